This is an optimization exercise on Yosys and OpenROAD, whose aim is small area, a short achievable clock period and few clock cycles, not a production implementation.
RTL that was checked went through simulation tests only; none was proved equivalent to the original.
Order is by start time. A run may have started before the one above it ended, and the first run may already hold edits.
Not every run is shown, and edits may drop behaviour that the tests do not exercise.
Function not checked in runs 3 to 6 and 9: the RTL went through the layout flow alone.

$ cat config.mk
export PLATFORM = sky130hd
export DESIGN_NAME = kw26_core
export DESIGN_NICKNAME = kw26_core
export VERILOG_FILES = /design/flow/design.v
export SDC_FILE = /design/flow/constraint.sdc
export NUM_CORES = 4
export LEC_CHECK = 0
export CAP_MARGIN = 20
export CORE_MARGIN = 2
export CORE_UTILIZATION = 40
export PLACE_DENSITY = 0.6
export SLEW_MARGIN = 20
$ cat constraint.sdc
create_clock -name core_clock -period 8.0 [get_ports {clk}]
set_input_delay 1.6000 -clock core_clock [delete_from_list [all_inputs] [get_ports {clk}]]
set_output_delay 1.6000 -clock core_clock [all_outputs]
set_load 0.01 [all_outputs]
$ cat design.v
module kw26_core (
    input  wire        clk,
    input  wire        rst,           
    input  wire        cmd_valid,
    output wire        cmd_ready,
    input  wire [99:0] cmd,
    output reg         out_valid,
    output reg  [7:0]  out_data,
    output reg         resp_valid,
    output reg  [3:0]  resp_status
);
    localparam [3:0] OP_KEY_LOAD   = 4'h1,
                     OP_KS_STEP    = 4'h2,
                     OP_KS_ADVANCE = 4'h3,
                     OP_KS_PEEK    = 4'h4,
                     OP_MSG_START  = 4'h5,
                     OP_ENC        = 4'h6,
                     OP_DEC        = 4'h7;
    localparam [3:0] ST_OK        = 4'd0,
                     ST_INVKEY    = 4'd1,
                     ST_ENCODING  = 4'd3,
                     ST_ILLEGAL   = 4'd4,
                     ST_SEQUENCE  = 4'd5;
    localparam [1:0] PH_UNINIT  = 2'd0,
                     PH_KEYED   = 2'd1,
                     PH_RUNNING = 2'd2;
    localparam [4:0] CODE_LTRS = 5'd31,
                     CODE_FIGS = 5'd27;
    localparam [2:0] S_IDLE   = 3'd0,
                     S_STEP   = 3'd1,
                     S_GROUP  = 3'd2,
                     S_PEEK   = 3'd3,
                     S_POW    = 3'd4,
                     S_EVAL   = 3'd5;
    function [30:0] step_a(input [30:0] s);
        step_a = {s[29:0], s[30] ^ s[2]};
    endfunction
    function [28:0] step_b(input [28:0] s);
        step_b = {s[27:0], s[28] ^ s[1]};
    endfunction
    function [22:0] step_c(input [22:0] s);
        step_c = {s[21:0], s[22] ^ s[4]};
    endfunction
    function combine(input a, input b, input c);
        reg [7:0] tt;
        begin
            tt = 8'h62;
            combine = tt[{a, b, c}];
        end
    endfunction
    function [30:0] sqr_a(input [30:0] r);
        reg [60:0] t;
        integer i;
        begin
            t = 61'd0;
            for (i = 0; i < 31; i = i + 1) t[2*i] = r[i];
            for (i = 60; i >= 31; i = i - 1)
                if (t[i]) begin
                    t[i]      = 1'b0;
                    t[i - 31] = t[i - 31] ^ 1'b1;
                    t[i - 3]  = t[i - 3]  ^ 1'b1;
                end
            sqr_a = t[30:0];
        end
    endfunction
    function [28:0] sqr_b(input [28:0] r);
        reg [56:0] t;
        integer i;
        begin
            t = 57'd0;
            for (i = 0; i < 29; i = i + 1) t[2*i] = r[i];
            for (i = 56; i >= 29; i = i - 1)
                if (t[i]) begin
                    t[i]      = 1'b0;
                    t[i - 29] = t[i - 29] ^ 1'b1;
                    t[i - 2]  = t[i - 2]  ^ 1'b1;
                end
            sqr_b = t[28:0];
        end
    endfunction
    function [22:0] sqr_c(input [22:0] r);
        reg [44:0] t;
        integer i;
        begin
            t = 45'd0;
            for (i = 0; i < 23; i = i + 1) t[2*i] = r[i];
            for (i = 44; i >= 23; i = i - 1)
                if (t[i]) begin
                    t[i]      = 1'b0;
                    t[i - 23] = t[i - 23] ^ 1'b1;
                    t[i - 5]  = t[i - 5]  ^ 1'b1;
                end
            sqr_c = t[22:0];
        end
    endfunction
    function [30:0] mulx_a(input [30:0] r);
        mulx_a = {r[29:0], 1'b0} ^ (r[30] ? 31'h0000_0001 | (31'd1 << 28) : 31'd0);
    endfunction
    function [28:0] mulx_b(input [28:0] r);
        mulx_b = {r[27:0], 1'b0} ^ (r[28] ? 29'h0000_0001 | (29'd1 << 27) : 29'd0);
    endfunction
    function [22:0] mulx_c(input [22:0] r);
        mulx_c = {r[21:0], 1'b0} ^ (r[22] ? 23'h00_0001 | (23'd1 << 18) : 23'd0);
    endfunction
    function [7:0] tab_ltrs(input [4:0] c);
        case (c)
            5'd0:  tab_ltrs = 8'h00;  5'd1:  tab_ltrs = 8'h45;
            5'd2:  tab_ltrs = 8'h0A;  5'd3:  tab_ltrs = 8'h41;
            5'd4:  tab_ltrs = 8'h20;  5'd5:  tab_ltrs = 8'h53;
            5'd6:  tab_ltrs = 8'h49;  5'd7:  tab_ltrs = 8'h55;
            5'd8:  tab_ltrs = 8'h0D;  5'd9:  tab_ltrs = 8'h44;
            5'd10: tab_ltrs = 8'h52;  5'd11: tab_ltrs = 8'h4A;
            5'd12: tab_ltrs = 8'h4E;  5'd13: tab_ltrs = 8'h46;
            5'd14: tab_ltrs = 8'h43;  5'd15: tab_ltrs = 8'h4B;
            5'd16: tab_ltrs = 8'h54;  5'd17: tab_ltrs = 8'h5A;
            5'd18: tab_ltrs = 8'h4C;  5'd19: tab_ltrs = 8'h57;
            5'd20: tab_ltrs = 8'h48;  5'd21: tab_ltrs = 8'h59;
            5'd22: tab_ltrs = 8'h50;  5'd23: tab_ltrs = 8'h51;
            5'd24: tab_ltrs = 8'h4F;  5'd25: tab_ltrs = 8'h42;
            5'd26: tab_ltrs = 8'h47;  5'd28: tab_ltrs = 8'h4D;
            5'd29: tab_ltrs = 8'h58;  5'd30: tab_ltrs = 8'h56;
            default: tab_ltrs = 8'h00;
        endcase
    endfunction
    function [7:0] tab_figs(input [4:0] c);
        case (c)
            5'd0:  tab_figs = 8'h00;  5'd1:  tab_figs = 8'h33;
            5'd2:  tab_figs = 8'h0A;  5'd3:  tab_figs = 8'h2D;
            5'd4:  tab_figs = 8'h20;  5'd5:  tab_figs = 8'h27;
            5'd6:  tab_figs = 8'h38;  5'd7:  tab_figs = 8'h37;
            5'd8:  tab_figs = 8'h0D;  5'd9:  tab_figs = 8'h05;
            5'd10: tab_figs = 8'h34;  5'd11: tab_figs = 8'h07;
            5'd12: tab_figs = 8'h2C;  5'd13: tab_figs = 8'h21;
            5'd14: tab_figs = 8'h3A;  5'd15: tab_figs = 8'h28;
            5'd16: tab_figs = 8'h35;  5'd17: tab_figs = 8'h2B;
            5'd18: tab_figs = 8'h29;  5'd19: tab_figs = 8'h32;
            5'd20: tab_figs = 8'h23;  5'd21: tab_figs = 8'h36;
            5'd22: tab_figs = 8'h30;  5'd23: tab_figs = 8'h31;
            5'd24: tab_figs = 8'h39;  5'd25: tab_figs = 8'h3F;
            5'd26: tab_figs = 8'h26;  5'd28: tab_figs = 8'h2E;
            5'd29: tab_figs = 8'h2F;  5'd30: tab_figs = 8'h3D;
            default: tab_figs = 8'h00;
        endcase
    endfunction
    function [5:0] find_ltrs(input [7:0] ch);
        integer i;
        begin
            find_ltrs = 6'd0;
            for (i = 0; i < 32; i = i + 1)
                if (i != 27 && i != 31 && tab_ltrs(i[4:0]) == ch)
                    find_ltrs = {1'b1, i[4:0]};
        end
    endfunction
    function [5:0] find_figs(input [7:0] ch);
        integer i;
        begin
            find_figs = 6'd0;
            for (i = 0; i < 32; i = i + 1)
                if (i != 27 && i != 31 && tab_figs(i[4:0]) == ch)
                    find_figs = {1'b1, i[4:0]};
        end
    endfunction
    wire [3:0]  op  = cmd[99:96];
    wire [95:0] arg = cmd[95:0];
    reg illegal;
    always @(*) begin
        case (op)
            OP_KEY_LOAD:   illegal = 1'b0;
            OP_KS_STEP:    illegal = |arg;
            OP_KS_ADVANCE: illegal = 1'b0;
            OP_KS_PEEK:    illegal = |arg[95:32];
            OP_MSG_START:  illegal = |arg;
            OP_ENC:        illegal = |arg[95:8];
            OP_DEC:        illegal = |arg[95:5];
            default:       illegal = 1'b1;
        endcase
    end
    wire [31:0] seed_a = arg[95:64];
    wire [31:0] seed_b = arg[63:32];
    wire [31:0] seed_c = arg[31:0];
    wire key_ok = (seed_a != 32'd0) && (seed_a[31] == 1'b0) &&
                  (seed_b != 32'd0) && (seed_b[31:29] == 3'd0) &&
                  (seed_c != 32'd0) && (seed_c[31:23] == 9'd0);
    wire [5:0] enc_l = find_ltrs(arg[7:0]);
    wire [5:0] enc_f = find_figs(arg[7:0]);
    reg [30:0] reg_a;       
    reg [28:0] reg_b;       
    reg [22:0] reg_c;       
    reg [30:0] cv_a;        
    reg [28:0] cv_b;
    reg [22:0] cv_c;
    reg        shift;       
    reg [1:0]  phase;
    reg [2:0]  state;
    reg        is_dec;      
    reg [4:0]  grp;         
    reg        grp2_pend;   
    reg [4:0]  grp2;
    reg        new_shift;   
    reg [2:0]  bitcnt;      
    reg [3:0]  ks;          
    reg [30:0] pk_a;        
    reg [28:0] pk_b;
    reg [22:0] pk_c;
    reg [31:0] pk_cnt;
    reg [95:0] adv_n;       
    reg [6:0]  adv_cnt;
    reg [30:0] r_a;         
    reg [28:0] r_b;
    reg [22:0] r_c;
    reg [30:0] acc_a;       
    reg [28:0] acc_b;
    reg [22:0] acc_c;
    assign cmd_ready = (state == S_IDLE);
    wire z_main = combine(reg_a[30], reg_b[28], reg_c[22]);
    wire z_peek = combine(pk_a[30], pk_b[28], pk_c[22]);
    wire [4:0] grp_out = grp ^ {ks, z_main};
    always @(posedge clk) begin
        if (rst) begin
            state       <= S_IDLE;
            phase       <= PH_UNINIT;
            shift       <= 1'b0;
            out_valid   <= 1'b0;
            out_data    <= 8'd0;
            resp_valid  <= 1'b0;
            resp_status <= ST_OK;
        end else begin
            out_valid  <= 1'b0;
            resp_valid <= 1'b0;
            case (state)
            S_IDLE: begin
                if (cmd_valid) begin
                    if (illegal) begin
                        resp_valid  <= 1'b1;
                        resp_status <= ST_ILLEGAL;
                    end else if ((op == OP_KEY_LOAD) != (phase == PH_UNINIT)) begin
                        resp_valid  <= 1'b1;
                        resp_status <= ST_SEQUENCE;
                    end else begin
                        case (op)
                        OP_KEY_LOAD: begin
                            resp_valid <= 1'b1;
                            if (key_ok) begin
                                resp_status <= ST_OK;
                                reg_a <= seed_a[30:0];
                                reg_b <= seed_b[28:0];
                                reg_c <= seed_c[22:0];
                                cv_a  <= seed_a[30:0];
                                cv_b  <= seed_b[28:0];
                                cv_c  <= seed_c[22:0];
                                shift <= 1'b0;
                                phase <= PH_KEYED;
                            end else begin
                                resp_status <= ST_INVKEY;
                            end
                        end
                        OP_KS_STEP: begin
                            state <= S_STEP;
                        end
                        OP_KS_ADVANCE: begin
                            adv_n   <= arg;
                            adv_cnt <= 7'd0;
                            r_a     <= 31'd1;
                            r_b     <= 29'd1;
                            r_c     <= 23'd1;
                            state   <= S_POW;
                        end
                        OP_KS_PEEK: begin
                            pk_a   <= cv_a;
                            pk_b   <= cv_b;
                            pk_c   <= cv_c;
                            pk_cnt <= arg[31:0];
                            if (arg[31:0] == 32'd0) begin
                                resp_valid  <= 1'b1;
                                resp_status <= ST_OK;
                            end else begin
                                state <= S_PEEK;
                            end
                        end
                        OP_MSG_START: begin
                            shift       <= 1'b0;
                            resp_valid  <= 1'b1;
                            resp_status <= ST_OK;
                        end
                        OP_ENC: begin
                            if (!shift && enc_l[5]) begin
                                grp       <= enc_l[4:0];
                                grp2_pend <= 1'b0;
                                new_shift <= 1'b0;
                                is_dec    <= 1'b0;
                                bitcnt    <= 3'd0;
                                state     <= S_GROUP;
                            end else if (shift && enc_f[5]) begin
                                grp       <= enc_f[4:0];
                                grp2_pend <= 1'b0;
                                new_shift <= 1'b1;
                                is_dec    <= 1'b0;
                                bitcnt    <= 3'd0;
                                state     <= S_GROUP;
                            end else if (!shift && enc_f[5]) begin
                                grp       <= CODE_FIGS;
                                grp2      <= enc_f[4:0];
                                grp2_pend <= 1'b1;
                                new_shift <= 1'b1;
                                is_dec    <= 1'b0;
                                bitcnt    <= 3'd0;
                                state     <= S_GROUP;
                            end else if (shift && enc_l[5]) begin
                                grp       <= CODE_LTRS;
                                grp2      <= enc_l[4:0];
                                grp2_pend <= 1'b1;
                                new_shift <= 1'b0;
                                is_dec    <= 1'b0;
                                bitcnt    <= 3'd0;
                                state     <= S_GROUP;
                            end else begin
                                resp_valid  <= 1'b1;
                                resp_status <= ST_ENCODING;
                            end
                        end
                        OP_DEC: begin
                            grp       <= arg[4:0];
                            grp2_pend <= 1'b0;
                            is_dec    <= 1'b1;
                            bitcnt    <= 3'd0;
                            state     <= S_GROUP;
                        end
                        default: begin
                            resp_valid  <= 1'b1;
                            resp_status <= ST_ILLEGAL;
                        end
                        endcase
                    end
                end
            end
            S_STEP: begin
                reg_a       <= step_a(reg_a);
                reg_b       <= step_b(reg_b);
                reg_c       <= step_c(reg_c);
                out_valid   <= 1'b1;
                out_data    <= {7'd0, z_main};
                resp_valid  <= 1'b1;
                resp_status <= ST_OK;
                state       <= S_IDLE;
            end
            S_GROUP: begin
                reg_a  <= step_a(reg_a);
                reg_b  <= step_b(reg_b);
                reg_c  <= step_c(reg_c);
                ks     <= {ks[2:0], z_main};
                bitcnt <= bitcnt + 3'd1;
                if (bitcnt == 3'd4) begin
                    bitcnt <= 3'd0;
                    phase  <= PH_RUNNING;
                    if (is_dec) begin
                        if (grp_out == CODE_LTRS) begin
                            shift <= 1'b0;
                        end else if (grp_out == CODE_FIGS) begin
                            shift <= 1'b1;
                        end else begin
                            out_valid <= 1'b1;
                            out_data  <= shift ? tab_figs(grp_out) : tab_ltrs(grp_out);
                        end
                        resp_valid  <= 1'b1;
                        resp_status <= ST_OK;
                        state       <= S_IDLE;
                    end else begin
                        out_valid <= 1'b1;
                        out_data  <= {3'd0, grp_out};
                        if (grp2_pend) begin
                            grp       <= grp2;
                            grp2_pend <= 1'b0;
                        end else begin
                            shift       <= new_shift;
                            resp_valid  <= 1'b1;
                            resp_status <= ST_OK;
                            state       <= S_IDLE;
                        end
                    end
                end
            end
            S_PEEK: begin
                pk_a      <= step_a(pk_a);
                pk_b      <= step_b(pk_b);
                pk_c      <= step_c(pk_c);
                pk_cnt    <= pk_cnt - 32'd1;
                out_valid <= 1'b1;
                out_data  <= {7'd0, z_peek};
                if (pk_cnt == 32'd1) begin
                    resp_valid  <= 1'b1;
                    resp_status <= ST_OK;
                    state       <= S_IDLE;
                end
            end
            S_POW: begin
                r_a <= adv_n[95] ? mulx_a(sqr_a(r_a)) : sqr_a(r_a);
                r_b <= adv_n[95] ? mulx_b(sqr_b(r_b)) : sqr_b(r_b);
                r_c <= adv_n[95] ? mulx_c(sqr_c(r_c)) : sqr_c(r_c);
                adv_n   <= {adv_n[94:0], 1'b0};
                adv_cnt <= adv_cnt + 7'd1;
                if (adv_cnt == 7'd95) begin
                    adv_cnt <= 7'd0;
                    acc_a   <= 31'd0;
                    acc_b   <= 29'd0;
                    acc_c   <= 23'd0;
                    state   <= S_EVAL;
                end
            end
            S_EVAL: begin
                reg_a   <= step_a(reg_a);
                reg_b   <= step_b(reg_b);
                reg_c   <= step_c(reg_c);
                acc_a   <= acc_a ^ (r_a[0] ? reg_a : 31'd0);
                acc_b   <= acc_b ^ (r_b[0] ? reg_b : 29'd0);
                acc_c   <= acc_c ^ (r_c[0] ? reg_c : 23'd0);
                r_a     <= {1'b0, r_a[30:1]};
                r_b     <= {1'b0, r_b[28:1]};
                r_c     <= {1'b0, r_c[22:1]};
                adv_cnt <= adv_cnt + 7'd1;
                if (adv_cnt == 7'd31) begin
                    reg_a       <= acc_a;
                    reg_b       <= acc_b;
                    reg_c       <= acc_c;
                    resp_valid  <= 1'b1;
                    resp_status <= ST_OK;
                    state       <= S_IDLE;
                end
            end
            default: state <= S_IDLE;
            endcase
        end
    end
endmodule
$ cat run.sh
#!/bin/bash
# synth_recipe.tcl (not shown) runs the flow's synth.tcl, then flattens the netlist and writes it again
# the make line also repeats each setting of config.mk as NAME=value (left out here)
make -C /OpenROAD-flow-scripts/flow DESIGN_CONFIG=/design/flow/config.mk WORK_HOME=/design/flow/orfs CLKGATE_MAP_FILE= SYNTH_SCRIPT=/design/flow/synth_recipe.tcl finish
==> key figures, run 1 <==
Timing
  – Worst-Margin Slew: 1.09 ns
  – Final setup violation count: 0
  – RSZ-0062 raised after global routing: false
  – Tmin final: 5.42 ns
  – Final worst-path cycle share: 0.677
  – Clock Skew: 0.0255 ns
  – Max Slew Vio Count: 0
  – FMAX: 0.185 GHz
  – Final hold vios: 0
  – Rel. slew slack: 0.276

Clock network
  – Post-CTS setup buffers: 0
  – Clk slew on worst S/H paths: approximately 0.05 ns
  – Clock latency (worst-skew pair): between 0.6 and 0.7 ns
  – CTS Hold Bufs: 0
  – Root Buffer: clkbuf_16
  – Post_cts resized: 0
  – Worst-case clock buffer depth: 3
  – CTS tree: built
  – H-tree depth: 3
  – Clock sink count: 588
  – CTS buffer count: between 60 and 70

Placement
  – Final RePlAce weighted congestion: 0.813
  – DPL Wire Length: 46,700 um
  – PortBufs: about 120

Route
  – Drt pass-1 iters: 8
  – Residual DRC: 0
  – Avg Vias per Cell: between 5 and 6
  – DRT antenna net count: 0
  – Drt wl/cell: 19.5 um
  – Initial DRC Count: 2,540
  – Routed wire length: roughly 75,000 um
  – Via count: around 21,000

Floorplanning
  – I/O pin cnt: 118
  – Core Area: 71,500 um^2
  – Starting Density: 0.404
  – Die X: approximately 270 um
  – Rows: 98
  – Die Area: 74,300 um^2
  – Die H: 273 um

Worst setup path
  – Arr. time, crit path: 5.71 ns
  – Worst Setup End Kind: register
  – CP required: 8.29 ns
  – Startpoint types: input pin
  – Worst setup path class: input pin to register
  – Crit-path max FO: 16

Run status
  – Status: finished clean

Yosys
  – Synthesized instance count: 2,776
  – Yosys top cell area share: 0.593
  – Sequential area share after synthesis: 0.606
  – Synth Flop Type: edfxtp_1
  – Post-synth EDFFs: 570
  – Flops & latches, synth: between 500 and 600
  – Synth top area cells: edfxtp_1 59%, nand2_1 10%, xor2_1 4.3%, nor2_1 3.2%, a222oi_1 2.8%
  – Yosys Warn Count: 1
  – Post-synth top area cell: edfxtp_1
  – FFs w/ async S/R, synth: 0
  – Synth unique cells: 76
  – Syn_area_per_cell: 10.4 um^2
  – Post-Syn Area: between 20,000 and 30,000 um^2

Finish
  – Most frequent cells in the layout: 780 x nand2_1, 570 x edfxtp_1, 241 x nor2_1
  – Fin util: 0.463
  – Commonest non-fill, non-tap cell in the layout: nand2_1
  – Area Growth Syn to Fin: 14.6%
  – Layout cell share with drive strength beyond 1: 0.0581
  – Nets: 2,946

Global routing
  – Total GRT Usage: 0.199
  – Largest net degree at the start of global routing: 94
  – Grt total ovfl: 0
  – Global-route wire length before repair: 118,000 um
  – Initial antenna violation count: 1
  – Vias in the first global route: 20,900

Run
  – Max Cap Viol: 0

Min path
  – Min-delay worst type: register to register
flip-flops by register name (all words and copies together), names as in the netlist, 29 cells and up:
signal,count
cv_a,31
acc_b,29
acc_a,31
pk_cnt,32
r_a,31
pk_b,29
r_b,29
cv_b,29
reg_b,29
pk_a,31
adv_n,96
reg_a,31
worst max-delay path: stages:
cell,delay [ns]
clkdlybuf4s50_1,0.50
nor4_1,0.52
nand4_1,0.15
nor3_1,0.69
a31oi_1,0.30
nor3_4,0.40
nand2_2,0.10
or4_4,0.47
nor2b_4,0.65
buf_4,0.31
cell usage after synthesis, types with 4 or more instances:
library cell  number
a32o_1             6
nor2_1           246
a31oi_1           12
o41ai_1            4
or3_1              9
nand2b_1          11
dfxtp_1           18
inv_1            106
edfxtp_1         570
nand3b_1           6
nand3_1           24
clkbuf_1         150
buf_1             21
a211oi_1          11
o22ai_1           13
o32ai_1            6
mux2i_1           22
nand4_1            8
nor2b_1           13
nor3b_1            4
a22o_1             8
nor3_1            32
a221oi_1           9
a21oi_1          106
o21ai_0          155
a211o_1            6
nand2_1          783
xnor2_1           58
o31ai_1            6
and3_1             5
xor2_1           142
nor4_1            27
ha_1              15
o211ai_1          11
a222oi_1          80
and2_1             6
cell families after synthesis:
kind of cell,Yosys count,share of synthesized area
xor gates and xnor gates,202,0.0623
muxes,24,0.00841
adders and majority gates,15,0.00651
AOI/OAI and AO/OA,471,0.110
other,1,0.000130
buffers and inverters,284,0.0378
and+or+nand+nor,1191,0.169
DFF,588,0.606
stage by stage:
stage | instance area, um^2 | std cells | setup WS, ns | setup TNS [ns] | hold slack (ns)
floorplan | 28900 | 2777 | -0.840 | -117.57 | 0.448
global placement | 31100 | 3709 | 1.95 | 0 | 0.458
detailed placement | 31100 | 3709 | 1.91 | 0 | 0.461
CTS | 33100 | 3826 | 2.53 | 0 | 0.471
global route | 33100 | 3826 | 2.45 | 0 | 0.508
finish | 33100 | 3827 | 2.58 | 0 | 0.462
final cells by class:
type	instances	area (um^2)
diodes	1	2.50
clock buffers	79	1720
clock inverters	38	275
fillers	6514	38400
inverters	108	405
multi-input cells	1905	10400
flip-flops and latches	588	17500
well taps	950	1190
repair buffers	158	1590
worst paths after layout:
kind / from / to / slack, ns / cells past startpoint
setup / recovery: cmd[59] / cv_c[11]$_DFFE_PP_ / 2.58 / 10
hold / removal: out_data[4]$_SDFFE_PP0P_ / out_data[4]$_SDFFE_PP0P_ / 0.46 / 2
setup reg to reg: state[2]$_SDFFE_PP0P_ / reg_c[0]$_DFFE_PP_ / 3.47 / 7
hold reg to reg: out_data[4]$_SDFFE_PP0P_ / out_data[4]$_SDFFE_PP0P_ / 0.46 / 2
routing by layer:
layer,vias up,global-route usage,share of wire,wire length [um]
met5,-,0,0,0
met4,0,0.0545,0.019,1410
met3,93,0.0268,0.055,4140
met2,674,0.331,0.48,36000
met1,10400,0.274,0.44,33000
li1,9914,-,-,-
Testbench counts, summed over its fixed seeds: cycles 6,306.
Power of run 1 is not shown: the default activity estimate is doubtful for this run.
==> inputs of run 2 (changes only) <==
==> design.v (replaced) <==
module kw26_core (
    input  wire        clk,
    input  wire        rst,           
    input  wire        cmd_valid,
    output wire        cmd_ready,
    input  wire [99:0] cmd,
    output reg         out_valid,
    output reg  [7:0]  out_data,
    output reg         resp_valid,
    output reg  [3:0]  resp_status
);
    localparam [3:0] OP_KEY_LOAD   = 4'h1,
                     OP_KS_STEP    = 4'h2,
                     OP_KS_ADVANCE = 4'h3,
                     OP_KS_PEEK    = 4'h4,
                     OP_MSG_START  = 4'h5,
                     OP_ENC        = 4'h6,
                     OP_DEC        = 4'h7;
    localparam [3:0] ST_OK        = 4'd0,
                     ST_INVKEY    = 4'd1,
                     ST_ENCODING  = 4'd3,
                     ST_ILLEGAL   = 4'd4,
                     ST_SEQUENCE  = 4'd5;
    localparam [4:0] CODE_LTRS = 5'd31,
                     CODE_FIGS = 5'd27;
    localparam [1:0] S_IDLE = 2'd0,
                     S_GRP2 = 2'd1,
                     S_PEEK = 2'd2,
                     S_FIX  = 2'd3;
    function [30:0] step_a(input [30:0] s);
        step_a = {s[29:0], s[30] ^ s[2]};
    endfunction
    function [28:0] step_b(input [28:0] s);
        step_b = {s[27:0], s[28] ^ s[1]};
    endfunction
    function [22:0] step_c(input [22:0] s);
        step_c = {s[21:0], s[22] ^ s[4]};
    endfunction
    function [30:0] step5_a(input [30:0] s);
        step5_a = step_a(step_a(step_a(step_a(step_a(s)))));
    endfunction
    function [28:0] step5_b(input [28:0] s);
        step5_b = step_b(step_b(step_b(step_b(step_b(s)))));
    endfunction
    function [22:0] step5_c(input [22:0] s);
        step5_c = step_c(step_c(step_c(step_c(step_c(s)))));
    endfunction
    function [30:0] dec_a(input [30:0] s);
        reg [61:0] y;
        integer j;
        begin
            for (j = 0; j < 31; j = j + 1) y[j] = s[30-j];
            for (j = 31; j < 62; j = j + 1) y[j] = y[j-31] ^ y[j-3];
            for (j = 0; j < 31; j = j + 1) dec_a[30-j] = y[2*j];
        end
    endfunction
    function [28:0] dec_b(input [28:0] s);
        reg [57:0] y;
        integer j;
        begin
            for (j = 0; j < 29; j = j + 1) y[j] = s[28-j];
            for (j = 29; j < 58; j = j + 1) y[j] = y[j-29] ^ y[j-2];
            for (j = 0; j < 29; j = j + 1) dec_b[28-j] = y[2*j];
        end
    endfunction
    function [22:0] dec_c(input [22:0] s);
        reg [45:0] y;
        integer j;
        begin
            for (j = 0; j < 23; j = j + 1) y[j] = s[22-j];
            for (j = 23; j < 46; j = j + 1) y[j] = y[j-23] ^ y[j-5];
            for (j = 0; j < 23; j = j + 1) dec_c[22-j] = y[2*j];
        end
    endfunction
    function combine(input a, input b, input c);
        reg [7:0] tt;
        begin
            tt = 8'h62;
            combine = tt[{a, b, c}];
        end
    endfunction
    function [7:0] tab_ltrs(input [4:0] c);
        case (c)
            5'd0:  tab_ltrs = 8'h00;  5'd1:  tab_ltrs = 8'h45;
            5'd2:  tab_ltrs = 8'h0A;  5'd3:  tab_ltrs = 8'h41;
            5'd4:  tab_ltrs = 8'h20;  5'd5:  tab_ltrs = 8'h53;
            5'd6:  tab_ltrs = 8'h49;  5'd7:  tab_ltrs = 8'h55;
            5'd8:  tab_ltrs = 8'h0D;  5'd9:  tab_ltrs = 8'h44;
            5'd10: tab_ltrs = 8'h52;  5'd11: tab_ltrs = 8'h4A;
            5'd12: tab_ltrs = 8'h4E;  5'd13: tab_ltrs = 8'h46;
            5'd14: tab_ltrs = 8'h43;  5'd15: tab_ltrs = 8'h4B;
            5'd16: tab_ltrs = 8'h54;  5'd17: tab_ltrs = 8'h5A;
            5'd18: tab_ltrs = 8'h4C;  5'd19: tab_ltrs = 8'h57;
            5'd20: tab_ltrs = 8'h48;  5'd21: tab_ltrs = 8'h59;
            5'd22: tab_ltrs = 8'h50;  5'd23: tab_ltrs = 8'h51;
            5'd24: tab_ltrs = 8'h4F;  5'd25: tab_ltrs = 8'h42;
            5'd26: tab_ltrs = 8'h47;  5'd28: tab_ltrs = 8'h4D;
            5'd29: tab_ltrs = 8'h58;  5'd30: tab_ltrs = 8'h56;
            default: tab_ltrs = 8'h00;
        endcase
    endfunction
    function [7:0] tab_figs(input [4:0] c);
        case (c)
            5'd0:  tab_figs = 8'h00;  5'd1:  tab_figs = 8'h33;
            5'd2:  tab_figs = 8'h0A;  5'd3:  tab_figs = 8'h2D;
            5'd4:  tab_figs = 8'h20;  5'd5:  tab_figs = 8'h27;
            5'd6:  tab_figs = 8'h38;  5'd7:  tab_figs = 8'h37;
            5'd8:  tab_figs = 8'h0D;  5'd9:  tab_figs = 8'h05;
            5'd10: tab_figs = 8'h34;  5'd11: tab_figs = 8'h07;
            5'd12: tab_figs = 8'h2C;  5'd13: tab_figs = 8'h21;
            5'd14: tab_figs = 8'h3A;  5'd15: tab_figs = 8'h28;
            5'd16: tab_figs = 8'h35;  5'd17: tab_figs = 8'h2B;
            5'd18: tab_figs = 8'h29;  5'd19: tab_figs = 8'h32;
            5'd20: tab_figs = 8'h23;  5'd21: tab_figs = 8'h36;
            5'd22: tab_figs = 8'h30;  5'd23: tab_figs = 8'h31;
            5'd24: tab_figs = 8'h39;  5'd25: tab_figs = 8'h3F;
            5'd26: tab_figs = 8'h26;  5'd28: tab_figs = 8'h2E;
            5'd29: tab_figs = 8'h2F;  5'd30: tab_figs = 8'h3D;
            default: tab_figs = 8'h00;
        endcase
    endfunction
    function [6:0] find_ch(input [7:0] ch);
        integer i;
        begin
            find_ch = 7'd0;
            for (i = 0; i < 32; i = i + 1)
                if (i != 27 && i != 31) begin
                    if (tab_ltrs(i[4:0]) == ch) find_ch = find_ch | {2'b10, i[4:0]};
                    if (tab_figs(i[4:0]) == ch) find_ch = find_ch | {2'b01, i[4:0]};
                end
        end
    endfunction
    wire [3:0]  op  = cmd[99:96];
    wire [95:0] arg = cmd[95:0];
    reg illegal;
    always @(*) begin
        case (op)
            OP_KEY_LOAD:   illegal = 1'b0;
            OP_KS_STEP:    illegal = |arg;
            OP_KS_ADVANCE: illegal = 1'b0;
            OP_KS_PEEK:    illegal = |arg[95:32];
            OP_MSG_START:  illegal = |arg;
            OP_ENC:        illegal = |arg[95:8];
            OP_DEC:        illegal = |arg[95:5];
            default:       illegal = 1'b1;
        endcase
    end
    wire [31:0] seed_a = arg[95:64];
    wire [31:0] seed_b = arg[63:32];
    wire [31:0] seed_c = arg[31:0];
    wire key_ok = (seed_a != 32'd0) && (seed_a[31] == 1'b0) &&
                  (seed_b != 32'd0) && (seed_b[31:29] == 3'd0) &&
                  (seed_c != 32'd0) && (seed_c[31:23] == 9'd0);
    wire [6:0] enc = find_ch(arg[7:0]);
    wire       enc_l = enc[6];
    wire       enc_f = enc[5];
    wire [4:0] enc_code = enc[4:0];
    reg [30:0] ra;
    reg [28:0] rb;
    reg [22:0] rc;
    reg [30:0] cva;
    reg [28:0] cvb;
    reg [22:0] cvc;
    reg [30:0] pa;          
    reg [28:0] pb;
    reg [22:0] pc;
    reg [31:0] pcnt;
    reg        keyed;
    reg        shift;       
    reg [1:0]  state;
    reg [4:0]  grp2;
    reg [4:0]  acnt;        
    reg [1:0]  car_a;       
    reg [1:0]  car_b;
    reg [2:0]  car_c;
    wire idle     = (state == S_IDLE);
    wire adv_hold = idle && keyed && (op == OP_KS_ADVANCE);
    wire adv_last = (acnt == 5'd30);
    assign cmd_ready = idle && !(keyed && (op == OP_KS_ADVANCE) && !adv_last);
    wire take = cmd_valid && cmd_ready;
    wire z_main = combine(ra[30], rb[28], rc[22]);
    wire z_cv   = combine(cva[30], cvb[28], cvc[22]);
    wire z_peek = combine(pa[30], pb[28], pc[22]);
    wire [4:0] ks5 = {combine(ra[30], rb[28], rc[22]),
                      combine(ra[29], rb[27], rc[21]),
                      combine(ra[28], rb[26], rc[20]),
                      combine(ra[27], rb[25], rc[19]),
                      combine(ra[26], rb[24], rc[18])};
    wire [30:0] a0 = arg[30:0], a1 = arg[61:31], a2 = arg[92:62];
    wire [30:0] a3 = {28'd0, arg[95:93]};
    wire [28:0] b0 = arg[28:0], b1 = arg[57:29], b2 = arg[86:58];
    wire [28:0] b3 = {20'd0, arg[95:87]};
    wire [22:0] c0 = arg[22:0], c1 = arg[45:23], c2 = arg[68:46], c3 = arg[91:69];
    wire [22:0] c4 = {19'd0, arg[95:92]};
    wire [2:0] sum_a = a0[acnt] + a1[acnt] + a2[acnt] + a3[acnt] + car_a;
    wire [2:0] sum_b = b0[acnt] + b1[acnt] + b2[acnt] + b3[acnt] + car_b;
    wire [3:0] sum_c = c0[acnt] + c1[acnt] + c2[acnt] + c3[acnt] + c4[acnt] + car_c;
    wire [30:0] adv_a = dec_a(sum_a[0] ? step_a(ra) : ra);
    wire [28:0] adv_b = dec_b(sum_b[0] ? step_b(rb) : rb);
    wire [22:0] adv_c = dec_c(sum_c[0] ? step_c(rc) : rc);
    wire [1:0] nca = (acnt <= 5'd30) ? sum_a[2:1] : car_a;
    wire [1:0] ncb = (acnt <= 5'd28) ? sum_b[2:1] : (car_b != 2'd0 ? car_b - 2'd1 : 2'd0);
    always @(posedge clk) begin
        if (state == S_PEEK) begin
            pa <= step_a(pa);
            pb <= step_b(pb);
            pc <= step_c(pc);
        end else begin
            pa <= step_a(cva);
            pb <= step_b(cvb);
            pc <= step_c(cvc);
        end
        if (rst) begin
            state       <= S_IDLE;
            keyed       <= 1'b0;
            shift       <= 1'b0;
            out_valid   <= 1'b0;
            resp_valid  <= 1'b0;
            acnt        <= 5'd0;
            car_a       <= 2'd0;
            car_b       <= 2'd0;
            car_c       <= 3'd0;
        end else begin
            out_valid  <= 1'b0;
            resp_valid <= 1'b0;
            case (state)
            S_IDLE: begin
                if (cmd_valid && adv_hold) begin
                    ra    <= adv_a;
                    car_a <= sum_a[2:1];
                    if (acnt <= 5'd28) begin
                        rb    <= adv_b;
                        car_b <= sum_b[2:1];
                    end else if (car_b != 2'd0) begin
                        rb    <= step_b(rb);
                        car_b <= car_b - 2'd1;
                    end
                    if (acnt <= 5'd22) begin
                        rc    <= adv_c;
                        car_c <= sum_c[3:1];
                    end else if (car_c != 3'd0) begin
                        rc    <= step_c(rc);
                        car_c <= car_c - 3'd1;
                    end
                    acnt <= acnt + 5'd1;
                    if (adv_last) begin
                        acnt <= 5'd0;
                        if (nca == 2'd0 && ncb == 2'd0) begin
                            resp_valid  <= 1'b1;
                            resp_status <= ST_OK;
                        end else begin
                            state <= S_FIX;
                        end
                    end
                end else if (cmd_valid) begin
                    if (illegal) begin
                        resp_valid  <= 1'b1;
                        resp_status <= ST_ILLEGAL;
                    end else if ((op == OP_KEY_LOAD) == keyed) begin
                        resp_valid  <= 1'b1;
                        resp_status <= ST_SEQUENCE;
                    end else begin
                        case (op)
                        OP_KEY_LOAD: begin
                            resp_valid <= 1'b1;
                            if (key_ok) begin
                                resp_status <= ST_OK;
                                ra    <= seed_a[30:0];
                                rb    <= seed_b[28:0];
                                rc    <= seed_c[22:0];
                                cva   <= seed_a[30:0];
                                cvb   <= seed_b[28:0];
                                cvc   <= seed_c[22:0];
                                shift <= 1'b0;
                                keyed <= 1'b1;
                            end else begin
                                resp_status <= ST_INVKEY;
                            end
                        end
                        OP_KS_STEP: begin
                            ra          <= step_a(ra);
                            rb          <= step_b(rb);
                            rc          <= step_c(rc);
                            out_valid   <= 1'b1;
                            out_data    <= {7'd0, z_main};
                            resp_valid  <= 1'b1;
                            resp_status <= ST_OK;
                        end
                        OP_KS_PEEK: begin
                            out_data <= {7'd0, z_cv};
                            pcnt     <= arg[31:0];
                            if (arg[31:0] == 32'd0) begin
                                resp_valid  <= 1'b1;
                                resp_status <= ST_OK;
                            end else begin
                                out_valid <= 1'b1;
                                if (arg[31:0] == 32'd1) begin
                                    resp_valid  <= 1'b1;
                                    resp_status <= ST_OK;
                                end else begin
                                    state <= S_PEEK;
                                end
                            end
                        end
                        OP_MSG_START: begin
                            shift       <= 1'b0;
                            resp_valid  <= 1'b1;
                            resp_status <= ST_OK;
                        end
                        OP_ENC: begin
                            if ((!shift && enc_l) || (shift && enc_f)) begin
                                ra          <= step5_a(ra);
                                rb          <= step5_b(rb);
                                rc          <= step5_c(rc);
                                out_valid   <= 1'b1;
                                out_data    <= {3'd0, enc_code ^ ks5};
                                resp_valid  <= 1'b1;
                                resp_status <= ST_OK;
                            end else if (enc_l || enc_f) begin
                                ra        <= step5_a(ra);
                                rb        <= step5_b(rb);
                                rc        <= step5_c(rc);
                                out_valid <= 1'b1;
                                out_data  <= {3'd0, (shift ? CODE_LTRS : CODE_FIGS) ^ ks5};
                                grp2      <= enc_code;
                                shift     <= !shift;
                                state     <= S_GRP2;
                            end else begin
                                resp_valid  <= 1'b1;
                                resp_status <= ST_ENCODING;
                            end
                        end
                        OP_DEC: begin
                            ra          <= step5_a(ra);
                            rb          <= step5_b(rb);
                            rc          <= step5_c(rc);
                            resp_valid  <= 1'b1;
                            resp_status <= ST_OK;
                            if ((arg[4:0] ^ ks5) == CODE_LTRS) begin
                                shift <= 1'b0;
                            end else if ((arg[4:0] ^ ks5) == CODE_FIGS) begin
                                shift <= 1'b1;
                            end else begin
                                out_valid <= 1'b1;
                                out_data  <= shift ? tab_figs(arg[4:0] ^ ks5)
                                                   : tab_ltrs(arg[4:0] ^ ks5);
                            end
                        end
                        default: begin
                            resp_valid  <= 1'b1;
                            resp_status <= ST_ILLEGAL;
                        end
                        endcase
                    end
                end
            end
            S_GRP2: begin
                ra          <= step5_a(ra);
                rb          <= step5_b(rb);
                rc          <= step5_c(rc);
                out_valid   <= 1'b1;
                out_data    <= {3'd0, grp2 ^ ks5};
                resp_valid  <= 1'b1;
                resp_status <= ST_OK;
                state       <= S_IDLE;
            end
            S_PEEK: begin
                pcnt      <= pcnt - 32'd1;
                out_valid <= 1'b1;
                out_data  <= {7'd0, z_peek};
                if (pcnt == 32'd2) begin
                    resp_valid  <= 1'b1;
                    resp_status <= ST_OK;
                    state       <= S_IDLE;
                end
            end
            S_FIX: begin
                if (car_a != 2'd0) begin
                    ra    <= step_a(ra);
                    car_a <= car_a - 2'd1;
                end
                if (car_b != 2'd0) begin
                    rb    <= step_b(rb);
                    car_b <= car_b - 2'd1;
                end
                if (car_a <= 2'd1 && car_b <= 2'd1) begin
                    resp_valid  <= 1'b1;
                    resp_status <= ST_OK;
                    state       <= S_IDLE;
                end
            end
            endcase
        end
    end
endmodule
==> run 2 against run 1 <==
  * Critical path depth is 8 higher
  * Critical endpoint is now rb[0]$_DFFE_PP_
  * Final cell count is 20% lower
  * Clock skew is 0.0032 ns higher
==> key figures, run 2 <==
Route
  – Residual DRC: 0 (unchanged)
  – Drt pass-1 iters: 8 (unchanged)
  – Via count: 19,700 (-6.9%)
  – Avg Vias per Cell: 6.41 (+16%)
  – Routed wire length: 76,800 um (+2.9%)
  – DRT antenna net count: 0 (unchanged)
  – Drt wl/cell: 25.1 um (+29%)
  – Initial DRC Count: 2,515 (-0.98%)

Worst setup path
  – Crit-path max FO: 20 (+4)
  – CP Buf/Inv Count: 3 (+1)
  – Worst Setup End Kind: register
  – Startpoint types: register
  – CP required: 8.42 ns (+0.13 ns)
  – Family with the most delay on the worst path: simple AND/OR/NAND/NOR gates
  – Arr. time, crit path: 7.11 ns (+1.40 ns)
  – Crit path cell chain: inv_1 -> nor2_1 -> buf_4 -> nand2_1 -> o21ai_0 -> nand2_1 -> a311oi_1 -> a31o_2 -> fa_1 -> fa_1 -> buf_4 -> mux2i_1 -> xnor2_4 -> xnor3_2 -> xnor2_4 -> xnor2_1 -> or4_1 -> nand3_1
  – Worst setup path class: register to register
  – Crit-path slowest cell: dfxtp_2
  – Largest stage delay, worst path: 0.74 ns (+0.05 ns)

Finish
  – Layout cell share with drive strength beyond 1: 0.116 (+0.0576)
  – Top reg by flops: pcnt
  – Ant diodes: 0 (-1)
  – Area of the multi-input gates: 12,400 um^2 (+19%)
  – Fill count: 5,129 (-21%)
  – Nets: 2,482 (-16%)
  – Most frequent cells in the layout: 213 x edfxtp_1, 202 x a21oi_1, 189 x nor2_1
  – Register area: 8420 um^2 (-52%)
  – Area Growth Syn to Fin: 12.7%
  – Max reg flops: 32 (-67%)
  – Commonest non-fill, non-tap cell in the layout: edfxtp_1

Min path
  – Min-delay worst type: register to register

Timing
  – Rel. slew slack: 0.258 (-0.0184)
  – Worst-Margin Slew: 1.10 ns (+0.0190 ns)
  – RSZ-0062 raised after global routing: false
  – Setup TNS: 0 ns (unchanged)
  – Final setup violation count: 0 (unchanged)
  – Final worst-path cycle share: 0.836 (+0.158)
  – Final hold vios: 0 (unchanged)
  – Max Slew Vio Count: 0 (unchanged)
  – Clock Skew: 0.0287 ns (+0.00319 ns)
  – Tmin final: 6.68 ns (+1.27 ns)
  – FMAX: 0.150 GHz (-19%)

Yosys
  – Post-Syn Area: 22,000 um^2 (-24%)
  – FFs w/ async S/R, synth: 0 (unchanged)
  – Yosys Warn Count: 1 (unchanged)
  – Flops & latches, synth: 314 (-47%)
  – Post-synth EDFFs: 213 (-63%)
  – Yosys top cell area share: 0.291 (-0.302)
  – Sequential area share after synthesis: 0.383 (-0.222)
  – Syn_area_per_cell: 9.19 um^2 (-12%)
  – Post-synth top cells: 215 x clkbuf_1, 213 x edfxtp_1, 202 x a21oi_1, 194 x nor2_1, 183 x nand2_1
  – Post-synth top area cell: edfxtp_1
  – Synth Flop Type: edfxtp_1
  – Synth unique cells: 87 (+14%)
  – Synthesized instance count: 2,389 (-14%)
  – Most numerous cell in the Yosys netlist: clkbuf_1
  – Synth top area cells: edfxtp_1 29%, dfxtp_1 9.2%, mux2_2 4.7%, a21oi_1 4.6%, xnor2_1 4.0%

Clock network
  – Root Buffer: clkbuf_16
  – Post_cts resized: 0 (unchanged)
  – CTS buffer count: 38 (-43%)
  – Clk slew on worst S/H paths: 0.06 ns (about the same)
  – CTS tree: built
  – Clock sink count: 314 (-47%)
  – Post-CTS setup buffers: 0 (unchanged)
  – CTS Hold Bufs: 0 (unchanged)
  – Worst-case clock buffer depth: 3 (unchanged)
  – Clock latency (worst-skew pair): 0.58 ns (-0.03 ns)
  – H-tree depth: 2 (-1)

Floorplanning
  – Die Area: 56,800 um^2 (-24%)
  – Die H: 238 um (-13%)
  – I/O pin cnt: 118 (unchanged)
  – Rows: 85 (-13%)
  – Core Area: 54,000 um^2 (-24%)
  – Die X: 238 um (-13%)
  – Starting Density: 0.406 (+0.00291)

Placement
  – Final RePlAce weighted congestion: 0.939 (+15%)
  – PortBufs: 115 (unchanged)
  – DPL Wire Length: 51,400 um (+10%)

Run status
  – Status: finished clean

Global routing
  – Vias in the first global route: 18,500 (-11%)
  – Largest net degree at the start of global routing: 120 (+28%)
  – Grt total ovfl: 0 (unchanged)
  – Global-route wire length before repair: 116,000 um (-1.6%)
  – Initial antenna violation count: 0 (-1)
  – Total GRT Usage: 0.263 (+0.0634)

Run
  – Max Cap Viol: 0 (unchanged)
-- run 2: cell count changes after synthesis, sizes merged, moves of 64 or more --
cell and delta:
dfxtp +83, a222oi -77, a22oi +81, clkbuf +64, a21oi +96, xor2 -90
nand2 -601, edfxtp -357, mux2 +90
-- run 2: worst register-to-register path, delay by kind of cell (launching register included) --
family / cells / cell delay [ns]
AOI/OAI and AO/OA: 3 / 0.79
xor gates and xnor gates: 4 / 1.15
adders and majority gates: 2 / 1.09
buffers and inverters: 3 / 1.17
DFF: 1 / 0.74
muxes: 1 / 0.42
and+or+nand+nor: 5 / 1.18
-- run 2: worst paths after layout --
check / from / cells after the start / slack, ns / to
hold / removal: pc[5]$_DFF_P_ / 1 / 0.45 / pc[6]$_DFF_P_
setup reg to reg: acnt[0]$_SDFFE_PP0P_ / 18 / 1.32 / rb[0]$_DFFE_PP_
setup / recovery: acnt[0]$_SDFFE_PP0P_ / 18 / 1.32 / rb[0]$_DFFE_PP_
hold reg to reg: pc[5]$_DFF_P_ / 1 / 0.45 / pc[6]$_DFF_P_
-- run 2: area by class of cell --
cell class,count,share of cell area
clock buffer,53,0.0424
timing repair buffer,167,0.0637
inverter,57,0.00865
sequential,314,0.340
clock inverter,16,0.00688
multi-input combinational,1761,0.503
tap,696,0.0352
-- run 2: metrics by stage --
stage / worst slack [ns] / cells / utilization / instance area, um^2 / hold WS, ns
6_report: 1.32 / 3064 / 0.458 / 24700 / 0.447
5_1_grt: 1.09 / 3064 / 0.458 / 24700 / 0.461
4_1_cts: 1.34 / 3063 / 0.457 / 24700 / 0.454
3_5_place_dp: 0.773 / 2994 / 0.435 / 23500 / 0.438
3_3_place_gp: 0.841 / 2994 / 0.435 / 23500 / 0.438
2_1_floorplan: 1.11 / 2390 / - / 22000 / 0.433
-- run 2: cell families after synthesis --
kind of cell             count (synthesis)  synth area share
buffers and inverters                  315            0.0548
flip-flops                             314             0.383
other                                    1          0.000171
AND/OR/NAND/NOR                        623             0.133
adder cells (fa/ha/maj)                 40            0.0259
AO/OA/AOI/OAI                          730             0.217
multiplexers                           208             0.119
XOR/XNOR                               158            0.0674
-- run 2: routing by layer --
layer | vias up | wire length [um] | track usage
met5 | - | 0 | 0
met4 | 0 | 2210 | 0.0856
met3 | 147 | 6410 | 0.0434
met2 | 1086 | 34900 | 0.412
met1 | 9585 | 33300 | 0.369
li1 | 8835 | - | -
Testbench counts for the RTL of run 2, summed over its fixed seeds: cycles 1,507.
Power of run 2 is not shown: the default activity estimate is doubtful for this run.
==> inputs of run 3 (changes only) <==
==> design.v (replaced) <==
module kw26_core (
    input  wire        clk,
    input  wire        rst,           
    input  wire        cmd_valid,
    output wire        cmd_ready,
    input  wire [99:0] cmd,
    output reg         out_valid,
    output reg  [7:0]  out_data,
    output reg         resp_valid,
    output reg  [3:0]  resp_status
);
    localparam [3:0] OP_KEY_LOAD   = 4'h1,
                     OP_KS_STEP    = 4'h2,
                     OP_KS_ADVANCE = 4'h3,
                     OP_KS_PEEK    = 4'h4,
                     OP_MSG_START  = 4'h5,
                     OP_ENC        = 4'h6,
                     OP_DEC        = 4'h7;
    localparam [3:0] ST_OK        = 4'd0,
                     ST_INVKEY    = 4'd1,
                     ST_ENCODING  = 4'd3,
                     ST_ILLEGAL   = 4'd4,
                     ST_SEQUENCE  = 4'd5;
    localparam [4:0] CODE_LTRS = 5'd31,
                     CODE_FIGS = 5'd27;
    function [30:0] step_a(input [30:0] s);
        step_a = {s[29:0], s[30] ^ s[2]};
    endfunction
    function [28:0] step_b(input [28:0] s);
        step_b = {s[27:0], s[28] ^ s[1]};
    endfunction
    function [22:0] step_c(input [22:0] s);
        step_c = {s[21:0], s[22] ^ s[4]};
    endfunction
    function [30:0] step5_a(input [30:0] s);
        step5_a = step_a(step_a(step_a(step_a(step_a(s)))));
    endfunction
    function [28:0] step5_b(input [28:0] s);
        step5_b = step_b(step_b(step_b(step_b(step_b(s)))));
    endfunction
    function [22:0] step5_c(input [22:0] s);
        step5_c = step_c(step_c(step_c(step_c(step_c(s)))));
    endfunction
    function [30:0] dec_a(input [30:0] s);
        reg [61:0] y;
        integer j;
        begin
            for (j = 0; j < 31; j = j + 1) y[j] = s[30-j];
            for (j = 31; j < 62; j = j + 1) y[j] = y[j-31] ^ y[j-3];
            for (j = 0; j < 31; j = j + 1) dec_a[30-j] = y[2*j];
        end
    endfunction
    function [28:0] dec_b(input [28:0] s);
        reg [57:0] y;
        integer j;
        begin
            for (j = 0; j < 29; j = j + 1) y[j] = s[28-j];
            for (j = 29; j < 58; j = j + 1) y[j] = y[j-29] ^ y[j-2];
            for (j = 0; j < 29; j = j + 1) dec_b[28-j] = y[2*j];
        end
    endfunction
    function [22:0] dec_c(input [22:0] s);
        reg [45:0] y;
        integer j;
        begin
            for (j = 0; j < 23; j = j + 1) y[j] = s[22-j];
            for (j = 23; j < 46; j = j + 1) y[j] = y[j-23] ^ y[j-5];
            for (j = 0; j < 23; j = j + 1) dec_c[22-j] = y[2*j];
        end
    endfunction
    function combine(input a, input b, input c);
        reg [7:0] tt;
        begin
            tt = 8'h62;
            combine = tt[{a, b, c}];
        end
    endfunction
    function [7:0] tab_ltrs(input [4:0] c);
        case (c)
            5'd0:  tab_ltrs = 8'h00;  5'd1:  tab_ltrs = 8'h45;
            5'd2:  tab_ltrs = 8'h0A;  5'd3:  tab_ltrs = 8'h41;
            5'd4:  tab_ltrs = 8'h20;  5'd5:  tab_ltrs = 8'h53;
            5'd6:  tab_ltrs = 8'h49;  5'd7:  tab_ltrs = 8'h55;
            5'd8:  tab_ltrs = 8'h0D;  5'd9:  tab_ltrs = 8'h44;
            5'd10: tab_ltrs = 8'h52;  5'd11: tab_ltrs = 8'h4A;
            5'd12: tab_ltrs = 8'h4E;  5'd13: tab_ltrs = 8'h46;
            5'd14: tab_ltrs = 8'h43;  5'd15: tab_ltrs = 8'h4B;
            5'd16: tab_ltrs = 8'h54;  5'd17: tab_ltrs = 8'h5A;
            5'd18: tab_ltrs = 8'h4C;  5'd19: tab_ltrs = 8'h57;
            5'd20: tab_ltrs = 8'h48;  5'd21: tab_ltrs = 8'h59;
            5'd22: tab_ltrs = 8'h50;  5'd23: tab_ltrs = 8'h51;
            5'd24: tab_ltrs = 8'h4F;  5'd25: tab_ltrs = 8'h42;
            5'd26: tab_ltrs = 8'h47;  5'd28: tab_ltrs = 8'h4D;
            5'd29: tab_ltrs = 8'h58;  5'd30: tab_ltrs = 8'h56;
            default: tab_ltrs = 8'h00;
        endcase
    endfunction
    function [7:0] tab_figs(input [4:0] c);
        case (c)
            5'd0:  tab_figs = 8'h00;  5'd1:  tab_figs = 8'h33;
            5'd2:  tab_figs = 8'h0A;  5'd3:  tab_figs = 8'h2D;
            5'd4:  tab_figs = 8'h20;  5'd5:  tab_figs = 8'h27;
            5'd6:  tab_figs = 8'h38;  5'd7:  tab_figs = 8'h37;
            5'd8:  tab_figs = 8'h0D;  5'd9:  tab_figs = 8'h05;
            5'd10: tab_figs = 8'h34;  5'd11: tab_figs = 8'h07;
            5'd12: tab_figs = 8'h2C;  5'd13: tab_figs = 8'h21;
            5'd14: tab_figs = 8'h3A;  5'd15: tab_figs = 8'h28;
            5'd16: tab_figs = 8'h35;  5'd17: tab_figs = 8'h2B;
            5'd18: tab_figs = 8'h29;  5'd19: tab_figs = 8'h32;
            5'd20: tab_figs = 8'h23;  5'd21: tab_figs = 8'h36;
            5'd22: tab_figs = 8'h30;  5'd23: tab_figs = 8'h31;
            5'd24: tab_figs = 8'h39;  5'd25: tab_figs = 8'h3F;
            5'd26: tab_figs = 8'h26;  5'd28: tab_figs = 8'h2E;
            5'd29: tab_figs = 8'h2F;  5'd30: tab_figs = 8'h3D;
            default: tab_figs = 8'h00;
        endcase
    endfunction
    function [6:0] find_ch(input [7:0] ch);
        integer i;
        begin
            find_ch = 7'd0;
            for (i = 0; i < 32; i = i + 1)
                if (i != 27 && i != 31) begin
                    if (tab_ltrs(i[4:0]) == ch) find_ch = find_ch | {2'b10, i[4:0]};
                    if (tab_figs(i[4:0]) == ch) find_ch = find_ch | {2'b01, i[4:0]};
                end
        end
    endfunction
    wire [3:0]  op  = cmd[99:96];
    wire [95:0] arg = cmd[95:0];
    reg illegal;
    always @(*) begin
        case (op)
            OP_KEY_LOAD:   illegal = 1'b0;
            OP_KS_STEP:    illegal = |arg;
            OP_KS_ADVANCE: illegal = 1'b0;
            OP_KS_PEEK:    illegal = |arg[95:32];
            OP_MSG_START:  illegal = |arg;
            OP_ENC:        illegal = |arg[95:8];
            OP_DEC:        illegal = |arg[95:5];
            default:       illegal = 1'b1;
        endcase
    end
    wire [31:0] seed_a = arg[95:64];
    wire [31:0] seed_b = arg[63:32];
    wire [31:0] seed_c = arg[31:0];
    wire key_ok = (seed_a != 32'd0) && (seed_a[31] == 1'b0) &&
                  (seed_b != 32'd0) && (seed_b[31:29] == 3'd0) &&
                  (seed_c != 32'd0) && (seed_c[31:23] == 9'd0);
    wire [6:0] enc = find_ch(arg[7:0]);
    wire       enc_l = enc[6];
    wire       enc_f = enc[5];
    wire [4:0] enc_code = enc[4:0];
    reg [30:0] ra;
    reg [28:0] rb;
    reg [22:0] rc;
    reg [30:0] cva;
    reg [28:0] cvb;
    reg [22:0] cvc;
    reg [30:0] pa;          
    reg [28:0] pb;
    reg [22:0] pc;
    reg [95:0] nreg;        
    reg        keyed;
    reg        shift;       
    reg        s_grp2, s_peek, s_adv, s_fix;
    reg [4:0]  grp2;
    reg [4:0]  acnt;        
    reg        dg_a, dg_b, dg_c;    
    reg [1:0]  car_a;       
    reg [1:0]  car_b;
    reg [2:0]  car_c;
    wire idle = !(s_grp2 || s_peek || s_adv || s_fix);
    assign cmd_ready = idle;
    wire take = cmd_valid && idle;
    wire z_main = combine(ra[30], rb[28], rc[22]);
    wire z_cv   = combine(cva[30], cvb[28], cvc[22]);
    wire z_peek = combine(pa[30], pb[28], pc[22]);
    wire [4:0] ks5 = {combine(ra[30], rb[28], rc[22]),
                      combine(ra[29], rb[27], rc[21]),
                      combine(ra[28], rb[26], rc[20]),
                      combine(ra[27], rb[25], rc[19]),
                      combine(ra[26], rb[24], rc[18])};
    wire [4:0] dsym = arg[4:0] ^ ks5;
    function [2:0] cnt4(input [3:0] v);
        cnt4 = v[0] + v[1] + v[2] + v[3];
    endfunction
    function [2:0] cnt5(input [4:0] v);
        cnt5 = v[0] + v[1] + v[2] + v[3] + v[4];
    endfunction
    wire [2:0] first_a = cnt4({arg[0], arg[31], arg[62], arg[93]});
    wire [2:0] first_b = cnt4({arg[0], arg[29], arg[58], arg[87]});
    wire [2:0] first_c = cnt5({arg[0], arg[23], arg[46], arg[69], arg[92]});
    wire [2:0] sum_a = cnt4({nreg[1], nreg[32], nreg[63], nreg[94]}) + car_a;
    wire [2:0] sum_b = cnt4({nreg[1], nreg[30], nreg[59], nreg[88]}) + car_b;
    wire [3:0] sum_c = cnt5({nreg[1], nreg[24], nreg[47], nreg[70], nreg[93]}) + car_c;
    always @(posedge clk) begin
        if (s_peek) begin
            pa <= step_a(pa);
            pb <= step_b(pb);
            pc <= step_c(pc);
        end else begin
            pa <= step_a(cva);
            pb <= step_b(cvb);
            pc <= step_c(cvc);
        end
        if (idle)
            nreg <= arg;
        else if (s_peek)
            nreg[31:0] <= nreg[31:0] - 32'd1;
        else
            nreg <= {1'b0, nreg[95:1]};
        if (!keyed) begin
            ra  <= seed_a[30:0];
            rb  <= seed_b[28:0];
            rc  <= seed_c[22:0];
            cva <= seed_a[30:0];
            cvb <= seed_b[28:0];
            cvc <= seed_c[22:0];
        end
        if (rst) begin
            s_grp2      <= 1'b0;
            s_peek      <= 1'b0;
            s_adv       <= 1'b0;
            s_fix       <= 1'b0;
            keyed       <= 1'b0;
            shift       <= 1'b0;
            out_valid   <= 1'b0;
            resp_valid  <= 1'b0;
        end else begin
            out_valid   <= 1'b0;
            resp_valid  <= 1'b0;
            resp_status <= ST_OK;
            if (take) begin
                if (illegal) begin
                    resp_valid  <= 1'b1;
                    resp_status <= ST_ILLEGAL;
                end else if ((op == OP_KEY_LOAD) == keyed) begin
                    resp_valid  <= 1'b1;
                    resp_status <= ST_SEQUENCE;
                end else begin
                    case (op)
                    OP_KEY_LOAD: begin
                        resp_valid <= 1'b1;
                        if (key_ok) begin
                            shift <= 1'b0;
                            keyed <= 1'b1;
                        end else begin
                            resp_status <= ST_INVKEY;
                        end
                    end
                    OP_KS_STEP: begin
                        ra         <= step_a(ra);
                        rb         <= step_b(rb);
                        rc         <= step_c(rc);
                        out_valid  <= 1'b1;
                        out_data   <= {7'd0, z_main};
                        resp_valid <= 1'b1;
                    end
                    OP_KS_ADVANCE: begin
                        s_adv <= 1'b1;
                        acnt  <= 5'd0;
                        dg_a  <= first_a[0];
                        dg_b  <= first_b[0];
                        dg_c  <= first_c[0];
                        car_a <= first_a[2:1];
                        car_b <= first_b[2:1];
                        car_c <= {1'b0, first_c[2:1]};
                    end
                    OP_KS_PEEK: begin
                        out_data <= {7'd0, z_cv};
                        if (arg[31:0] == 32'd0) begin
                            resp_valid <= 1'b1;
                        end else begin
                            out_valid <= 1'b1;
                            if (arg[31:0] == 32'd1)
                                resp_valid <= 1'b1;
                            else
                                s_peek <= 1'b1;
                        end
                    end
                    OP_MSG_START: begin
                        shift      <= 1'b0;
                        resp_valid <= 1'b1;
                    end
                    OP_ENC: begin
                        if ((!shift && enc_l) || (shift && enc_f)) begin
                            ra         <= step5_a(ra);
                            rb         <= step5_b(rb);
                            rc         <= step5_c(rc);
                            out_valid  <= 1'b1;
                            out_data   <= {3'd0, enc_code ^ ks5};
                            resp_valid <= 1'b1;
                        end else if (enc_l || enc_f) begin
                            ra        <= step5_a(ra);
                            rb        <= step5_b(rb);
                            rc        <= step5_c(rc);
                            out_valid <= 1'b1;
                            out_data  <= {3'd0, (shift ? CODE_LTRS : CODE_FIGS) ^ ks5};
                            grp2      <= enc_code;
                            shift     <= !shift;
                            s_grp2    <= 1'b1;
                        end else begin
                            resp_valid  <= 1'b1;
                            resp_status <= ST_ENCODING;
                        end
                    end
                    OP_DEC: begin
                        ra         <= step5_a(ra);
                        rb         <= step5_b(rb);
                        rc         <= step5_c(rc);
                        resp_valid <= 1'b1;
                        if (dsym == CODE_LTRS) begin
                            shift <= 1'b0;
                        end else if (dsym == CODE_FIGS) begin
                            shift <= 1'b1;
                        end else begin
                            out_valid <= 1'b1;
                            out_data  <= shift ? tab_figs(dsym) : tab_ltrs(dsym);
                        end
                    end
                    default: begin
                        resp_valid  <= 1'b1;
                        resp_status <= ST_ILLEGAL;
                    end
                    endcase
                end
            end
            if (s_grp2) begin
                ra         <= step5_a(ra);
                rb         <= step5_b(rb);
                rc         <= step5_c(rc);
                out_valid  <= 1'b1;
                out_data   <= {3'd0, grp2 ^ ks5};
                resp_valid <= 1'b1;
                s_grp2     <= 1'b0;
            end
            if (s_peek) begin
                out_valid <= 1'b1;
                out_data  <= {7'd0, z_peek};
                if (nreg[31:0] == 32'd2) begin
                    resp_valid <= 1'b1;
                    s_peek     <= 1'b0;
                end
            end
            if (s_adv) begin
                acnt <= acnt + 5'd1;
                ra   <= dec_a(dg_a ? step_a(ra) : ra);
                if (acnt != 5'd30) begin
                    dg_a  <= sum_a[0];
                    car_a <= sum_a[2:1];
                end
                if (acnt <= 5'd28) begin
                    rb <= dec_b(dg_b ? step_b(rb) : rb);
                    if (acnt != 5'd28) begin
                        dg_b  <= sum_b[0];
                        car_b <= sum_b[2:1];
                    end
                end else if (car_b != 2'd0) begin
                    rb    <= step_b(rb);
                    car_b <= car_b - 2'd1;
                end
                if (acnt <= 5'd22) begin
                    rc <= dec_c(dg_c ? step_c(rc) : rc);
                    if (acnt != 5'd22) begin
                        dg_c  <= sum_c[0];
                        car_c <= sum_c[3:1];
                    end
                end else if (car_c != 3'd0) begin
                    rc    <= step_c(rc);
                    car_c <= car_c - 3'd1;
                end
                if (acnt == 5'd30) begin
                    s_adv <= 1'b0;
                    if (car_a == 2'd0 && car_b <= 2'd1 && car_c <= 3'd1)
                        resp_valid <= 1'b1;
                    else
                        s_fix <= 1'b1;
                end
            end
            if (s_fix) begin
                if (car_a != 2'd0) begin
                    ra    <= step_a(ra);
                    car_a <= car_a - 2'd1;
                end
                if (car_b != 2'd0) begin
                    rb    <= step_b(rb);
                    car_b <= car_b - 2'd1;
                end
                if (car_c != 3'd0) begin
                    rc    <= step_c(rc);
                    car_c <= car_c - 3'd1;
                end
                if (car_a <= 2'd1 && car_b <= 2'd1 && car_c <= 3'd1) begin
                    resp_valid <= 1'b1;
                    s_fix      <= 1'b0;
                end
            end
        end
    end
endmodule
--- a/config.mk
+++ b/config.mk
@@ -5,8 +5,10 @@
 export SDC_FILE = /design/flow/constraint.sdc
 export NUM_CORES = 4
 export LEC_CHECK = 0
+export ABC_CLOCK_PERIOD_IN_PS = 3500
 export CAP_MARGIN = 20
 export CORE_MARGIN = 2
 export CORE_UTILIZATION = 40
 export PLACE_DENSITY = 0.6
+export SETUP_SLACK_MARGIN = 4.5
 export SLEW_MARGIN = 20
==> run 3 against run 2 <==
  * Sequential share of layout area decreased by 3.6 points
  * Via count increased by 16%
  * Global-route usage increased by 0.72 points
  * Still clean
  * Design area increased by 26%
  * First-iteration DRC count decreased by 0.12%
  * Register-to-register slack improved by 3.2 ns
  * Non-clock buffer count increased by 134
  * Final cell count increased by 18%
  * Worst setup slack improved by 2.7 ns
  * Synthesized area increased by 12%
  * Clock skew decreased by 0.0080 ns
==> key figures, run 3 <==
Run status
  – Status: finished clean

Floorplanning
  – I/O pin cnt: 118 (unchanged)
  – Die Area: 63,200 um^2 (+11%)
  – Rows: 90 (+5.9%)
  – Die H: 251 um (+5.5%)
  – Core Area: 60,500 um^2 (+12%)
  – Starting Density: 0.405 (-0.00143)
  – Die X: 251 um (+5.5%)

Global routing
  – Total GRT Usage: 0.270 (+0.00723)
  – Largest net degree at the start of global routing: 102 (-15%)
  – Initial antenna violation count: 3 (+3)
  – Vias in the first global route: 21,500 (+16%)
  – Global-route wire length before repair: 133,000 um (+15%)
  – Grt total ovfl: 0 (unchanged)

Worst setup path
  – Crit-path max FO: 6 (-70%)
  – Arr. time, crit path: 4.41 ns (-2.70 ns)
  – Crit-path slowest cell: a221o_1
  – Worst setup path class: input pin to register
  – CP required: 8.47 ns (+0.05 ns)
  – Family with the most delay on the worst path: compound AO/OA/AOI/OAI gates
  – Worst Setup End Kind: register
  – Crit path cell chain: clkdlybuf4s15_2 -> nor4_2 -> nand2_1 -> nor3_4 -> buf_12 -> nand3_4 -> nor4_4 -> o31ai_4 -> buf_12 -> a221o_1 -> a41oi_4 -> a221oi_2 -> o31a_1
  – Largest stage delay, worst path: 0.40 ns (-0.34 ns)
  – Most used cell, CP: buf_12
  – Startpoint types: input pin
  – CP Buf/Inv Count: 3 (unchanged)

Clock network
  – Root Buffer: clkbuf_16
  – Clock sink count: 383 (+22%)
  – Clock latency (worst-skew pair): 0.58 ns (about the same)
  – CTS tree: built
  – CTS buffer count: 44 (+16%)
  – Clk slew on worst S/H paths: 0.06 ns (about the same)
  – H-tree depth: 2 (unchanged)
  – Worst-case clock buffer depth: 3 (unchanged)

Yosys
  – Post-synth top area cell: edfxtp_1
  – Syn_area_per_cell: 8.94 um^2 (-2.7%)
  – Synth top area cells: edfxtp_1 22%, dfxtp_1 17%, mux2_2 10%, o21ai_0 4.7%, nand2_1 3.9%
  – Most numerous cell in the Yosys netlist: nand2_1
  – Sequential area share after synthesis: 0.385 (+0.00205)
  – Yosys top cell area share: 0.217 (-0.0743)
  – Synth Flop Type: dfxtp_1
  – Synthesized instance count: 2,739 (+15%)
  – Flops & latches, synth: 383 (+22%)
  – Post-synth top cells: 253 x nand2_1, 230 x o21ai_0, 219 x mux2_2, 206 x dfxtp_1, 203 x nor2_1
  – Synth unique cells: 96 (+10%)
  – FFs w/ async S/R, synth: 0 (unchanged)
  – Post-synth EDFFs: 177 (-17%)
  – Yosys Warn Count: 1 (unchanged)
  – Post-Syn Area: 24,500 um^2 (+12%)

Finish
  – Fin util: 0.514 (+0.0559)
  – Nets: 2,960 (+19%)
  – Area Growth Syn to Fin: 26.8%
  – Layout cell share with drive strength beyond 1: 0.302 (+0.186)
  – Max reg flops: 96 (+200%)
  – Non-filler instance count after layout: 3,629 (+18%)
  – Fill count: 5,376 (+4.8%)
  – Most frequent cells in the layout: 247 x nand2_1, 219 x mux2_2, 204 x o21ai_0
  – Commonest non-fill, non-tap cell in the layout: nand2_1
  – Top reg by flops: nreg

Run
  – Max Cap Viol: 0 (unchanged)

Route
  – Initial DRC Count: 2,512 (-0.12%)
  – Routed wire length: 88,800 um (+16%)
  – Drt wl/cell: 24.5 um (-2.4%)
  – Avg Vias per Cell: 6.29 (-2.0%)
  – Drt pass-1 iters: 6 (-2)
  – DRT antenna net count: 0 (unchanged)
  – Residual DRC: 0 (unchanged)
  – Via count: 22,800 (+16%)

Placement
  – Inst Count DP: 3,397 (+13%)
  – DPL Wire Length: 53,400 um (+3.9%)
  – Worst slack, placed: 1.70 ns (+0.930 ns)
  – PortBufs: 115 (unchanged)
  – Final RePlAce weighted congestion: 0.912 (-2.9%)

Timing
  – FMAX: 0.254 GHz (+70%)
  – Setup TNS: 0 ns (unchanged)
  – Max Slew Vio Count: 0 (unchanged)
  – Tmin final: 3.94 ns (-2.75 ns)
  – Final hold vios: 0 (unchanged)
  – Rel. slew slack: 0.189 (-0.0687)
  – Post-route worst setup slack: 4.06 ns (+2.75 ns)
  – RSZ-0062 raised after global routing: true
  – Clock Skew: 0.0207 ns (-0.00796 ns)
  – Worst-Margin Slew: 1.22 ns (+0.112 ns)
  – Final setup violation count: 0 (unchanged)
  – Final worst-path cycle share: 0.492 (-0.343)

Min path
  – Min-delay worst type: register to register
run 3: cell families (layout without fill, tap and decap cells):
logic type,count (synthesis),in the layout,share of synthesized area
muxes,291,291,0.132
other,1,3,0.000153
buffers and inverters,331,431,0.0556
DFF,383,383,0.385
adders and majority gates,45,45,0.0270
xor gates and xnor gates,151,152,0.0585
AOI/OAI and AO/OA,742,747,0.189
and+or+nand+nor,795,795,0.152
run 3: timing repair:
item / CTS / global route
endpoints found under the setup margin: 131 / 111
resized for setup: 680 / 142
hold buffers: 0 / 0
cloned: 25 / 3
setup buffers: 99 / 23
pin swaps: 160 / 117
run 3: cell type report:
type                    instances  area, um^2  area share
clock buffers                  56        1200      0.0385
well taps                     782         978      0.0315
inverters                      50         211     0.00681
diodes                          1        2.50   0.0000806
multi-input cells            2032       15500       0.498
flip-flops and latches        383        9460       0.304
repair buffers                301        3440       0.111
clock inverters                24         323      0.0104
run 3: path summary, 6_finish.rpt:
check	from	to	slack, ns	cells after the start
worst max register to register	keyed$_SDFFE_PP0P_	rb[6]$_DFF_P_	4.55	11
worst min register to register	pb[2]$_DFF_P_	pb[3]$_DFF_P_	0.45	1
worst min-delay path	pb[2]$_DFF_P_	pb[3]$_DFF_P_	0.45	1
worst max-delay path	cmd[40]	rb[6]$_DFF_P_	4.06	13
run 3: metrics by stage:
step	hold slack (ns)	cell area, um^2
final	0.447	31100
after global routing	0.466	31100
after CTS	0.450	30300
after detailed placement	0.439	26300
after global placement	0.436	26300
after floorplan	0.433	25200
run 3: metal layers:
| metal | vias up | GRT usage | part of all wire |
|---|---|---|---|
| met5 | - | 0 | 0.00030 |
| met4 | 4 | 0.119 | 0.045 |
| met3 | 257 | 0.0512 | 0.093 |
| met2 | 1260 | 0.412 | 0.44 |
| met1 | 11100 | 0.372 | 0.42 |
| li1 | 10200 | - | - |
run 3: worst reg2reg max path, cell delays in order, from the launching register on:
cell and delay (ns):
dfxtp_4 0.59, clkinvlp_4 0.13, buf_4 0.34, xnor2_2 0.45, nand3_4 0.13, nor4_4 0.33
o31ai_4 0.14, buf_12 0.16, a221o_1 0.40, a41oi_4 0.29, a221oi_2 0.06, o31a_1 0.31
Power of run 3 is not shown: the default activity estimate is doubtful for this run.
==> inputs of run 4 (changes only) <==
==> design.v (replaced) <==
module kw26_core (
    input  wire        clk,
    input  wire        rst,           
    input  wire        cmd_valid,
    output wire        cmd_ready,
    input  wire [99:0] cmd,
    output reg         out_valid,
    output reg  [7:0]  out_data,
    output reg         resp_valid,
    output reg  [3:0]  resp_status
);
    localparam [3:0] OP_KEY_LOAD   = 4'h1,
                     OP_KS_STEP    = 4'h2,
                     OP_KS_ADVANCE = 4'h3,
                     OP_KS_PEEK    = 4'h4,
                     OP_MSG_START  = 4'h5,
                     OP_ENC        = 4'h6,
                     OP_DEC        = 4'h7;
    localparam [3:0] ST_OK        = 4'd0,
                     ST_INVKEY    = 4'd1,
                     ST_ENCODING  = 4'd3,
                     ST_ILLEGAL   = 4'd4,
                     ST_SEQUENCE  = 4'd5;
    localparam [4:0] CODE_LTRS = 5'd31,
                     CODE_FIGS = 5'd27;
    function [30:0] step_a(input [30:0] s);
        step_a = {s[29:0], s[30] ^ s[2]};
    endfunction
    function [28:0] step_b(input [28:0] s);
        step_b = {s[27:0], s[28] ^ s[1]};
    endfunction
    function [22:0] step_c(input [22:0] s);
        step_c = {s[21:0], s[22] ^ s[4]};
    endfunction
    function [30:0] step5_a(input [30:0] s);
        step5_a = step_a(step_a(step_a(step_a(step_a(s)))));
    endfunction
    function [28:0] step5_b(input [28:0] s);
        step5_b = step_b(step_b(step_b(step_b(step_b(s)))));
    endfunction
    function [22:0] step5_c(input [22:0] s);
        step5_c = step_c(step_c(step_c(step_c(step_c(s)))));
    endfunction
    function [30:0] dec_a(input [30:0] s);
        reg [61:0] y;
        integer j;
        begin
            for (j = 0; j < 31; j = j + 1) y[j] = s[30-j];
            for (j = 31; j < 62; j = j + 1) y[j] = y[j-31] ^ y[j-3];
            for (j = 0; j < 31; j = j + 1) dec_a[30-j] = y[2*j];
        end
    endfunction
    function [28:0] dec_b(input [28:0] s);
        reg [57:0] y;
        integer j;
        begin
            for (j = 0; j < 29; j = j + 1) y[j] = s[28-j];
            for (j = 29; j < 58; j = j + 1) y[j] = y[j-29] ^ y[j-2];
            for (j = 0; j < 29; j = j + 1) dec_b[28-j] = y[2*j];
        end
    endfunction
    function [22:0] dec_c(input [22:0] s);
        reg [45:0] y;
        integer j;
        begin
            for (j = 0; j < 23; j = j + 1) y[j] = s[22-j];
            for (j = 23; j < 46; j = j + 1) y[j] = y[j-23] ^ y[j-5];
            for (j = 0; j < 23; j = j + 1) dec_c[22-j] = y[2*j];
        end
    endfunction
    function combine(input a, input b, input c);
        reg [7:0] tt;
        begin
            tt = 8'h62;
            combine = tt[{a, b, c}];
        end
    endfunction
    function [7:0] tab_ltrs(input [4:0] c);
        case (c)
            5'd0:  tab_ltrs = 8'h00;  5'd1:  tab_ltrs = 8'h45;
            5'd2:  tab_ltrs = 8'h0A;  5'd3:  tab_ltrs = 8'h41;
            5'd4:  tab_ltrs = 8'h20;  5'd5:  tab_ltrs = 8'h53;
            5'd6:  tab_ltrs = 8'h49;  5'd7:  tab_ltrs = 8'h55;
            5'd8:  tab_ltrs = 8'h0D;  5'd9:  tab_ltrs = 8'h44;
            5'd10: tab_ltrs = 8'h52;  5'd11: tab_ltrs = 8'h4A;
            5'd12: tab_ltrs = 8'h4E;  5'd13: tab_ltrs = 8'h46;
            5'd14: tab_ltrs = 8'h43;  5'd15: tab_ltrs = 8'h4B;
            5'd16: tab_ltrs = 8'h54;  5'd17: tab_ltrs = 8'h5A;
            5'd18: tab_ltrs = 8'h4C;  5'd19: tab_ltrs = 8'h57;
            5'd20: tab_ltrs = 8'h48;  5'd21: tab_ltrs = 8'h59;
            5'd22: tab_ltrs = 8'h50;  5'd23: tab_ltrs = 8'h51;
            5'd24: tab_ltrs = 8'h4F;  5'd25: tab_ltrs = 8'h42;
            5'd26: tab_ltrs = 8'h47;  5'd28: tab_ltrs = 8'h4D;
            5'd29: tab_ltrs = 8'h58;  5'd30: tab_ltrs = 8'h56;
            default: tab_ltrs = 8'h00;
        endcase
    endfunction
    function [7:0] tab_figs(input [4:0] c);
        case (c)
            5'd0:  tab_figs = 8'h00;  5'd1:  tab_figs = 8'h33;
            5'd2:  tab_figs = 8'h0A;  5'd3:  tab_figs = 8'h2D;
            5'd4:  tab_figs = 8'h20;  5'd5:  tab_figs = 8'h27;
            5'd6:  tab_figs = 8'h38;  5'd7:  tab_figs = 8'h37;
            5'd8:  tab_figs = 8'h0D;  5'd9:  tab_figs = 8'h05;
            5'd10: tab_figs = 8'h34;  5'd11: tab_figs = 8'h07;
            5'd12: tab_figs = 8'h2C;  5'd13: tab_figs = 8'h21;
            5'd14: tab_figs = 8'h3A;  5'd15: tab_figs = 8'h28;
            5'd16: tab_figs = 8'h35;  5'd17: tab_figs = 8'h2B;
            5'd18: tab_figs = 8'h29;  5'd19: tab_figs = 8'h32;
            5'd20: tab_figs = 8'h23;  5'd21: tab_figs = 8'h36;
            5'd22: tab_figs = 8'h30;  5'd23: tab_figs = 8'h31;
            5'd24: tab_figs = 8'h39;  5'd25: tab_figs = 8'h3F;
            5'd26: tab_figs = 8'h26;  5'd28: tab_figs = 8'h2E;
            5'd29: tab_figs = 8'h2F;  5'd30: tab_figs = 8'h3D;
            default: tab_figs = 8'h00;
        endcase
    endfunction
    function [6:0] find_ch(input [7:0] ch);
        integer i;
        begin
            find_ch = 7'd0;
            for (i = 0; i < 32; i = i + 1)
                if (i != 27 && i != 31) begin
                    if (tab_ltrs(i[4:0]) == ch) find_ch = find_ch | {2'b10, i[4:0]};
                    if (tab_figs(i[4:0]) == ch) find_ch = find_ch | {2'b01, i[4:0]};
                end
        end
    endfunction
    wire [3:0]  op  = cmd[99:96];
    wire [95:0] arg = cmd[95:0];
    reg illegal;
    always @(*) begin
        case (op)
            OP_KEY_LOAD:   illegal = 1'b0;
            OP_KS_STEP:    illegal = |arg;
            OP_KS_ADVANCE: illegal = 1'b0;
            OP_KS_PEEK:    illegal = |arg[95:32];
            OP_MSG_START:  illegal = |arg;
            OP_ENC:        illegal = |arg[95:8];
            OP_DEC:        illegal = |arg[95:5];
            default:       illegal = 1'b1;
        endcase
    end
    wire [31:0] seed_a = arg[95:64];
    wire [31:0] seed_b = arg[63:32];
    wire [31:0] seed_c = arg[31:0];
    wire key_ok = (seed_a != 32'd0) && (seed_a[31] == 1'b0) &&
                  (seed_b != 32'd0) && (seed_b[31:29] == 3'd0) &&
                  (seed_c != 32'd0) && (seed_c[31:23] == 9'd0);
    wire [6:0] enc = find_ch(arg[7:0]);
    reg        keyed;
    wire       seq_err = (op == OP_KEY_LOAD) == keyed;
    reg [3:0] d_status;
    always @(*) begin
        if (illegal)                                     d_status = ST_ILLEGAL;
        else if (seq_err)                                d_status = ST_SEQUENCE;
        else if (op == OP_KEY_LOAD && !key_ok)           d_status = ST_INVKEY;
        else if (op == OP_ENC && enc[6:5] == 2'b00)      d_status = ST_ENCODING;
        else                                             d_status = ST_OK;
    end
    wire d_ok = !illegal && !seq_err;
    wire peek_zero = (arg[31:0] == 32'd0);
    reg [30:0] ra;
    reg [28:0] rb;
    reg [22:0] rc;
    reg [30:0] cva;
    reg [28:0] cvb;
    reg [22:0] cvc;
    reg [30:0] pa;          
    reg [28:0] pb;
    reg [22:0] pc;
    reg [95:0] nreg;        
    reg        shift;       
    reg        m_resp;      
    reg        m_msg;       
    reg        m_step, m_enc, m_grp2, m_dec, m_peek, m_adv, m_fix;
    reg [3:0]  e_status;
    reg [4:0]  e_sym;       
    reg        e_inl, e_inf;
    reg [3:0]  acnt;        
    reg [1:0]  dg_a, dg_b, dg_c;    
    reg [2:0]  car_a;       
    reg [2:0]  car_b;
    reg [2:0]  car_c;
    wire z_main = combine(ra[30], rb[28], rc[22]);
    wire z_peek = combine(pa[30], pb[28], pc[22]);
    wire [4:0] ks5 = {combine(ra[30], rb[28], rc[22]),
                      combine(ra[29], rb[27], rc[21]),
                      combine(ra[28], rb[26], rc[20]),
                      combine(ra[27], rb[25], rc[19]),
                      combine(ra[26], rb[24], rc[18])};
    wire [4:0] dsym = e_sym ^ ks5;
    wire enc_one = shift ? e_inf : e_inl;     
    wire adv_done = ({car_a[1:0], dg_a[1]} == 3'd0) && car_b <= 3'd1 && car_c <= 3'd1;
    wire fix_done = car_a <= 3'd1 && car_b <= 3'd1 && car_c <= 3'd1;
    wire peek_last = (nreg[31:0] == 32'd1);
    assign cmd_ready = !(m_enc && !enc_one) &&
                       !(m_peek && !peek_last) &&
                       !(m_adv && !(acnt == 4'd15 && adv_done)) &&
                       !(m_fix && !fix_done);
    wire take = cmd_valid && cmd_ready;
    function [2:0] cnt4(input [3:0] v);
        cnt4 = v[0] + v[1] + v[2] + v[3];
    endfunction
    function [2:0] cnt5(input [4:0] v);
        cnt5 = v[0] + v[1] + v[2] + v[3] + v[4];
    endfunction
    function [3:0] pair_a(input [95:0] v, input single);
        pair_a = cnt4({v[0], v[31], v[62], v[93]}) + (single ? 4'd0 : {cnt4({v[1], v[32], v[63], v[94]}), 1'b0});
    endfunction
    function [3:0] pair_b(input [95:0] v, input single);
        pair_b = cnt4({v[0], v[29], v[58], v[87]}) + (single ? 4'd0 : {cnt4({v[1], v[30], v[59], v[88]}), 1'b0});
    endfunction
    function [3:0] pair_c(input [95:0] v, input single);
        pair_c = cnt5({v[0], v[23], v[46], v[69], v[92]}) + (single ? 4'd0 : {cnt5({v[1], v[24], v[47], v[70], v[93]}), 1'b0});
    endfunction
    wire [3:0] first_a = pair_a(arg, 1'b0);
    wire [3:0] first_b = pair_b(arg, 1'b0);
    wire [3:0] first_c = pair_c(arg, 1'b0);
    wire [95:0] nahead = {2'b00, nreg[95:2]};
    wire [4:0] sum_a = pair_a(nahead, acnt == 4'd14) + car_a;
    wire [4:0] sum_b = pair_b(nahead, acnt == 4'd13) + car_b;
    wire [4:0] sum_c = pair_c(nahead, acnt == 4'd10) + car_c;
    wire [30:0] a1 = dec_a(dg_a[0] ? step_a(ra) : ra);
    wire [30:0] a2 = dec_a(dg_a[1] ? step_a(a1) : a1);
    wire [28:0] b1 = dec_b(dg_b[0] ? step_b(rb) : rb);
    wire [28:0] b2 = dec_b(dg_b[1] ? step_b(b1) : b1);
    wire [22:0] c1 = dec_c(dg_c[0] ? step_c(rc) : rc);
    wire [22:0] c2 = dec_c(dg_c[1] ? step_c(c1) : c1);
    always @(posedge clk) begin
        if (m_peek && !peek_last) begin
            pa <= step_a(pa);
            pb <= step_b(pb);
            pc <= step_c(pc);
        end else begin
            pa <= cva;
            pb <= cvb;
            pc <= cvc;
        end
        if (cmd_ready)
            nreg <= arg;
        else if (m_peek)
            nreg[31:0] <= nreg[31:0] - 32'd1;
        else
            nreg <= {2'b00, nreg[95:2]};
        if (!keyed) begin
            ra  <= seed_a[30:0];
            rb  <= seed_b[28:0];
            rc  <= seed_c[22:0];
            cva <= seed_a[30:0];
            cvb <= seed_b[28:0];
            cvc <= seed_c[22:0];
        end
        if (rst) begin
            keyed      <= 1'b0;
            shift      <= 1'b0;
            out_valid  <= 1'b0;
            resp_valid <= 1'b0;
            m_resp     <= 1'b0;
            m_step     <= 1'b0;
            m_enc      <= 1'b0;
            m_grp2     <= 1'b0;
            m_dec      <= 1'b0;
            m_peek     <= 1'b0;
            m_adv      <= 1'b0;
            m_fix      <= 1'b0;
        end else begin
            out_valid   <= 1'b0;
            resp_valid  <= 1'b0;
            resp_status <= ST_OK;
            if (m_resp) begin
                resp_valid  <= 1'b1;
                resp_status <= e_status;
                if (m_msg)
                    shift <= 1'b0;
                m_resp <= 1'b0;
            end
            if (m_step) begin
                ra         <= step_a(ra);
                rb         <= step_b(rb);
                rc         <= step_c(rc);
                out_valid  <= 1'b1;
                out_data   <= {7'd0, z_main};
                resp_valid <= 1'b1;
                m_step     <= 1'b0;
            end
            if (m_enc || m_grp2) begin
                ra        <= step5_a(ra);
                rb        <= step5_b(rb);
                rc        <= step5_c(rc);
                out_valid <= 1'b1;
            end
            if (m_enc) begin
                m_enc <= 1'b0;
                if (enc_one) begin
                    out_data   <= {3'd0, e_sym ^ ks5};
                    resp_valid <= 1'b1;
                end else begin
                    out_data <= {3'd0, (shift ? CODE_LTRS : CODE_FIGS) ^ ks5};
                    shift    <= !shift;
                    m_grp2   <= 1'b1;
                end
            end
            if (m_grp2) begin
                out_data   <= {3'd0, e_sym ^ ks5};
                resp_valid <= 1'b1;
                m_grp2     <= 1'b0;
            end
            if (m_dec) begin
                ra         <= step5_a(ra);
                rb         <= step5_b(rb);
                rc         <= step5_c(rc);
                resp_valid <= 1'b1;
                m_dec      <= 1'b0;
                if (dsym == CODE_LTRS) begin
                    shift <= 1'b0;
                end else if (dsym == CODE_FIGS) begin
                    shift <= 1'b1;
                end else begin
                    out_valid <= 1'b1;
                    out_data  <= shift ? tab_figs(dsym) : tab_ltrs(dsym);
                end
            end
            if (m_peek) begin
                out_valid <= 1'b1;
                out_data  <= {7'd0, z_peek};
                if (peek_last) begin
                    resp_valid <= 1'b1;
                    m_peek     <= 1'b0;
                end
            end
            if (m_adv) begin
                acnt <= acnt + 4'd1;
                if (acnt != 4'd15) begin
                    ra    <= a2;
                    dg_a  <= sum_a[1:0];
                    car_a <= sum_a[4:2];
                end else begin
                    ra    <= a1;
                    car_a <= {car_a[1:0], dg_a[1]};
                end
                if (acnt < 4'd14) begin
                    rb    <= b2;
                    dg_b  <= sum_b[1:0];
                    car_b <= sum_b[4:2];
                end else if (acnt == 4'd14) begin
                    rb    <= b1;
                    car_b <= {car_b[1:0], dg_b[1]};
                end else if (car_b != 3'd0) begin
                    rb    <= step_b(rb);
                    car_b <= car_b - 3'd1;
                end
                if (acnt < 4'd11) begin
                    rc    <= c2;
                    dg_c  <= sum_c[1:0];
                    car_c <= sum_c[4:2];
                end else if (acnt == 4'd11) begin
                    rc    <= c1;
                    car_c <= {car_c[1:0], dg_c[1]};
                end else if (car_c != 3'd0) begin
                    rc    <= step_c(rc);
                    car_c <= car_c - 3'd1;
                end
                if (acnt == 4'd15) begin
                    m_adv <= 1'b0;
                    if (adv_done)
                        resp_valid <= 1'b1;
                    else
                        m_fix <= 1'b1;
                end
            end
            if (m_fix) begin
                if (car_a != 3'd0) begin
                    ra    <= step_a(ra);
                    car_a <= car_a - 3'd1;
                end
                if (car_b != 3'd0) begin
                    rb    <= step_b(rb);
                    car_b <= car_b - 3'd1;
                end
                if (car_c != 3'd0) begin
                    rc    <= step_c(rc);
                    car_c <= car_c - 3'd1;
                end
                if (fix_done) begin
                    resp_valid <= 1'b1;
                    m_fix      <= 1'b0;
                end
            end
            if (take) begin
                e_status <= d_status;
                m_msg    <= (op == OP_MSG_START) && d_ok;
                e_sym    <= (op == OP_ENC) ? enc[4:0] : arg[4:0];
                e_inl    <= enc[6];
                e_inf    <= enc[5];
                acnt     <= 4'd0;
                dg_a     <= first_a[1:0];
                dg_b     <= first_b[1:0];
                dg_c     <= first_c[1:0];
                car_a    <= {1'b0, first_a[3:2]};
                car_b    <= {1'b0, first_b[3:2]};
                car_c    <= {1'b0, first_c[3:2]};
                if (d_status != ST_OK || op == OP_KEY_LOAD || op == OP_MSG_START ||
                    (op == OP_KS_PEEK && peek_zero))
                    m_resp <= 1'b1;
                else begin
                    m_step <= (op == OP_KS_STEP);
                    m_enc  <= (op == OP_ENC);
                    m_dec  <= (op == OP_DEC);
                    m_peek <= (op == OP_KS_PEEK);
                    m_adv  <= (op == OP_KS_ADVANCE);
                end
                if (op == OP_KEY_LOAD && d_status == ST_OK) begin
                    keyed <= 1'b1;
                    shift <= 1'b0;
                end
            end
        end
    end
endmodule
--- a/config.mk
+++ b/config.mk
@@ -5,10 +5,9 @@
 export SDC_FILE = /design/flow/constraint.sdc
 export NUM_CORES = 4
 export LEC_CHECK = 0
-export ABC_CLOCK_PERIOD_IN_PS = 3500
 export CAP_MARGIN = 20
 export CORE_MARGIN = 2
 export CORE_UTILIZATION = 40
 export PLACE_DENSITY = 0.6
-export SETUP_SLACK_MARGIN = 4.5
+export SETUP_SLACK_MARGIN = 4
 export SLEW_MARGIN = 20
==> run 4 against run 3 <==
  * Synthesized cell count rose by 19%
  * Critical endpoint is now cmd_ready
  * Final cell count grew 16%
  * Worst hold slack lost 0.00086 ns
  * Highest routed layer unchanged
  * Die area up 17%
  * First-iteration DRC count fell by 3.5%
  * Maximum frequency fell by 8.5%
  * Global-route usage fell by 2.0 points
  * Largest cell class unchanged
==> key figures, run 4 <==
Clock network
  – Clock latency (worst-skew pair): 0.62 ns (+0.04 ns)
  – CTS tree: built
  – Worst-case clock buffer depth: 3 (unchanged)
  – Clk slew on worst S/H paths: 0.06 ns (about the same)
  – Clock sink count: 398 (+3.9%)
  – Root Buffer: clkbuf_16
  – H-tree depth: 2 (unchanged)
  – CTS buffer count: 47 (+6.8%)

Finish
  – Most frequent cells in the layout: 323 x nand2_1, 280 x o21ai_0, 262 x a21oi_1
  – Area Growth Syn to Fin: 14.8%
  – Max reg flops: 96 (unchanged)
  – Commonest non-fill, non-tap cell in the layout: nand2_1
  – Top reg by flops: nreg
  – Fin util: 0.462 (-0.0519)
  – Layout cell share with drive strength beyond 1: 0.151 (-0.150)
  – Nets: 3,391 (+15%)

Yosys
  – Post-synth top area cell: edfxtp_1
  – Flops & latches, synth: 398 (+3.9%)
  – FFs w/ async S/R, synth: 0 (unchanged)
  – Yosys top cell area share: 0.197 (-0.0201)
  – Post-synth EDFFs: 188 (+6.2%)
  – Syn_area_per_cell: 8.78 um^2 (-1.8%)
  – Yosys Warn Count: 1 (unchanged)
  – Synth top area cells: edfxtp_1 20%, dfxtp_1 15%, mux2i_1 6.9%, mux2_2 6.9%, o21ai_0 4.9%
  – Post-Syn Area: 28,700 um^2 (+17%)
  – Sequential area share after synthesis: 0.344 (-0.0418)
  – Synthesized instance count: 3,263 (+19%)
  – Synth Flop Type: dfxtp_1
  – Synth unique cells: 86 (-10%)
  – Most numerous cell in the Yosys netlist: nand2_1
  – Post-synth top cells: 328 x nand2_1, 282 x o21ai_0, 262 x a21oi_1, 256 x nor2_1, 236 x clkbuf_1

Timing
  – Clock Skew: 0.0350 ns (+0.0143 ns)
  – Setup TNS: 0 ns (unchanged)
  – Rel. slew slack: 0.232 (+0.0432)
  – RSZ-0062 raised after global routing: true
  – Final hold vios: 0 (unchanged)
  – Post-route worst setup slack: 3.69 ns (-0.367 ns)
  – FMAX: 0.232 GHz (-8.5%)
  – WHS: 0.446 ns (-0.000859 ns)
  – Final setup violation count: 0 (unchanged)
  – Tmin final: 4.31 ns (+0.367 ns)
  – Max Slew Vio Count: 0 (unchanged)
  – Worst-Margin Slew: 1.15 ns (-0.0654 ns)
  – Final worst-path cycle share: 0.538 (+0.0459)

Floorplanning
  – I/O pin cnt: 118 (unchanged)
  – Die H: 272 um (+8.1%)
  – Core Area: 71,200 um^2 (+18%)
  – Rows: 98 (+8.9%)
  – Starting Density: 0.402 (-0.00264)
  – Die Area: 73,800 um^2 (+17%)
  – Die X: 272 um (+8.1%)

Worst setup path
  – Crit-path max FO: 5 (-1)
  – CP required: 6.40 ns (-2.07 ns)
  – FF-to-FF Start: nreg[11]$_DFF_P_
  – Crit-path slowest cell: or4_4
  – Crit path cell chain: or4_4 -> or3_4 -> nor2_4 -> nand3_4 -> nand2_8 -> and4_4 -> buf_6
  – Worst Setup End Kind: primary output
  – Reg-to-reg slack, setup: 4.12 ns (-0.43 ns)
  – Startpoint types: register
  – Worst setup path class: register to primary output
  – Largest stage delay, worst path: 0.53 ns (+0.13 ns)
  – R2R depth: 9 (-2)
  – Worst R2R End: nreg[71]$_DFFE_PP_
  – Arr. time, crit path: 2.71 ns (-1.70 ns)

Global routing
  – Largest net degree at the start of global routing: 155 (+52%)
  – Initial antenna violation count: 9 (+6)
  – Grt total ovfl: 0 (unchanged)
  – Vias in the first global route: 23,200 (+7.9%)
  – Total GRT Usage: 0.249 (-0.0204)
  – Global-route wire length before repair: 144,000 um (+8.3%)

Placement
  – Final RePlAce weighted congestion: 0.944 (+3.6%)
  – PortBufs: 116 (+0.87%)
  – DPL Wire Length: 63,700 um (+19%)
  – Worst slack, placed: 2.55 ns (+0.849 ns)

Route
  – Via count: 24,700 (+8.4%)
  – Routed wire length: 95,300 um (+7.3%)
  – DRT antenna net count: 0 (unchanged)
  – Drt wl/cell: 22.7 um (-7.3%)
  – Drt pass-1 iters: 7 (+1)
  – Met2 wire len: 42,200 um (+6.8%)
  – Initial DRC Count: 2,424 (-3.5%)
  – Avg Vias per Cell: 5.89 (-6.4%)
  – Residual DRC: 0 (unchanged)
  – Top sig layer: met5
  – WL met3: 7420 um (-10%)
  – M1 WL: 42,800 um (+15%)

Min path
  – Hold path depth: 2 (+1)
  – Min-delay worst type: register to register
  – Hold Path Origin: cvc[0]$_DFFE_PN_
  – Hold EP: pc[0]$_DFF_P_

Run
  – Max Cap Viol: 0 (unchanged)

Run status
  – Status: finished clean
run 4: cell count changes after synthesis, moves of 52 or more:
cell / delta
a21oi_1: +102
xor2_1: +58
a211oi_1: +82
a22oi_1: -100
mux2i_1: +132
xnor2_1: +61
nand2_1: +75
nor2_1: +53
nor3_1: -64
o21ai_0: +52
o211ai_1: +55
run 4: cells by family (layout without fill, tap and decap cells):
| logic type | count (synthesis) | after routing | share of synthesized area |
|---|---|---|---|
| other | 1 | 4 | 0.000131 |
| and+or+nand+nor | 839 | 842 | 0.129 |
| AOI/OAI and AO/OA | 907 | 907 | 0.194 |
| muxes | 382 | 382 | 0.144 |
| xor gates and xnor gates | 285 | 285 | 0.0977 |
| DFF | 398 | 398 | 0.344 |
| buffers and inverters | 373 | 356 | 0.0515 |
| adders and majority gates | 78 | 78 | 0.0406 |
run 4: layout make-up:
class / instances / area, um^2
fillers: 6884 / 38300
multi-input cells: 2495 / 18000
flip-flops and latches: 398 / 9880
repair buffers: 208 / 1930
clock buffers: 56 / 1240
well taps: 950 / 1190
clock inverters: 32 / 455
inverters: 60 / 236
diodes: 3 / 7.51
run 4: worst max-delay path by stage:
stage                                start           endpoint  slack [ns]  cells after the start
final                     nreg[11]$_DFF_P_          cmd_ready        3.69                      7
after floorplan           nreg[14]$_DFF_P_          cmd_ready        4.00                      9
after global routing      nreg[11]$_DFF_P_          cmd_ready        3.66                      7
after global placement             cmd[69]  m_peek$_SDFF_PP0_        2.59                     11
after CTS                 nreg[14]$_DFF_P_          cmd_ready        3.64                      7
after detailed placement           cmd[69]  m_step$_SDFF_PP0_        2.55                     12
run 4: per-stage QoR:
step / cell area [um^2] / std cells
5_1_grt: 32900 / 4202
2_1_floorplan: 28700 / 3263
3_3_place_gp: 30200 / 4061
4_1_cts: 32400 / 4176
6_report: 32900 / 4202
3_5_place_dp: 30200 / 4061
run 4: repair_timing:
action	4_1_cts	5_1_grt
cloned	3	1
setup buffers	24	22
setup endpoints to repair	188	55
hold buffers	0	0
pin swaps	34	28
resized for setup	131	124
run 4: worst max-delay path: cells and delay by family, from the launching register on:
kind                   cells  cell delay (ns)
buffers and inverters      1             0.13
DFF                        1             0.32
and+or+nand+nor            6             1.63
run 4: layer usage:
layer,up-vias,track usage
met3,168,0.0502
li1,11700,-
met4,6,0.0788
met2,924,0.382
met1,11900,0.352
met5,-,0
Power of run 4 is not shown: the default activity estimate is doubtful for this run.
==> inputs of run 5 (changes only) <==
--- a/design.v
+++ b/design.v
@@ -160,6 +160,7 @@
     end
     wire d_ok = !illegal && !seq_err;
     wire peek_zero = (arg[31:0] == 32'd0);
+    wire peek_one  = (arg[31:0] == 32'd1);
     reg [30:0] ra;
     reg [28:0] rb;
     reg [22:0] rc;
@@ -194,10 +195,8 @@
     wire adv_done = ({car_a[1:0], dg_a[1]} == 3'd0) && car_b <= 3'd1 && car_c <= 3'd1;
     wire fix_done = car_a <= 3'd1 && car_b <= 3'd1 && car_c <= 3'd1;
     wire peek_last = (nreg[31:0] == 32'd1);
-    assign cmd_ready = !(m_enc && !enc_one) &&
-                       !(m_peek && !peek_last) &&
-                       !(m_adv && !(acnt == 4'd15 && adv_done)) &&
-                       !(m_fix && !fix_done);
+    reg rdy;
+    assign cmd_ready = rdy;
     wire take = cmd_valid && cmd_ready;
     function [2:0] cnt4(input [3:0] v);
         cnt4 = v[0] + v[1] + v[2] + v[3];
@@ -227,6 +226,42 @@
     wire [28:0] b2 = dec_b(dg_b[1] ? step_b(b1) : b1);
     wire [22:0] c1 = dec_c(dg_c[0] ? step_c(rc) : rc);
     wire [22:0] c2 = dec_c(dg_c[1] ? step_c(c1) : c1);
+    reg shift_nx;
+    always @(*) begin
+        shift_nx = shift;
+        if (!keyed)
+            shift_nx = 1'b0;
+        else if (m_resp && m_msg)
+            shift_nx = 1'b0;
+        else if (m_enc && !enc_one)
+            shift_nx = !shift;
+        else if (m_dec && dsym == CODE_LTRS)
+            shift_nx = 1'b0;
+        else if (m_dec && dsym == CODE_FIGS)
+            shift_nx = 1'b1;
+    end
+    reg rdy_nx;
+    always @(*) begin
+        if (rdy) begin
+            rdy_nx = !(cmd_valid && d_status == ST_OK &&
+                       (op == OP_KS_ADVANCE ||
+                        (op == OP_KS_PEEK && !peek_zero && !peek_one) ||
+                        (op == OP_ENC && !(shift_nx ? enc[5] : enc[6]))));
+        end else if (m_peek) begin
+            rdy_nx = (nreg[31:0] == 32'd2);
+        end else if (m_adv) begin
+            if (acnt == 4'd14)
+                rdy_nx = (sum_a[3:1] == 3'd0) && ({car_b[1:0], dg_b[1]} <= 3'd1) && (car_c <= 3'd2);
+            else if (acnt == 4'd15)
+                rdy_nx = ({car_a[1:0], dg_a[1]} <= 3'd1) && (car_b <= 3'd2) && (car_c <= 3'd2);
+            else
+                rdy_nx = 1'b0;
+        end else if (m_fix) begin
+            rdy_nx = (car_a <= 3'd2) && (car_b <= 3'd2) && (car_c <= 3'd2);
+        end else begin
+            rdy_nx = 1'b1;
+        end
+    end
     always @(posedge clk) begin
         if (m_peek && !peek_last) begin
             pa <= step_a(pa);
@@ -252,6 +287,7 @@
             cvc <= seed_c[22:0];
         end
         if (rst) begin
+            rdy        <= 1'b1;
             keyed      <= 1'b0;
             shift      <= 1'b0;
             out_valid  <= 1'b0;
@@ -268,11 +304,11 @@
             out_valid   <= 1'b0;
             resp_valid  <= 1'b0;
             resp_status <= ST_OK;
+            rdy         <= rdy_nx;
+            shift       <= shift_nx;
             if (m_resp) begin
                 resp_valid  <= 1'b1;
                 resp_status <= e_status;
-                if (m_msg)
-                    shift <= 1'b0;
                 m_resp <= 1'b0;
             end
             if (m_step) begin
@@ -297,7 +333,6 @@
                     resp_valid <= 1'b1;
                 end else begin
                     out_data <= {3'd0, (shift ? CODE_LTRS : CODE_FIGS) ^ ks5};
-                    shift    <= !shift;
                     m_grp2   <= 1'b1;
                 end
             end
@@ -312,11 +347,7 @@
                 rc         <= step5_c(rc);
                 resp_valid <= 1'b1;
                 m_dec      <= 1'b0;
-                if (dsym == CODE_LTRS) begin
-                    shift <= 1'b0;
-                end else if (dsym == CODE_FIGS) begin
-                    shift <= 1'b1;
-                end else begin
+                if (dsym != CODE_LTRS && dsym != CODE_FIGS) begin
                     out_valid <= 1'b1;
                     out_data  <= shift ? tab_figs(dsym) : tab_ltrs(dsym);
                 end
@@ -410,10 +441,8 @@
                     m_peek <= (op == OP_KS_PEEK);
                     m_adv  <= (op == OP_KS_ADVANCE);
                 end
-                if (op == OP_KEY_LOAD && d_status == ST_OK) begin
+                if (op == OP_KEY_LOAD && d_status == ST_OK)
                     keyed <= 1'b1;
-                    shift <= 1'b0;
-                end
             end
         end
     end
--- a/config.mk
+++ b/config.mk
@@ -9,5 +9,5 @@
 export CORE_MARGIN = 2
 export CORE_UTILIZATION = 40
 export PLACE_DENSITY = 0.6
-export SETUP_SLACK_MARGIN = 4
+export SETUP_SLACK_MARGIN = 3.5
 export SLEW_MARGIN = 20
==> run 5 against run 4 <==
  * Still clean
  * Non-clock buffer count decreased by 41
  * Global-route usage shrank 0.34 points
  * Worst hold slack got worse by 0.0030 ns
  * Synthesized cell count shrank 1.6%
  * Via count down 1.4%
  * Largest cell class unchanged
  * Highest routed layer unchanged
==> key figures, run 5 <==
Run status
  – Status: finished clean

Floorplanning
  – Die H: 270 um (-0.56%)
  – Starting Density: 0.404 (+0.00167)
  – Core Area: 70,100 um^2 (-1.5%)
  – Rows: 97 (-1.0%)
  – Die Area: 73,000 um^2 (-1.1%)
  – Die X: 270 um (-0.56%)
  – I/O pin cnt: 118 (unchanged)

Yosys
  – Yosys Warn Count: 1 (unchanged)
  – Post-synth top area cell: edfxtp_1
  – Synth Flop Type: dfxtp_1
  – Flops & latches, synth: 399 (+0.25%)
  – Sequential area share after synthesis: 0.348 (+0.00460)
  – Post-synth EDFFs: 188 (unchanged)
  – Yosys top cell area share: 0.199 (+0.00223)
  – Synthesized instance count: 3,212 (-1.6%)
  – Syn_area_per_cell: 8.82 um^2 (+0.45%)
  – Post-synth top cells: 323 x nand2_1, 264 x o21ai_0, 261 x clkbuf_1, 255 x nor2_1, 242 x a21oi_1
  – FFs w/ async S/R, synth: 0 (unchanged)
  – Synth unique cells: 76 (-12%)
  – Post-Syn Area: 28,300 um^2 (-1.1%)
  – Most numerous cell in the Yosys netlist: nand2_1
  – Synth top area cells: edfxtp_1 20%, dfxtp_1 15%, mux2_2 7.1%, mux2i_1 6.6%, o21ai_0 4.7%

Timing
  – RSZ-0062 raised after global routing: false
  – Final worst-path cycle share: 0.555 (+0.0168)
  – Final hold vios: 0 (unchanged)
  – Rel. slew slack: 0.276 (+0.0441)
  – Max Slew Vio Count: 0 (unchanged)
  – Setup TNS: 0 ns (unchanged)
  – Final setup violation count: 0 (unchanged)
  – Clock Skew: 0.0500 ns (+0.0149 ns)
  – Worst-Margin Slew: 1.08 ns (-0.0681 ns)
  – WHS: 0.443 ns (-0.00299 ns)
  – Tmin final: 4.44 ns (+0.134 ns)
  – FMAX: 0.225 GHz (-3.0%)

Route
  – Via count: 24,400 (-1.4%)
  – Drt wl/cell: 22.5 um (-0.67%)
  – Residual DRC: 0 (unchanged)
  – Drt pass-1 iters: 6 (-1)
  – Initial DRC Count: 2,488 (+2.6%)
  – Routed wire length: 92,100 um (-3.3%)
  – Avg Vias per Cell: 5.96 (+1.3%)
  – DRT antenna net count: 0 (unchanged)

Finish
  – Ant diodes: 0 (-3)
  – Area Growth Syn to Fin: 11.4%
  – Nets: 3,298 (-2.7%)
  – Most frequent cells in the layout: 322 x nand2_1, 263 x o21ai_0, 252 x nor2_1
  – Commonest non-fill, non-tap cell in the layout: nand2_1
  – Layout cell share with drive strength beyond 1: 0.110 (-0.0413)
  – Top reg by flops: nreg
  – Max reg flops: 96 (unchanged)

Clock network
  – CTS buffer count: 46 (-2.1%)
  – Root Buffer: clkbuf_16
  – CTS tree: built
  – H-tree depth: 2 (unchanged)
  – Clock sink count: 399 (+0.25%)
  – Clock latency (worst-skew pair): 0.62 ns (about the same)
  – Worst-case clock buffer depth: 3 (unchanged)
  – Clk slew on worst S/H paths: 0.06 ns (about the same)

Worst setup path
  – Crit-path max FO: 5 (unchanged)
  – Largest stage delay, worst path: 0.64 ns (+0.11 ns)
  – Reg-to-reg slack, setup: 3.78 ns (-0.34 ns)
  – Arr. time, crit path: 4.95 ns (+2.24 ns)
  – Startpoint types: input pin
  – CP required: 8.51 ns (+2.11 ns)
  – Worst setup path class: input pin to register
  – Worst Setup End Kind: register
  – Crit path cell chain: clkdlybuf4s50_1 -> nor4_1 -> nand4_1 -> nor2_2 -> o2111ai_1 -> a31oi_1 -> o21ai_0 -> a21o_1 -> nor4_2 -> mux2_2 -> nor2_1
  – Crit-path slowest cell: nor4_1

Min path
  – Min-delay worst type: register to register

Global routing
  – Global-route wire length before repair: 142,000 um (-1.6%)
  – Largest net degree at the start of global routing: 93 (-40%)
  – Grt total ovfl: 0 (unchanged)
  – Total GRT Usage: 0.246 (-0.00344)
  – Initial antenna violation count: 4 (-5)
  – Vias in the first global route: 22,900 (-0.95%)

Placement
  – PortBufs: 116 (unchanged)
  – DPL Wire Length: 63,600 um (-0.20%)
  – Final RePlAce weighted congestion: 0.957 (+1.4%)

Run
  – Max Cap Viol: 0 (unchanged)
-- run 5: cell count changes after synthesis, sizes merged, moves of 14 or more --
cell    change
mux2i      -14
buf        -23
o21ai      -21
o22ai      +17
clkbuf     +25
xnor2      -24
a21oi      -20
-- run 5: repair_timing --
item,4_1_cts,5_1_grt
hold buffers,0,0
gates resized for setup,7,10
setup endpoints to repair,9,48
setup buffers,2,0
-- run 5: kinds of logic (layout without fill, tap and decap cells) --
| logic type | after synthesis | in the layout | share of synthesized area |
|---|---|---|---|
| adders and majority gates | 82 | 82 | 0.0428 |
| AOI/OAI and AO/OA | 894 | 894 | 0.196 |
| DFF | 399 | 399 | 0.348 |
| buffers and inverters | 369 | 307 | 0.0500 |
| xor gates and xnor gates | 263 | 263 | 0.0927 |
| and+or+nand+nor | 833 | 833 | 0.130 |
| other | 1 | 1 | 0.000132 |
| muxes | 371 | 371 | 0.141 |
-- run 5: cell type report --
cell class / instances / area (um^2)
fillers: 6943 / 38600
clock inverters: 28 / 359
clock buffers: 57 / 1220
well taps: 940 / 1180
repair buffers: 167 / 1540
multi-input cells: 2444 / 17200
flip-flops and latches: 399 / 9890
inverters: 55 / 209
-- run 5: metrics by stage --
step	util	cells	worst slack [ns]	area, um^2
6_report	0.450	4090	3.56	31600
5_1_grt	0.450	4090	3.51	31600
4_1_cts	0.449	4090	3.50	31500
3_5_place_dp	0.426	4003	2.62	29900
3_3_place_gp	0.426	4003	2.67	29900
2_1_floorplan	-	3212	3.82	28300
-- run 5: metal layers --
| layer | vias up | global-route usage | wire [um] |
|---|---|---|---|
| li1 | 11500 | - | - |
| met1 | 11800 | 0.347 | 40700 |
| met2 | 955 | 0.376 | 40900 |
| met3 | 177 | 0.0455 | 7330 |
| met4 | 8 | 0.0862 | 3150 |
| met5 | - | 0 | 54 |
-- run 5: final timing paths --
path                                         from                end  cells past startpoint
worst max register to register  dg_a[0]$_DFFE_PP_      ra[4]$_DFF_P_                     10
worst min register to register   cvc[0]$_DFFE_PN_      pc[0]$_DFF_P_                      2
worst max-delay path                      cmd[67]  m_peek$_SDFF_PP0_                     11
worst min-delay path             cvc[0]$_DFFE_PN_      pc[0]$_DFF_P_                      2
-- run 5: critical path: cells and delay by family --
family / cells / cell delay [ns]
and+or+nand+nor: 5 / 1.63
buffers and inverters: 1 / 0.50
AOI/OAI and AO/OA: 4 / 0.86
muxes: 1 / 0.37
Power of run 5 is not shown: the default activity estimate is doubtful for this run.
==> inputs of run 6 (changes only) <==
--- a/config.mk
+++ b/config.mk
@@ -9,5 +9,5 @@
 export CORE_MARGIN = 2
 export CORE_UTILIZATION = 40
 export PLACE_DENSITY = 0.6
-export SETUP_SLACK_MARGIN = 3.5
+export SETUP_SLACK_MARGIN = 4.5
 export SLEW_MARGIN = 20
==> run 6 against run 5 <==
  * Register-to-register slack improved by 0.50 ns
  * Die area did not move
  * Still clean on timing, DRC and antenna
  * Critical path type is now register to register
  * Flip-flop and latch count did not move
  * Worst hold slack improved by 0.0045 ns
==> key figures, run 6 <==
Timing
  – Rel. slew slack: 0.251 (-0.0250)
  – Final worst-path cycle share: 0.465 (-0.0906)
  – Tmin final: 3.72 ns (-0.725 ns)
  – RSZ-0062 raised after global routing: true
  – FMAX: 0.269 GHz (+19%)
  – Max Slew Vio Count: 0 (unchanged)
  – Final hold vios: 0 (unchanged)
  – Setup TNS: 0 ns (unchanged)
  – Worst-Margin Slew: 1.12 ns (+0.0326 ns)
  – Clock Skew: 0.0363 ns (-0.0136 ns)
  – Final setup violation count: 0 (unchanged)

Worst setup path
  – CP required: 8.31 ns (-0.20 ns)
  – CP Buf/Inv Count: 2 (+1)
  – Worst Setup End Kind: register
  – Worst setup path class: register to register
  – Arr. time, crit path: 4.02 ns (-0.93 ns)
  – Crit-path max FO: 2 (-3)
  – Startpoint types: register
  – Crit path cell chain: buf_6 -> fa_1 -> inv_1 -> fa_1 -> nor2_2 -> fa_1 -> ha_1 -> a21o_1 -> a21oi_2 -> xnor2_2 -> a221oi_2 -> a211oi_2 -> nor3_2 -> a21oi_1
  – Family with the most delay on the worst path: adder cells
  – Largest stage delay, worst path: 0.47 ns (-0.17 ns)
  – Most used cell, CP: fa_1
  – Crit-path slowest cell: fa_1

Route
  – Routed wire length: 95,300 um (+3.4%)
  – Initial DRC Count: 2,468 (-0.80%)
  – Drt pass-1 iters: 5 (-1)
  – Residual DRC: 0 (unchanged)
  – Drt wl/cell: 22.9 um (+1.6%)
  – DRT antenna net count: 0 (unchanged)
  – Avg Vias per Cell: 5.96 (-0.15%)
  – Via count: 24,800 (+1.6%)

Clock network
  – CTS Hold Bufs: 0 (unchanged)
  – CTS buffer count: 47 (+2.2%)
  – Root Buffer: clkbuf_16
  – Worst-case clock buffer depth: 3 (unchanged)
  – CTS tree: built
  – H-tree depth: 2 (unchanged)
  – Clock sink count: 399 (unchanged)
  – Clock latency (worst-skew pair): 0.62 ns (about the same)
  – Clk slew on worst S/H paths: 0.06 ns (about the same)

Yosys
  – Post-Syn Area: 28,300 um^2 (unchanged)
  – Synth Flop Type: dfxtp_1
  – Most numerous cell in the Yosys netlist: nand2_1
  – Synth unique cells: 76 (unchanged)
  – Synthesized instance count: 3,212 (unchanged)
  – Synth top area cells: edfxtp_1 20%, dfxtp_1 15%, mux2_2 7.1%, mux2i_1 6.6%, o21ai_0 4.7%
  – FFs w/ async S/R, synth: 0 (unchanged)
  – Syn_area_per_cell: 8.82 um^2 (unchanged)
  – Sequential area share after synthesis: 0.348 (unchanged)
  – Post-synth top cells: 323 x nand2_1, 264 x o21ai_0, 261 x clkbuf_1, 255 x nor2_1, 242 x a21oi_1
  – Yosys Warn Count: 1 (unchanged)
  – Post-synth EDFFs: 188 (unchanged)
  – Yosys top cell area share: 0.199 (unchanged)
  – Post-synth top area cell: edfxtp_1
  – Flops & latches, synth: 399 (unchanged)

Finish
  – Nets: 3,365 (+2.0%)
  – Max reg flops: 96 (unchanged)
  – Commonest non-fill, non-tap cell in the layout: nand2_1
  – Area Growth Syn to Fin: 16.9%
  – Most frequent cells in the layout: 318 x nand2_1, 255 x o21ai_0, 246 x nor2_1
  – Top reg by flops: nreg
  – Fin util: 0.472 (+0.0220)
  – Layout cell share with drive strength beyond 1: 0.192 (+0.0821)

Placement
  – PortBufs: 116 (unchanged)
  – DPL Wire Length: 63,500 um (-0.19%)
  – Final RePlAce weighted congestion: 0.940 (-1.8%)

Run status
  – Status: finished clean

Floorplanning
  – Rows: 97 (unchanged)
  – I/O pin cnt: 118 (unchanged)
  – Starting Density: 0.404 (unchanged)
  – Die Area: 73,000 um^2 (unchanged)
  – Core Area: 70,100 um^2 (unchanged)
  – Die X: 270 um (unchanged)
  – Die H: 270 um (unchanged)

Run
  – Max Cap Viol: 0 (unchanged)

Global routing
  – Vias in the first global route: 23,400 (+2.1%)
  – Total GRT Usage: 0.251 (+0.00457)
  – Grt total ovfl: 0 (unchanged)
  – Initial antenna violation count: 5 (+1)
  – Global-route wire length before repair: 145,000 um (+1.7%)
  – Largest net degree at the start of global routing: 84 (-9.7%)

Min path
  – Min-delay worst type: register to register
run 6: worst paths after layout:
check,from,depth (start not counted),to,slack [ns]
max,nreg[72]$_DFFE_PP_,14,car_c[1]$_DFFE_PN_,4.28
min reg2reg,cva[0]$_DFFE_PN_,2,pa[0]$_DFF_P_,0.45
max reg2reg,nreg[72]$_DFFE_PP_,14,car_c[1]$_DFFE_PN_,4.28
min,cva[0]$_DFFE_PN_,2,pa[0]$_DFF_P_,0.45
run 6: metal layers:
metal | GRT usage | up-vias | wire (um)
met2 | 0.393 | 1009 | 42600
met1 | 0.349 | 12000 | 41800
met4 | 0.0773 | 4 | 2890
met5 | 0 | - | 27
li1 | - | 11600 | -
met3 | 0.0464 | 177 | 7910
run 6: what timing repair did:
| action | in CTS | in global routing |
|---|---|---|
| setup endpoints to repair | 131 | 55 |
| pin swaps | 63 | 52 |
| gates resized for setup | 416 | 180 |
| setup buffers | 34 | 27 |
| gates cloned | 5 | 3 |
run 6: cells by family after synthesis:
| kind of cell | synth area share |
|---|---|
| AOI/OAI and AO/OA | 0.196 |
| xor gates and xnor gates | 0.0927 |
| adders and majority gates | 0.0428 |
| buffers and inverters | 0.0500 |
| DFF | 0.348 |
| muxes | 0.141 |
| other | 0.000132 |
| and+or+nand+nor | 0.130 |
run 6: final cells by class:
cell class                 count  area (um^2)
fill                        6768        37000
timing repair buffer         233         2220
multi-input combinational   2444        18100
clock inverter                28          294
antenna                        3         7.51
inverter                      55          225
tap                          940         1180
clock buffer                  60         1220
sequential                   399         9920
run 6: per-stage QoR:
stage	std cells	area (um^2)	hold slack, ns	worst slack [ns]
6_report	4162	33100	0.448	4.28
5_1_grt	4160	33100	0.463	4.08
4_1_cts	4129	32600	0.448	4.24
3_5_place_dp	4002	29900	0.439	2.26
3_3_place_gp	4002	29900	0.425	2.41
2_1_floorplan	3212	28400	0.418	4.19
run 6: worst reg2reg max path: cells and delay by family, from the launching register on:
kind,cells,cell delay (ns)
flops,1,0.38
fa+ha+maj,4,1.65
simple gates,2,0.29
buf+inv,2,0.21
compound gates,5,0.80
xor+xnor,1,0.10
Power of run 6 is not shown: the default activity estimate is doubtful for this run.
==> inputs of run 7 (changes only) <==
==> design.v (replaced) <==
module kw26_core (
    input  wire        clk,
    input  wire        rst,           
    input  wire        cmd_valid,
    output wire        cmd_ready,
    input  wire [99:0] cmd,
    output reg         out_valid,
    output reg  [7:0]  out_data,
    output reg         resp_valid,
    output reg  [3:0]  resp_status
);
    localparam [3:0] OP_KEY_LOAD   = 4'h1,
                     OP_KS_STEP    = 4'h2,
                     OP_KS_ADVANCE = 4'h3,
                     OP_KS_PEEK    = 4'h4,
                     OP_MSG_START  = 4'h5,
                     OP_ENC        = 4'h6,
                     OP_DEC        = 4'h7;
    localparam [3:0] ST_OK        = 4'd0,
                     ST_INVKEY    = 4'd1,
                     ST_ENCODING  = 4'd3,
                     ST_ILLEGAL   = 4'd4,
                     ST_SEQUENCE  = 4'd5;
    localparam [4:0] CODE_LTRS = 5'd31,
                     CODE_FIGS = 5'd27;
    function [30:0] fstep_a(input [30:0] s);    
        fstep_a = {s[29:0], s[30] ^ s[2]};
    endfunction
    function [30:0] step_a(input [30:0] g);     
        step_a = {g[29:0], g[30]} ^ ({31{g[30]}} & 31'd268435456);
    endfunction
    function [30:0] step5_a(input [30:0] g);
        step5_a = step_a(step_a(step_a(step_a(step_a(g)))));
    endfunction
    function [30:0] load_a(input [30:0] s);     
        begin
            load_a[0] = s[0] ^ s[3];
            load_a[1] = s[1] ^ s[4];
            load_a[2] = s[2] ^ s[5];
            load_a[3] = s[3] ^ s[6];
            load_a[4] = s[4] ^ s[7];
            load_a[5] = s[5] ^ s[8];
            load_a[6] = s[6] ^ s[9];
            load_a[7] = s[7] ^ s[10];
            load_a[8] = s[8] ^ s[11];
            load_a[9] = s[9] ^ s[12];
            load_a[10] = s[10] ^ s[13];
            load_a[11] = s[11] ^ s[14];
            load_a[12] = s[12] ^ s[15];
            load_a[13] = s[13] ^ s[16];
            load_a[14] = s[14] ^ s[17];
            load_a[15] = s[15] ^ s[18];
            load_a[16] = s[16] ^ s[19];
            load_a[17] = s[17] ^ s[20];
            load_a[18] = s[18] ^ s[21];
            load_a[19] = s[19] ^ s[22];
            load_a[20] = s[20] ^ s[23];
            load_a[21] = s[21] ^ s[24];
            load_a[22] = s[22] ^ s[25];
            load_a[23] = s[23] ^ s[26];
            load_a[24] = s[24] ^ s[27];
            load_a[25] = s[25] ^ s[28];
            load_a[26] = s[26] ^ s[29];
            load_a[27] = s[27] ^ s[30];
            load_a[28] = s[28];
            load_a[29] = s[29];
            load_a[30] = s[30];
        end
    endfunction
    function [30:0] dec_a(input [30:0] g);      
        begin
            dec_a[0] = g[1];
            dec_a[1] = g[3];
            dec_a[2] = g[5];
            dec_a[3] = g[7];
            dec_a[4] = g[9];
            dec_a[5] = g[11];
            dec_a[6] = g[13];
            dec_a[7] = g[15];
            dec_a[8] = g[17];
            dec_a[9] = g[19];
            dec_a[10] = g[21];
            dec_a[11] = g[23];
            dec_a[12] = g[25];
            dec_a[13] = g[27];
            dec_a[14] = g[1] ^ g[29];
            dec_a[15] = g[0] ^ g[3];
            dec_a[16] = g[2] ^ g[5];
            dec_a[17] = g[4] ^ g[7];
            dec_a[18] = g[6] ^ g[9];
            dec_a[19] = g[8] ^ g[11];
            dec_a[20] = g[10] ^ g[13];
            dec_a[21] = g[12] ^ g[15];
            dec_a[22] = g[14] ^ g[17];
            dec_a[23] = g[16] ^ g[19];
            dec_a[24] = g[18] ^ g[21];
            dec_a[25] = g[20] ^ g[23];
            dec_a[26] = g[22] ^ g[25];
            dec_a[27] = g[24] ^ g[27];
            dec_a[28] = g[26] ^ g[29];
            dec_a[29] = g[28];
            dec_a[30] = g[30];
        end
    endfunction
    function [4:0] out5_a(input [30:0] g);       
        begin
            out5_a[4] = g[30];
            out5_a[3] = g[29];
            out5_a[2] = g[28];
            out5_a[1] = g[27] ^ g[30];
            out5_a[0] = g[26] ^ g[29];
        end
    endfunction
    function [28:0] fstep_b(input [28:0] s);    
        fstep_b = {s[27:0], s[28] ^ s[1]};
    endfunction
    function [28:0] step_b(input [28:0] g);     
        step_b = {g[27:0], g[28]} ^ ({29{g[28]}} & 29'd134217728);
    endfunction
    function [28:0] step5_b(input [28:0] g);
        step5_b = step_b(step_b(step_b(step_b(step_b(g)))));
    endfunction
    function [28:0] load_b(input [28:0] s);     
        begin
            load_b[0] = s[0] ^ s[2];
            load_b[1] = s[1] ^ s[3];
            load_b[2] = s[2] ^ s[4];
            load_b[3] = s[3] ^ s[5];
            load_b[4] = s[4] ^ s[6];
            load_b[5] = s[5] ^ s[7];
            load_b[6] = s[6] ^ s[8];
            load_b[7] = s[7] ^ s[9];
            load_b[8] = s[8] ^ s[10];
            load_b[9] = s[9] ^ s[11];
            load_b[10] = s[10] ^ s[12];
            load_b[11] = s[11] ^ s[13];
            load_b[12] = s[12] ^ s[14];
            load_b[13] = s[13] ^ s[15];
            load_b[14] = s[14] ^ s[16];
            load_b[15] = s[15] ^ s[17];
            load_b[16] = s[16] ^ s[18];
            load_b[17] = s[17] ^ s[19];
            load_b[18] = s[18] ^ s[20];
            load_b[19] = s[19] ^ s[21];
            load_b[20] = s[20] ^ s[22];
            load_b[21] = s[21] ^ s[23];
            load_b[22] = s[22] ^ s[24];
            load_b[23] = s[23] ^ s[25];
            load_b[24] = s[24] ^ s[26];
            load_b[25] = s[25] ^ s[27];
            load_b[26] = s[26] ^ s[28];
            load_b[27] = s[27];
            load_b[28] = s[28];
        end
    endfunction
    function [28:0] dec_b(input [28:0] g);      
        begin
            dec_b[0] = g[1];
            dec_b[1] = g[3];
            dec_b[2] = g[5];
            dec_b[3] = g[7];
            dec_b[4] = g[9];
            dec_b[5] = g[11];
            dec_b[6] = g[13];
            dec_b[7] = g[15];
            dec_b[8] = g[17];
            dec_b[9] = g[19];
            dec_b[10] = g[21];
            dec_b[11] = g[23];
            dec_b[12] = g[25];
            dec_b[13] = g[0] ^ g[27];
            dec_b[14] = g[0] ^ g[2];
            dec_b[15] = g[2] ^ g[4];
            dec_b[16] = g[4] ^ g[6];
            dec_b[17] = g[6] ^ g[8];
            dec_b[18] = g[8] ^ g[10];
            dec_b[19] = g[10] ^ g[12];
            dec_b[20] = g[12] ^ g[14];
            dec_b[21] = g[14] ^ g[16];
            dec_b[22] = g[16] ^ g[18];
            dec_b[23] = g[18] ^ g[20];
            dec_b[24] = g[20] ^ g[22];
            dec_b[25] = g[22] ^ g[24];
            dec_b[26] = g[24] ^ g[26];
            dec_b[27] = g[26] ^ g[28];
            dec_b[28] = g[28];
        end
    endfunction
    function [4:0] out5_b(input [28:0] g);       
        begin
            out5_b[4] = g[28];
            out5_b[3] = g[27];
            out5_b[2] = g[26] ^ g[28];
            out5_b[1] = g[25] ^ g[27];
            out5_b[0] = g[24] ^ g[26] ^ g[28];
        end
    endfunction
    function [22:0] fstep_c(input [22:0] s);    
        fstep_c = {s[21:0], s[22] ^ s[4]};
    endfunction
    function [22:0] step_c(input [22:0] g);     
        step_c = {g[21:0], g[22]} ^ ({23{g[22]}} & 23'd262144);
    endfunction
    function [22:0] step5_c(input [22:0] g);
        step5_c = step_c(step_c(step_c(step_c(step_c(g)))));
    endfunction
    function [22:0] load_c(input [22:0] s);     
        begin
            load_c[0] = s[0] ^ s[5];
            load_c[1] = s[1] ^ s[6];
            load_c[2] = s[2] ^ s[7];
            load_c[3] = s[3] ^ s[8];
            load_c[4] = s[4] ^ s[9];
            load_c[5] = s[5] ^ s[10];
            load_c[6] = s[6] ^ s[11];
            load_c[7] = s[7] ^ s[12];
            load_c[8] = s[8] ^ s[13];
            load_c[9] = s[9] ^ s[14];
            load_c[10] = s[10] ^ s[15];
            load_c[11] = s[11] ^ s[16];
            load_c[12] = s[12] ^ s[17];
            load_c[13] = s[13] ^ s[18];
            load_c[14] = s[14] ^ s[19];
            load_c[15] = s[15] ^ s[20];
            load_c[16] = s[16] ^ s[21];
            load_c[17] = s[17] ^ s[22];
            load_c[18] = s[18];
            load_c[19] = s[19];
            load_c[20] = s[20];
            load_c[21] = s[21];
            load_c[22] = s[22];
        end
    endfunction
    function [22:0] dec_c(input [22:0] g);      
        begin
            dec_c[0] = g[1];
            dec_c[1] = g[3];
            dec_c[2] = g[5];
            dec_c[3] = g[7];
            dec_c[4] = g[9];
            dec_c[5] = g[11];
            dec_c[6] = g[13];
            dec_c[7] = g[15];
            dec_c[8] = g[17];
            dec_c[9] = g[1] ^ g[19];
            dec_c[10] = g[3] ^ g[21];
            dec_c[11] = g[0] ^ g[5];
            dec_c[12] = g[2] ^ g[7];
            dec_c[13] = g[4] ^ g[9];
            dec_c[14] = g[6] ^ g[11];
            dec_c[15] = g[8] ^ g[13];
            dec_c[16] = g[10] ^ g[15];
            dec_c[17] = g[12] ^ g[17];
            dec_c[18] = g[14] ^ g[19];
            dec_c[19] = g[16] ^ g[21];
            dec_c[20] = g[18];
            dec_c[21] = g[20];
            dec_c[22] = g[22];
        end
    endfunction
    function [4:0] out5_c(input [22:0] g);       
        begin
            out5_c[4] = g[22];
            out5_c[3] = g[21];
            out5_c[2] = g[20];
            out5_c[1] = g[19];
            out5_c[0] = g[18];
        end
    endfunction
    function combine(input a, input b, input c);
        reg [7:0] tt;
        begin
            tt = 8'h62;
            combine = tt[{a, b, c}];
        end
    endfunction
    function [7:0] tab_ltrs(input [4:0] c);
        case (c)
            5'd0:  tab_ltrs = 8'h00;  5'd1:  tab_ltrs = 8'h45;
            5'd2:  tab_ltrs = 8'h0A;  5'd3:  tab_ltrs = 8'h41;
            5'd4:  tab_ltrs = 8'h20;  5'd5:  tab_ltrs = 8'h53;
            5'd6:  tab_ltrs = 8'h49;  5'd7:  tab_ltrs = 8'h55;
            5'd8:  tab_ltrs = 8'h0D;  5'd9:  tab_ltrs = 8'h44;
            5'd10: tab_ltrs = 8'h52;  5'd11: tab_ltrs = 8'h4A;
            5'd12: tab_ltrs = 8'h4E;  5'd13: tab_ltrs = 8'h46;
            5'd14: tab_ltrs = 8'h43;  5'd15: tab_ltrs = 8'h4B;
            5'd16: tab_ltrs = 8'h54;  5'd17: tab_ltrs = 8'h5A;
            5'd18: tab_ltrs = 8'h4C;  5'd19: tab_ltrs = 8'h57;
            5'd20: tab_ltrs = 8'h48;  5'd21: tab_ltrs = 8'h59;
            5'd22: tab_ltrs = 8'h50;  5'd23: tab_ltrs = 8'h51;
            5'd24: tab_ltrs = 8'h4F;  5'd25: tab_ltrs = 8'h42;
            5'd26: tab_ltrs = 8'h47;  5'd28: tab_ltrs = 8'h4D;
            5'd29: tab_ltrs = 8'h58;  5'd30: tab_ltrs = 8'h56;
            default: tab_ltrs = 8'h00;
        endcase
    endfunction
    function [7:0] tab_figs(input [4:0] c);
        case (c)
            5'd0:  tab_figs = 8'h00;  5'd1:  tab_figs = 8'h33;
            5'd2:  tab_figs = 8'h0A;  5'd3:  tab_figs = 8'h2D;
            5'd4:  tab_figs = 8'h20;  5'd5:  tab_figs = 8'h27;
            5'd6:  tab_figs = 8'h38;  5'd7:  tab_figs = 8'h37;
            5'd8:  tab_figs = 8'h0D;  5'd9:  tab_figs = 8'h05;
            5'd10: tab_figs = 8'h34;  5'd11: tab_figs = 8'h07;
            5'd12: tab_figs = 8'h2C;  5'd13: tab_figs = 8'h21;
            5'd14: tab_figs = 8'h3A;  5'd15: tab_figs = 8'h28;
            5'd16: tab_figs = 8'h35;  5'd17: tab_figs = 8'h2B;
            5'd18: tab_figs = 8'h29;  5'd19: tab_figs = 8'h32;
            5'd20: tab_figs = 8'h23;  5'd21: tab_figs = 8'h36;
            5'd22: tab_figs = 8'h30;  5'd23: tab_figs = 8'h31;
            5'd24: tab_figs = 8'h39;  5'd25: tab_figs = 8'h3F;
            5'd26: tab_figs = 8'h26;  5'd28: tab_figs = 8'h2E;
            5'd29: tab_figs = 8'h2F;  5'd30: tab_figs = 8'h3D;
            default: tab_figs = 8'h00;
        endcase
    endfunction
    function [6:0] find_ch(input [7:0] ch);
        integer i;
        begin
            find_ch = 7'd0;
            for (i = 0; i < 32; i = i + 1)
                if (i != 27 && i != 31) begin
                    if (tab_ltrs(i[4:0]) == ch) find_ch = find_ch | {2'b10, i[4:0]};
                    if (tab_figs(i[4:0]) == ch) find_ch = find_ch | {2'b01, i[4:0]};
                end
        end
    endfunction
    wire [3:0]  op  = cmd[99:96];
    wire [95:0] arg = cmd[95:0];
    reg illegal;
    always @(*) begin
        case (op)
            OP_KEY_LOAD:   illegal = 1'b0;
            OP_KS_STEP:    illegal = |arg;
            OP_KS_ADVANCE: illegal = 1'b0;
            OP_KS_PEEK:    illegal = |arg[95:32];
            OP_MSG_START:  illegal = |arg;
            OP_ENC:        illegal = |arg[95:8];
            OP_DEC:        illegal = |arg[95:5];
            default:       illegal = 1'b1;
        endcase
    end
    wire [31:0] seed_a = arg[95:64];
    wire [31:0] seed_b = arg[63:32];
    wire [31:0] seed_c = arg[31:0];
    wire key_ok = (seed_a != 32'd0) && (seed_a[31] == 1'b0) &&
                  (seed_b != 32'd0) && (seed_b[31:29] == 3'd0) &&
                  (seed_c != 32'd0) && (seed_c[31:23] == 9'd0);
    wire [6:0] enc = find_ch(arg[7:0]);
    reg        keyed;
    wire       seq_err = (op == OP_KEY_LOAD) == keyed;
    reg [3:0] d_status;
    always @(*) begin
        if (illegal)                                     d_status = ST_ILLEGAL;
        else if (seq_err)                                d_status = ST_SEQUENCE;
        else if (op == OP_KEY_LOAD && !key_ok)           d_status = ST_INVKEY;
        else if (op == OP_ENC && enc[6:5] == 2'b00)      d_status = ST_ENCODING;
        else                                             d_status = ST_OK;
    end
    wire d_ok = !illegal && !seq_err;
    wire peek_zero = (arg[31:0] == 32'd0);
    wire peek_one  = (arg[31:0] == 32'd1);
    reg [30:0] ra;          
    reg [28:0] rb;
    reg [22:0] rc;
    reg [30:0] cva;         
    reg [28:0] cvb;
    reg [22:0] cvc;
    reg [30:0] pa;          
    reg [28:0] pb;
    reg [22:0] pc;
    reg [95:0] nreg;        
    reg        shift;       
    reg        rdy;
    reg        m_resp;      
    reg        m_msg;       
    reg        m_step, m_enc, m_grp2, m_dec, m_peek, m_adv;
    reg [3:0]  e_status;
    reg [4:0]  e_sym;       
    reg        e_inl, e_inf;
    reg [4:0]  acnt;        
    reg [1:0]  dg_a;        
    reg [2:0]  car_a;       
    reg [1:0]  dg_b;        
    reg [2:0]  car_b;       
    reg [1:0]  dg_c;        
    reg [3:0]  car_c;       
    wire z_main = combine(ra[30], rb[28], rc[22]);
    wire z_peek = combine(pa[30], pb[28], pc[22]);
    wire [4:0] ya = out5_a(ra), yb = out5_b(rb), yc = out5_c(rc);
    wire [4:0] ks5 = {combine(ya[4], yb[4], yc[4]),
                      combine(ya[3], yb[3], yc[3]),
                      combine(ya[2], yb[2], yc[2]),
                      combine(ya[1], yb[1], yc[1]),
                      combine(ya[0], yb[0], yc[0])};
    wire [4:0] dsym = e_sym ^ ks5;
    wire enc_one = shift ? e_inf : e_inl;     
    wire peek_last = (nreg[31:0] == 32'd1);
    function [7:0] digit_a(input [95:0] v, input [1:0] mask);
        integer i;
        begin
            digit_a = 8'd0;
            for (i = 0; i < 2; i = i + 1)
                if (mask[i])
                    digit_a = digit_a + ((8'd0 + v[0 + i] + v[31 + i] + v[62 + i] + v[93 + i]) << i);
        end
    endfunction
    function [7:0] digit_b(input [95:0] v, input [1:0] mask);
        integer i;
        begin
            digit_b = 8'd0;
            for (i = 0; i < 2; i = i + 1)
                if (mask[i])
                    digit_b = digit_b + ((8'd0 + v[0 + i] + v[29 + i] + v[58 + i] + v[87 + i]) << i);
        end
    endfunction
    function [7:0] digit_c(input [95:0] v, input [1:0] mask);
        integer i;
        begin
            digit_c = 8'd0;
            for (i = 0; i < 2; i = i + 1)
                if (mask[i])
                    digit_c = digit_c + ((8'd0 + v[0 + i] + v[23 + i] + v[46 + i] + v[69 + i] + v[92 + i]) << i);
        end
    endfunction
    wire [95:0] nahead = nreg >> 2;
    wire [95:0] ntap = nreg;
    reg  [3:0] raw_a;     
    wire [7:0] raw_nx_a = digit_a(ntap, (acnt == 5'd15) ? 2'd1 : 2'd3);
    wire [7:0] sum_a = raw_a + car_a;
    wire [30:0] st_a_0 = ra;
    wire [30:0] st_a_1 = dec_a(dg_a[0] ? step_a(st_a_0) : st_a_0);
    wire [30:0] st_a_2 = dec_a(dg_a[1] ? step_a(st_a_1) : st_a_1);
    wire [3:0] kap_a = ({4'd0, dg_a} >> 1) + (car_a << 1);
    reg  [3:0] raw_b;     
    wire [7:0] raw_nx_b = digit_b(ntap, (acnt == 5'd14) ? 2'd1 : 2'd3);
    wire [7:0] sum_b = raw_b + car_b;
    wire [28:0] st_b_0 = rb;
    wire [28:0] st_b_1 = dec_b(dg_b[0] ? step_b(st_b_0) : st_b_0);
    wire [28:0] st_b_2 = dec_b(dg_b[1] ? step_b(st_b_1) : st_b_1);
    wire [3:0] kap_b = ({4'd0, dg_b} >> 1) + (car_b << 1);
    reg  [3:0] raw_c;     
    wire [7:0] raw_nx_c = digit_c(ntap, (acnt == 5'd11) ? 2'd1 : 2'd3);
    wire [7:0] sum_c = raw_c + car_c;
    wire [22:0] st_c_0 = rc;
    wire [22:0] st_c_1 = dec_c(dg_c[0] ? step_c(st_c_0) : st_c_0);
    wire [22:0] st_c_2 = dec_c(dg_c[1] ? step_c(st_c_1) : st_c_1);
    wire [3:0] kap_c = ({4'd0, dg_c} >> 1) + (car_c << 1);
    reg [1:0] nx_dg_a;
    reg [2:0] nx_car_a;
    reg [1:0] nx_dg_b;
    reg [2:0] nx_car_b;
    reg [1:0] nx_dg_c;
    reg [3:0] nx_car_c;
    always @(*) begin
        nx_dg_a  = dg_a;
        nx_car_a = car_a;
        if (acnt < 5'd17) begin
            nx_dg_a  = sum_a[1:0];
            nx_car_a = sum_a >> 2;
        end else if (acnt == 5'd17) begin
            nx_car_a = kap_a;
        end else if (car_a != 0) begin
            nx_car_a = car_a - 1'd1;
        end
        nx_dg_b  = dg_b;
        nx_car_b = car_b;
        if (acnt < 5'd16) begin
            nx_dg_b  = sum_b[1:0];
            nx_car_b = sum_b >> 2;
        end else if (acnt == 5'd16) begin
            nx_car_b = kap_b;
        end else if (car_b != 0) begin
            nx_car_b = car_b - 1'd1;
        end
        nx_dg_c  = dg_c;
        nx_car_c = car_c;
        if (acnt < 5'd13) begin
            nx_dg_c  = sum_c[1:0];
            nx_car_c = sum_c >> 2;
        end else if (acnt == 5'd13) begin
            nx_car_c = kap_c;
        end else if (car_c != 0) begin
            nx_car_c = car_c - 1'd1;
        end
    end
    wire [3:0] kapnx__a = ({4'd0, nx_dg_a} >> 1) + (nx_car_a << 1);
    wire [3:0] kapnx__b = ({4'd0, nx_dg_b} >> 1) + (nx_car_b << 1);
    wire [3:0] kapnx__c = ({4'd0, nx_dg_c} >> 1) + (nx_car_c << 1);
    wire [4:0] acnt_nx = acnt + 5'd1;
    wire adv_end_nx = (acnt_nx >= 5'd17) && ((acnt_nx > 5'd17) ? (nx_car_a <= 4'd1) : (acnt_nx == 5'd17) && (kapnx__a == 4'd0)) && ((acnt_nx > 5'd16) ? (nx_car_b <= 4'd1) : (acnt_nx == 5'd16) && (kapnx__b == 4'd0)) && ((acnt_nx > 5'd13) ? (nx_car_c <= 4'd1) : (acnt_nx == 5'd13) && (kapnx__c == 4'd0));
    wire adv_end = (acnt >= 5'd17) && ((acnt > 5'd17) ? (car_a <= 4'd1) : (acnt == 5'd17) && (kap_a == 4'd0)) && ((acnt > 5'd16) ? (car_b <= 4'd1) : (acnt == 5'd16) && (kap_b == 4'd0)) && ((acnt > 5'd13) ? (car_c <= 4'd1) : (acnt == 5'd13) && (kap_c == 4'd0));
    reg shift_nx;
    always @(*) begin
        shift_nx = shift;
        if (!keyed)
            shift_nx = 1'b0;
        else if (m_resp && m_msg)
            shift_nx = 1'b0;
        else if (m_enc && !enc_one)
            shift_nx = !shift;
        else if (m_dec && dsym == CODE_LTRS)
            shift_nx = 1'b0;
        else if (m_dec && dsym == CODE_FIGS)
            shift_nx = 1'b1;
    end
    assign cmd_ready = rdy;
    wire take = cmd_valid && rdy;
    reg rdy_nx;
    always @(*) begin
        if (rdy)
            rdy_nx = !(cmd_valid && d_status == ST_OK &&
                       (op == OP_KS_ADVANCE ||
                        (op == OP_KS_PEEK && !peek_zero && !peek_one) ||
                        (op == OP_ENC && !(shift_nx ? enc[5] : enc[6]))));
        else if (m_peek)
            rdy_nx = (nreg[31:0] == 32'd2);
        else if (m_adv)
            rdy_nx = adv_end_nx;
        else
            rdy_nx = 1'b1;
    end
    always @(posedge clk) begin
        if (m_peek && !peek_last) begin
            pa <= fstep_a(pa);
            pb <= fstep_b(pb);
            pc <= fstep_c(pc);
        end else begin
            pa <= cva;
            pb <= cvb;
            pc <= cvc;
        end
        if (rdy)
            nreg <= arg;
        else if (m_peek)
            nreg[31:0] <= nreg[31:0] - 32'd1;
        else
            nreg <= nahead;
        if (!keyed) begin
            ra  <= load_a(seed_a[30:0]);
            rb  <= load_b(seed_b[28:0]);
            rc  <= load_c(seed_c[22:0]);
            cva <= seed_a[30:0];
            cvb <= seed_b[28:0];
            cvc <= seed_c[22:0];
        end
        if (rst) begin
            rdy        <= 1'b1;
            keyed      <= 1'b0;
            shift      <= 1'b0;
            out_valid  <= 1'b0;
            resp_valid <= 1'b0;
            m_resp     <= 1'b0;
            m_step     <= 1'b0;
            m_enc      <= 1'b0;
            m_grp2     <= 1'b0;
            m_dec      <= 1'b0;
            m_peek     <= 1'b0;
            m_adv      <= 1'b0;
        end else begin
            out_valid   <= 1'b0;
            resp_valid  <= 1'b0;
            resp_status <= ST_OK;
            rdy         <= rdy_nx;
            shift       <= shift_nx;
            if (m_resp) begin
                resp_valid  <= 1'b1;
                resp_status <= e_status;
                m_resp      <= 1'b0;
            end
            if (m_step) begin
                ra         <= step_a(ra);
                rb         <= step_b(rb);
                rc         <= step_c(rc);
                out_valid  <= 1'b1;
                out_data   <= {7'd0, z_main};
                resp_valid <= 1'b1;
                m_step     <= 1'b0;
            end
            if (m_enc || m_grp2 || m_dec) begin
                ra <= step5_a(ra);
                rb <= step5_b(rb);
                rc <= step5_c(rc);
            end
            if (m_enc) begin
                m_enc     <= 1'b0;
                out_valid <= 1'b1;
                if (enc_one) begin
                    out_data   <= {3'd0, e_sym ^ ks5};
                    resp_valid <= 1'b1;
                end else begin
                    out_data <= {3'd0, (shift ? CODE_LTRS : CODE_FIGS) ^ ks5};
                    m_grp2   <= 1'b1;
                end
            end
            if (m_grp2) begin
                out_valid  <= 1'b1;
                out_data   <= {3'd0, e_sym ^ ks5};
                resp_valid <= 1'b1;
                m_grp2     <= 1'b0;
            end
            if (m_dec) begin
                resp_valid <= 1'b1;
                m_dec      <= 1'b0;
                if (dsym != CODE_LTRS && dsym != CODE_FIGS) begin
                    out_valid <= 1'b1;
                    out_data  <= shift ? tab_figs(dsym) : tab_ltrs(dsym);
                end
            end
            if (m_peek) begin
                out_valid <= 1'b1;
                out_data  <= {7'd0, z_peek};
                if (peek_last) begin
                    resp_valid <= 1'b1;
                    m_peek     <= 1'b0;
                end
            end
            if (m_adv) begin
                acnt <= acnt_nx;
                dg_a  <= nx_dg_a;
                raw_a <= raw_nx_a;
                car_a <= nx_car_a;
                if (acnt < 5'd2)
                    ra <= ra;
                else if (acnt < 5'd17)
                    ra <= st_a_2;
                else if (acnt == 5'd17)
                    ra <= st_a_1;
                else if (car_a != 0)
                    ra <= step_a(ra);
                dg_b  <= nx_dg_b;
                raw_b <= raw_nx_b;
                car_b <= nx_car_b;
                if (acnt < 5'd2)
                    rb <= rb;
                else if (acnt < 5'd16)
                    rb <= st_b_2;
                else if (acnt == 5'd16)
                    rb <= st_b_1;
                else if (car_b != 0)
                    rb <= step_b(rb);
                dg_c  <= nx_dg_c;
                raw_c <= raw_nx_c;
                car_c <= nx_car_c;
                if (acnt < 5'd2)
                    rc <= rc;
                else if (acnt < 5'd13)
                    rc <= st_c_2;
                else if (acnt == 5'd13)
                    rc <= st_c_1;
                else if (car_c != 0)
                    rc <= step_c(rc);
                if (adv_end) begin
                    resp_valid <= 1'b1;
                    m_adv      <= 1'b0;
                end
            end
            if (take) begin
                e_status <= d_status;
                m_msg    <= (op == OP_MSG_START) && d_ok;
                e_sym    <= (op == OP_ENC) ? enc[4:0] : arg[4:0];
                e_inl    <= enc[6];
                e_inf    <= enc[5];
                acnt     <= 5'd0;
                car_a    <= 0;
                raw_a    <= 0;
                car_b    <= 0;
                raw_b    <= 0;
                car_c    <= 0;
                raw_c    <= 0;
                if (d_status != ST_OK || op == OP_KEY_LOAD || op == OP_MSG_START ||
                    (op == OP_KS_PEEK && peek_zero))
                    m_resp <= 1'b1;
                else begin
                    m_step <= (op == OP_KS_STEP);
                    m_enc  <= (op == OP_ENC);
                    m_dec  <= (op == OP_DEC);
                    m_peek <= (op == OP_KS_PEEK);
                    m_adv  <= (op == OP_KS_ADVANCE);
                end
                if (op == OP_KEY_LOAD && d_status == ST_OK)
                    keyed <= 1'b1;
            end
        end
    end
endmodule
--- a/config.mk
+++ b/config.mk
@@ -9,5 +9,5 @@
 export CORE_MARGIN = 2
 export CORE_UTILIZATION = 40
 export PLACE_DENSITY = 0.6
-export SETUP_SLACK_MARGIN = 4.5
+export SETUP_SLACK_MARGIN = 5
 export SLEW_MARGIN = 20
==> run 7 against run 6 <==
  * Still clean on timing, DRC and antenna
  * Worst hold slack got worse by 0.031 ns
  * Count of clock-buffer cells in the layout fell by 2
  * Via count rose by 3.7%
  * Final cell count rose by 2.8%
  * Synthesized cell count rose by 1.5%
  * Register-to-register slack improved by 0.24 ns
  * Worst setup slack improved by 0.24 ns
  * First-iteration DRC count rose by 10%
  * Critical path type unchanged
  * Critical endpoint is now rdy$_SDFF_PP1_
==> key figures, run 7 <==
Timing
  – Final worst-path cycle share: 0.434 (-0.0306)
  – Tmin final: 3.47 ns (-0.245 ns)
  – Worst-Margin Slew: 1.09 ns (-0.0217 ns)
  – Clock Skew: 0.0485 ns (+0.0122 ns)
  – Setup TNS: 0 ns (unchanged)
  – Max Slew Vio Count: 0 (unchanged)
  – WHS: 0.416 ns (-0.0313 ns)
  – Final setup violation count: 0 (unchanged)
  – Final hold vios: 0 (unchanged)
  – FMAX: 0.288 GHz (+7.1%)
  – RSZ-0062 raised after global routing: true
  – Rel. slew slack: 0.271 (+0.0195)

Global routing
  – Initial antenna violation count: 2 (-3)
  – Global-route wire length before repair: 148,000 um (+2.6%)
  – Vias in the first global route: 24,000 (+2.5%)
  – Total GRT Usage: 0.256 (+0.00577)
  – Largest net degree at the start of global routing: 86 (+2.4%)
  – Grt total ovfl: 0 (unchanged)

Worst setup path
  – Startpoint types: register
  – CP required: 8.51 ns (+0.20 ns)
  – Arr. time, crit path: 3.98 ns (-0.04 ns)
  – Crit-path max FO: 9 (+7)
  – Largest stage delay, worst path: 0.64 ns (+0.17 ns)
  – Crit-path slowest cell: edfxtp_1
  – Crit path cell chain: xor2_2 -> mux2i_4 -> xor2_2 -> buf_6 -> ha_4 -> nand2_2 -> or4_4 -> a211oi_4 -> mux2_4 -> a21oi_2 -> a2bb2oi_2
  – Most used cell, CP: xor2_2
  – Worst setup path class: register to register
  – Worst Setup End Kind: register

Route
  – Avg Vias per Cell: 6.01 (+0.86%)
  – Residual DRC: 0 (unchanged)
  – Via count: 25,700 (+3.7%)
  – Routed wire length: 98,400 um (+3.3%)
  – Drt wl/cell: 23.0 um (+0.51%)
  – Drt pass-1 iters: 8 (+3)
  – DRT antenna net count: 0 (unchanged)
  – Initial DRC Count: 2,715 (+10%)

Yosys
  – Post-synth EDFFs: 285 (+52%)
  – Post-Syn Area: 28,600 um^2 (+0.85%)
  – Synth Flop Type: edfxtp_1
  – Synth top area cells: edfxtp_1 30%, dfxtp_1 8.9%, mux2_2 6.9%, nand2_1 5.8%, xnor2_1 4.9%
  – Yosys top cell area share: 0.299 (+0.100)
  – FFs w/ async S/R, synth: 0 (unchanged)
  – Sequential area share after synthesis: 0.388 (+0.0401)
  – Yosys Warn Count: 1 (unchanged)
  – Syn_area_per_cell: 8.77 um^2 (-0.60%)
  – Flops & latches, synth: 412 (+3.3%)
  – Synth unique cells: 88 (+16%)
  – Post-synth top cells: 442 x nand2_1, 304 x nor2_1, 285 x edfxtp_1, 270 x o21ai_0, 261 x a21oi_1
  – Synthesized instance count: 3,259 (+1.5%)
  – Most numerous cell in the Yosys netlist: nand2_1
  – Post-synth top area cell: edfxtp_1

Finish
  – Layout cell share with drive strength beyond 1: 0.202 (+0.00957)
  – Nets: 3,459 (+2.8%)
  – Non-filler instance count after layout: 4,279 (+2.8%)
  – Fin util: 0.478 (+0.00592)
  – Top reg by flops: nreg
  – Commonest non-fill, non-tap cell in the layout: nand2_1
  – Area Growth Syn to Fin: 19.0%
  – Ant diodes: 0 (-3)
  – Max reg flops: 96 (unchanged)
  – Most frequent cells in the layout: 431 x nand2_1, 285 x nor2_1, 285 x edfxtp_1
  – Fill count: 6,755 (-0.19%)

Clock network
  – H-tree depth: 2 (unchanged)
  – Worst-case clock buffer depth: 3 (unchanged)
  – Clk slew on worst S/H paths: 0.07 ns (about the same)
  – Clock sink count: 412 (+3.3%)
  – CTS tree: built
  – Root Buffer: clkbuf_16
  – CTS buffer count: 47 (unchanged)
  – Clock latency (worst-skew pair): 0.63 ns (about the same)
  – CTS Hold Bufs: 0 (unchanged)

Floorplanning
  – Starting Density: 0.402 (-0.00211)
  – Core Area: 71,100 um^2 (+1.4%)
  – Die X: 271 um (+0.42%)
  – Die H: 271 um (+0.42%)
  – Die Area: 73,600 um^2 (+0.84%)
  – I/O pin cnt: 118 (unchanged)
  – Rows: 98 (+1.0%)

Run status
  – Status: finished clean

Run
  – Max Cap Viol: 0 (unchanged)

Min path
  – Min-delay worst type: register to register

Placement
  – PortBufs: 116 (unchanged)
  – DPL Wire Length: 62,200 um (-1.9%)
  – Final RePlAce weighted congestion: 0.941 (about the same)
  – Inst Count DP: 4,082 (+2.0%)
[run 7: cell types whose count changed after synthesis, moves of 28 or more]
cell      change
clkbuf_1     -44
dfxtp_1      -84
edfxtp_1     +97
mux2i_1      -54
nand2_1     +119
nor2_1       +49
o211ai_1     -45
xnor2_1      +28
xor2_1       -37
[run 7: final cells by class]
class	count	area, um^2	share of cell area
Clock inverter	30	387	0.0114
Sequential cell	412	11100	0.327
Tap cell	950	1190	0.0349
Inverter	47	228	0.00670
Clock buffer	58	1270	0.0373
Timing Repair Buffer	262	2480	0.0728
Multi-Input combinational cell	2520	17300	0.510
[run 7: worst paths after layout]
| path | from | to | slack (ns) | cells past startpoint |
|---|---|---|---|---|
| worst min register to register | pa[5]$_DFF_P_ | pa[6]$_DFF_P_ | 0.42 | 1 |
| worst max-delay path | ra[29]$_DFFE_PP_ | rdy$_SDFF_PP1_ | 4.53 | 11 |
| worst max register to register | ra[29]$_DFFE_PP_ | rdy$_SDFF_PP1_ | 4.53 | 11 |
| worst min-delay path | pa[5]$_DFF_P_ | pa[6]$_DFF_P_ | 0.42 | 1 |
[run 7: cells by family (layout without fill, tap and decap cells)]
group                      after synthesis  after routing  share of synthesized area
AOI/OAI and AO/OA                      876            877                      0.187
xor gates and xnor gates               232            232                     0.0713
adders and majority gates               66             66                     0.0326
buffers and inverters                  333            397                     0.0453
DFF                                    412            412                      0.388
muxes                                  309            309                      0.116
other                                    1              1                   0.000131
and+or+nand+nor                       1030           1035                      0.159
[run 7: what timing repair did]
item                       4_1_cts  5_1_grt
pin swaps                       70       57
setup buffers                   74       23
setup endpoints to repair      310      241
cloned                           9        3
resized for setup              428      213
[run 7: stage by stage]
stage / instance area (um^2) / setup slack, ns
after CTS: 33400 / 4.52
after global placement: 30400 / 2.98
after global routing: 34000 / 4.41
final: 34000 / 4.53
after detailed placement: 30400 / 2.91
after floorplan: 28900 / 4.41
[run 7: critical path, delay by kind of cell (launching register included)]
| family | cells | cell delay (ns) |
|---|---|---|
| compound gates | 3 | 0.54 |
| simple gates | 2 | 0.49 |
| xor+xnor | 2 | 0.67 |
| buf+inv | 1 | 0.14 |
| mux | 2 | 0.74 |
| fa+ha+maj | 1 | 0.13 |
| flops | 1 | 0.64 |
[run 7: routing by layer]
metal  global-route usage  part of all wire  wire length [um]
met5                    0           0.00027                27
met4               0.0826             0.035              3460
met3               0.0391             0.083              8130
met2                0.408              0.46             44800
met1                0.357              0.43             42000
Testbench counts for the RTL of run 7, summed over its fixed seeds: cycles 1,203.
Power of run 7 is not shown: the default activity estimate is doubtful for this run.
==> inputs of run 8 (changes only) <==
--- a/design.v
+++ b/design.v
@@ -102,6 +102,15 @@
             dec_a[30] = g[30];
         end
     endfunction
+    function [4:0] nxt5_a(input [30:0] g);       
+        begin
+            nxt5_a[4] = g[25] ^ g[28];
+            nxt5_a[3] = g[24] ^ g[27] ^ g[30];
+            nxt5_a[2] = g[23] ^ g[26] ^ g[29];
+            nxt5_a[1] = g[22] ^ g[25] ^ g[28];
+            nxt5_a[0] = g[21] ^ g[24] ^ g[27] ^ g[30];
+        end
+    endfunction
     function [4:0] out5_a(input [30:0] g);       
         begin
             out5_a[4] = g[30];
@@ -186,6 +195,15 @@
             dec_b[28] = g[28];
         end
     endfunction
+    function [4:0] nxt5_b(input [28:0] g);       
+        begin
+            nxt5_b[4] = g[23] ^ g[25] ^ g[27];
+            nxt5_b[3] = g[22] ^ g[24] ^ g[26] ^ g[28];
+            nxt5_b[2] = g[21] ^ g[23] ^ g[25] ^ g[27];
+            nxt5_b[1] = g[20] ^ g[22] ^ g[24] ^ g[26] ^ g[28];
+            nxt5_b[0] = g[19] ^ g[21] ^ g[23] ^ g[25] ^ g[27];
+        end
+    endfunction
     function [4:0] out5_b(input [28:0] g);       
         begin
             out5_b[4] = g[28];
@@ -258,6 +276,15 @@
             dec_c[22] = g[22];
         end
     endfunction
+    function [4:0] nxt5_c(input [22:0] g);       
+        begin
+            nxt5_c[4] = g[17] ^ g[22];
+            nxt5_c[3] = g[16] ^ g[21];
+            nxt5_c[2] = g[15] ^ g[20];
+            nxt5_c[1] = g[14] ^ g[19];
+            nxt5_c[0] = g[13] ^ g[18];
+        end
+    endfunction
     function [4:0] out5_c(input [22:0] g);       
         begin
             out5_c[4] = g[22];
@@ -327,19 +354,22 @@
     endfunction
     wire [3:0]  op  = cmd[99:96];
     wire [95:0] arg = cmd[95:0];
-    reg illegal;
-    always @(*) begin
-        case (op)
-            OP_KEY_LOAD:   illegal = 1'b0;
-            OP_KS_STEP:    illegal = |arg;
-            OP_KS_ADVANCE: illegal = 1'b0;
-            OP_KS_PEEK:    illegal = |arg[95:32];
-            OP_MSG_START:  illegal = |arg;
-            OP_ENC:        illegal = |arg[95:8];
-            OP_DEC:        illegal = |arg[95:5];
-            default:       illegal = 1'b1;
-        endcase
-    end
+    wire z_hi  = |arg[95:32];
+    wire z_mid = |arg[31:8];
+    wire z_lo3 = |arg[7:5];
+    wire z_lo5 = |arg[4:0];
+    wire o_key  = (op == OP_KEY_LOAD);
+    wire o_step = (op == OP_KS_STEP);
+    wire o_adv  = (op == OP_KS_ADVANCE);
+    wire o_peek = (op == OP_KS_PEEK);
+    wire o_msg  = (op == OP_MSG_START);
+    wire o_enc  = (op == OP_ENC);
+    wire o_dec  = (op == OP_DEC);
+    wire illegal = !(o_key || o_step || o_adv || o_peek || o_msg || o_enc || o_dec) ||
+                   ((o_step || o_msg) && (z_hi || z_mid || z_lo3 || z_lo5)) ||
+                   (o_peek && z_hi) ||
+                   (o_enc && (z_hi || z_mid)) ||
+                   (o_dec && (z_hi || z_mid || z_lo3));
     wire [31:0] seed_a = arg[95:64];
     wire [31:0] seed_b = arg[63:32];
     wire [31:0] seed_c = arg[31:0];
@@ -348,18 +378,16 @@
                   (seed_c != 32'd0) && (seed_c[31:23] == 9'd0);
     wire [6:0] enc = find_ch(arg[7:0]);
     reg        keyed;
-    wire       seq_err = (op == OP_KEY_LOAD) == keyed;
-    reg [3:0] d_status;
-    always @(*) begin
-        if (illegal)                                     d_status = ST_ILLEGAL;
-        else if (seq_err)                                d_status = ST_SEQUENCE;
-        else if (op == OP_KEY_LOAD && !key_ok)           d_status = ST_INVKEY;
-        else if (op == OP_ENC && enc[6:5] == 2'b00)      d_status = ST_ENCODING;
-        else                                             d_status = ST_OK;
-    end
-    wire d_ok = !illegal && !seq_err;
+    wire       seq_err = o_key == keyed;
     wire peek_zero = (arg[31:0] == 32'd0);
     wire peek_one  = (arg[31:0] == 32'd1);
+    wire x_step = o_step && keyed && !(z_hi || z_mid || z_lo3 || z_lo5);
+    wire x_adv  = o_adv && keyed;
+    wire x_peek = o_peek && keyed && !z_hi && !peek_zero;
+    wire x_enc  = o_enc && keyed && !(z_hi || z_mid) && (enc[6] || enc[5]);
+    wire x_dec  = o_dec && keyed && !(z_hi || z_mid || z_lo3);
+    wire x_msg  = o_msg && keyed && !(z_hi || z_mid || z_lo3 || z_lo5);
+    wire x_key  = o_key && !keyed && key_ok;
     reg [30:0] ra;          
     reg [28:0] rb;
     reg [22:0] rc;
@@ -374,8 +402,8 @@
     reg        rdy;
     reg        m_resp;      
     reg        m_msg;       
-    reg        m_step, m_enc, m_grp2, m_dec, m_peek, m_adv;
-    reg [3:0]  e_status;
+    reg        m_step, m_enc, m_grp2, m_dec, m_peek, m_adv, m_adlast;
+    reg        e_ill, e_seq, e_badkey, e_badenc;    
     reg [4:0]  e_sym;       
     reg        e_inl, e_inf;
     reg [4:0]  acnt;        
@@ -385,14 +413,20 @@
     reg [2:0]  car_b;       
     reg [1:0]  dg_c;        
     reg [3:0]  car_c;       
-    wire z_main = combine(ra[30], rb[28], rc[22]);
     wire z_peek = combine(pa[30], pb[28], pc[22]);
     wire [4:0] ya = out5_a(ra), yb = out5_b(rb), yc = out5_c(rc);
-    wire [4:0] ks5 = {combine(ya[4], yb[4], yc[4]),
+    wire [4:0] ks5_ra = {combine(ya[4], yb[4], yc[4]),
                       combine(ya[3], yb[3], yc[3]),
                       combine(ya[2], yb[2], yc[2]),
                       combine(ya[1], yb[1], yc[1]),
                       combine(ya[0], yb[0], yc[0])};
+    wire [4:0] na = nxt5_a(ra), nb = nxt5_b(rb), nc = nxt5_c(rc);
+    wire [4:0] ks5_n5 = {combine(na[4], nb[4], nc[4]),
+                         combine(na[3], nb[3], nc[3]),
+                         combine(na[2], nb[2], nc[2]),
+                         combine(na[1], nb[1], nc[1]),
+                         combine(na[0], nb[0], nc[0])};
+    reg  [4:0] ks5;
     wire [4:0] dsym = e_sym ^ ks5;
     wire enc_one = shift ? e_inf : e_inl;     
     wire peek_last = (nreg[31:0] == 32'd1);
@@ -484,11 +518,6 @@
             nx_car_c = car_c - 1'd1;
         end
     end
-    wire [3:0] kapnx__a = ({4'd0, nx_dg_a} >> 1) + (nx_car_a << 1);
-    wire [3:0] kapnx__b = ({4'd0, nx_dg_b} >> 1) + (nx_car_b << 1);
-    wire [3:0] kapnx__c = ({4'd0, nx_dg_c} >> 1) + (nx_car_c << 1);
-    wire [4:0] acnt_nx = acnt + 5'd1;
-    wire adv_end_nx = (acnt_nx >= 5'd17) && ((acnt_nx > 5'd17) ? (nx_car_a <= 4'd1) : (acnt_nx == 5'd17) && (kapnx__a == 4'd0)) && ((acnt_nx > 5'd16) ? (nx_car_b <= 4'd1) : (acnt_nx == 5'd16) && (kapnx__b == 4'd0)) && ((acnt_nx > 5'd13) ? (nx_car_c <= 4'd1) : (acnt_nx == 5'd13) && (kapnx__c == 4'd0));
     wire adv_end = (acnt >= 5'd17) && ((acnt > 5'd17) ? (car_a <= 4'd1) : (acnt == 5'd17) && (kap_a == 4'd0)) && ((acnt > 5'd16) ? (car_b <= 4'd1) : (acnt == 5'd16) && (kap_b == 4'd0)) && ((acnt > 5'd13) ? (car_c <= 4'd1) : (acnt == 5'd13) && (kap_c == 4'd0));
     reg shift_nx;
     always @(*) begin
@@ -509,14 +538,13 @@
     reg rdy_nx;
     always @(*) begin
         if (rdy)
-            rdy_nx = !(cmd_valid && d_status == ST_OK &&
-                       (op == OP_KS_ADVANCE ||
-                        (op == OP_KS_PEEK && !peek_zero && !peek_one) ||
-                        (op == OP_ENC && !(shift_nx ? enc[5] : enc[6]))));
+            rdy_nx = !(cmd_valid &&
+                       (x_adv || (x_peek && !peek_one) ||
+                        (x_enc && (shift_nx ? !enc[5] : !enc[6]))));
         else if (m_peek)
             rdy_nx = (nreg[31:0] == 32'd2);
         else if (m_adv)
-            rdy_nx = adv_end_nx;
+            rdy_nx = adv_end;
         else
             rdy_nx = 1'b1;
     end
@@ -544,6 +572,18 @@
             cvb <= seed_b[28:0];
             cvc <= seed_c[22:0];
         end
+        if (!keyed)
+            ks5 <= {combine(seed_a[30], seed_b[28], seed_c[22]),
+                    combine(seed_a[29], seed_b[27], seed_c[21]),
+                    combine(seed_a[28], seed_b[26], seed_c[20]),
+                    combine(seed_a[27], seed_b[25], seed_c[19]),
+                    combine(seed_a[26], seed_b[24], seed_c[18])};
+        else if (m_step)
+            ks5 <= {ks5[3:0], ks5_n5[4]};
+        else if (m_enc || m_grp2 || m_dec)
+            ks5 <= ks5_n5;
+        else if (m_adv || m_adlast)
+            ks5 <= ks5_ra;
         if (rst) begin
             rdy        <= 1'b1;
             keyed      <= 1'b0;
@@ -557,6 +597,7 @@
             m_dec      <= 1'b0;
             m_peek     <= 1'b0;
             m_adv      <= 1'b0;
+            m_adlast   <= 1'b0;
         end else begin
             out_valid   <= 1'b0;
             resp_valid  <= 1'b0;
@@ -565,7 +606,8 @@
             shift       <= shift_nx;
             if (m_resp) begin
                 resp_valid  <= 1'b1;
-                resp_status <= e_status;
+                resp_status <= e_ill ? ST_ILLEGAL : e_seq ? ST_SEQUENCE :
+                               e_badkey ? ST_INVKEY : e_badenc ? ST_ENCODING : ST_OK;
                 m_resp      <= 1'b0;
             end
             if (m_step) begin
@@ -573,7 +615,7 @@
                 rb         <= step_b(rb);
                 rc         <= step_c(rc);
                 out_valid  <= 1'b1;
-                out_data   <= {7'd0, z_main};
+                out_data   <= {7'd0, ks5[4]};
                 resp_valid <= 1'b1;
                 m_step     <= 1'b0;
             end
@@ -616,7 +658,7 @@
                 end
             end
             if (m_adv) begin
-                acnt <= acnt_nx;
+                acnt <= acnt + 5'd1;
                 dg_a  <= nx_dg_a;
                 raw_a <= raw_nx_a;
                 car_a <= nx_car_a;
@@ -651,13 +693,20 @@
                 else if (car_c != 0)
                     rc <= step_c(rc);
                 if (adv_end) begin
-                    resp_valid <= 1'b1;
-                    m_adv      <= 1'b0;
+                    m_adv    <= 1'b0;
+                    m_adlast <= 1'b1;
                 end
             end
+            if (m_adlast) begin
+                resp_valid <= 1'b1;
+                m_adlast   <= 1'b0;
+            end
             if (take) begin
-                e_status <= d_status;
-                m_msg    <= (op == OP_MSG_START) && d_ok;
+                e_ill    <= illegal;
+                e_seq    <= seq_err;
+                e_badkey <= o_key && !key_ok;
+                e_badenc <= o_enc && !(enc[6] || enc[5]);
+                m_msg    <= x_msg;
                 e_sym    <= (op == OP_ENC) ? enc[4:0] : arg[4:0];
                 e_inl    <= enc[6];
                 e_inf    <= enc[5];
@@ -668,17 +717,13 @@
                 raw_b    <= 0;
                 car_c    <= 0;
                 raw_c    <= 0;
-                if (d_status != ST_OK || op == OP_KEY_LOAD || op == OP_MSG_START ||
-                    (op == OP_KS_PEEK && peek_zero))
-                    m_resp <= 1'b1;
-                else begin
-                    m_step <= (op == OP_KS_STEP);
-                    m_enc  <= (op == OP_ENC);
-                    m_dec  <= (op == OP_DEC);
-                    m_peek <= (op == OP_KS_PEEK);
-                    m_adv  <= (op == OP_KS_ADVANCE);
-                end
-                if (op == OP_KEY_LOAD && d_status == ST_OK)
+                m_resp <= !(x_step || x_enc || x_dec || x_peek || x_adv);
+                m_step <= x_step;
+                m_enc  <= x_enc;
+                m_dec  <= x_dec;
+                m_peek <= x_peek;
+                m_adv  <= x_adv;
+                if (x_key)
                     keyed <= 1'b1;
             end
         end
==> run 8 against run 7 <==
  * Still clean
  * Worst hold slack improved by 0.027 ns
  * Worst setup slack improved by 0.36 ns
  * Design area decreased by 0.69%
  * Register-to-register slack gained 0.50 ns
  * Synthesized cell count decreased by 1.7%
  * Global-route usage is 0.46 points lower
  * Die area up 2.8%
  * Highest routed layer unchanged
==> key figures, run 8 <==
Floorplanning
  – Die X: 275 um (+1.4%)
  – Die H: 275 um (+1.4%)
  – Rows: 99 (+1.0%)
  – I/O pin cnt: 118 (unchanged)
  – Starting Density: 0.404 (+0.00173)
  – Core Area: 72,800 um^2 (+2.4%)
  – Die Area: 75,700 um^2 (+2.8%)

Clock network
  – Clock latency (worst-skew pair): 0.61 ns (-0.02 ns)
  – H-tree depth: 2 (unchanged)
  – Clock sink count: 419 (+1.7%)
  – Worst-case clock buffer depth: 3 (unchanged)
  – Root Buffer: clkbuf_16
  – Clk slew on worst S/H paths: 0.06 ns (about the same)
  – CTS tree: built
  – CTS buffer count: 49 (+4.3%)
  – CTS Hold Bufs: 0 (unchanged)

Global routing
  – Total GRT Usage: 0.252 (-0.00461)
  – Top Usage Layer GRT: met2
  – Grt total ovfl: 0 (unchanged)
  – Vias in the first global route: 23,200 (-3.3%)
  – Met1 track demand over resource: 0.357 (-0.000559)
  – Largest net degree at the start of global routing: 130 (+51%)
  – Met3 usage: 0.0453 (+0.00620)
  – Initial antenna violation count: 2 (unchanged)
  – Met2 usage: 0.389 (-0.0192)
  – Global-route wire length before repair: 148,000 um (-0.26%)

Yosys
  – Post-Syn Area: 29,400 um^2 (+2.9%)
  – Synth top area cells: edfxtp_1 30%, dfxtp_1 8.7%, mux2i_1 7.1%, mux2_2 5.2%, xnor2_1 5.1%
  – Post-synth top area cell: edfxtp_1
  – Synth unique cells: 85 (-3.4%)
  – Synthesized instance count: 3,204 (-1.7%)
  – Most numerous cell in the Yosys netlist: nand2_1
  – Post-synth EDFFs: 291 (+2.1%)
  – Flops & latches, synth: 419 (+1.7%)
  – Yosys Warn Count: 1 (unchanged)
  – Post-synth top cells: 317 x nand2_1, 291 x edfxtp_1, 285 x o21ai_0, 282 x nor2_1, 245 x clkbuf_1
  – FFs w/ async S/R, synth: 0 (unchanged)
  – Syn_area_per_cell: 9.18 um^2 (+4.6%)
  – Yosys top cell area share: 0.297 (-0.00218)
  – Sequential area share after synthesis: 0.384 (-0.00397)
  – Synth Flop Type: edfxtp_1

Min path
  – Min-delay worst type: register to register
  – Hold Path Origin: m_adlast$_SDFF_PP0_

Finish
  – Post-route cell area: 33,800 um^2 (-0.69%)
  – Commonest non-fill, non-tap cell in the layout: nand2_1
  – Max reg flops: 96 (unchanged)
  – Nets: 3,323 (-3.9%)
  – Ant diodes: 0 (unchanged)
  – Non-filler instance count after layout: 4,148 (-3.1%)
  – Most frequent cells in the layout: 309 x nand2_1, 291 x edfxtp_1, 281 x o21ai_0
  – Layout cell share with drive strength beyond 1: 0.164 (-0.0375)
  – Fill count: 6,976 (+3.3%)
  – Area of the multi-input gates: 17,400 um^2 (+0.17%)
  – Area Growth Syn to Fin: 14.9%
  – Top reg by flops: nreg
  – Register area: 11,300 um^2 (+1.8%)

Route
  – Avg Vias per Cell: 6.02 (+0.26%)
  – Residual DRC: 0 (unchanged)
  – Via count: 25,000 (-2.8%)
  – Routed wire length: 97,000 um (-1.4%)
  – Initial DRC Count: 2,724 (+0.33%)
  – Drt pass-1 iters: 6 (-2)
  – Drt wl/cell: 23.4 um (+1.7%)
  – DRT antenna net count: 0 (unchanged)

Placement
  – Final RePlAce weighted congestion: 0.966 (+2.7%)
  – DPL Wire Length: 64,800 um (+4.1%)
  – Dpl cell area: 31,200 um^2 (+2.6%)
  – PortBufs: 116 (unchanged)
  – Inst Count DP: 4,025 (-1.4%)

Timing
  – RSZ-0062 raised after global routing: true
  – Tmin final: 3.11 ns (-0.361 ns)
  – Final hold vios: 0 (unchanged)
  – Worst-Margin Slew: 1.07 ns (-0.0279 ns)
  – Setup TNS: 0 ns (unchanged)
  – Clock Skew: 0.0393 ns (-0.00918 ns)
  – FMAX: 0.321 GHz (+12%)
  – Rel. slew slack: 0.289 (+0.0186)
  – Max Slew Vio Count: 0 (unchanged)
  – Final setup violation count: 0 (unchanged)
  – Final worst-path cycle share: 0.389 (-0.0451)

Worst setup path
  – Worst Setup End Kind: register
  – Worst setup path class: input pin to register
  – Crit-path max FO: 5 (-4)
  – FF-to-FF Start: nreg[17]$_DFF_P_
  – CP Launch Point: cmd[33]
  – Startpoint types: input pin
  – Arr. time, crit path: 3.47 ns (-0.51 ns)
  – CP required: 8.35 ns (-0.16 ns)

Run status
  – Status: finished clean

Run
  – Max Cap Viol: 0 (unchanged)
-- run 8: cell types whose count changed after synthesis, moves of 21 or more --
cell | previous run | this run
xor2_1 | 72 | 95
a211o_1 | 28 | 7
clkbuf_1 | 217 | 245
mux2_4 | 1 | 23
nand2_1 | 442 | 317
mux2i_1 | 133 | 208
mux2_2 | 175 | 137
a31oi_1 | 57 | 21
nor2_1 | 304 | 282
a21oi_1 | 261 | 211
-- run 8: cells by family after synthesis --
kind of cell / Yosys count / synth area share
other cells: 1 / 0.000128
simple gates: 862 / 0.132
flops: 419 / 0.384
compound gates: 851 / 0.180
fa+ha+maj: 72 / 0.0342
mux: 379 / 0.143
xor+xnor: 266 / 0.0792
buf+inv: 354 / 0.0466
-- run 8: path summary, 6_finish.rpt --
path                              end  slack, ns  depth (start not counted)
setup / recovery      e_ill$_DFFE_PP_       4.89                         10
hold / removal    m_adlast$_SDFF_PP0_       0.44                          1
setup reg to reg       pb[28]$_DFF_P_       5.03                          8
hold reg to reg   m_adlast$_SDFF_PP0_       0.44                          1
-- run 8: area by class of cell --
cell class,count,share of cell area
Multi-Input combinational cell,2431,0.514
Sequential cell,419,0.335
Timing Repair Buffer,196,0.0559
Clock buffer,67,0.0422
Tap cell,959,0.0355
Clock inverter,25,0.0106
Inverter,51,0.00622
-- run 8: layer usage --
metal  up-vias  wire length, um  part of all wire
li1      11600                -                 -
met1     12100            42300              0.44
met2      1152            43200              0.45
met3       181             8430             0.087
met4         2             3100             0.032
met5         -                8          0.000082
-- run 8: what timing repair did --
item	in CTS	in global routing
pin swaps	27	38
setup buffers	15	8
gates cloned	8	0
endpoints found under the setup margin	199	93
resized for setup	248	180
-- run 8: stage by stage --
stage / util / worst slack [ns] / hold slack [ns]
after global routing: 0.464 / 4.85 / 0.458
after detailed placement: 0.428 / 3.18 / 0.435
final: 0.464 / 4.89 / 0.443
after CTS: 0.461 / 4.81 / 0.446
after floorplan: - / 4.51 / 0.402
after global placement: 0.428 / 3.16 / 0.430
-- run 8: critical path: stages --
cell	delay, ns
clkdlybuf4s15_2	0.24
nor4_2	0.31
nand4_1	0.19
nor3_4	0.19
buf_12	0.15
buf_4	0.12
and2_1	0.14
and2_4	0.17
o21ai_1	0.06
a211o_1	0.29
Testbench counts for the RTL of run 8, summed over its fixed seeds: cycles 1,227.
Power of run 8 is not shown: the default activity estimate is doubtful for this run.
==> inputs of run 9 (changes only) <==
--- a/design.v
+++ b/design.v
@@ -365,45 +365,38 @@
     wire o_msg  = (op == OP_MSG_START);
     wire o_enc  = (op == OP_ENC);
     wire o_dec  = (op == OP_DEC);
-    wire illegal = !(o_key || o_step || o_adv || o_peek || o_msg || o_enc || o_dec) ||
-                   ((o_step || o_msg) && (z_hi || z_mid || z_lo3 || z_lo5)) ||
-                   (o_peek && z_hi) ||
-                   (o_enc && (z_hi || z_mid)) ||
-                   (o_dec && (z_hi || z_mid || z_lo3));
     wire [31:0] seed_a = arg[95:64];
     wire [31:0] seed_b = arg[63:32];
     wire [31:0] seed_c = arg[31:0];
-    wire key_ok = (seed_a != 32'd0) && (seed_a[31] == 1'b0) &&
-                  (seed_b != 32'd0) && (seed_b[31:29] == 3'd0) &&
-                  (seed_c != 32'd0) && (seed_c[31:23] == 9'd0);
     wire [6:0] enc = find_ch(arg[7:0]);
     reg        keyed;
-    wire       seq_err = o_key == keyed;
+    wire       keyed_eff;   
+    wire       seq_err = o_key == keyed_eff;
     wire peek_zero = (arg[31:0] == 32'd0);
     wire peek_one  = (arg[31:0] == 32'd1);
-    wire x_step = o_step && keyed && !(z_hi || z_mid || z_lo3 || z_lo5);
-    wire x_adv  = o_adv && keyed;
-    wire x_peek = o_peek && keyed && !z_hi && !peek_zero;
-    wire x_enc  = o_enc && keyed && !(z_hi || z_mid) && (enc[6] || enc[5]);
-    wire x_dec  = o_dec && keyed && !(z_hi || z_mid || z_lo3);
-    wire x_msg  = o_msg && keyed && !(z_hi || z_mid || z_lo3 || z_lo5);
-    wire x_key  = o_key && !keyed && key_ok;
+    wire x_step = o_step && keyed_eff;
+    wire x_adv  = o_adv && keyed_eff;
+    wire x_peek = o_peek && keyed_eff && !peek_zero;
+    wire x_enc  = o_enc && keyed_eff;
+    wire x_dec  = o_dec && keyed_eff;
     reg [30:0] ra;          
     reg [28:0] rb;
     reg [22:0] rc;
     reg [30:0] cva;         
     reg [28:0] cvb;
     reg [22:0] cvc;
-    reg [30:0] pa;          
-    reg [28:0] pb;
-    reg [22:0] pc;
-    reg [95:0] nreg;        
+    reg [114:0] scr;
+    wire [95:0] nreg = scr[95:0];
+    wire [30:0] pa = scr[114:84];
+    wire [28:0] pb = scr[83:55];
+    wire [22:0] pc = scr[54:32];
     reg        shift;       
     reg        rdy;
     reg        m_resp;      
-    reg        m_msg;       
     reg        m_step, m_enc, m_grp2, m_dec, m_peek, m_adv, m_adlast;
-    reg        e_ill, e_seq, e_badkey, e_badenc;    
+    reg        p_first, peek_last;
+    reg        c_bad, c_key, c_step, c_peek, c_msg, c_enc, c_dec;
+    reg        e_seq, e_zhi, e_zmid, e_zlo3, e_zlo5, e_ka, e_kb, e_kc, e_kr;
     reg [4:0]  e_sym;       
     reg        e_inl, e_inf;
     reg [4:0]  acnt;        
@@ -413,7 +406,21 @@
     reg [2:0]  car_b;       
     reg [1:0]  dg_c;        
     reg [3:0]  car_c;       
-    wire z_peek = combine(pa[30], pb[28], pc[22]);
+    wire ez_all  = e_zhi || e_zmid || e_zlo3 || e_zlo5;
+    wire r_ill   = c_bad || ((c_step || c_msg) && ez_all) || (c_peek && e_zhi) ||
+                   (c_enc && (e_zhi || e_zmid)) || (c_dec && (e_zhi || e_zmid || e_zlo3));
+    wire r_keyok = e_ka && e_kb && e_kc && e_kr;
+    wire [3:0] r_status = r_ill ? ST_ILLEGAL : e_seq ? ST_SEQUENCE :
+                          (c_key && !r_keyok) ? ST_INVKEY :
+                          (c_enc && !(e_inl || e_inf)) ? ST_ENCODING : ST_OK;
+    wire r_ok    = (r_status == ST_OK);
+    assign keyed_eff = keyed || (m_resp && c_key && r_ok);
+    wire f_step  = ez_all;
+    wire f_enc   = e_zhi || e_zmid || !(e_inl || e_inf);
+    wire f_dec   = e_zhi || e_zmid || e_zlo3;
+    wire f_peek  = p_first && e_zhi;
+    wire z_peek = p_first ? combine(cva[30], cvb[28], cvc[22]) : combine(pa[30], pb[28], pc[22]);
+    wire [82:0] pk_nx = p_first ? {fstep_a(cva), fstep_b(cvb), fstep_c(cvc)} : {fstep_a(pa), fstep_b(pb), fstep_c(pc)};
     wire [4:0] ya = out5_a(ra), yb = out5_b(rb), yc = out5_c(rc);
     wire [4:0] ks5_ra = {combine(ya[4], yb[4], yc[4]),
                       combine(ya[3], yb[3], yc[3]),
@@ -429,7 +436,6 @@
     reg  [4:0] ks5;
     wire [4:0] dsym = e_sym ^ ks5;
     wire enc_one = shift ? e_inf : e_inl;     
-    wire peek_last = (nreg[31:0] == 32'd1);
     function [7:0] digit_a(input [95:0] v, input [1:0] mask);
         integer i;
         begin
@@ -524,13 +530,13 @@
         shift_nx = shift;
         if (!keyed)
             shift_nx = 1'b0;
-        else if (m_resp && m_msg)
+        else if (m_resp && c_msg && r_ok)
             shift_nx = 1'b0;
-        else if (m_enc && !enc_one)
+        else if (m_enc && !f_enc && !enc_one)
             shift_nx = !shift;
-        else if (m_dec && dsym == CODE_LTRS)
+        else if (m_dec && !f_dec && dsym == CODE_LTRS)
             shift_nx = 1'b0;
-        else if (m_dec && dsym == CODE_FIGS)
+        else if (m_dec && !f_dec && dsym == CODE_FIGS)
             shift_nx = 1'b1;
     end
     assign cmd_ready = rdy;
@@ -540,31 +546,24 @@
         if (rdy)
             rdy_nx = !(cmd_valid &&
                        (x_adv || (x_peek && !peek_one) ||
-                        (x_enc && (shift_nx ? !enc[5] : !enc[6]))));
+                        (x_enc && (shift_nx ? (enc[6] && !enc[5]) : (enc[5] && !enc[6])))));
         else if (m_peek)
-            rdy_nx = (nreg[31:0] == 32'd2);
+            rdy_nx = f_peek || (nreg[31:0] == 32'd2);
         else if (m_adv)
             rdy_nx = adv_end;
         else
             rdy_nx = 1'b1;
     end
     always @(posedge clk) begin
-        if (m_peek && !peek_last) begin
-            pa <= fstep_a(pa);
-            pb <= fstep_b(pb);
-            pc <= fstep_c(pc);
-        end else begin
-            pa <= cva;
-            pb <= cvb;
-            pc <= cvc;
-        end
+        scr[114:96] <= pk_nx[82:64];
         if (rdy)
-            nreg <= arg;
-        else if (m_peek)
-            nreg[31:0] <= nreg[31:0] - 32'd1;
-        else
-            nreg <= nahead;
-        if (!keyed) begin
+            scr[95:0] <= arg;
+        else if (m_peek) begin
+            scr[31:0]  <= scr[31:0] - 32'd1;
+            scr[95:32] <= pk_nx[63:0];
+        end else
+            scr[95:0] <= nahead;
+        if (!keyed_eff) begin
             ra  <= load_a(seed_a[30:0]);
             rb  <= load_b(seed_b[28:0]);
             rc  <= load_c(seed_c[22:0]);
@@ -572,15 +571,15 @@
             cvb <= seed_b[28:0];
             cvc <= seed_c[22:0];
         end
-        if (!keyed)
+        if (!keyed_eff)
             ks5 <= {combine(seed_a[30], seed_b[28], seed_c[22]),
                     combine(seed_a[29], seed_b[27], seed_c[21]),
                     combine(seed_a[28], seed_b[26], seed_c[20]),
                     combine(seed_a[27], seed_b[25], seed_c[19]),
                     combine(seed_a[26], seed_b[24], seed_c[18])};
-        else if (m_step)
+        else if (m_step && !f_step)
             ks5 <= {ks5[3:0], ks5_n5[4]};
-        else if (m_enc || m_grp2 || m_dec)
+        else if ((m_enc && !f_enc) || m_grp2 || (m_dec && !f_dec))
             ks5 <= ks5_n5;
         else if (m_adv || m_adlast)
             ks5 <= ks5_ra;
@@ -606,33 +605,42 @@
             shift       <= shift_nx;
             if (m_resp) begin
                 resp_valid  <= 1'b1;
-                resp_status <= e_ill ? ST_ILLEGAL : e_seq ? ST_SEQUENCE :
-                               e_badkey ? ST_INVKEY : e_badenc ? ST_ENCODING : ST_OK;
+                resp_status <= r_status;
                 m_resp      <= 1'b0;
+                if (c_key && r_ok)
+                    keyed <= 1'b1;
             end
             if (m_step) begin
-                ra         <= step_a(ra);
-                rb         <= step_b(rb);
-                rc         <= step_c(rc);
-                out_valid  <= 1'b1;
-                out_data   <= {7'd0, ks5[4]};
                 resp_valid <= 1'b1;
                 m_step     <= 1'b0;
+                if (f_step) begin
+                    resp_status <= ST_ILLEGAL;
+                end else begin
+                    ra        <= step_a(ra);
+                    rb        <= step_b(rb);
+                    rc        <= step_c(rc);
+                    out_valid <= 1'b1;
+                    out_data  <= {7'd0, ks5[4]};
+                end
             end
-            if (m_enc || m_grp2 || m_dec) begin
+            if (((m_enc && !f_enc) || m_grp2 || (m_dec && !f_dec))) begin
                 ra <= step5_a(ra);
                 rb <= step5_b(rb);
                 rc <= step5_c(rc);
             end
             if (m_enc) begin
                 m_enc     <= 1'b0;
-                out_valid <= 1'b1;
-                if (enc_one) begin
+                if (f_enc) begin
+                    resp_valid  <= 1'b1;
+                    resp_status <= (e_zhi || e_zmid) ? ST_ILLEGAL : ST_ENCODING;
+                end else if (enc_one) begin
+                    out_valid  <= 1'b1;
                     out_data   <= {3'd0, e_sym ^ ks5};
                     resp_valid <= 1'b1;
                 end else begin
-                    out_data <= {3'd0, (shift ? CODE_LTRS : CODE_FIGS) ^ ks5};
-                    m_grp2   <= 1'b1;
+                    out_valid <= 1'b1;
+                    out_data  <= {3'd0, (shift ? CODE_LTRS : CODE_FIGS) ^ ks5};
+                    m_grp2    <= 1'b1;
                 end
             end
             if (m_grp2) begin
@@ -644,17 +652,27 @@
             if (m_dec) begin
                 resp_valid <= 1'b1;
                 m_dec      <= 1'b0;
-                if (dsym != CODE_LTRS && dsym != CODE_FIGS) begin
+                if (f_dec) begin
+                    resp_status <= ST_ILLEGAL;
+                end else if (dsym != CODE_LTRS && dsym != CODE_FIGS) begin
                     out_valid <= 1'b1;
                     out_data  <= shift ? tab_figs(dsym) : tab_ltrs(dsym);
                 end
             end
             if (m_peek) begin
-                out_valid <= 1'b1;
-                out_data  <= {7'd0, z_peek};
-                if (peek_last) begin
-                    resp_valid <= 1'b1;
-                    m_peek     <= 1'b0;
+                p_first   <= 1'b0;
+                peek_last <= (nreg[31:0] == 32'd2);
+                if (f_peek) begin
+                    resp_valid  <= 1'b1;
+                    resp_status <= ST_ILLEGAL;
+                    m_peek      <= 1'b0;
+                end else begin
+                    out_valid <= 1'b1;
+                    out_data  <= {7'd0, z_peek};
+                    if (peek_last) begin
+                        resp_valid <= 1'b1;
+                        m_peek     <= 1'b0;
+                    end
                 end
             end
             if (m_adv) begin
@@ -702,12 +720,25 @@
                 m_adlast   <= 1'b0;
             end
             if (take) begin
-                e_ill    <= illegal;
+                c_bad    <= !(o_key || o_step || o_adv || o_peek || o_msg || o_enc || o_dec);
+                c_key    <= o_key;
+                c_step   <= o_step;
+                c_peek   <= o_peek;
+                c_msg    <= o_msg;
+                c_enc    <= o_enc;
+                c_dec    <= o_dec;
                 e_seq    <= seq_err;
-                e_badkey <= o_key && !key_ok;
-                e_badenc <= o_enc && !(enc[6] || enc[5]);
-                m_msg    <= x_msg;
-                e_sym    <= (op == OP_ENC) ? enc[4:0] : arg[4:0];
+                e_zhi    <= z_hi;
+                e_zmid   <= z_mid;
+                e_zlo3   <= z_lo3;
+                e_zlo5   <= z_lo5;
+                e_ka     <= (seed_a != 32'd0);
+                e_kb     <= (seed_b != 32'd0);
+                e_kc     <= (seed_c != 32'd0);
+                e_kr     <= !seed_a[31] && (seed_b[31:29] == 3'd0) && (seed_c[31:23] == 9'd0);
+                p_first  <= 1'b1;
+                peek_last <= peek_one;
+                e_sym    <= o_enc ? enc[4:0] : arg[4:0];
                 e_inl    <= enc[6];
                 e_inf    <= enc[5];
                 acnt     <= 5'd0;
@@ -723,8 +754,6 @@
                 m_dec  <= x_dec;
                 m_peek <= x_peek;
                 m_adv  <= x_adv;
-                if (x_key)
-                    keyed <= 1'b1;
             end
         end
     end
--- a/config.mk
+++ b/config.mk
@@ -7,7 +7,7 @@
 export LEC_CHECK = 0
 export CAP_MARGIN = 20
 export CORE_MARGIN = 2
-export CORE_UTILIZATION = 40
-export PLACE_DENSITY = 0.6
+export CORE_UTILIZATION = 50
+export PLACE_DENSITY = 0.7
 export SETUP_SLACK_MARGIN = 5
 export SLEW_MARGIN = 20
==> run 9 against run 8 <==
  * Count of clock-buffer cells in the layout is 8 lower
  * Via count grew 16%
  * Clock skew up 0.016 ns
  * First-iteration DRC count grew 73%
  * Register-to-register slack got worse by 0.04 ns
  * Core utilization increased by 14 points
  * Synthesized cell count rose by 3.7%
  * Final cell count is 0.34% higher
  * Worst setup slack improved by 0.078 ns
  * Routed wire length up 21%
  * Critical path depth is 4 lower
  * Non-clock buffer count is 109 higher
  * Largest cell class unchanged
==> key figures, run 9 <==
Run status
  – Status: finished clean

Finish
  – Ant diodes: 0 (unchanged)
  – Biggest regs: scr: 115 flops, cva: 31 flops, ra: 31 flops
  – Nets: 3,542 (+6.6%)
  – Area of the multi-input gates: 18,100 um^2 (+3.9%)
  – Area Growth Syn to Fin: 19.7%
  – Fill count: 4,798 (-31%)
  – Top reg by flops: scr
  – Layout cell share with drive strength beyond 1: 0.143 (-0.0213)
  – Commonest non-fill, non-tap cell in the layout: o21ai_0
  – Max reg flops: 115 (+20%)
  – Most frequent cells in the layout: 332 x o21ai_0, 325 x nand2_1, 270 x a21oi_1
  – Register area: 9780 um^2 (-14%)

Run
  – Max Cap Viol: 0 (unchanged)

Route
  – Initial DRC Count: 4,700 (+73%)
  – Drt pass-1 iters: 7 (+1)
  – Via count: 28,900 (+16%)
  – Drt wl/cell: 28.3 um (+21%)
  – DRT antenna net count: 0 (unchanged)
  – Residual DRC: 0 (unchanged)
  – Routed wire length: 118,000 um (+21%)
  – Avg Vias per Cell: 6.95 (+15%)

Min path
  – Min-delay worst type: register to register

Timing
  – FMAX: 0.330 GHz (+2.6%)
  – RSZ-0062 raised after global routing: true
  – Rel. slew slack: 0.185 (-0.104)
  – Tmin final: 3.03 ns (-0.0783 ns)
  – Setup TNS: 0 ns (unchanged)
  – Worst-Margin Slew: 1.22 ns (+0.157 ns)
  – Post-route worst setup slack: 4.97 ns (+0.0783 ns)
  – Final setup violation count: 0 (unchanged)
  – Max Slew Vio Count: 0 (unchanged)
  – Final worst-path cycle share: 0.379 (-0.00979)
  – Final hold vios: 0 (unchanged)
  – Clock Skew: 0.0551 ns (+0.0158 ns)

Worst setup path
  – Crit-path max FO: 6 (+1)
  – Arr. time, crit path: 3.47 ns (about the same)
  – Worst Setup End Kind: register
  – Worst setup path class: input pin to register
  – Startpoint types: input pin
  – CP required: 8.43 ns (+0.08 ns)

Global routing
  – Global-route wire length before repair: 172,000 um (+16%)
  – Largest net degree at the start of global routing: 106 (-18%)
  – Grt total ovfl: 0 (unchanged)
  – Total GRT Usage: 0.380 (+0.128)
  – Initial antenna violation count: 1 (-1)
  – Vias in the first global route: 26,800 (+15%)

Clock network
  – CTS buffer count: 43 (-12%)
  – CTS Hold Bufs: 0 (unchanged)
  – Worst-case clock buffer depth: 3 (unchanged)
  – H-tree depth: 2 (unchanged)
  – CTS tree: built
  – Clock sink count: 368 (-12%)
  – Clock latency (worst-skew pair): 0.62 ns (about the same)
  – Root Buffer: clkbuf_16
  – Clk slew on worst S/H paths: 0.06 ns (about the same)

Floorplanning
  – Die H: 242 um (-12%)
  – Starting Density: 0.504 (+0.100)
  – Die Area: 58,500 um^2 (-23%)
  – I/O pin cnt: 118 (unchanged)
  – Die X: 242 um (-12%)
  – Rows: 87 (-12%)
  – Core Area: 56,200 um^2 (-23%)

Yosys
  – Yosys Warn Count: 1 (unchanged)
  – Synthesized instance count: 3,322 (+3.7%)
  – Post-synth EDFFs: 240 (-18%)
  – Synth unique cells: 89 (+4.7%)
  – Syn_area_per_cell: 8.52 um^2 (-7.1%)
  – Post-synth top cells: 340 x o21ai_0, 333 x nand2_1, 286 x nor2_1, 278 x a21oi_1, 256 x clkbuf_1
  – Sequential area share after synthesis: 0.345 (-0.0392)
  – Post-Syn Area: 28,300 um^2 (-3.7%)
  – Synth top area cells: edfxtp_1 25%, dfxtp_1 9.1%, mux2i_1 8.2%, o21ai_0 6.0%, a21oi_1 4.9%
  – Flops & latches, synth: 368 (-12%)
  – Yosys top cell area share: 0.255 (-0.0426)
  – FFs w/ async S/R, synth: 0 (unchanged)
  – Synth Flop Type: edfxtp_1
  – Most numerous cell in the Yosys netlist: o21ai_0
  – Post-synth top area cell: edfxtp_1

Placement
  – DPL Wire Length: 73,400 um (+13%)
  – Final RePlAce weighted congestion: 0.968 (+0.23%)
  – PortBufs: 116 (unchanged)
  – Worst slack, placed: 3.48 ns (+0.303 ns)
-- run 9: cell count changes in the layout (fill, tap and decap cells not counted), sizes merged, moves of 20 or more --
cell and delta:
clkdlybuf4s50 +22, mux2 -115, o221ai +39, and3 +29, mux2i +24, a221oi +20, a21oi +68, xnor2 -29
xor2 +36, edfxtp -51, o21ai +55, clkbuf -30, a211oi -27, buf +88
-- run 9: cell families (layout without fill, tap and decap cells) --
kind of cell,count (synthesis),in the layout,share of synthesized area
compound gates,1035,1035,0.231
mux,284,284,0.106
fa+ha+maj,69,69,0.0341
flops,368,368,0.345
xor+xnor,273,273,0.0845
simple gates,926,930,0.149
other cells,1,1,0.000132
buf+inv,366,446,0.0498
-- run 9: final timing paths --
path | startpoint | slack [ns] | to | cells after the start
hold / removal | scr[107]$_DFF_P_ | 0.46 | scr[108]$_DFF_P_ | 1
hold reg to reg | scr[107]$_DFF_P_ | 0.46 | scr[108]$_DFF_P_ | 1
setup reg to reg | e_inl$_DFFE_PP_ | 4.99 | ra[28]$_DFFE_PP_ | 11
setup / recovery | cmd[58] | 4.97 | rb[24]$_DFFE_PP_ | 6
-- run 9: timing repair --
item                       CTS  global route
gates resized for setup    220           145
setup endpoints to repair  330           161
pin swaps                   17            23
gates cloned                19             9
setup buffers               52            62
hold endpoints to repair     0             0
-- run 9: cell type report --
class	instances	area share
Clock buffer	59	0.0378
Clock inverter	21	0.00927
Inverter	57	0.00834
Multi-Input combinational cell	2592	0.533
Sequential cell	368	0.289
Tap cell	756	0.0279
Timing Repair Buffer	305	0.0944
Timing Repair inverter	4	0.000923
-- run 9: per-stage QoR --
step	std cells	area, um^2	hold slack, ns	util
6_report	4162	33900	0.463	0.603
5_1_grt	4162	33900	0.471	0.603
4_1_cts	4091	32700	0.464	0.583
3_5_place_dp	3940	29800	0.445	0.531
3_3_place_gp	3940	29800	0.437	0.531
2_1_floorplan	3322	28600	0.408	-
-- run 9: worst max-delay path: stages --
cell           delay [ns]
dlygate4sd2_1        0.60
xor2_1               0.59
mux2i_1              0.23
nand3_1              0.13
a21oi_1              0.07
a221oi_1             0.23
-- run 9: routing by layer --
metal | share of wire | vias up | track usage
met5 | 0 | - | 0
li1 | - | 12400 | -
met4 | 0.080 | 0 | 0.251
met2 | 0.43 | 2309 | 0.567
met1 | 0.37 | 13700 | 0.495
met3 | 0.12 | 578 | 0.0840
Power of run 9 is not shown: the default activity estimate is doubtful for this run.
==> inputs of run 10 (changes only) <==
--- a/design.v
+++ b/design.v
@@ -583,6 +583,46 @@
             ks5 <= ks5_n5;
         else if (m_adv || m_adlast)
             ks5 <= ks5_ra;
+        c_bad     <= !(o_key || o_step || o_adv || o_peek || o_msg || o_enc || o_dec);
+        c_key     <= o_key;
+        c_step    <= o_step;
+        c_peek    <= o_peek;
+        c_msg     <= o_msg;
+        c_enc     <= o_enc;
+        c_dec     <= o_dec;
+        e_seq     <= seq_err;
+        e_zhi     <= z_hi;
+        e_zmid    <= z_mid;
+        e_zlo3    <= z_lo3;
+        e_zlo5    <= z_lo5;
+        e_ka      <= (seed_a != 32'd0);
+        e_kb      <= (seed_b != 32'd0);
+        e_kc      <= (seed_c != 32'd0);
+        e_kr      <= !seed_a[31] && (seed_b[31:29] == 3'd0) && (seed_c[31:23] == 9'd0);
+        e_inl     <= enc[6];
+        e_inf     <= enc[5];
+        p_first   <= take;
+        peek_last <= take ? peek_one : (scr[31:0] == 32'd2);
+        if (m_peek)
+            out_data <= {7'd0, z_peek};
+        else if (m_step)
+            out_data <= {7'd0, ks5[4]};
+        else if (m_dec)
+            out_data <= shift ? tab_figs(dsym) : tab_ltrs(dsym);
+        else if (m_enc && !enc_one)
+            out_data <= {3'd0, (shift ? CODE_LTRS : CODE_FIGS) ^ ks5};
+        else
+            out_data <= {3'd0, e_sym ^ ks5};
+        dg_a  <= nx_dg_a;
+        car_a <= take ? 0 : nx_car_a;
+        raw_a <= take ? 0 : raw_nx_a;
+        dg_b  <= nx_dg_b;
+        car_b <= take ? 0 : nx_car_b;
+        raw_b <= take ? 0 : raw_nx_b;
+        dg_c  <= nx_dg_c;
+        car_c <= take ? 0 : nx_car_c;
+        raw_c <= take ? 0 : raw_nx_c;
+        acnt <= take ? 5'd0 : acnt + 5'd1;
         if (rst) begin
             rdy        <= 1'b1;
             keyed      <= 1'b0;
@@ -620,7 +660,6 @@
                     rb        <= step_b(rb);
                     rc        <= step_c(rc);
                     out_valid <= 1'b1;
-                    out_data  <= {7'd0, ks5[4]};
                 end
             end
             if (((m_enc && !f_enc) || m_grp2 || (m_dec && !f_dec))) begin
@@ -635,17 +674,14 @@
                     resp_status <= (e_zhi || e_zmid) ? ST_ILLEGAL : ST_ENCODING;
                 end else if (enc_one) begin
                     out_valid  <= 1'b1;
-                    out_data   <= {3'd0, e_sym ^ ks5};
                     resp_valid <= 1'b1;
                 end else begin
                     out_valid <= 1'b1;
-                    out_data  <= {3'd0, (shift ? CODE_LTRS : CODE_FIGS) ^ ks5};
                     m_grp2    <= 1'b1;
                 end
             end
             if (m_grp2) begin
                 out_valid  <= 1'b1;
-                out_data   <= {3'd0, e_sym ^ ks5};
                 resp_valid <= 1'b1;
                 m_grp2     <= 1'b0;
             end
@@ -656,19 +692,15 @@
                     resp_status <= ST_ILLEGAL;
                 end else if (dsym != CODE_LTRS && dsym != CODE_FIGS) begin
                     out_valid <= 1'b1;
-                    out_data  <= shift ? tab_figs(dsym) : tab_ltrs(dsym);
                 end
             end
             if (m_peek) begin
-                p_first   <= 1'b0;
-                peek_last <= (nreg[31:0] == 32'd2);
                 if (f_peek) begin
                     resp_valid  <= 1'b1;
                     resp_status <= ST_ILLEGAL;
                     m_peek      <= 1'b0;
                 end else begin
                     out_valid <= 1'b1;
-                    out_data  <= {7'd0, z_peek};
                     if (peek_last) begin
                         resp_valid <= 1'b1;
                         m_peek     <= 1'b0;
@@ -676,10 +708,6 @@
                 end
             end
             if (m_adv) begin
-                acnt <= acnt + 5'd1;
-                dg_a  <= nx_dg_a;
-                raw_a <= raw_nx_a;
-                car_a <= nx_car_a;
                 if (acnt < 5'd2)
                     ra <= ra;
                 else if (acnt < 5'd17)
@@ -688,9 +716,6 @@
                     ra <= st_a_1;
                 else if (car_a != 0)
                     ra <= step_a(ra);
-                dg_b  <= nx_dg_b;
-                raw_b <= raw_nx_b;
-                car_b <= nx_car_b;
                 if (acnt < 5'd2)
                     rb <= rb;
                 else if (acnt < 5'd16)
@@ -699,9 +724,6 @@
                     rb <= st_b_1;
                 else if (car_b != 0)
                     rb <= step_b(rb);
-                dg_c  <= nx_dg_c;
-                raw_c <= raw_nx_c;
-                car_c <= nx_car_c;
                 if (acnt < 5'd2)
                     rc <= rc;
                 else if (acnt < 5'd13)
@@ -720,34 +742,7 @@
                 m_adlast   <= 1'b0;
             end
             if (take) begin
-                c_bad    <= !(o_key || o_step || o_adv || o_peek || o_msg || o_enc || o_dec);
-                c_key    <= o_key;
-                c_step   <= o_step;
-                c_peek   <= o_peek;
-                c_msg    <= o_msg;
-                c_enc    <= o_enc;
-                c_dec    <= o_dec;
-                e_seq    <= seq_err;
-                e_zhi    <= z_hi;
-                e_zmid   <= z_mid;
-                e_zlo3   <= z_lo3;
-                e_zlo5   <= z_lo5;
-                e_ka     <= (seed_a != 32'd0);
-                e_kb     <= (seed_b != 32'd0);
-                e_kc     <= (seed_c != 32'd0);
-                e_kr     <= !seed_a[31] && (seed_b[31:29] == 3'd0) && (seed_c[31:23] == 9'd0);
-                p_first  <= 1'b1;
-                peek_last <= peek_one;
-                e_sym    <= o_enc ? enc[4:0] : arg[4:0];
-                e_inl    <= enc[6];
-                e_inf    <= enc[5];
-                acnt     <= 5'd0;
-                car_a    <= 0;
-                raw_a    <= 0;
-                car_b    <= 0;
-                raw_b    <= 0;
-                car_c    <= 0;
-                raw_c    <= 0;
+                e_sym  <= o_enc ? enc[4:0] : arg[4:0];
                 m_resp <= !(x_step || x_enc || x_dec || x_peek || x_adv);
                 m_step <= x_step;
                 m_enc  <= x_enc;
--- a/config.mk
+++ b/config.mk
@@ -7,7 +7,7 @@
 export LEC_CHECK = 0
 export CAP_MARGIN = 20
 export CORE_MARGIN = 2
-export CORE_UTILIZATION = 50
-export PLACE_DENSITY = 0.7
+export CORE_UTILIZATION = 62
+export PLACE_DENSITY = 0.8
 export SETUP_SLACK_MARGIN = 5
 export SLEW_MARGIN = 20
==> run 10 against run 9 <==
  * Clock skew decreased by 0.030 ns
  * Flip-flop and latch count decreased by 1
  * Non-clock buffer count decreased by 90
  * Register-to-register slack got worse by 0.16 ns
  * Critical endpoint is now ra[11]$_DFFE_PP_
  * Synthesized area decreased by 1.1%
  * Design area decreased by 5.7%
  * First-iteration DRC count increased by 8.2%
  * Global-route usage increased by 5.9 points
  * Critical path depth increased by 2
  * Worst hold slack got worse by 0.0027 ns
==> key figures, run 10 <==
Worst setup path
  – CP Launch Point: acnt[4]$_SDFF_PP0_
  – Largest stage delay, worst path: 0.90 ns (+0.30 ns)
  – Worst setup path class: register to register
  – Startpoint types: register
  – R2R depth: 8 (-3)
  – Reg-to-reg slack, setup: 4.83 ns (-0.16 ns)
  – CP required: 8.35 ns (-0.08 ns)
  – Most used cell, CP: buf_8
  – Crit path cell chain: buf_8 -> o41a_1 -> buf_8 -> inv_1 -> buf_4 -> o311ai_0 -> o22ai_1 -> a22o_1
  – Worst Setup End Kind: register
  – Arr. time, crit path: 3.52 ns (+0.05 ns)
  – Crit-path slowest cell: o311ai_0
  – Critical path endpoint: ra[11]$_DFFE_PP_
  – Worst R2R End: ra[11]$_DFFE_PP_
  – FF-to-FF Start: acnt[4]$_SDFF_PP0_
  – Crit-path max FO: 40 (+34)

Timing
  – RSZ-0062 raised after global routing: true
  – Rel. slew slack: 0.290 (+0.105)
  – Final setup violation count: 0 (unchanged)
  – Clock Skew: 0.0256 ns (-0.0295 ns)
  – Final worst-path cycle share: 0.397 (+0.0178)
  – FMAX: 0.315 GHz (-4.5%)
  – Setup TNS: 0 ns (unchanged)
  – Final hold vios: 0 (unchanged)
  – Worst-Margin Slew: 1.06 ns (-0.158 ns)
  – Max Slew Vio Count: 0 (unchanged)
  – Tmin final: 3.17 ns (+0.142 ns)
  – Post-route worst setup slack: 4.83 ns (-0.142 ns)

Finish
  – Layout cell share with drive strength beyond 1: 0.118 (-0.0252)
  – Area Growth Syn to Fin: 14.2%
  – Max reg flops: 115 (unchanged)
  – Most frequent cells in the layout: 377 x o21ai_0, 341 x nand2_1, 222 x mux2i_1
  – Commonest non-fill, non-tap cell in the layout: o21ai_0
  – Nets: 3,435 (-3.0%)
  – Top reg by flops: scr
  – Fin util: 0.720 (+0.117)
  – Post-route cell area: 32,000 um^2 (-5.7%)
  – Biggest regs: scr: 115 flops, cva: 31 flops, ra: 31 flops

Yosys
  – Yosys Warn Count: 1 (unchanged)
  – Post-synth EDFFs: 185 (-23%)
  – Sequential area share after synthesis: 0.329 (-0.0166)
  – Post-synth top area cell: edfxtp_1
  – Synth Flop Type: edfxtp_1
  – Compound-cell area share of the yosys netlist: 0.228 (-0.00346)
  – Synth unique cells: 90 (+1.1%)
  – Largest family of logic cells by synthesized area: compound AO/OA/AOI/OAI gates
  – Yosys top cell area share: 0.198 (-0.0562)
  – Syn_area_per_cell: 8.43 um^2 (-1.1%)
  – Most numerous cell in the Yosys netlist: o21ai_0
  – Synthesized instance count: 3,323 (+0.030%)
  – Post-synth top cells: 381 x o21ai_0, 348 x nand2_1, 239 x clkbuf_1, 227 x mux2i_1, 223 x nor2_1
  – Mux cell area share after synthesis: 0.115 (+0.00929)
  – Post-synthesis adder-cell area fraction: 0.0355 (+0.00136)
  – Post-Syn Area: 28,000 um^2 (-1.1%)
  – Xor/xnor share of the synthesized area: 0.0868 (+0.00235)
  – Flops & latches, synth: 367 (-0.27%)
  – FFs w/ async S/R, synth: 0 (unchanged)
  – Synth top area cells: edfxtp_1 20%, dfxtp_1 13%, mux2i_1 8.1%, o21ai_0 6.8%, xnor2_1 5.3%
  – Simple-Gate Fraction of Synth Area: 0.153 (+0.00315)

Global routing
  – Grt total ovfl: 0 (unchanged)
  – Total GRT Usage: 0.439 (+0.0592)
  – Largest net degree at the start of global routing: 121 (+14%)
  – Global-route wire length before repair: 160,000 um (-7.0%)
  – Vias in the first global route: 26,100 (-2.5%)
  – Initial antenna violation count: 5 (+4)

Placement
  – PortBufs: 115 (-0.86%)
  – Final RePlAce weighted congestion: 0.997 (+3.0%)
  – Dpl cell area: 29,100 um^2 (-2.3%)
  – DPL Wire Length: 67,800 um (-7.6%)
  – Worst slack, placed: 3.59 ns (+0.109 ns)

Route
  – Routed wire length: 109,000 um (-7.7%)
  – Drt wl/cell: 27.9 um (-1.2%)
  – Via count: 28,600 (-1.2%)
  – Initial DRC Count: 5,084 (+8.2%)
  – Avg Vias per Cell: 7.35 (+5.7%)
  – Drt pass-1 iters: 12 (+5)
  – DRT antenna net count: 0 (unchanged)
  – Residual DRC: 0 (unchanged)

Clock network
  – Clock latency (worst-skew pair): 0.60 ns (-0.02 ns)
  – Clk slew on worst S/H paths: 0.06 ns (about the same)
  – CTS buffer count: 42 (-2.3%)
  – H-tree depth: 2 (unchanged)
  – Worst-case clock buffer depth: 3 (unchanged)
  – CTS tree: built
  – Root Buffer: clkbuf_16
  – Clock sink count: 367 (-0.27%)

Floorplanning
  – Die H: 217 um (-11%)
  – Rows: 77 (-11%)
  – Core Area: 44,400 um^2 (-21%)
  – Starting Density: 0.630 (+0.126)
  – Die X: 217 um (-11%)
  – I/O pin cnt: 118 (unchanged)
  – Die Area: 46,900 um^2 (-20%)

Run
  – Max Cap Viol: 0 (unchanged)

Run status
  – Status: finished clean

Min path
  – Min-delay worst type: register to register
[run 10: changes by cell type after synthesis, moves of 15 or more]
cell / delta
dfxtp_1: +54
xor2_1: -27
buf_2: +18
nor3_1: +16
nand2_1: +15
a21oi_1: -62
nor2_1: -63
clkbuf_1: -17
edfxtp_1: -55
o21ai_0: +41
a221oi_1: -23
xnor2_1: +29
[run 10: layer usage]
metal	vias to the layer above	part of all wire	wire [um]	global-route usage
li1	12100	-	-	-
met1	13300	0.35	37500	0.554
met2	2487	0.43	46300	0.664
met3	667	0.14	15400	0.120
met4	6	0.086	9300	0.281
met5	-	0.00034	37	0
[run 10: stage by stage]
step	std cells	hold slack, ns
3_5_place_dp	3754	0.446
2_1_floorplan	3324	0.416
5_1_grt	3886	0.469
3_3_place_gp	3754	0.443
6_report	3887	0.461
4_1_cts	3860	0.462
[run 10: area by class of cell]
type | count | area [um^2]
clock buffer | 55 | 1170
multi-input combinational | 2578 | 18000
inverter | 56 | 244
timing repair buffer | 215 | 2360
tap | 592 | 741
sequential | 367 | 9230
antenna | 1 | 2.50
clock inverter | 22 | 240
fill | 3356 | 12400
timing repair inverter | 1 | 5.00
[run 10: critical path: cells and delay by family, from the launching register on]
kind                   cells  cell delay (ns)
AO/OA/AOI/OAI              4             1.67
flip-flops                 1             0.34
buffers and inverters      4             0.91
[run 10: how the worst min path moves through the flow]
stage / from / to / slack [ns] / cells after the start
6_report: scr[106]$_DFF_P_ / scr[107]$_DFF_P_ / 0.46 / 1
3_5_place_dp: scr[105]$_DFF_P_ / scr[106]$_DFF_P_ / 0.45 / 1
4_1_cts: scr[104]$_DFF_P_ / scr[105]$_DFF_P_ / 0.46 / 1
5_1_grt: scr[109]$_DFF_P_ / scr[110]$_DFF_P_ / 0.47 / 1
3_3_place_gp: scr[96]$_DFF_P_ / scr[97]$_DFF_P_ / 0.44 / 1
2_1_floorplan: m_adlast$_SDFFE_PP0P_ / m_adlast$_SDFFE_PP0P_ / 0.42 / 1
[run 10: what timing repair did]
item / CTS / global route
pin swaps: 8 / 16
gates resized for setup: 157 / 96
gates cloned: 10 / 6
setup buffers: 19 / 20
hold buffers: 0 / 0
endpoints found under the setup margin: 255 / 108
[run 10: cells by family after synthesis]
logic type                 after synthesis
muxes                                  296
xor gates and xnor gates               276
other                                    1
buffers and inverters                  381
AOI/OAI and AO/OA                     1014
adders and majority gates               71
DFF                                    367
and+or+nand+nor                        917
Testbench counts for the RTL of run 10, summed over its fixed seeds: cycles 1,227.
Power of run 10 is not shown: the default activity estimate is doubtful for this run.
==> inputs of run 11 (changes only) <==
--- a/config.mk
+++ b/config.mk
@@ -7,7 +7,7 @@
 export LEC_CHECK = 0
 export CAP_MARGIN = 20
 export CORE_MARGIN = 2
-export CORE_UTILIZATION = 62
-export PLACE_DENSITY = 0.8
+export CORE_UTILIZATION = 50
+export PLACE_DENSITY = 0.7
 export SETUP_SLACK_MARGIN = 5
 export SLEW_MARGIN = 20
==> run 11 against run 10 <==
  * Die area rose by 24%
  * Synthesized area unchanged
  * Synthesized cell count did not move
  * Still clean
  * Critical path depth shrank 1
  * Count of clock-buffer cells in the layout rose by 3
  * Routed wire length is 1.4% lower
  * Worst hold slack got worse by 0.0019 ns
  * Flip-flop and latch count is the same
==> key figures, run 11 <==
Yosys
  – Post-synth top cells: 381 x o21ai_0, 348 x nand2_1, 239 x clkbuf_1, 227 x mux2i_1, 223 x nor2_1
  – FFs w/ async S/R, synth: 0 (unchanged)
  – Compound-cell area share of the yosys netlist: 0.228 (unchanged)
  – Post-Syn Area: 28,000 um^2 (unchanged)
  – Simple-Gate Fraction of Synth Area: 0.153 (unchanged)
  – Post-synth top area cell: edfxtp_1
  – Synth Flop Type: edfxtp_1
  – Syn_area_per_cell: 8.43 um^2 (unchanged)
  – Largest family of logic cells by synthesized area: compound AO/OA/AOI/OAI gates
  – Most numerous cell in the Yosys netlist: o21ai_0
  – Yosys top cell area share: 0.198 (unchanged)
  – Flops & latches, synth: 367 (unchanged)
  – Xor/xnor share of the synthesized area: 0.0868 (unchanged)
  – Synth unique cells: 90 (unchanged)
  – Mux cell area share after synthesis: 0.115 (unchanged)
  – Synth top area cells: edfxtp_1 20%, dfxtp_1 13%, mux2i_1 8.1%, o21ai_0 6.8%, xnor2_1 5.3%
  – Sequential area share after synthesis: 0.329 (unchanged)
  – Post-synthesis adder-cell area fraction: 0.0355 (unchanged)
  – Synthesized instance count: 3,323 (unchanged)
  – Yosys Warn Count: 1 (unchanged)
  – Post-synth EDFFs: 185 (unchanged)

Worst setup path
  – Worst Setup End Kind: register
  – Crit path cell chain: clkdlybuf4s50_1 -> nor4_1 -> nand3_1 -> nand4b_1 -> o31ai_1 -> nand3_1 -> o21ai_0
  – Startpoint types: input pin
  – CP Buf/Inv Count: 1 (-3)
  – Crit-path max FO: 3 (-93%)
  – Family with the most delay on the worst path: simple AND/OR/NAND/NOR gates
  – CP required: 8.51 ns (+0.16 ns)
  – Most used cell, CP: nand3_1
  – Worst setup path class: input pin to register
  – FF-to-FF Start: e_zhi$_DFF_P_
  – CP Launch Point: cmd[26]
  – Largest stage delay, worst path: 0.44 ns (-0.46 ns)
  – Arr. time, crit path: 3.56 ns (+0.04 ns)
  – Crit-path slowest cell: clkdlybuf4s50_1

Timing
  – Setup TNS: 0 ns (unchanged)
  – Final hold vios: 0 (unchanged)
  – Worst-Margin Slew: 1.31 ns (+0.243 ns)
  – Clock Skew: 0.0270 ns (+0.00142 ns)
  – FMAX: 0.328 GHz (+4.1%)
  – Final setup violation count: 0 (unchanged)
  – Post-route worst setup slack: 4.95 ns (+0.125 ns)
  – Rel. slew slack: 0.116 (-0.174)
  – Final worst-path cycle share: 0.381 (-0.0156)
  – RSZ-0062 raised after global routing: true
  – Max Slew Vio Count: 0 (unchanged)
  – Tmin final: 3.05 ns (-0.125 ns)

Floorplanning
  – Die H: 241 um (+11%)
  – Rows: 86 (+12%)
  – I/O pin cnt: 118 (unchanged)
  – Starting Density: 0.507 (-0.123)
  – Die X: 241 um (+11%)
  – Die Area: 57,900 um^2 (+24%)
  – Core Area: 55,200 um^2 (+24%)

Global routing
  – Global-route wire length before repair: 158,000 um (-1.4%)
  – Largest net degree at the start of global routing: 113 (-6.6%)
  – Initial antenna violation count: 1 (-4)
  – Vias in the first global route: 25,700 (-1.6%)
  – Grt total ovfl: 0 (unchanged)
  – Total GRT Usage: 0.354 (-0.0852)

Route
  – DRT antenna net count: 0 (unchanged)
  – Residual DRC: 0 (unchanged)
  – Via count: 27,400 (-4.2%)
  – Initial DRC Count: 4,226 (-17%)
  – Avg Vias per Cell: 6.78 (-7.8%)
  – Routed wire length: 107,000 um (-1.4%)
  – Drt pass-1 iters: 7 (-5)
  – Drt wl/cell: 26.5 um (-5.1%)

Finish
  – Commonest non-fill, non-tap cell in the layout: o21ai_0
  – Nets: 3,427 (-0.23%)
  – Most frequent cells in the layout: 375 x o21ai_0, 344 x nand2_1, 225 x mux2i_1
  – Biggest regs: scr: 115 flops, cva: 31 flops, ra: 31 flops
  – Area Growth Syn to Fin: 14.4%
  – Top reg by flops: scr
  – Fill count: 4,815 (+43%)
  – Max reg flops: 115 (unchanged)
  – Fin util: 0.580 (-0.139)
  – Layout cell share with drive strength beyond 1: 0.113 (-0.00526)

Min path
  – Hold Path Origin: scr[99]$_DFF_P_
  – Min-delay worst type: register to register

Clock network
  – Root Buffer: clkbuf_16
  – Clock sink count: 367 (unchanged)
  – CTS buffer count: 43 (+2.4%)
  – H-tree depth: 2 (unchanged)
  – CTS tree: built
  – Worst-case clock buffer depth: 3 (unchanged)
  – Clk slew on worst S/H paths: 0.06 ns (about the same)
  – Clock latency (worst-skew pair): 0.61 ns (about the same)

Placement
  – Final RePlAce weighted congestion: 0.958 (-3.9%)
  – Worst slack, placed: 3.57 ns (-0.0225 ns)
  – DPL Wire Length: 68,900 um (+1.7%)
  – PortBufs: 115 (unchanged)

Run status
  – Status: finished clean

Run
  – Max Cap Viol: 0 (unchanged)
[run 11: cell families (layout without fill, tap and decap cells)]
family,count (synthesis),in the layout
AO/OA/AOI/OAI,1014,1015
XOR/XNOR,276,276
adder cells (fa/ha/maj),71,71
buffers and inverters,381,343
flip-flops,367,367
multiplexers,296,296
other,1,5
AND/OR/NAND/NOR,917,918
[run 11: stage by stage]
step                instance area (um^2)  instances  hold WS (ns)
floorplan                          28300       3324         0.416
global placement                   29300       3910         0.444
detailed placement                 29300       3910         0.445
CTS                                31500       4014         0.462
global route                       32000       4037         0.475
finish                             32000       4039         0.459
[run 11: routing by layer]
layer  up-vias  track usage  part of all wire
li1      12100            -                 -
met3       449       0.0666              0.11
met2      1847        0.537              0.44
met5         -            0                 0
met4         0        0.243             0.075
met1     13000        0.457              0.38
[run 11: worst register-to-register path, delay by kind of cell (launching register included)]
family,cells,cell delay [ns]
and+or+nand+nor,2,0.65
buffers and inverters,2,0.49
DFF,1,0.39
AOI/OAI and AO/OA,5,1.25
[run 11: final cells by class]
cell class              instances  area, um^2  share of cell area
diodes                          3        7.51            0.000234
clock buffers                  58        1260              0.0392
clock inverters                22         171             0.00535
inverters                      56         239             0.00746
multi-input cells            2578       17900               0.559
flip-flops and latches        367        9220               0.288
well taps                     748         936              0.0292
repair buffers                205        2290              0.0715
repair inverters                2        12.5            0.000390
[run 11: what timing repair did]
item	in CTS	in global routing
gates resized for setup	148	88
pin swaps	7	9
setup buffers	13	18
gates cloned	11	4
hold buffers	0	0
endpoints found under the setup margin	214	111
[run 11: path summary, 6_finish.rpt]
kind / slack [ns] / cells after the start / endpoint
worst min-delay path: 0.46 / 1 / scr[100]$_DFF_P_
worst max-delay path: 4.95 / 7 / rdy$_SDFF_PP1_
worst min register to register: 0.46 / 1 / scr[100]$_DFF_P_
worst max register to register: 4.99 / 9 / ra[16]$_DFFE_PP_
Power of run 11 is not shown: the default activity estimate is doubtful for this run.
==> inputs of run 12 (changes only) <==
--- a/config.mk
+++ b/config.mk
@@ -7,7 +7,7 @@
 export LEC_CHECK = 0
 export CAP_MARGIN = 20
 export CORE_MARGIN = 2
-export CORE_UTILIZATION = 50
-export PLACE_DENSITY = 0.7
+export CORE_UTILIZATION = 55
+export PLACE_DENSITY = 0.65
 export SETUP_SLACK_MARGIN = 5
 export SLEW_MARGIN = 20
==> run 12 against run 11 <==
  * Sequential share of layout area is 0.23 points lower
  * Final cell count is 1.2% lower
  * Clock skew is 0.00082 ns lower
  * Design area is 0.86% higher
  * Core utilization is 6.4 points higher
  * Routed wire length is 7.1% higher
  * Global-route usage is 6.4 points higher
  * First-iteration DRC count is 1.1% higher
  * Worst hold slack worse by 0.0036 ns
  * Register-to-register slack better by 0.02 ns
  * Maximum frequency is 0.33% lower
  * Via count is 3.0% higher
  * Critical endpoint is now rb[26]$_DFFE_PP_
  * Largest cell class unchanged
==> key figures, run 12 <==
Yosys
  – Flops & latches, synth: 367 (unchanged)
  – Synthesized instance count: 3,323 (unchanged)
  – Synth top area cells: edfxtp_1 20%, dfxtp_1 13%, mux2i_1 8.1%, o21ai_0 6.8%, xnor2_1 5.3%
  – Synth Flop Type: edfxtp_1
  – Yosys top cell area share: 0.198 (unchanged)
  – Sequential area share after synthesis: 0.329 (unchanged)
  – Post-synth top area cell: edfxtp_1
  – Post-synth top cells: 381 x o21ai_0, 348 x nand2_1, 239 x clkbuf_1, 227 x mux2i_1, 223 x nor2_1
  – Syn_area_per_cell: 8.43 um^2 (unchanged)
  – Yosys Warn Count: 1 (unchanged)
  – Post-synth EDFFs: 185 (unchanged)
  – Most numerous cell in the Yosys netlist: o21ai_0
  – Post-Syn Area: 28,000 um^2 (unchanged)
  – FFs w/ async S/R, synth: 0 (unchanged)
  – Synth unique cells: 90 (unchanged)

Clock network
  – Root Buffer: clkbuf_16
  – CTS buffer count: 42 (-2.3%)
  – Clock latency (worst-skew pair): 0.61 ns (about the same)
  – Worst-case clock buffer depth: 3 (unchanged)
  – CTS Hold Bufs: 0 (unchanged)
  – Clock sink count: 367 (unchanged)
  – H-tree depth: 2 (unchanged)
  – Clk slew on worst S/H paths: 0.06 ns (about the same)
  – CTS tree: built

Floorplanning
  – Rows: 82 (-4.7%)
  – Die Area: 52,700 um^2 (-8.9%)
  – Die X: 230 um (-4.6%)
  – I/O pin cnt: 118 (unchanged)
  – Die H: 230 um (-4.6%)
  – Starting Density: 0.558 (+0.0509)
  – Core Area: 50,200 um^2 (-9.1%)

Global routing
  – Largest net degree at the start of global routing: 107 (-5.3%)
  – Vias in the first global route: 26,400 (+2.7%)
  – Global-route wire length before repair: 169,000 um (+7.5%)
  – Initial antenna violation count: 3 (+2)
  – Total GRT Usage: 0.418 (+0.0644)
  – Grt total ovfl: 0 (unchanged)

Placement
  – Final RePlAce weighted congestion: 0.996 (+3.9%)
  – Dpl cell area: 29,300 um^2 (-0.16%)
  – PortBufs: 115 (unchanged)
  – DPL Wire Length: 74,100 um (+7.4%)

Finish
  – Top reg by flops: scr
  – Commonest non-fill, non-tap cell in the layout: o21ai_0
  – Fin util: 0.644 (+0.0637)
  – Max reg flops: 115 (unchanged)
  – Most frequent cells in the layout: 376 x o21ai_0, 344 x nand2_1, 224 x mux2i_1
  – Area Growth Syn to Fin: 15.4%
  – Post-route cell area: 32,300 um^2 (+0.86%)
  – Biggest regs: scr: 115 flops, cva: 31 flops, ra: 31 flops
  – Layout cell share with drive strength beyond 1: 0.117 (+0.00474)
  – Nets: 3,457 (+0.88%)

Timing
  – Worst-Margin Slew: 1.07 ns (-0.235 ns)
  – Final worst-path cycle share: 0.383 (+0.00127)
  – FMAX: 0.327 GHz (-0.33%)
  – Final setup violation count: 0 (unchanged)
  – Tmin final: 3.06 ns (+0.0102 ns)
  – Clock Skew: 0.0262 ns (-0.000823 ns)
  – Max Slew Vio Count: 0 (unchanged)
  – Final hold vios: 0 (unchanged)
  – RSZ-0062 raised after global routing: true
  – Rel. slew slack: 0.280 (+0.163)
  – WHS: 0.455 ns (-0.00362 ns)
  – Setup TNS: 0 ns (unchanged)

Route
  – Initial DRC Count: 4,271 (+1.1%)
  – Residual DRC: 0 (unchanged)
  – Routed wire length: 115,000 um (+7.1%)
  – Drt wl/cell: 28.7 um (+8.4%)
  – DRT antenna net count: 0 (unchanged)
  – Drt pass-1 iters: 8 (+1)
  – Via count: 28,200 (+3.0%)
  – Avg Vias per Cell: 7.07 (+4.3%)

Worst setup path
  – Startpoint types: input pin
  – CP required: 8.34 ns (-0.17 ns)
  – CP Launch Point: cmd[60]
  – Arr. time, crit path: 3.40 ns (-0.16 ns)
  – Worst setup path class: input pin to register
  – Crit-path max FO: 6 (+3)
  – FF-to-FF Start: m_dec$_SDFF_PN0_
  – Worst Setup End Kind: register

Min path
  – Min-delay worst type: register to register
  – Hold Path Origin: scr[96]$_DFF_P_

Run status
  – Status: finished clean

Run
  – Max Cap Viol: 0 (unchanged)
==> run 12: cell count changes in the layout (fill, tap and decap cells not counted), sizes merged, moves of 5 or more <==
cell,delta
dlygate4sd2,-7
clkbuf,-7
buf,+28
bufinv,+5
clkdlybuf4s50,+6
==> run 12: final cells by class <==
class / instances / area, um^2
Fill cell: 4217 / 17900
Multi-Input combinational cell: 2581 / 18000
Clock inverter: 28 / 328
Timing Repair Buffer: 234 / 2620
Sequential cell: 367 / 9230
Timing Repair inverter: 1 / 5.00
Antenna cell: 1 / 2.50
Clock buffer: 50 / 1100
Tap cell: 672 / 841
Inverter: 56 / 245
==> run 12: routing by layer <==
layer	vias to the layer above	part of all wire	GRT usage
met5	-	0.00029	0
li1	12200	-	-
met2	2092	0.44	0.638
met1	13500	0.37	0.536
met3	504	0.12	0.0979
met4	6	0.073	0.256
==> run 12: critical path: stages <==
cell and delay (ns):
clkdlybuf4s50_1 0.71, xnor2_1 0.61, a21oi_1 0.17, a22oi_1 0.20, o21ai_0 0.10
==> run 12: cell families after synthesis <==
family,Yosys count,share of synthesized area
buffers and inverters,381,0.0537
adders and majority gates,71,0.0355
other,1,0.000134
xor gates and xnor gates,276,0.0868
and+or+nand+nor,917,0.153
AOI/OAI and AO/OA,1014,0.228
muxes,296,0.115
DFF,367,0.329
==> run 12: metrics by stage <==
stage / setup WS, ns / cells
3_5_place_dp: 3.50 / 3841
2_1_floorplan: 4.69 / 3324
3_3_place_gp: 3.56 / 3841
6_report: 4.94 / 3990
4_1_cts: 5.00 / 3955
5_1_grt: 4.92 / 3989
==> run 12: worst paths after layout <==
path	end	slack, ns	cells after the start
max	rb[26]$_DFFE_PP_	4.94	5
min	scr[97]$_DFF_P_	0.46	1
max reg2reg	ra[16]$_DFFE_PP_	5.01	10
min reg2reg	scr[97]$_DFF_P_	0.46	1
==> run 12: timing repair <==
item | CTS | global route
endpoints found under the setup margin | 279 | 82
gates cloned | 14 | 5
setup buffers | 22 | 29
pin swaps | 11 | 19
resized for setup | 153 | 85
Power of run 12 is not shown: the default activity estimate is doubtful for this run.
==> inputs of run 13 (changes only) <==
--- a/design.v
+++ b/design.v
@@ -102,6 +102,20 @@
             dec_a[30] = g[30];
         end
     endfunction
+    function [9:0] ytap_a(input [30:0] g);       
+        begin
+            ytap_a[0] = g[30];
+            ytap_a[1] = g[29];
+            ytap_a[2] = g[28];
+            ytap_a[3] = g[27] ^ g[30];
+            ytap_a[4] = g[26] ^ g[29];
+            ytap_a[5] = g[25] ^ g[28];
+            ytap_a[6] = g[24] ^ g[27] ^ g[30];
+            ytap_a[7] = g[23] ^ g[26] ^ g[29];
+            ytap_a[8] = g[22] ^ g[25] ^ g[28];
+            ytap_a[9] = g[21] ^ g[24] ^ g[27] ^ g[30];
+        end
+    endfunction
     function [4:0] nxt5_a(input [30:0] g);       
         begin
             nxt5_a[4] = g[25] ^ g[28];
@@ -195,6 +209,20 @@
             dec_b[28] = g[28];
         end
     endfunction
+    function [9:0] ytap_b(input [28:0] g);       
+        begin
+            ytap_b[0] = g[28];
+            ytap_b[1] = g[27];
+            ytap_b[2] = g[26] ^ g[28];
+            ytap_b[3] = g[25] ^ g[27];
+            ytap_b[4] = g[24] ^ g[26] ^ g[28];
+            ytap_b[5] = g[23] ^ g[25] ^ g[27];
+            ytap_b[6] = g[22] ^ g[24] ^ g[26] ^ g[28];
+            ytap_b[7] = g[21] ^ g[23] ^ g[25] ^ g[27];
+            ytap_b[8] = g[20] ^ g[22] ^ g[24] ^ g[26] ^ g[28];
+            ytap_b[9] = g[19] ^ g[21] ^ g[23] ^ g[25] ^ g[27];
+        end
+    endfunction
     function [4:0] nxt5_b(input [28:0] g);       
         begin
             nxt5_b[4] = g[23] ^ g[25] ^ g[27];
@@ -276,6 +304,20 @@
             dec_c[22] = g[22];
         end
     endfunction
+    function [9:0] ytap_c(input [22:0] g);       
+        begin
+            ytap_c[0] = g[22];
+            ytap_c[1] = g[21];
+            ytap_c[2] = g[20];
+            ytap_c[3] = g[19];
+            ytap_c[4] = g[18];
+            ytap_c[5] = g[17] ^ g[22];
+            ytap_c[6] = g[16] ^ g[21];
+            ytap_c[7] = g[15] ^ g[20];
+            ytap_c[8] = g[14] ^ g[19];
+            ytap_c[9] = g[13] ^ g[18];
+        end
+    endfunction
     function [4:0] nxt5_c(input [22:0] g);       
         begin
             nxt5_c[4] = g[17] ^ g[22];
@@ -393,7 +435,7 @@
     reg        shift;       
     reg        rdy;
     reg        m_resp;      
-    reg        m_step, m_enc, m_grp2, m_dec, m_peek, m_adv, m_adlast;
+    reg        m_step, m_enc, m_grp2, m_dec, m_peek, m_adv;
     reg        p_first, peek_last;
     reg        c_bad, c_key, c_step, c_peek, c_msg, c_enc, c_dec;
     reg        e_seq, e_zhi, e_zmid, e_zlo3, e_zlo5, e_ka, e_kb, e_kc, e_kr;
@@ -524,6 +566,42 @@
             nx_car_c = car_c - 1'd1;
         end
     end
+    wire [3:0] kapnx_a = ({4'd0, nx_dg_a} >> 1) + (nx_car_a << 1);
+    wire [3:0] kapnx_b = ({4'd0, nx_dg_b} >> 1) + (nx_car_b << 1);
+    wire [3:0] kapnx_c = ({4'd0, nx_dg_c} >> 1) + (nx_car_c << 1);
+    wire [4:0] acnt_nx = acnt + 5'd1;
+    wire adv_end_nx = (acnt_nx >= 5'd17) && ((acnt_nx > 5'd17) ? (nx_car_a <= 4'd1) : (acnt_nx == 5'd17) && (kapnx_a == 4'd0)) && ((acnt_nx > 5'd16) ? (nx_car_b <= 4'd1) : (acnt_nx == 5'd16) && (kapnx_b == 4'd0)) && ((acnt_nx > 5'd13) ? (nx_car_c <= 4'd1) : (acnt_nx == 5'd13) && (kapnx_c == 4'd0));
+    wire [9:0] yt_a = ytap_a(ra);
+    reg  [4:0] ya_a;
+    always @(*) begin
+        if (acnt == 5'd17)
+            ya_a = {yt_a[dg_a[0:0] + 0], yt_a[dg_a[0:0] + 2], yt_a[dg_a[0:0] + 4], yt_a[dg_a[0:0] + 6], yt_a[dg_a[0:0] + 8]};
+        else if (acnt > 5'd17 && car_a != 0)
+            ya_a = {yt_a[1], yt_a[2], yt_a[3], yt_a[4], yt_a[5]};
+        else
+            ya_a = {yt_a[0], yt_a[1], yt_a[2], yt_a[3], yt_a[4]};
+    end
+    wire [9:0] yt_b = ytap_b(rb);
+    reg  [4:0] ya_b;
+    always @(*) begin
+        if (acnt == 5'd16)
+            ya_b = {yt_b[dg_b[0:0] + 0], yt_b[dg_b[0:0] + 2], yt_b[dg_b[0:0] + 4], yt_b[dg_b[0:0] + 6], yt_b[dg_b[0:0] + 8]};
+        else if (acnt > 5'd16 && car_b != 0)
+            ya_b = {yt_b[1], yt_b[2], yt_b[3], yt_b[4], yt_b[5]};
+        else
+            ya_b = {yt_b[0], yt_b[1], yt_b[2], yt_b[3], yt_b[4]};
+    end
+    wire [9:0] yt_c = ytap_c(rc);
+    reg  [4:0] ya_c;
+    always @(*) begin
+        if (acnt == 5'd13)
+            ya_c = {yt_c[dg_c[0:0] + 0], yt_c[dg_c[0:0] + 2], yt_c[dg_c[0:0] + 4], yt_c[dg_c[0:0] + 6], yt_c[dg_c[0:0] + 8]};
+        else if (acnt > 5'd13 && car_c != 0)
+            ya_c = {yt_c[1], yt_c[2], yt_c[3], yt_c[4], yt_c[5]};
+        else
+            ya_c = {yt_c[0], yt_c[1], yt_c[2], yt_c[3], yt_c[4]};
+    end
+    wire [4:0] ks5_adv = {combine(ya_a[4], ya_b[4], ya_c[4]), combine(ya_a[3], ya_b[3], ya_c[3]), combine(ya_a[2], ya_b[2], ya_c[2]), combine(ya_a[1], ya_b[1], ya_c[1]), combine(ya_a[0], ya_b[0], ya_c[0])};
     wire adv_end = (acnt >= 5'd17) && ((acnt > 5'd17) ? (car_a <= 4'd1) : (acnt == 5'd17) && (kap_a == 4'd0)) && ((acnt > 5'd16) ? (car_b <= 4'd1) : (acnt == 5'd16) && (kap_b == 4'd0)) && ((acnt > 5'd13) ? (car_c <= 4'd1) : (acnt == 5'd13) && (kap_c == 4'd0));
     reg shift_nx;
     always @(*) begin
@@ -550,7 +628,7 @@
         else if (m_peek)
             rdy_nx = f_peek || (nreg[31:0] == 32'd2);
         else if (m_adv)
-            rdy_nx = adv_end;
+            rdy_nx = adv_end_nx;
         else
             rdy_nx = 1'b1;
     end
@@ -581,8 +659,8 @@
             ks5 <= {ks5[3:0], ks5_n5[4]};
         else if ((m_enc && !f_enc) || m_grp2 || (m_dec && !f_dec))
             ks5 <= ks5_n5;
-        else if (m_adv || m_adlast)
-            ks5 <= ks5_ra;
+        else if (m_adv)
+            ks5 <= ks5_adv;
         c_bad     <= !(o_key || o_step || o_adv || o_peek || o_msg || o_enc || o_dec);
         c_key     <= o_key;
         c_step    <= o_step;
@@ -636,7 +714,6 @@
             m_dec      <= 1'b0;
             m_peek     <= 1'b0;
             m_adv      <= 1'b0;
-            m_adlast   <= 1'b0;
         end else begin
             out_valid   <= 1'b0;
             resp_valid  <= 1'b0;
@@ -733,14 +810,10 @@
                 else if (car_c != 0)
                     rc <= step_c(rc);
                 if (adv_end) begin
-                    m_adv    <= 1'b0;
-                    m_adlast <= 1'b1;
+                    resp_valid <= 1'b1;
+                    m_adv      <= 1'b0;
                 end
             end
-            if (m_adlast) begin
-                resp_valid <= 1'b1;
-                m_adlast   <= 1'b0;
-            end
             if (take) begin
                 e_sym  <= o_enc ? enc[4:0] : arg[4:0];
                 m_resp <= !(x_step || x_enc || x_dec || x_peek || x_adv);
--- a/config.mk
+++ b/config.mk
@@ -8,6 +8,6 @@
 export CAP_MARGIN = 20
 export CORE_MARGIN = 2
 export CORE_UTILIZATION = 55
-export PLACE_DENSITY = 0.65
+export PLACE_DENSITY = 0.72
 export SETUP_SLACK_MARGIN = 5
 export SLEW_MARGIN = 20
==> run 13 against run 12 <==
  * Core utilization decreased by 1.0 points
  * Routed wire length shrank 4.7%
  * Global-route usage decreased by 2.2 points
  * Sequential share of layout area increased by 0.27 points
  * Register-to-register slack better by 0.05 ns
  * First-iteration DRC count rose by 7.5%
  * Non-clock buffer count decreased by 41
  * Clock skew rose by 0.0063 ns
  * Critical path type unchanged
==> key figures, run 13 <==
Clock network
  – Clk slew on worst S/H paths: 0.06 ns (about the same)
  – Clock latency (worst-skew pair): 0.61 ns (about the same)
  – Clock sink count: 366 (-0.27%)
  – Root Buffer: clkbuf_16
  – H-tree depth: 2 (unchanged)
  – Worst-case clock buffer depth: 3 (unchanged)
  – CTS buffer count: 43 (+2.4%)
  – CTS Hold Bufs: 0 (unchanged)
  – CTS tree: built

Timing
  – Worst-Margin Slew: 1.16 ns (+0.0846 ns)
  – Max Slew Vio Count: 0 (unchanged)
  – Final worst-path cycle share: 0.399 (+0.0167)
  – Clock Skew: 0.0325 ns (+0.00633 ns)
  – RSZ-0062 raised after global routing: true
  – Final hold vios: 0 (unchanged)
  – FMAX: 0.313 GHz (-4.2%)
  – Setup TNS: 0 ns (unchanged)
  – Tmin final: 3.19 ns (+0.134 ns)
  – Final setup violation count: 0 (unchanged)
  – Rel. slew slack: 0.228 (-0.0521)

Yosys
  – Synth Flop Type: dfxtp_1
  – Sequential area share after synthesis: 0.326 (-0.00282)
  – Post-synth top cells: 413 x nand2_1, 354 x o21ai_0, 279 x nor2_1, 231 x a21oi_1, 197 x mux2i_1
  – Yosys top cell area share: 0.195 (-0.00383)
  – Synthesized instance count: 3,400 (+2.3%)
  – Flops & latches, synth: 366 (-0.27%)
  – Post-synth top area cell: edfxtp_1
  – Yosys Warn Count: 1 (unchanged)
  – Syn_area_per_cell: 8.26 um^2 (-2.0%)
  – Post-Syn Area: 28,100 um^2 (+0.32%)
  – Synth unique cells: 96 (+6.7%)
  – FFs w/ async S/R, synth: 0 (unchanged)
  – Synth top area cells: edfxtp_1 19%, dfxtp_1 13%, mux2i_1 7.0%, o21ai_0 6.3%, xnor2_1 6.1%
  – Most numerous cell in the Yosys netlist: nand2_1
  – Post-synth EDFFs: 182 (-1.6%)

Placement
  – PortBufs: 115 (unchanged)
  – DPL Wire Length: 70,300 um (-5.1%)
  – Inst Count DP: 3,916 (+2.0%)
  – Final RePlAce weighted congestion: 0.982 (-1.4%)
  – Dpl cell area: 29,300 um^2 (+0.11%)

Finish
  – Ant diodes: 0 (-1)
  – Max reg flops: 115 (unchanged)
  – Nets: 3,502 (+1.3%)
  – Fin util: 0.634 (-0.0104)
  – Post-route cell area: 31,900 um^2 (-1.4%)
  – Layout cell share with drive strength beyond 1: 0.109 (-0.00811)
  – Most frequent cells in the layout: 404 x nand2_1, 351 x o21ai_0, 271 x nor2_1
  – Biggest regs: scr: 115 flops, cva: 31 flops, ra: 31 flops
  – Top reg by flops: scr
  – Area Growth Syn to Fin: 13.4%
  – Non-filler instance count after layout: 4,034 (+1.1%)
  – Commonest non-fill, non-tap cell in the layout: nand2_1

Global routing
  – Grt total ovfl: 0 (unchanged)
  – Initial antenna violation count: 6 (+3)
  – Global-route wire length before repair: 162,000 um (-4.2%)
  – Largest net degree at the start of global routing: 115 (+7.5%)
  – Total GRT Usage: 0.396 (-0.0221)
  – Vias in the first global route: 26,100 (-1.3%)

Worst setup path
  – Arr. time, crit path: 3.53 ns (+0.13 ns)
  – CP Launch Point: cmd[97]
  – Startpoint types: input pin
  – Worst setup path class: input pin to register
  – Worst Setup End Kind: register
  – Crit-path max FO: 10 (+4)
  – FF-to-FF Start: e_inf$_DFF_P_
  – CP required: 8.34 ns (about the same)

Route
  – Avg Vias per Cell: 6.98 (-1.3%)
  – Residual DRC: 0 (unchanged)
  – Initial DRC Count: 4,591 (+7.5%)
  – Drt pass-1 iters: 7 (-1)
  – Drt wl/cell: 27.1 um (-5.7%)
  – Via count: 28,100 (-0.24%)
  – Routed wire length: 109,000 um (-4.7%)
  – DRT antenna net count: 0 (unchanged)

Floorplanning
  – Die X: 230 um (+0.16%)
  – Rows: 82 (unchanged)
  – Die Area: 52,900 um^2 (+0.31%)
  – Starting Density: 0.559 (+0.000628)
  – Die H: 230 um (+0.16%)
  – I/O pin cnt: 118 (unchanged)
  – Core Area: 50,300 um^2 (+0.20%)

Min path
  – Min-delay worst type: register to register
  – Hold Path Origin: scr[102]$_DFF_P_

Run status
  – Status: finished clean

Run
  – Max Cap Viol: 0 (unchanged)
-- run 13: cell count changes in the layout (fill, tap and decap cells not counted), moves of 11 or more --
cell	previous run	this run
o221ai_1	52	30
a221oi_1	29	42
a31oi_1	17	37
xor2_1	98	71
xnor2_1	169	188
nand2_1	344	404
nand3_1	59	83
nor2_1	214	271
buf_4	79	49
o211ai_1	51	40
o21ai_0	376	351
mux2i_1	224	190
a21oi_1	214	227
-- run 13: routing by layer --
| layer | wire length, um | global-route usage | vias up |
|---|---|---|---|
| met2 | 46100 | 0.579 | 2132 |
| met3 | 15300 | 0.111 | 395 |
| met4 | 5160 | 0.166 | 8 |
| li1 | - | - | 12200 |
| met1 | 42700 | 0.548 | 13400 |
| met5 | 53 | 0 | - |
-- run 13: layout make-up --
type	instances	area, um^2
repair inverters	1	5.00
flip-flops and latches	366	9180
inverters	62	267
fillers	4289	18400
well taps	672	841
clock buffers	57	1230
repair buffers	193	2090
multi-input cells	2660	18000
clock inverters	23	195
-- run 13: cells by family (layout without fill, tap and decap cells) --
group	count (synthesis)	count (layout)	share of synthesized area
compound gates	988	990	0.218
mux	265	265	0.106
flops	366	366	0.326
simple gates	1051	1056	0.172
other cells	1	2	0.000134
buf+inv	382	336	0.0557
xor+xnor	275	275	0.0860
fa+ha+maj	72	72	0.0358
-- run 13: worst paths after layout --
kind                         to  slack [ns]  cells past startpoint
max          e_sym[3]$_DFFE_PP_        4.81                      7
min            scr[103]$_DFF_P_        0.46                      1
max reg2reg     rb[0]$_DFFE_PP_        5.06                      9
min reg2reg    scr[103]$_DFF_P_        0.46                      1
-- run 13: worst max-delay path, stage by stage --
cell and delay (ns):
clkdlybuf4s50_1 0.64, and3b_2 0.28, a21boi_2 0.21, o311ai_2 0.14
a311o_1 0.38, a2111oi_4 0.21, nor2_1 0.07
-- run 13: per-stage QoR --
stage | setup WS [ns] | hold slack (ns)
3_3_place_gp | 3.55 | 0.437
4_1_cts | 4.84 | 0.459
2_1_floorplan | 4.46 | 0.434
3_5_place_dp | 3.57 | 0.441
5_1_grt | 4.77 | 0.466
6_report | 4.81 | 0.458
-- run 13: timing repair --
action | 4_1_cts | 5_1_grt
setup buffers | 8 | 15
endpoints found under the setup margin | 255 | 79
pin swaps | 7 | 4
gates resized for setup | 141 | 94
gates cloned | 12 | 3
Testbench counts for the RTL of run 13, summed over its fixed seeds: cycles 1,203.
Power of run 13 is not shown: the default activity estimate is doubtful for this run.
==> inputs of run 14 (changes only) <==
==> design.v: back to that of run 10 <==
==> run 14 against run 13 <==
  * Global-route usage is 0.42 points higher
  * Clock skew is 0.020 ns higher
  * Design area is 1.0% higher
  * Final cell count is 1.4% lower
  * Sequential share of layout area is 0.14 points lower
  * Critical path type unchanged
  * Largest cell class unchanged
==> key figures, run 14 <==
Run status
  – Status: finished clean

Finish
  – Top reg by flops: scr
  – Commonest non-fill, non-tap cell in the layout: o21ai_0
  – Max reg flops: 115 (unchanged)
  – Fill count: 4,213 (-1.8%)
  – Non-filler instance count after layout: 3,977 (-1.4%)
  – Layout cell share with drive strength beyond 1: 0.117 (+0.00777)
  – Most frequent cells in the layout: 377 x o21ai_0, 344 x nand2_1, 225 x mux2i_1
  – Biggest regs: scr: 115 flops, cva: 31 flops, ra: 31 flops
  – Nets: 3,440 (-1.8%)
  – Post-route cell area: 32,200 um^2 (+1.0%)
  – Area Growth Syn to Fin: 14.9%

Yosys
  – Synth top area cells: edfxtp_1 20%, dfxtp_1 13%, mux2i_1 8.1%, o21ai_0 6.8%, xnor2_1 5.3%
  – Yosys top cell area share: 0.198 (+0.00383)
  – FFs w/ async S/R, synth: 0 (unchanged)
  – Synthesized instance count: 3,323 (-2.3%)
  – Sequential area share after synthesis: 0.329 (+0.00282)
  – Synth unique cells: 90 (-6.3%)
  – Post-synth EDFFs: 185 (+1.6%)
  – Post-synth top cells: 381 x o21ai_0, 348 x nand2_1, 239 x clkbuf_1, 227 x mux2i_1, 223 x nor2_1
  – Syn_area_per_cell: 8.43 um^2 (+2.0%)
  – Yosys Warn Count: 1 (unchanged)
  – Synth Flop Type: edfxtp_1
  – Most numerous cell in the Yosys netlist: o21ai_0
  – Post-synth top area cell: edfxtp_1
  – Post-Syn Area: 28,000 um^2 (-0.32%)
  – Flops & latches, synth: 367 (+0.27%)

Timing
  – Final worst-path cycle share: 0.376 (-0.0228)
  – Max Slew Vio Count: 0 (unchanged)
  – Setup TNS: 0 ns (unchanged)
  – FMAX: 0.332 GHz (+6.0%)
  – Final setup violation count: 0 (unchanged)
  – Clock Skew: 0.0524 ns (+0.0199 ns)
  – Tmin final: 3.01 ns (-0.182 ns)
  – WHS: 0.460 ns (+0.00144 ns)
  – Worst-Margin Slew: 1.23 ns (+0.0702 ns)
  – RSZ-0062 raised after global routing: true
  – Rel. slew slack: 0.177 (-0.0504)
  – Final hold vios: 0 (unchanged)

Worst setup path
  – Worst setup path class: input pin to register
  – Startpoint types: input pin
  – CP required: 8.51 ns (+0.17 ns)
  – Crit-path max FO: 11 (+1)
  – Worst Setup End Kind: register
  – Reg-to-reg slack, setup: 5.00 ns (-0.06 ns)
  – Arr. time, crit path: 3.52 ns (about the same)

Placement
  – DPL Wire Length: 71,000 um (+0.93%)
  – PortBufs: 115 (unchanged)
  – Dpl cell area: 29,300 um^2 (-0.12%)
  – Final RePlAce weighted congestion: 0.974 (-0.84%)
  – Inst Count DP: 3,837 (-2.0%)

Global routing
  – Initial antenna violation count: 4 (-2)
  – Total GRT Usage: 0.400 (+0.00417)
  – Global-route wire length before repair: 164,000 um (+0.81%)
  – Grt total ovfl: 0 (unchanged)
  – Vias in the first global route: 26,000 (-0.29%)
  – Largest net degree at the start of global routing: 191 (+66%)

Route
  – Via count: 27,900 (-0.87%)
  – Avg Vias per Cell: 7.02 (+0.55%)
  – Drt wl/cell: 27.7 um (+2.2%)
  – Residual DRC: 0 (unchanged)
  – Initial DRC Count: 4,225 (-8.0%)
  – Routed wire length: 110,000 um (+0.71%)
  – DRT antenna net count: 0 (unchanged)
  – Drt pass-1 iters: 9 (+2)

Min path
  – Min-delay worst type: register to register

Clock network
  – CTS buffer count: 43 (unchanged)
  – Clock latency (worst-skew pair): 0.63 ns (+0.02 ns)
  – CTS Hold Bufs: 0 (unchanged)
  – Worst-case clock buffer depth: 3 (unchanged)
  – Clk slew on worst S/H paths: 0.07 ns (about the same)
  – H-tree depth: 2 (unchanged)
  – Clock sink count: 367 (+0.27%)
  – CTS tree: built
  – Root Buffer: clkbuf_16

Floorplanning
  – I/O pin cnt: 118 (unchanged)
  – Starting Density: 0.558 (-0.000628)
  – Core Area: 50,200 um^2 (-0.20%)
  – Die H: 230 um (-0.16%)
  – Die Area: 52,700 um^2 (-0.31%)
  – Rows: 82 (unchanged)
  – Die X: 230 um (-0.16%)

Run
  – Max Cap Viol: 0 (unchanged)
==> run 14: changes by cell type in the layout (fill, tap and decap cells not counted), sizes merged, moves of 11 or more <==
cell | previous run | this run
a221oi | 44 | 32
buf | 72 | 96
nand3 | 86 | 62
o21ai | 365 | 384
nor2 | 283 | 224
xor2 | 79 | 104
nand2 | 414 | 348
mux2i | 201 | 227
o221ai | 30 | 52
xnor2 | 196 | 171
o211ai | 40 | 51
a21oi | 231 | 219
a31oi | 38 | 19
==> run 14: kinds of logic (layout without fill, tap and decap cells) <==
family          Yosys count  after routing  synth area share
compound gates         1014           1015             0.228
xor+xnor                276            276            0.0868
fa+ha+maj                71             71            0.0355
buf+inv                 381            355            0.0537
flops                   367            367             0.329
mux                     296            296             0.115
other cells               1              6          0.000134
simple gates            917            919             0.153
==> run 14: critical path, stage by stage <==
cell and delay (ns):
clkdlybuf4s15_2 0.27, buf_12 0.17, and2_1 0.28, o22ai_1 0.14
a21o_1 0.20, a211oi_2 0.39, a211oi_2 0.13, o21a_1 0.20
o21ai_0 0.13
==> run 14: path summary, 6_finish.rpt <==
path                                  startpoint               end  cells past startpoint
worst max-delay path                      cmd[0]    rdy$_SDFF_PP1_                      9
worst min-delay path             scr[99]$_DFF_P_  scr[100]$_DFF_P_                      1
worst max register to register  ks5[0]$_DFFE_PP_    rdy$_SDFF_PP1_                      8
worst min register to register   scr[99]$_DFF_P_  scr[100]$_DFF_P_                      1
==> run 14: layout make-up <==
cell class	count	area (um^2)	share of cell area
Antenna cell	4	10.0	0.000311
Clock buffer	60	1260	0.0392
Clock inverter	20	188	0.00583
Inverter	56	230	0.00715
Multi-Input combinational cell	2579	18000	0.558
Sequential cell	367	9230	0.287
Tap cell	672	841	0.0261
Timing Repair Buffer	218	2450	0.0761
Timing Repair inverter	1	7.51	0.000233
==> run 14: metrics by stage <==
step,utilization,setup slack (ns)
3_3_place_gp,0.583,3.49
3_5_place_dp,0.583,3.47
4_1_cts,0.628,4.97
6_report,0.641,4.99
5_1_grt,0.641,4.95
2_1_floorplan,-,4.69
==> run 14: per-layer routing <==
layer,vias up,global-route usage,part of all wire
met5,-,0,0.000091
met4,2,0.238,0.068
met3,439,0.0779,0.12
met2,2032,0.615,0.44
met1,13300,0.523,0.38
li1,12100,-,-
==> run 14: what timing repair did <==
action / CTS / global route
pin swaps: 8 / 14
setup buffers: 17 / 19
setup endpoints to repair: 212 / 92
gates cloned: 11 / 8
gates resized for setup: 159 / 97
Testbench counts for the RTL of run 14, summed over its fixed seeds: cycles 1,227.
Power of run 14 is not shown: the default activity estimate is doubtful for this run.
==> inputs of run 15 (changes only) <==
==> design.v: back to that of run 13 <==
--- a/config.mk
+++ b/config.mk
@@ -7,7 +7,7 @@
 export LEC_CHECK = 0
 export CAP_MARGIN = 20
 export CORE_MARGIN = 2
-export CORE_UTILIZATION = 55
-export PLACE_DENSITY = 0.72
+export CORE_UTILIZATION = 50
+export PLACE_DENSITY = 0.7
 export SETUP_SLACK_MARGIN = 5
 export SLEW_MARGIN = 20
==> run 15 against run 14 <==
  * Flip-flop and latch count shrank 1
  * Worst hold slack lost 0.011 ns
  * Synthesized area grew 0.32%
  * Synthesized cell count grew 2.3%
  * Sequential share of layout area shrank 0.34 points
  * Clock skew shrank 0.023 ns
  * Via count grew 1.9%
  * Worst setup slack lost 0.036 ns
  * Die area grew 10%
  * Core utilization shrank 5.6 points
  * Non-clock buffer count shrank 2
  * Critical path type unchanged
  * Highest routed layer unchanged
==> key figures, run 15 <==
Yosys
  – Syn_area_per_cell: 8.26 um^2 (-2.0%)
  – Synthesized instance count: 3,400 (+2.3%)
  – Simple-Gate Fraction of Synth Area: 0.172 (+0.0199)
  – Yosys top cell area share: 0.195 (-0.00383)
  – Largest family of logic cells by synthesized area: compound AO/OA/AOI/OAI gates
  – Synth Flop Type: dfxtp_1
  – FFs w/ async S/R, synth: 0 (unchanged)
  – Compound-cell area share of the yosys netlist: 0.218 (-0.00954)
  – Sequential area share after synthesis: 0.326 (-0.00282)
  – Yosys Warn Count: 1 (unchanged)
  – Synth unique cells: 96 (+6.7%)
  – Post-synth top area cell: edfxtp_1
  – Post-synthesis adder-cell area fraction: 0.0358 (+0.000333)
  – Post-Syn Area: 28,100 um^2 (+0.32%)
  – Synth top area cells: edfxtp_1 19%, dfxtp_1 13%, mux2i_1 7.0%, o21ai_0 6.3%, xnor2_1 6.1%
  – Mux cell area share after synthesis: 0.106 (-0.00909)
  – Post-synth EDFFs: 182 (-1.6%)
  – Post-synth top cells: 413 x nand2_1, 354 x o21ai_0, 279 x nor2_1, 231 x a21oi_1, 197 x mux2i_1
  – Xor/xnor share of the synthesized area: 0.0860 (-0.000809)
  – Most numerous cell in the Yosys netlist: nand2_1
  – Flops & latches, synth: 366 (-0.27%)

Finish
  – Max reg flops: 115 (unchanged)
  – Nets: 3,529 (+2.6%)
  – Fin util: 0.586 (-0.0556)
  – Register area: 9180 um^2 (-0.49%)
  – Area Growth Syn to Fin: 15.3%
  – Commonest non-fill, non-tap cell in the layout: nand2_1
  – Post-route cell area: 32,400 um^2 (+0.69%)
  – Biggest regs: scr: 115 flops, cva: 31 flops, ra: 31 flops
  – Layout cell share with drive strength beyond 1: 0.115 (-0.00212)
  – Most frequent cells in the layout: 408 x nand2_1, 352 x o21ai_0, 270 x nor2_1
  – Top reg by flops: scr
  – Fill count: 4,881 (+16%)
  – Area of the multi-input gates: 18,100 um^2 (+0.60%)

Route
  – DRT antenna net count: 0 (unchanged)
  – Initial DRC Count: 4,911 (+16%)
  – Via count: 28,400 (+1.9%)
  – Avg Vias per Cell: 6.87 (-2.1%)
  – Residual DRC: 0 (unchanged)
  – Drt pass-1 iters: 10 (+1)
  – Drt wl/cell: 26.9 um (-2.7%)
  – Routed wire length: 111,000 um (+1.3%)

Placement
  – PortBufs: 115 (unchanged)
  – Dpl cell area: 29,400 um^2 (+0.29%)
  – Final RePlAce weighted congestion: 0.966 (-0.77%)
  – DPL Wire Length: 70,600 um (-0.56%)
  – Worst slack, placed: 3.69 ns (+0.212 ns)

Clock network
  – CTS tree: built
  – Root Buffer: clkbuf_16
  – Clock latency (worst-skew pair): 0.61 ns (-0.02 ns)
  – Clk slew on worst S/H paths: 0.06 ns (about the same)
  – CTS buffer count: 44 (+2.3%)
  – H-tree depth: 2 (unchanged)
  – Clock sink count: 366 (-0.27%)
  – CTS Hold Bufs: 0 (unchanged)
  – Worst-case clock buffer depth: 3 (unchanged)

Global routing
  – Initial antenna violation count: 3 (-1)
  – Vias in the first global route: 26,400 (+1.8%)
  – Total GRT Usage: 0.372 (-0.0284)
  – Largest net degree at the start of global routing: 102 (-47%)
  – Global-route wire length before repair: 164,000 um (+0.38%)
  – Grt total ovfl: 0 (unchanged)

Min path
  – Hold EP: scr[101]$_DFF_P_
  – Hold Path Origin: scr[100]$_DFF_P_
  – Min-delay worst type: register to register
  – Hold path depth: 1 (unchanged)

Worst setup path
  – Worst setup path class: input pin to register
  – Worst R2R End: rb[0]$_DFFE_PP_
  – FF-to-FF Start: e_inl$_DFF_P_
  – Crit-path max FO: 5 (-6)
  – CP required: 8.48 ns (-0.03 ns)
  – R2R depth: 9 (+1)
  – Arr. time, crit path: 3.53 ns (about the same)
  – Startpoint types: input pin
  – Worst Setup End Kind: register
  – Reg-to-reg slack, setup: 5.05 ns (+0.05 ns)

Timing
  – RSZ-0062 raised after global routing: true
  – Clock Skew: 0.0289 ns (-0.0235 ns)
  – Final hold vios: 0 (unchanged)
  – Worst-Margin Slew: 1.20 ns (-0.0250 ns)
  – Rel. slew slack: 0.197 (+0.0202)
  – Final worst-path cycle share: 0.381 (+0.00450)
  – Setup TNS: 0 ns (unchanged)
  – FMAX: 0.328 GHz (-1.2%)
  – Tmin final: 3.05 ns (+0.0360 ns)
  – Max Slew Vio Count: 0 (unchanged)
  – Post-route worst setup slack: 4.95 ns (-0.0360 ns)
  – Final setup violation count: 0 (unchanged)

Floorplanning
  – Die X: 241 um (+5.0%)
  – Rows: 86 (+4.9%)
  – Die H: 241 um (+5.0%)
  – I/O pin cnt: 118 (unchanged)
  – Die Area: 58,100 um^2 (+10%)
  – Starting Density: 0.508 (-0.0502)
  – Core Area: 55,300 um^2 (+10%)

Run
  – Max Cap Viol: 0 (unchanged)

Run status
  – Status: finished clean
[run 15: repair_timing]
action	CTS	global route
setup endpoints to repair	250	145
setup buffers	30	19
pin swaps	9	10
gates resized for setup	178	89
cloned	17	3
[run 15: critical path, stage by stage]
cell and delay (ns):
clkdlybuf4s50_1 0.75, nor4_1 0.38, nand4_1 0.12, or2_2 0.37
or2_2 0.30
[run 15: how the worst max path moves through the flow]
stage,end,depth (start not counted),startpoint
6_report,e_zhi$_DFF_P_,5,cmd[67]
5_1_grt,ra[24]$_DFFE_PP_,7,dg_a[0]$_DFFE_PP_
4_1_cts,cmd_ready,1,rdy$_SDFF_PP1_
3_5_place_dp,e_sym[3]$_DFFE_PP_,8,cmd[98]
3_3_place_gp,e_sym[3]$_DFFE_PP_,9,cmd[7]
2_1_floorplan,ra[0]$_DFFE_PP_,7,rst
[run 15: logic make-up (layout without fill, tap and decap cells)]
logic type / Yosys count / in the layout
other cells: 1 / 5
xor+xnor: 275 / 275
flops: 366 / 366
compound gates: 988 / 990
simple gates: 1051 / 1058
buf+inv: 382 / 360
fa+ha+maj: 72 / 72
mux: 265 / 265
[run 15: final cells by class]
| type | instances | area share |
|---|---|---|
| Timing Repair Buffer | 216 | 0.0738 |
| Inverter | 62 | 0.00869 |
| Clock buffer | 62 | 0.0389 |
| Clock inverter | 18 | 0.00792 |
| Antenna cell | 3 | 0.000232 |
| Tap cell | 748 | 0.0289 |
| Timing Repair inverter | 2 | 0.000309 |
| Multi-Input combinational cell | 2662 | 0.558 |
| Sequential cell | 366 | 0.283 |
[run 15: per-stage QoR]
step | std cells | hold WS, ns
floorplan | 3401 | 0.434
global placement | 3987 | 0.438
detailed placement | 3987 | 0.440
CTS | 4114 | 0.449
global route | 4136 | 0.460
finish | 4139 | 0.449
[run 15: metal layers]
metal	vias up	wire length [um]	global-route usage
li1	12300	-	-
met1	13400	42100	0.501
met2	2305	47200	0.551
met3	468	15700	0.0953
met4	6	6420	0.184
met5	-	97	0.00926
Testbench counts for the RTL of run 15, summed over its fixed seeds: cycles 1,203.
Power of run 15 is not shown: the default activity estimate is doubtful for this run.

[port drivers added, routing unchanged]
The flow's constraints put no driver on any port. The routed layouts listed below were extracted and timed again, unchanged, in two steps. Step 1, drivers: a clkbuf_16 drives clk and a buf_2 each remaining input, both assumed. Step 2 adds t to the input delays and takes it off the output delays; t is the mean of the earliest and latest rising clock arrival at the registers after step 1. Input paths then give back, and output paths get back, about the clock's delay inside the block. Three values: no drivers, after step 1, after step 2; two values: the first two.
| run | t (ns) | setup WS [ns] | clock arrival spread, ns | pins driven straight from the clock port |
|---|---|---|---|---|
| run 1 | 0.665 | 2.580 / 2.626 / 1.961 | 0.028 / 0.029 | 1 |
| run 2 | 0.622 | 1.315 / 1.315 / 0.755 | 0.034 / 0.034 | 1 |
| run 3 | 0.633 | 4.060 / 4.074 / 3.441 | 0.026 / 0.026 | 1 |
| run 4 | 0.669 | 3.693 / 3.630 / 3.440 | 0.038 / 0.037 | 1 |
| run 5 | 0.661 | 3.559 / 3.582 / 2.921 | 0.051 / 0.051 | 1 |
| run 6 | 0.667 | 4.283 / 4.283 / 3.734 | 0.043 / 0.044 | 1 |
| run 7 | 0.666 | 4.528 / 4.528 / 4.006 | 0.050 / 0.050 | 1 |
| run 8 | 0.655 | 4.889 / 4.929 / 4.274 | 0.039 / 0.040 | 1 |
| run 9 | 0.658 | 4.967 / 4.986 / 4.346 | 0.061 / 0.061 | 1 |
| run 10 | 0.654 | 4.825 / 4.825 / 4.380 | 0.027 / 0.028 | 1 |
| run 11 | 0.656 | 4.950 / 4.980 / 4.331 | 0.030 / 0.030 | 1 |
| run 12 | 0.662 | 4.940 / 4.983 / 4.321 | 0.026 / 0.026 | 1 |
| run 13 | 0.653 | 4.806 / 4.763 / 4.110 | 0.036 / 0.036 | 1 |
| run 14 | 0.666 | 4.988 / 4.972 / 4.349 | 0.053 / 0.053 | 1 |
| run 15 | 0.659 | 4.952 / 4.989 / 4.329 | 0.029 / 0.029 | 1 |
After both steps every run listed still meets setup and hold. The setup slack of run 13, which loses most, moves by -0.043 ns with the drivers and by -0.696 ns with both steps.
